This is an optimization exercise on Yosys and OpenROAD, whose aim is small area, a short achievable clock period and few clock cycles, not a production implementation.
Where RTL was checked, it was by simulation tests only, not by an equivalence proof against the original.
Runs are listed by start time; runs that overlapped did not see each other's results, and the first one shown may already differ from the original design.
The series may have gaps, and a smaller design here may also do less where the tests do not look.
The RTL of runs 3 and 4 was laid out without a check of its function.
No activity file was given, so power comes from the tool's default toggle rates.

File: flow/run.sh
#!/bin/bash
# synth_recipe.tcl (not shown) runs the flow's synth.tcl, then flattens the netlist and writes it again
# the make line also repeats each setting of config.mk as NAME=value (left out here)
make -C /OpenROAD-flow-scripts/flow DESIGN_CONFIG=/design/flow/config.mk WORK_HOME=/design/flow/orfs CLKGATE_MAP_FILE= SYNTH_SCRIPT=/design/flow/synth_recipe.tcl finish
File: flow/config.mk
export PLATFORM = sky130hd
export DESIGN_NAME = stbrt_msgcodec
export DESIGN_NICKNAME = stbrt_msgcodec
export VERILOG_FILES = /design/flow/design.v
export SDC_FILE = /design/flow/constraint.sdc
export NUM_CORES = 4
export LEC_CHECK = 0
export CAP_MARGIN = 20
export CORE_MARGIN = 2
export CORE_UTILIZATION = 40
export SLEW_MARGIN = 20
File: flow/constraint.sdc
create_clock -name core_clock -period 12.0 [get_ports {clk}]
set_input_delay 2.4000 -clock core_clock [delete_from_list [all_inputs] [get_ports {clk}]]
set_output_delay 2.4000 -clock core_clock [all_outputs]
set_load 0.01 [all_outputs]
File: flow/design.v
module stbrt_encoder (
    input  wire        clk,
    input  wire        rst,
    input  wire        in_valid,
    output wire        in_ready,
    input  wire [15:0] in_word,
    output reg         out_valid,
    input  wire        out_ready,
    output reg  [15:0] out_dur,
    output reg         done,
    output reg  [2:0]  code,
    output reg  [6:0]  count
);
    localparam MSG_CAP    = 12;
    localparam RUNBUF_CAP = 64;
    localparam BIT_PERIOD = 208;
    localparam CODE_OK        = 3'd0;
    localparam CODE_MALFORMED = 3'd2;
    localparam CODE_TOO_LONG  = 3'd3;
    localparam S_IN     = 2'd0;
    localparam S_DECIDE = 2'd1;
    localparam S_EMIT   = 2'd2;
    localparam S_FIN    = 2'd3;
    reg [1:0]  state;
    reg [8:0]  pay [0:MSG_CAP-1];
    reg [3:0]  widx;       
    reg [3:0]  npay;       
    reg        bad;        
    reg [6:0]  nruns;      
    reg [3:0]  pidx;       
    reg [3:0]  bpos;       
    reg        lvl;        
    reg [3:0]  rlen;       
    assign in_ready = (state == S_IN);
    function [3:0] frame_runs;
        input [8:0] p;
        reg [10:0] f;
        integer i;
        begin
            f = {1'b1, p, 1'b0};
            frame_runs = 4'd1;
            for (i = 1; i < 11; i = i + 1)
                if (f[i] != f[i-1])
                    frame_runs = frame_runs + 4'd1;
        end
    endfunction
    wire [10:0] cur_frame = {1'b1, pay[pidx], 1'b0};
    wire        at_end    = (bpos == 4'd11);
    wire        run_ends  = at_end || (cur_frame[bpos] != lvl);
    wire        can_step  = !out_valid || out_ready;
    integer k;
    always @(posedge clk) begin
        if (rst) begin
            state     <= S_IN;
            widx      <= 4'd0;
            npay      <= 4'd0;
            bad       <= 1'b0;
            nruns     <= 7'd0;
            pidx      <= 4'd0;
            bpos      <= 4'd1;
            lvl       <= 1'b0;
            rlen      <= 4'd1;
            out_valid <= 1'b0;
            out_dur   <= 16'd0;
            done      <= 1'b0;
            code      <= 3'd0;
            count     <= 7'd0;
            for (k = 0; k < MSG_CAP; k = k + 1)
                pay[k] <= 9'd0;
        end else begin
            done <= 1'b0;
            case (state)
                S_IN: begin
                    if (in_valid) begin
                        if (in_word == 16'hFFFF) begin
                            npay  <= widx;
                            if (widx == 4'd0)
                                bad <= 1'b1;
                            state <= S_DECIDE;
                        end else if (widx == MSG_CAP) begin
                            bad   <= 1'b1;
                            state <= S_DECIDE;
                        end else begin
                            pay[widx] <= in_word[8:0];
                            if (in_word > 16'h01FF)
                                bad <= 1'b1;
                            if (widx == 4'd0 && !in_word[8])
                                bad <= 1'b1;
                            if (widx != 4'd0 && in_word[8])
                                bad <= 1'b1;
                            nruns <= nruns + frame_runs(in_word[8:0]);
                            widx  <= widx + 4'd1;
                        end
                    end
                end
                S_DECIDE: begin
                    if (bad || nruns > RUNBUF_CAP) begin
                        done  <= 1'b1;
                        code  <= bad ? CODE_MALFORMED : CODE_TOO_LONG;
                        count <= 7'd0;
                        state <= S_IN;
                        widx  <= 4'd0;
                        bad   <= 1'b0;
                        nruns <= 7'd0;
                    end else begin
                        pidx  <= 4'd0;
                        bpos  <= 4'd1;
                        lvl   <= 1'b0;
                        rlen  <= 4'd1;
                        state <= S_EMIT;
                    end
                end
                S_EMIT: begin
                    if (can_step) begin
                        if (run_ends) begin
                            out_valid <= 1'b1;
                            out_dur   <= rlen * BIT_PERIOD;
                            lvl       <= ~lvl;
                            rlen      <= 4'd1;
                        end else begin
                            out_valid <= 1'b0;
                            rlen      <= rlen + 4'd1;
                        end
                        if (at_end) begin
                            bpos <= 4'd1;
                            lvl  <= 1'b0;
                            pidx <= pidx + 4'd1;
                            if (pidx + 4'd1 == npay)
                                state <= S_FIN;
                        end else begin
                            bpos <= bpos + 4'd1;
                        end
                    end
                end
                S_FIN: begin
                    if (can_step) begin
                        out_valid <= 1'b0;
                        done      <= 1'b1;
                        code      <= CODE_OK;
                        count     <= nruns;
                        state     <= S_IN;
                        widx      <= 4'd0;
                        bad       <= 1'b0;
                        nruns     <= 7'd0;
                    end
                end
            endcase
        end
    end
endmodule
module stbrt_decoder (
    input  wire        clk,
    input  wire        rst,
    input  wire        in_valid,
    output wire        in_ready,
    input  wire [15:0] in_dur,
    input  wire        in_last,
    output reg         pay_valid,
    output reg  [8:0]  pay,
    output reg         done,
    output reg  [3:0]  count,
    output reg         corrupt,
    output reg         ovf
);
    localparam MSG_CAP    = 12;
    localparam FRAME_BITS = 11;
    localparam BIT_PERIOD = 208;
    localparam HALF_BIT   = 104;
    reg [3:0]  pos;         
    reg        lvl;         
    reg [10:0] frame;       
    reg [3:0]  nsaved;      
    reg        bad;         
    reg        over;        
    assign in_ready = 1'b1;
    wire [15:0] quo  = in_dur / BIT_PERIOD;
    wire [15:0] rem  = in_dur % BIT_PERIOD;
    wire [16:0] blen = quo + (rem >= HALF_BIT ? 17'd1 : 17'd0);
    wire [17:0] sum       = pos + blen;
    wire        group_end = (sum >= FRAME_BITS) || in_last;
    wire [3:0]  newpos    = (sum >= FRAME_BITS) ? FRAME_BITS[3:0] : sum[3:0];
    reg [10:0] frame_run;
    reg [10:0] frame_fin;
    integer i;
    always @(*) begin
        for (i = 0; i < FRAME_BITS; i = i + 1) begin
            frame_run[i] = (i >= pos && i < newpos) ? lvl : frame[i];
            frame_fin[i] = (i >= pos) ? lvl : frame[i];
        end
    end
    wire       fin_valid = !frame_fin[0] && frame_fin[10];
    wire       keep      = (nsaved < MSG_CAP);
    wire       bad_nx    = bad  | !fin_valid;
    wire       over_nx   = over | !keep;
    wire [3:0] nsaved_nx = keep ? nsaved + 4'd1 : nsaved;
    always @(posedge clk) begin
        if (rst) begin
            pos       <= 4'd0;
            lvl       <= 1'b0;
            frame     <= 11'd0;
            nsaved    <= 4'd0;
            bad       <= 1'b0;
            over      <= 1'b0;
            pay_valid <= 1'b0;
            pay       <= 9'd0;
            done      <= 1'b0;
            count     <= 4'd0;
            corrupt   <= 1'b0;
            ovf       <= 1'b0;
        end else begin
            pay_valid <= 1'b0;
            done      <= 1'b0;
            if (in_valid) begin
                if (group_end) begin
                    pos   <= 4'd0;
                    lvl   <= 1'b0;
                    frame <= 11'd0;
                    if (keep) begin
                        pay_valid <= 1'b1;
                        pay       <= frame_fin[9:1];
                    end
                    if (in_last) begin
                        done    <= 1'b1;
                        count   <= nsaved_nx;
                        corrupt <= bad_nx | over_nx;
                        ovf     <= over_nx;
                        nsaved  <= 4'd0;
                        bad     <= 1'b0;
                        over    <= 1'b0;
                    end else begin
                        nsaved  <= nsaved_nx;
                        bad     <= bad_nx;
                        over    <= over_nx;
                    end
                end else begin
                    pos   <= newpos;
                    lvl   <= ~lvl;
                    frame <= frame_run;
                end
            end
        end
    end
endmodule
module stbrt_msgcodec (
    input  wire        clk,
    input  wire        rst,
    input  wire        enc_in_valid,
    output wire        enc_in_ready,
    input  wire [15:0] enc_in_word,
    output wire        enc_out_valid,
    input  wire        enc_out_ready,
    output wire [15:0] enc_out_dur,
    output wire        enc_done,
    output wire [2:0]  enc_code,
    output wire [6:0]  enc_count,
    input  wire        dec_in_valid,
    output wire        dec_in_ready,
    input  wire [15:0] dec_in_dur,
    input  wire        dec_in_last,
    output wire        dec_pay_valid,
    output wire [8:0]  dec_pay,
    output wire        dec_done,
    output wire [3:0]  dec_count,
    output wire        dec_corrupt,
    output wire        dec_ovf
);
    stbrt_encoder u_enc (
        .clk       (clk),
        .rst       (rst),
        .in_valid  (enc_in_valid),
        .in_ready  (enc_in_ready),
        .in_word   (enc_in_word),
        .out_valid (enc_out_valid),
        .out_ready (enc_out_ready),
        .out_dur   (enc_out_dur),
        .done      (enc_done),
        .code      (enc_code),
        .count     (enc_count)
    );
    stbrt_decoder u_dec (
        .clk       (clk),
        .rst       (rst),
        .in_valid  (dec_in_valid),
        .in_ready  (dec_in_ready),
        .in_dur    (dec_in_dur),
        .in_last   (dec_in_last),
        .pay_valid (dec_pay_valid),
        .pay       (dec_pay),
        .done      (dec_done),
        .count     (dec_count),
        .corrupt   (dec_corrupt),
        .ovf       (dec_ovf)
    );
endmodule
==> results of run 1 <==
## state kept, by name (all words and copies together), names as in the netlist, 2 cells and up, named ones only
signal and flops:
u_enc.bpos 4, u_enc.rlen 4, u_dec.count 4, u_dec.frame 11
u_enc.npay 4, u_enc.pidx 4, u_dec.pay 9, u_enc.pay 144
u_enc.code 2, u_enc.count 7, u_dec.pos 4, u_enc.out_dur 8
u_enc.widx 4, u_enc.nruns 7, u_dec.nsaved 4
## report_power, final
part | leakage [nW] | switching [mW] | internal (mW)
combinational | 3.48 | 0.518 | 0.383
clock | 0.478 | 0.327 | 0.601
sequential | 2.20 | 0.0153 | 0.891
total | 6.16 | 0.860 | 1.88
## per-stage QoR
step / setup TNS [ns] / instance area [µm²] / hold slack (ns)
global route: 0 / 16600 / 0.483
detailed placement: -0.304 / 15500 / 0.455
floorplan: 0 / 14300 / 0.436
global placement: 0 / 15500 / 0.441
CTS: 0 / 16500 / 0.467
finish: 0 / 16600 / 0.458
## worst max-delay path, delay by kind of cell
family | cells | cell delay [ns]
AOI/OAI and AO/OA | 18 | 3.80
xor gates and xnor gates | 1 | 0.11
buffers and inverters | 4 | 1.01
muxes | 4 | 1.13
and+or+nand+nor | 7 | 2.04
adders and majority gates | 4 | 1.33
## routing by layer
metal	global-route usage, %	routed length (µm)
met5	0	0
met4	3.41	459
met3	1.76	1090
met2	31.1	16100
met1	23.7	14900
## worst paths after layout
check | cells after the start | to | startpoint | slack, ns
max | 38 | u_dec.frame[3] | dec_in_dur[13] | 0.61
max reg2reg | 10 | u_enc.out_dur[6] | flip-flop | 7.88
min reg2reg | 2 | u_dec.count[2] | u_dec.count[2] | 0.46
min | 2 | u_dec.count[2] | u_dec.count[2] | 0.46
## cell families after synthesis
group	after synthesis	synth area share, %
DFF	237	43.4
and+or+nand+nor	509	18.6
other	2	0.0527
adders and majority gates	51	4.63
AOI/OAI and AO/OA	283	14.3
muxes	101	11.3
xor gates and xnor gates	58	3.62
buffers and inverters	129	3.99
## cell usage in the layout (no fill, tap or decap), types with 11 or more instances in the layout
master and instances:
nand4_1 17, clkdlybuf4s50_1 70, or3_1 11, or2_2 11
nor4_1 22, and3_1 25, xor2_1 14, o211ai_1 15
o21ai_0 44, inv_1 32, xnor2_1 43, and2_1 86
nand3_1 26, nor3_1 56, clkbuf_16 27, buf_4 49
edfxtp_1 144, nor2_1 94, ha_1 47, nand2b_1 14
nand2_1 109, a31oi_1 22, mux4_2 46, mux2_2 12
conb_1 19, mux2i_1 40, a21oi_1 60, dfxtp_1 92
## final cells by class
type,count,area [µm²],area share [%]
clock buffers,28,679,4.10
clock inverters,19,327,1.97
repair buffers,120,1070,6.47
flip-flops and latches,237,6190,37.3
well taps,461,577,3.48
multi-input cells,1021,7610,45.9
inverters,35,131,0.792
==> summary.txt, run 1 <==
Logic synthesis
  • Yosys top cell by area: edfxtp_1
  • Async SR Flop Fraction: 0%
  • Count leader, synth: edfxtp_1
  • Post-synth top cells: edfxtp_1, nand2_1, nor2_1
  • Flops & latches, synth: 237
  • Yosys cell types: 96
  • Synth warn: 2
  • Sequential fraction of the synthesis area: a little over two fifths
  • Top post-synthesis cells by area: edfxtp_1, dfxtp_1, mux4_2
  • Syn Inst Count: roughly 1,400
  • Synthesized cell area: approximately 0.014 mm²
  • Syn Area/Cell: roughly 10 µm²
  • Share of the synthesized area in the top cell type: between 30% and 40%
  • Post-synth EDFFs: roughly 140
  • Ys flop type: edfxtp_1

Timing
  • FMAX: ~88 MHz
  • Setup ws final: just over 0.6 ns
  • RSZ-0062 raised after global routing: no
  • Slew @ Worst Pin: 0.821 ns
  • Final Critical Period: between 10 and 15 ns
  • Final period util: between 90% and 100%
  • Clock Skew: between 0.01 and 0.015 ns
  • Final Max Slew Viols: 0
  • # setup viols final: 0
  • Slew Limit Headroom: between 40% and 50%
  • Hold Vio Cnt, Final: 0

Die
  • Row count: 69
  • Core area: between 0.03 and 0.04 mm²
  • Num ports: 85
  • Die area: between 0.03 and 0.04 mm²
  • Initial core utilization: around 40%
  • Die Wd: roughly 190 µm
  • Die Y: 193 µm

Setup path
  • CP max stage delay: 0.57 ns
  • Worst-path fanout max: 14
  • Critical path launch point type: input port
  • Worst path required time: roughly 12 ns
  • Type of element capturing the critical path: flip-flop
  • Critical path arrival: 11.84 ns
  • CP max stage cell: or4_4
  • CP Class: in2reg

Placed design
  • DP HPWL: roughly 23,000 µm
  • Placed Cells: 1,874
  • Pre-CTS setup slack: -0.0622 ns
  • IO Port Bufs: 71
  • GP Congestion: 0.815

GRT
  • Initial antenna violation count: 0
  • Vias in the first global route: 10,600
  • Grt ovf: 0
  • First-pass GRT wire length: approximately 54,000 µm
  • GR Util All Layers: roughly 18%
  • Largest net degree at the start of global routing: 61

Clock network
  • Clk sinks: between 200 and 250
  • H-tree Lvls: 1
  • Clock transition at path regs: roughly 0.060 ns
  • Postcts setup bufs: 0
  • TritonCTS Buffers: 26
  • Root Driver: clkbuf_16
  • Clock buffer depth: 3
  • CTS tree: done
  • Clock insertion delay at the later pin of the skew report: between 0.5 and 0.6 ns
  • Post-cts sizing count: 0
  • Hold_buf cts: 0

Layout
  • # diodes: 0
  • Final layout net count: 1,529
  • Share of cells above drive strength 1: between 10 and 15%
  • Fill cell count: ~3,300
  • Final non-filler cell total: ~1,900
  • Synthesis-to-finish area growth: 16.4%
  • Final core utilization: 47.0%

Pwr
  • P per Cell Area: 165 mW/mm²
  • Leak: ~6 nW
  • Total Power: between 2 and 3 mW
  • Max VDD drop: approximately 0.16 mV

Routing
  • Routed vias: between 10,000 and 15,000
  • Final wirelength: 32,500 µm
  • Residual DRC count: 0
  • Iter 0 DRT Violations: approximately 730
  • Vias/cell: roughly 5.5
  • Pre-antenna DRT Iters: 5
  • DRT antenna net count: 0
  • Avg WL per Cell: 16.9 µm

Flow run
  • Max-Cap Viols: 0

Status
  • Status: timing/DRC/antenna clean

Min path
  • Hold Path Class: reg2reg
Testbench counts, summed over its fixed seeds: cycles 20,980.
==> run 2: changes to the inputs <==
==> flow/design.v (replaced) <==
module stbrt_encoder (
    input  wire        clk,
    input  wire        rst,
    input  wire        in_valid,
    output wire        in_ready,
    input  wire [15:0] in_word,
    output reg         out_valid,
    input  wire        out_ready,
    output wire [15:0] out_dur,
    output reg         done,
    output wire [2:0]  code,
    output reg  [6:0]  count
);
    localparam MSG_CAP    = 12;
    localparam RUNBUF_CAP = 64;
    reg  [7:0] pay [0:MSG_CAP-1];
    reg  [3:0] widx;       
    reg        pbad;       
    reg  [6:0] pnruns;     
    reg        pcomp;      
    reg        s_v;        
    reg  [7:0] s_w;
    reg        aact;       
    reg  [3:0] an;         
    reg  [3:0] aidx;       
    reg  [10:1] rm;        
    reg  [3:0] q;          
    reg        out_last;   
    reg  [7:0] dur13;      
    reg        code_bad;
    reg        code_long;
    assign out_dur = {4'd0, dur13, 4'd0};    
    assign code    = {1'b0, code_bad, code_long};
    wire slot_free = !aact || (widx < aidx) || (widx >= an);
    assign in_ready = !pcomp && slot_free;
    wire take    = in_valid && in_ready;
    wire is_term = (in_word == 16'hFFFF);
    wire at_cap  = (widx == MSG_CAP);
    wire w_bad   = (|in_word[15:9]) || (in_word[8] != (widx == 4'd0));
    function [3:0] frame_runs;
        input [7:0] p;
        input       m;
        reg  [10:0] f;
        integer i;
        begin
            f = {1'b1, m, p, 1'b0};
            frame_runs = 4'd1;
            for (i = 1; i < 11; i = i + 1)
                if (f[i] != f[i-1])
                    frame_runs = frame_runs + 4'd1;
        end
    endfunction
    function [10:1] frame_bounds;
        input [7:0] p;
        input       m;
        reg  [10:0] f;
        integer i;
        begin
            f = {1'b1, m, p, 1'b0};
            for (i = 1; i < 11; i = i + 1)
                frame_bounds[i] = f[i] ^ f[i-1];
        end
    endfunction
    wire p_long = (pnruns > RUNBUF_CAP);
    wire p_good = !pbad && !p_long;
    reg  [3:0] nb;
    integer j;
    always @(*) begin
        nb = 4'd11;
        for (j = 10; j >= 1; j = j - 1)
            if (rm[j]) nb = j;
    end
    wire [3:0] run_len = nb - q;
    wire       frm_end = (nb == 4'd11);
    wire       msg_end = frm_end && (aidx == an);
    reg  [7:0] len13;
    always @(*) begin
        case (run_len)
            4'd1:    len13 = 8'd13;
            4'd2:    len13 = 8'd26;
            4'd3:    len13 = 8'd39;
            4'd4:    len13 = 8'd52;
            4'd5:    len13 = 8'd65;
            4'd6:    len13 = 8'd78;
            4'd7:    len13 = 8'd91;
            4'd8:    len13 = 8'd104;
            4'd9:    len13 = 8'd117;
            default: len13 = 8'd130;
        endcase
    end
    wire can_load = !out_valid || (out_ready && !out_last);
    wire step     = aact && can_load;
    wire xfer     = !aact && pcomp && p_good;
    wire refuse   = !aact && pcomp && !p_good && !out_valid;
    wire [7:0]  ld_pay  = pay[aidx];
    wire [10:1] ld_rm   = frame_bounds(ld_pay, aidx == 4'd0);
    wire        ld      = xfer || (step && frm_end && !msg_end);
    integer k;
    always @(posedge clk) begin
        for (k = 0; k < MSG_CAP; k = k + 1)
            if (in_ready && widx == k)
                pay[k] <= in_word[7:0];
        s_w <= in_word[7:0];
    end
    always @(posedge clk) begin
        if (rst) begin
            widx      <= 4'd0;
            pbad      <= 1'b0;
            pnruns    <= 7'd0;
            pcomp     <= 1'b0;
            s_v       <= 1'b0;
            aact      <= 1'b0;
            aidx      <= 4'd0;
            out_valid <= 1'b0;
            out_last  <= 1'b0;
            done      <= 1'b0;
            count     <= 7'd0;
        end else begin
            s_v <= take && !is_term && !at_cap;
            if (s_v)
                pnruns <= pnruns + frame_runs(s_w, widx == 4'd1);
            if (take) begin
                if (is_term) begin
                    pcomp <= 1'b1;
                    if (widx == 4'd0) pbad <= 1'b1;
                end else if (at_cap) begin
                    pcomp <= 1'b1;
                    pbad  <= 1'b1;
                end else begin
                    widx <= widx + 4'd1;
                    if (w_bad) pbad <= 1'b1;
                end
            end
            if (xfer || refuse) begin
                widx   <= 4'd0;
                pbad   <= 1'b0;
                pnruns <= 7'd0;
                pcomp  <= 1'b0;
            end
            done  <= 1'b0;
            count <= (done ? 7'd0 : count) + {6'd0, out_valid && out_ready};
            if (out_valid && out_ready) begin
                out_valid <= 1'b0;
                out_last  <= 1'b0;
                if (out_last) begin
                    done      <= 1'b1;
                    code_bad  <= 1'b0;
                    code_long <= 1'b0;
                end
            end
            if (xfer) begin
                aact <= 1'b1;
                an   <= widx;
                aidx <= 4'd1;
            end
            if (refuse) begin
                done      <= 1'b1;
                code_bad  <= 1'b1;
                code_long <= !pbad;
            end
            if (step) begin
                out_valid <= 1'b1;
                out_last  <= msg_end;
                dur13     <= len13;
                if (msg_end) begin
                    aact <= 1'b0;
                    aidx <= 4'd0;
                end else if (frm_end) begin
                    aidx <= aidx + 4'd1;
                end
            end
        end
    end
    always @(posedge clk) begin
        if (ld) begin
            rm <= ld_rm;
            q  <= 4'd0;
        end else if (step) begin
            for (k = 1; k <= 10; k = k + 1)
                if (nb == k) rm[k] <= 1'b0;
            q <= nb;
        end
    end
endmodule
module stbrt_decoder (
    input  wire        clk,
    input  wire        rst,
    input  wire        in_valid,
    output wire        in_ready,
    input  wire [15:0] in_dur,
    input  wire        in_last,
    output reg         pay_valid,
    output wire [8:0]  pay,
    output reg         done,
    output wire [3:0]  count,
    output wire        corrupt,
    output wire        ovf
);
    localparam MSG_CAP    = 12;
    localparam FRAME_BITS = 11;
    assign in_ready = 1'b1;
    reg [3:0] b_in;
    always @(*) begin
        if      (in_dur >= 16'd2184) b_in = 4'd11;
        else if (in_dur >= 16'd1976) b_in = 4'd10;
        else if (in_dur >= 16'd1768) b_in = 4'd9;
        else if (in_dur >= 16'd1560) b_in = 4'd8;
        else if (in_dur >= 16'd1352) b_in = 4'd7;
        else if (in_dur >= 16'd1144) b_in = 4'd6;
        else if (in_dur >= 16'd936)  b_in = 4'd5;
        else if (in_dur >= 16'd728)  b_in = 4'd4;
        else if (in_dur >= 16'd520)  b_in = 4'd3;
        else if (in_dur >= 16'd312)  b_in = 4'd2;
        else if (in_dur >= 16'd104)  b_in = 4'd1;
        else                         b_in = 4'd0;
    end
    reg       s_v;
    reg       s_last;
    reg [3:0] s_b;
    always @(posedge clk) begin
        if (rst) s_v <= 1'b0;
        else     s_v <= in_valid;
        s_last <= in_last;
        s_b    <= b_in;
    end
    reg  [3:0] pos;         
    reg        lvl;         
    reg  [9:0] frame;       
    reg  [3:0] nsaved;      
    reg        bad;         
    reg        over;        
    wire [9:0] frame_fin;
    genvar gi;
    generate
        for (gi = 0; gi < 10; gi = gi + 1) begin : g_fin
            assign frame_fin[gi] = (pos <= gi) ? lvl : frame[gi];
        end
    endgenerate
    wire [4:0] sum       = {1'b0, pos} + {1'b0, s_b};
    wire       full      = (sum >= FRAME_BITS);
    wire       group_end = full || s_last;
    wire [3:0] nsaved_b = done ? 4'd0 : nsaved;
    wire       bad_b    = done ? 1'b0 : bad;
    wire       over_b   = done ? 1'b0 : over;
    wire       fin_good = !frame_fin[0] && lvl;
    wire       keep     = (nsaved_b != MSG_CAP);
    assign pay     = frame[9:1];
    assign count   = nsaved;
    assign corrupt = bad;
    assign ovf     = over;
    always @(posedge clk) begin
        if (rst) begin
            pos       <= 4'd0;
            lvl       <= 1'b0;
            nsaved    <= 4'd0;
            bad       <= 1'b0;
            over      <= 1'b0;
            pay_valid <= 1'b0;
            done      <= 1'b0;
        end else begin
            pay_valid <= 1'b0;
            done      <= 1'b0;
            nsaved    <= nsaved_b;
            bad       <= bad_b;
            over      <= over_b;
            if (s_v) begin
                if (group_end) begin
                    pos   <= 4'd0;
                    lvl   <= 1'b0;
                    if (keep) begin
                        pay_valid <= 1'b1;
                        nsaved    <= nsaved_b + 4'd1;
                        bad       <= bad_b | !fin_good;
                    end else begin
                        over      <= 1'b1;
                        bad       <= 1'b1;
                    end
                    done <= s_last;
                end else begin
                    pos   <= sum[3:0];
                    lvl   <= ~lvl;
                end
            end
        end
    end
    always @(posedge clk)
        if (s_v) frame <= frame_fin;
endmodule
module stbrt_msgcodec (
    input  wire        clk,
    input  wire        rst,
    input  wire        enc_in_valid,
    output wire        enc_in_ready,
    input  wire [15:0] enc_in_word,
    output wire        enc_out_valid,
    input  wire        enc_out_ready,
    output wire [15:0] enc_out_dur,
    output wire        enc_done,
    output wire [2:0]  enc_code,
    output wire [6:0]  enc_count,
    input  wire        dec_in_valid,
    output wire        dec_in_ready,
    input  wire [15:0] dec_in_dur,
    input  wire        dec_in_last,
    output wire        dec_pay_valid,
    output wire [8:0]  dec_pay,
    output wire        dec_done,
    output wire [3:0]  dec_count,
    output wire        dec_corrupt,
    output wire        dec_ovf
);
    stbrt_encoder u_enc (
        .clk       (clk),
        .rst       (rst),
        .in_valid  (enc_in_valid),
        .in_ready  (enc_in_ready),
        .in_word   (enc_in_word),
        .out_valid (enc_out_valid),
        .out_ready (enc_out_ready),
        .out_dur   (enc_out_dur),
        .done      (enc_done),
        .code      (enc_code),
        .count     (enc_count)
    );
    stbrt_decoder u_dec (
        .clk       (clk),
        .rst       (rst),
        .in_valid  (dec_in_valid),
        .in_ready  (dec_in_ready),
        .in_dur    (dec_in_dur),
        .in_last   (dec_in_last),
        .pay_valid (dec_pay_valid),
        .pay       (dec_pay),
        .done      (dec_done),
        .count     (dec_count),
        .corrupt   (dec_corrupt),
        .ovf       (dec_ovf)
    );
endmodule
==> summary.txt, run 2 <==
Logic synthesis
  • Synth warn: 3 (+1)
  • Yosys cell types: 72 (-25%)
  • Share of the synthesized area in the top cell type: 38.9% (+8.6 points)
  • Post-synth EDFFs: 130 (-9.7%)
  • Flops & latches, synth: 190 (-20%)
  • Count leader, synth: edfxtp_1
  • Synthesized cell area: 0.0100 mm² (-30%)
  • Async SR Flop Fraction: 0% (unchanged)
  • Post-synth top cells: edfxtp_1, nor2_1, a21oi_1
  • Syn Inst Count: 969 (-29%)
  • Top post-synthesis cells by area: edfxtp_1, dfxtp_1, ha_1
  • Syn Area/Cell: 10.4 µm² (-0.45%)
  • Ys flop type: edfxtp_1
  • Sequential fraction of the synthesis area: 50.9% (+7.5 points)
  • Yosys top cell by area: edfxtp_1

Setup path
  • Beginning of the critical path: u_enc.s_w[1]
  • Reg2reg end: u_enc.pnruns[6]
  • Most frequent CP cell: ha_1
  • Type of element capturing the critical path: flip-flop
  • CP max stage delay: 0.64 ns (+0.07 ns)
  • Reg2reg start: u_enc.s_w[1]
  • CP max stage cell: xnor2_2
  • Worst-path fanout max: 16 (+2)
  • Critical path launch point type: flip-flop
  • Cells on worst reg2reg path: 32 (+22)
  • CP Class: reg2reg
  • Flop-to-flop setup slack: 4.65 ns (-3.23 ns)
  • Critical path arrival: 7.64 ns (-4.20 ns)
  • Worst path required time: 12.29 ns (-0.16 ns)

Die
  • Die area: 0.0264 mm² (-29%)
  • Die Y: 162 µm (-16%)
  • Row count: 57 (-17%)
  • Core area: 0.0245 mm² (-31%)
  • Die Wd: 162 µm (-16%)
  • Num ports: 85 (unchanged)
  • Initial core utilization: 41.0% (+0.66 points)

GRT
  • Initial antenna violation count: 0 (unchanged)
  • Global-route track usage on met2: 27.3% (-3.8 points)
  • Largest net degree at the start of global routing: 35 (-43%)
  • GR Util All Layers: 17.0% (-0.73 points)
  • Vias in the first global route: 6,780 (-36%)
  • Most used routing layer: met2
  • Met3 usage: 2.29% (+0.53 points)
  • Grt ovf: 0 (unchanged)
  • First-pass GRT wire length: 35,500 µm (-34%)
  • GR Util met1: 24.1% (+0.35 points)

Routing
  • Pre-antenna DRT Iters: 5 (unchanged)
  • Residual DRC count: 0 (unchanged)
  • Routed vias: 7,208 (-32%)
  • DRT antenna net count: 0 (unchanged)
  • Avg WL per Cell: 16.4 µm (-2.8%)
  • Vias/cell: 5.35 (-3.4%)
  • Iter 0 DRT Violations: 470 (-36%)
  • Final wirelength: 22,100 µm (-32%)

Clock network
  • Clock buffer depth: 2 (-1)
  • Clock transition at path regs: 0.08 ns (+0.02 ns)
  • TritonCTS Buffers: 17 (-35%)
  • Clk sinks: 190 (-20%)
  • H-tree Lvls: 4 (+3)
  • Post-cts sizing count: 0 (unchanged)
  • Postcts setup bufs: 0 (unchanged)
  • Hold_buf cts: 0 (unchanged)
  • Clock insertion delay at the later pin of the skew report: 0.43 ns (-0.09 ns)
  • Root Driver: clkbuf_16
  • CTS tree: done

Min path
  • HP Start: u_dec.s_last
  • Worst Hold Path EP: u_dec.done
  • Hold Path Class: reg2reg
  • Hold Crit Depth: 2 (unchanged)

Timing
  • Final Critical Period: 7.35 ns (-4.04 ns)
  • Hold WS: 0.453 ns (-0.00510 ns)
  • # setup viols final: 0 (unchanged)
  • Final period util: 61.2% (-34 points)
  • RSZ-0062 raised after global routing: no
  • Slew @ Worst Pin: 1.08 ns (+0.257 ns)
  • Setup_tns: 0 ns (unchanged)
  • Final Max Slew Viols: 0 (unchanged)
  • FMAX: 136 MHz (+55%)
  • Slew Limit Headroom: 27.9% (-17 points)
  • Clock Skew: 0.0105 ns (-0.00425 ns)
  • Hold Vio Cnt, Final: 0 (unchanged)

Placed design
  • IO Port Bufs: 74 (+4.2%)
  • DP HPWL: 15,200 µm (-34%)
  • Placed inst area: 0.0109 mm² (-30%)
  • GP Congestion: 0.801 (-1.8%)

Layout
  • Largest register FFs: 96 (-33%)
  • # diodes: 0 (unchanged)
  • Largest registers: u_enc.pay x96, u_dec.frame x10, u_enc.rm x10
  • Final core utilization: 46.9% (about the same)
  • Commonest non-fill, non-tap cell in the layout: edfxtp_1
  • Final layout net count: 1,097 (-28%)
  • Share of cells above drive strength 1: 5.47% (-8.5 points)
  • Reg with most FFs: u_enc.pay
  • Synthesis-to-finish area growth: 14.5%
  • Post-route cell area: 0.0115 mm² (-31%)
  • Commonest non-fill, non-tap cells in the layout: edfxtp_1, nor2_1, a21oi_1, clkdlybuf4s50_1, nand2_1

Pwr
  • P per Cell Area: 134 mW/mm² (-19%)
  • Total Power: 1.54 mW (-44%)
  • Leak: 4.07 nW (-34%)
  • Max VDD drop: 0.0834 mV (-48%)

Flow run
  • Max-Cap Viols: 0 (unchanged)

Status
  • Status: timing/DRC/antenna clean
[run 2: cell count changes after synthesis, sizes merged, moves of 16 or more]
cell,before,now
clkbuf,60,34
dfxtp,93,60
nand2,109,69
nor4,23,7
o21ai,54,35
mux4,46,2
nor3,56,21
and2,86,13
and3,26,10
mux2i,41,12
nor2b,9,25
[run 2: layout make-up]
class / count / area [µm²]
fill: 2256 / 13000
inverter: 42 / 158
tap: 324 / 405
clock buffer: 18 / 429
clock inverter: 13 / 140
timing repair buffer: 79 / 778
multi-input combinational: 681 / 4470
sequential: 190 / 5100
[run 2: critical path: cells and delay by family, from the launching register on]
family,cells,cell delay [ns]
buf+inv,2,0.49
simple gates,7,0.72
xor+xnor,6,1.44
flops,1,0.52
mux,1,0.24
compound gates,11,2.33
fa+ha+maj,5,1.46
[run 2: kinds of logic (layout without fill, tap and decap cells)]
logic type                 count (synthesis)  after routing  synth area share (%)
DFF                                      190            190                  50.9
adders and majority gates                 48             48                  6.21
muxes                                     22             22                  2.54
other                                      2             10                0.0749
buffers and inverters                    106            152                  4.88
AOI/OAI and AO/OA                        234            234                  15.8
and+or+nand+nor                          318            318                  15.2
xor gates and xnor gates                  49             49                  4.43
[run 2: per-stage QoR]
| step | cells | setup WS, ns |
|---|---|---|
| after detailed placement | 1316 | 4.72 |
| after global placement | 1316 | 4.96 |
| after global routing | 1347 | 4.00 |
| after floorplan | 977 | 6.02 |
| after CTS | 1347 | 4.69 |
| final | 1347 | 4.65 |
[run 2: where the power goes]
part	total [mW]	internal, mW	leakage [nW]	switching (mW)
clock	0.542	0.277	0.281	0.265
combinational	0.260	0.116	2.11	0.144
sequential	0.735	0.719	1.68	0.0162
total	1.54	1.11	4.07	0.425
[run 2: per-layer routing]
metal / vias up / share of wire (%)
met3: 18 / 3.6
met2: 173 / 47
met4: 0 / 1.3
met5: - / 0
met1: 3416 / 48
li1: 3601 / -
[run 2: worst max path at each step]
stage / to / slack [ns]
floorplan: u_enc.pnruns[6] / 6.02
global placement: u_enc.pnruns[6] / 4.96
detailed placement: u_enc.pnruns[6] / 4.72
CTS: u_enc.pnruns[6] / 4.69
global route: u_enc.pnruns[5] / 4.00
finish: u_enc.pnruns[6] / 4.65
Testbench counts for the RTL of run 2, summed over its fixed seeds: cycles 14,090.
==> run 3: changes to the inputs <==
--- a/flow/design.v
+++ b/flow/design.v
@@ -2,7 +2,7 @@
     input  wire        clk,
     input  wire        rst,
     input  wire        in_valid,
-    output wire        in_ready,
+    output reg         in_ready,
     input  wire [15:0] in_word,
     output reg         out_valid,
     input  wire        out_ready,
@@ -16,27 +16,23 @@
     reg  [7:0] pay [0:MSG_CAP-1];
     reg  [3:0] widx;       
     reg        pbad;       
-    reg  [6:0] pnruns;     
     reg        pcomp;      
+    reg        pcomp2;     
+    reg  [6:0] pnruns;     
     reg        s_v;        
     reg  [7:0] s_w;
+    reg        c_v;        
+    reg  [3:0] c_n;
     reg        aact;       
     reg  [3:0] an;         
     reg  [3:0] aidx;       
-    reg  [10:1] rm;        
-    reg  [3:0] q;          
+    reg  [10:0] s;         
     reg        out_last;   
     reg  [7:0] dur13;      
     reg        code_bad;
     reg        code_long;
     assign out_dur = {4'd0, dur13, 4'd0};    
     assign code    = {1'b0, code_bad, code_long};
-    wire slot_free = !aact || (widx < aidx) || (widx >= an);
-    assign in_ready = !pcomp && slot_free;
-    wire take    = in_valid && in_ready;
-    wire is_term = (in_word == 16'hFFFF);
-    wire at_cap  = (widx == MSG_CAP);
-    wire w_bad   = (|in_word[15:9]) || (in_word[8] != (widx == 4'd0));
     function [3:0] frame_runs;
         input [7:0] p;
         input       m;
@@ -50,7 +46,7 @@
                     frame_runs = frame_runs + 4'd1;
         end
     endfunction
-    function [10:1] frame_bounds;
+    function [10:0] frame_bounds;
         input [7:0] p;
         input       m;
         reg  [10:0] f;
@@ -58,57 +54,77 @@
         begin
             f = {1'b1, m, p, 1'b0};
             for (i = 1; i < 11; i = i + 1)
-                frame_bounds[i] = f[i] ^ f[i-1];
+                frame_bounds[i-1] = f[i] ^ f[i-1];
+            frame_bounds[10] = 1'b1;
         end
     endfunction
-    wire p_long = (pnruns > RUNBUF_CAP);
+    function slot_free;
+        input [3:0] w;
+        begin
+            slot_free = !aact || (w < aidx) || (w >= an);
+        end
+    endfunction
+    wire take    = in_valid && in_ready;
+    wire is_term = (in_word == 16'hFFFF);
+    wire at_cap  = (widx == MSG_CAP);
+    wire w_bad   = (|in_word[15:9]) || (in_word[8] != (widx == 4'd0));
+    wire adv     = take && !is_term && !at_cap;
+    wire ends    = take && (is_term || at_cap);
+    wire [3:0] widx_inc = widx + 4'd1;
+    wire p_long = pnruns[6] && (|pnruns[5:0]);    
     wire p_good = !pbad && !p_long;
-    reg  [3:0] nb;
-    integer j;
+    reg  [10:0] h;
+    integer j, i2;
+    always @(*) begin
+        for (j = 0; j < 11; j = j + 1)
+            h[j] = s[j] && !(|(s & ((11'd1 << j) - 11'd1)));
+    end
+    reg  [10:0] s_nx;
     always @(*) begin
-        nb = 4'd11;
-        for (j = 10; j >= 1; j = j - 1)
-            if (rm[j]) nb = j;
-    end
-    wire [3:0] run_len = nb - q;
-    wire       frm_end = (nb == 4'd11);
-    wire       msg_end = frm_end && (aidx == an);
+        for (j = 0; j < 11; j = j + 1) begin
+            s_nx[j] = 1'b0;
+            for (i2 = 0; i2 + j + 1 < 11; i2 = i2 + 1)
+                s_nx[j] = s_nx[j] | (h[i2] & s[i2 + j + 1]);
+        end
+    end
     reg  [7:0] len13;
     always @(*) begin
-        case (run_len)
-            4'd1:    len13 = 8'd13;
-            4'd2:    len13 = 8'd26;
-            4'd3:    len13 = 8'd39;
-            4'd4:    len13 = 8'd52;
-            4'd5:    len13 = 8'd65;
-            4'd6:    len13 = 8'd78;
-            4'd7:    len13 = 8'd91;
-            4'd8:    len13 = 8'd104;
-            4'd9:    len13 = 8'd117;
-            default: len13 = 8'd130;
-        endcase
+        len13 = 8'd0;
+        for (j = 0; j < 11; j = j + 1)
+            if (h[j]) len13 = len13 | ((j + 1) * 13);
     end
+    wire frm_end = ~|s_nx;
+    wire lastp   = (aidx == an);
+    wire msg_end = frm_end && lastp;
+    wire hs       = out_valid && out_ready;
     wire can_load = !out_valid || (out_ready && !out_last);
     wire step     = aact && can_load;
-    wire xfer     = !aact && pcomp && p_good;
-    wire refuse   = !aact && pcomp && !p_good && !out_valid;
-    wire [7:0]  ld_pay  = pay[aidx];
-    wire [10:1] ld_rm   = frame_bounds(ld_pay, aidx == 4'd0);
-    wire        ld      = xfer || (step && frm_end && !msg_end);
+    wire xfer     = !aact && pcomp2 && p_good;
+    wire refuse   = !aact && pcomp2 && !p_good && !out_valid;
+    wire prst     = xfer || refuse;
+    wire [7:0]  ld_pay = pay[aidx];
+    wire [10:0] ld_s   = frame_bounds(ld_pay, aidx == 4'd0);
+    wire        ld     = xfer || (step && frm_end && !lastp);
+    wire [6:0] count_b   = done ? 7'd0 : count;
+    wire [6:0] count_inc = count_b + 7'd1;
     integer k;
     always @(posedge clk) begin
         for (k = 0; k < MSG_CAP; k = k + 1)
             if (in_ready && widx == k)
                 pay[k] <= in_word[7:0];
         s_w <= in_word[7:0];
+        c_n <= frame_runs(s_w, widx == 4'd1);
     end
     always @(posedge clk) begin
         if (rst) begin
+            in_ready  <= 1'b1;
             widx      <= 4'd0;
             pbad      <= 1'b0;
             pnruns    <= 7'd0;
             pcomp     <= 1'b0;
+            pcomp2    <= 1'b0;
             s_v       <= 1'b0;
+            c_v       <= 1'b0;
             aact      <= 1'b0;
             aidx      <= 4'd0;
             out_valid <= 1'b0;
@@ -116,30 +132,37 @@
             done      <= 1'b0;
             count     <= 7'd0;
         end else begin
-            s_v <= take && !is_term && !at_cap;
-            if (s_v)
-                pnruns <= pnruns + frame_runs(s_w, widx == 4'd1);
-            if (take) begin
-                if (is_term) begin
-                    pcomp <= 1'b1;
-                    if (widx == 4'd0) pbad <= 1'b1;
-                end else if (at_cap) begin
-                    pcomp <= 1'b1;
-                    pbad  <= 1'b1;
-                end else begin
-                    widx <= widx + 4'd1;
-                    if (w_bad) pbad <= 1'b1;
-                end
+            s_v <= adv;
+            c_v <= s_v;
+            if (c_v)
+                pnruns <= pnruns + {3'd0, c_n};
+            pcomp2 <= pcomp;
+            if (ends) begin
+                pcomp <= 1'b1;
+                if (!is_term || widx == 4'd0) pbad <= 1'b1;
+            end
+            if (adv) begin
+                widx <= widx_inc;
+                if (w_bad) pbad <= 1'b1;
             end
-            if (xfer || refuse) begin
+            if (prst) begin
                 widx   <= 4'd0;
                 pbad   <= 1'b0;
                 pnruns <= 7'd0;
                 pcomp  <= 1'b0;
+                pcomp2 <= 1'b0;
             end
+            if (prst)
+                in_ready <= 1'b1;
+            else if (pcomp || ends)
+                in_ready <= 1'b0;
+            else if (adv)
+                in_ready <= slot_free(widx_inc);
+            else
+                in_ready <= slot_free(widx);
             done  <= 1'b0;
-            count <= (done ? 7'd0 : count) + {6'd0, out_valid && out_ready};
-            if (out_valid && out_ready) begin
+            count <= hs ? count_inc : count_b;
+            if (hs) begin
                 out_valid <= 1'b0;
                 out_last  <= 1'b0;
                 if (out_last) begin
@@ -172,14 +195,10 @@
         end
     end
     always @(posedge clk) begin
-        if (ld) begin
-            rm <= ld_rm;
-            q  <= 4'd0;
-        end else if (step) begin
-            for (k = 1; k <= 10; k = k + 1)
-                if (nb == k) rm[k] <= 1'b0;
-            q <= nb;
-        end
+        if (ld)
+            s <= ld_s;
+        else if (step)
+            s <= s_nx;
     end
 endmodule
 module stbrt_decoder (
==> summary.txt, run 3 <==
Status
  • Status: timing/DRC/antenna clean

Die
  • Initial core utilization: 40.5% (-0.54 points)
  • Die Y: 163 µm (+0.49%)
  • Num ports: 85 (unchanged)
  • Die area: 0.0266 mm² (+0.98%)
  • Row count: 58 (+1.8%)
  • Die Wd: 163 µm (+0.49%)
  • Core area: 0.0250 mm² (+2.3%)

Setup path
  • Cells on worst reg2reg path: 22 (-31%)
  • Reg2reg end: u_enc.c_n[2]
  • CP Cell Sequence: inv_1 -> ha_1 -> xnor3_2 -> xnor2_1 -> inv_2 -> ha_1 -> nor4_1 -> a31o_2 -> a221oi_2 -> o2111ai_2 -> ha_1 -> xnor2_1 -> o21ai_0 -> a41oi_2 -> nand2_2 -> ha_1 -> mux2_2 -> ha_1 -> nand2_1 -> xor2_1 -> xnor2_1 -> xnor2_1
  • CP Class: reg2reg
  • CP max stage delay: 0.45 ns (-0.19 ns)
  • Flop-to-flop setup slack: 6.49 ns (+1.84 ns)
  • Critical path arrival: 5.87 ns (-1.77 ns)
  • CP max stage cell: xnor3_2
  • Worst path required time: 12.36 ns (+0.07 ns)
  • Critical path launch point type: flip-flop
  • Worst setup endpoint: u_enc.c_n[2]
  • Reg2reg start: u_enc.s_w[1]
  • Type of element capturing the critical path: flip-flop
  • Most frequent CP cell: ha_1
  • Worst-path fanout max: 19 (+3)
  • Beginning of the critical path: u_enc.s_w[1]

Clock network
  • CTS tree: done
  • Clock insertion delay at the later pin of the skew report: 0.44 ns (about the same)
  • Postcts setup bufs: 0 (unchanged)
  • Clock transition at path regs: 0.07 ns (about the same)
  • Clk sinks: 194 (+2.1%)
  • Post-cts sizing count: 0 (unchanged)
  • Hold_buf cts: 0 (unchanged)
  • TritonCTS Buffers: 17 (unchanged)
  • H-tree Lvls: 4 (unchanged)
  • Root Driver: clkbuf_16
  • Clock buffer depth: 2 (unchanged)

Timing
  • Hold Vio Cnt, Final: 0 (unchanged)
  • Final period util: 45.9% (-15 points)
  • Slew @ Worst Pin: 0.910 ns (-0.167 ns)
  • RSZ-0062 raised after global routing: no
  • FMAX: 182 MHz (+33%)
  • Slew Limit Headroom: 38.4% (+11 points)
  • Final Critical Period: 5.51 ns (-1.84 ns)
  • Setup_tns: 0 ns (unchanged)
  • Hold WS: 0.445 ns (-0.00769 ns)
  • # setup viols final: 0 (unchanged)
  • Final Max Slew Viols: 0 (unchanged)
  • Clock Skew: 0.0129 ns (+0.00232 ns)

GRT
  • Initial antenna violation count: 0 (unchanged)
  • Largest net degree at the start of global routing: 37 (+5.7%)
  • GR Util All Layers: 16.9% (-0.060 points)
  • Grt ovf: 0 (unchanged)
  • Vias in the first global route: 6,987 (+3.1%)
  • First-pass GRT wire length: 36,100 µm (+1.5%)

Layout
  • Synthesis-to-finish area growth: 14.5% (about the same)
  • Largest registers: u_enc.pay x96, u_enc.s x11, u_dec.frame x10
  • Reg with most FFs: u_enc.pay
  • Commonest non-fill, non-tap cells in the layout: edfxtp_1, nor2_1, nand2_1
  • Final layout net count: 1,091 (-0.55%)
  • Share of cells above drive strength 1: 6.45% (+0.97 points)
  • # diodes: 0 (unchanged)
  • Largest register FFs: 96 (unchanged)
  • Commonest non-fill, non-tap cell in the layout: edfxtp_1

Pwr
  • Max VDD drop: 0.0936 mV (+12%)
  • Clock share of power: 37.7% (+2.4 points)
  • Switching share of power: 27.5% (-0.14 points)
  • P per Cell Area: 133 mW/mm² (-0.93%)
  • Total net switching power: 0.423 mW (-0.46%)
  • Int Power: 1.12 mW (+0.27%)
  • Comb pwr share: 13.6% (-3.3 points)
  • Leak: 4.15 nW (+1.9%)
  • Seq pwr share: 48.7% (+0.9 points)

Logic synthesis
  • Share of the synthesized area in the top cell type: 38.5% (-0.38 points)
  • Synthesized cell area: 0.0101 mm² (+1.0%)
  • Syn Inst Count: 981 (+1.2%)
  • Flops & latches, synth: 194 (+2.1%)
  • Ys flop type: edfxtp_1
  • Sequential fraction of the synthesis area: 51.2% (+0.29 points)
  • Post-synth top cells: edfxtp_1, nor2_1, nand2_1
  • Synth warn: 3 (unchanged)
  • Yosys cell types: 81 (+13%)
  • Post-synth EDFFs: 130 (unchanged)
  • Syn Area/Cell: 10.3 µm² (-0.24%)
  • Count leader, synth: edfxtp_1
  • Top post-synthesis cells by area: edfxtp_1, dfxtp_1, ha_1
  • Yosys top cell by area: edfxtp_1
  • Async SR Flop Fraction: 0% (unchanged)

Routing
  • Vias/cell: 5.49 (+2.6%)
  • Residual DRC count: 0 (unchanged)
  • Routed vias: 7,433 (+3.1%)
  • Avg WL per Cell: 16.2 µm (-1.6%)
  • DRT antenna net count: 0 (unchanged)
  • Iter 0 DRT Violations: 578 (+23%)
  • Pre-antenna DRT Iters: 5 (unchanged)
  • Final wirelength: 21,900 µm (-1.0%)

Placed design
  • DP HPWL: 14,800 µm (-3.1%)
  • IO Port Bufs: 71 (-4.1%)
  • GP Congestion: 0.780 (-2.6%)

Flow run
  • Max-Cap Viols: 0 (unchanged)

Min path
  • Hold Path Class: reg2reg
  • HP Start: u_enc.s_v
## run 3: cell types whose count changed after synthesis, sizes merged, moves of 9 or more
| cell | before | now |
|---|---|---|
| nor2 | 102 | 91 |
| a22oi | 15 | 28 |
| a21oi | 74 | 53 |
| and2 | 13 | 3 |
| clkbuf | 34 | 44 |
| xor2 | 17 | 26 |
| nand2 | 69 | 79 |
## run 3: cells by family after synthesis
| group | share of synthesized area [%] |
|---|---|
| buffers and inverters | 5.30 |
| adder cells (fa/ha/maj) | 5.33 |
| multiplexers | 1.48 |
| flip-flops | 51.2 |
| AO/OA/AOI/OAI | 16.6 |
| other | 0.0741 |
| XOR/XNOR | 4.56 |
| AND/OR/NAND/NOR | 15.5 |
## run 3: how the worst min path moves through the flow
stage / cells past startpoint / slack (ns) / end
6_report: 1 / 0.45 / u_enc.c_v
5_1_grt: 1 / 0.46 / u_enc.c_v
4_1_cts: 1 / 0.45 / u_enc.c_v
3_5_place_dp: 1 / 0.43 / u_enc.c_v
3_3_place_gp: 1 / 0.42 / u_enc.c_v
2_1_floorplan: 1 / 0.41 / u_enc.c_v
## run 3: critical path, delay by kind of cell (launching register included)
kind	cells	cell delay (ns)
adders and majority gates	5	1.60
xor gates and xnor gates	6	1.56
AOI/OAI and AO/OA	5	1.10
DFF	1	0.41
muxes	1	0.28
and+or+nand+nor	3	0.23
buffers and inverters	2	0.23
## run 3: area by class of cell
cell class / instances / area (µm²)
clock buffers: 17 / 425
well taps: 330 / 413
multi-input cells: 677 / 4440
clock inverters: 15 / 194
repair buffers: 82 / 793
flip-flops and latches: 194 / 5180
fillers: 2386 / 13400
inverters: 39 / 148
## run 3: metal layers
metal | vias to the layer above | routed length (µm) | track usage, %
li1 | 3654 | - | -
met5 | - | 0 | 0
met3 | 15 | 1080 | 2.87
met1 | 3589 | 10300 | 23.4
met2 | 175 | 10300 | 27.9
met4 | 0 | 195 | 3.66
## run 3: stage by stage
stage / utilization [%] / cell area (µm²) / power (mW) / setup slack, ns / std cells
after floorplan: - / 10200 / 0.919 / 7.10 / 989
after global placement: 43.9 / 11000 / 0.970 / 6.66 / 1322
after detailed placement: 43.9 / 11000 / 0.975 / 6.53 / 1322
after CTS: 46.3 / 11600 / 1.55 / 6.50 / 1354
after global routing: 46.3 / 11600 / 1.61 / 6.05 / 1354
final: 46.3 / 11600 / 1.54 / 6.49 / 1354
## run 3: power groups by stage
stage	Sequential, mW	Combinational (mW)	Clock (mW)
5_1_grt	0.753	0.236	0.620
3_5_place_dp	0.765	0.209	0
6_report	0.750	0.209	0.580
2_1_floorplan	0.758	0.161	0
3_3_place_gp	0.765	0.205	0
4_1_cts	0.750	0.211	0.591
==> run 4: changes to the inputs <==
--- a/flow/config.mk
+++ b/flow/config.mk
@@ -5,7 +5,9 @@
 export SDC_FILE = /design/flow/constraint.sdc
 export NUM_CORES = 4
 export LEC_CHECK = 0
+export ABC_CLOCK_PERIOD_IN_PS = 3000
 export CAP_MARGIN = 20
 export CORE_MARGIN = 2
 export CORE_UTILIZATION = 40
+export SETUP_SLACK_MARGIN = 5
 export SLEW_MARGIN = 20
==> summary.txt, run 4 <==
Setup path
  • Type of element capturing the critical path: flip-flop
  • CP Class: reg2reg
  • Cells on worst reg2reg path: 22 (unchanged)
  • Critical path arrival: 5.87 ns (about the same)
  • CP max stage delay: 0.45 ns (about the same)
  • CP Cell Sequence: inv_1 -> ha_1 -> xnor3_2 -> xnor2_1 -> inv_2 -> ha_1 -> nor4_1 -> a31o_2 -> a221oi_2 -> o2111ai_2 -> ha_1 -> xnor2_1 -> o21ai_0 -> a41oi_2 -> nand2_2 -> ha_1 -> mux2_2 -> ha_1 -> nand2_1 -> xor2_1 -> xnor2_1 -> xnor2_1
  • Worst path required time: 12.36 ns (about the same)
  • CP max stage cell: xnor3_2
  • Most frequent CP cell: ha_1
  • Critical path launch point type: flip-flop
  • Worst-path fanout max: 19 (unchanged)

Min path
  • Hold Path Class: reg2reg
  • Hold Crit Depth: 1 (unchanged)

Logic synthesis
  • Top post-synthesis cells by area: edfxtp_1, dfxtp_1, ha_1
  • Yosys cell types: 81 (unchanged)
  • Sequential fraction of the synthesis area: 51.2% (unchanged)
  • Share of the synthesized area in the top cell type: 38.5% (unchanged)
  • Flops & latches, synth: 194 (unchanged)
  • Post-synth top cells: edfxtp_1, nor2_1, nand2_1
  • Async SR Flop Fraction: 0% (unchanged)
  • Post-synth EDFFs: 130 (unchanged)
  • Syn Inst Count: 981 (unchanged)
  • Synth warn: 3 (unchanged)
  • Synthesized cell area: 0.0101 mm² (unchanged)
  • Yosys top cell by area: edfxtp_1
  • Count leader, synth: edfxtp_1
  • Syn Area/Cell: 10.3 µm² (unchanged)
  • Ys flop type: edfxtp_1

Layout
  • Share of cells above drive strength 1: 6.45% (unchanged)
  • Final layout net count: 1,091 (unchanged)
  • Largest registers: u_enc.pay x96, u_enc.s x11, u_dec.frame x10
  • Commonest non-fill, non-tap cell in the layout: edfxtp_1
  • Largest register FFs: 96 (unchanged)
  • Reg with most FFs: u_enc.pay
  • Post-route cell area: 0.0116 mm² (unchanged)
  • Synthesis-to-finish area growth: 14.5% (unchanged)
  • # diodes: 0 (unchanged)
  • Commonest non-fill, non-tap cells in the layout: edfxtp_1, nor2_1, nand2_1
  • Final non-filler cell total: 1,354 (unchanged)

Timing
  • # setup viols final: 0 (unchanged)
  • Final period util: 45.9% (unchanged)
  • Slew @ Worst Pin: 0.910 ns (unchanged)
  • Clock Skew: 0.0129 ns (unchanged)
  • Setup ws final: 6.49 ns (unchanged)
  • RSZ-0062 raised after global routing: no
  • Slew Limit Headroom: 38.4% (unchanged)
  • Final Max Slew Viols: 0 (unchanged)
  • Final Critical Period: 5.51 ns (unchanged)
  • Hold Vio Cnt, Final: 0 (unchanged)
  • FMAX: 182 MHz (unchanged)
  • Setup_tns: 0 ns (unchanged)
  • Hold WS: 0.445 ns (unchanged)

Clock network
  • Clock transition at path regs: 0.07 ns (about the same)
  • Clk sinks: 194 (unchanged)
  • Clock insertion delay at the later pin of the skew report: 0.44 ns (about the same)
  • H-tree Lvls: 4 (unchanged)
  • CTS tree: done
  • Postcts setup bufs: 0 (unchanged)
  • TritonCTS Buffers: 17 (unchanged)
  • Hold_buf cts: 0 (unchanged)
  • Post-cts sizing count: 0 (unchanged)
  • Clock buffer depth: 2 (unchanged)
  • Root Driver: clkbuf_16

Routing
  • Residual DRC count: 0 (unchanged)
  • Routed vias: 7,433 (unchanged)
  • Avg WL per Cell: 16.2 µm (unchanged)
  • Vias/cell: 5.49 (unchanged)
  • DRT antenna net count: 0 (unchanged)
  • Pre-antenna DRT Iters: 5 (unchanged)
  • Final wirelength: 21,900 µm (unchanged)
  • Iter 0 DRT Violations: 578 (unchanged)

Placed design
  • Placed inst area: 0.0110 mm² (unchanged)
  • GP Congestion: 0.780 (unchanged)
  • Placed Cells: 1,322 (unchanged)
  • Pre-CTS setup slack: 6.53 ns (unchanged)
  • IO Port Bufs: 71 (unchanged)
  • DP HPWL: 14,800 µm (unchanged)

GRT
  • Met3 usage: 2.87% (unchanged)
  • Initial antenna violation count: 0 (unchanged)
  • Grt ovf: 0 (unchanged)
  • GR Util met1: 23.4% (unchanged)
  • Global-route track usage on met2: 27.9% (unchanged)
  • Most used routing layer: met2
  • First-pass GRT wire length: 36,100 µm (unchanged)
  • Vias in the first global route: 6,987 (unchanged)
  • Largest net degree at the start of global routing: 37 (unchanged)
  • GR Util All Layers: 16.9% (unchanged)

Die
  • Die Y: 163 µm (unchanged)
  • Row count: 58 (unchanged)
  • Die area: 0.0266 mm² (unchanged)
  • Die Wd: 163 µm (unchanged)
  • Initial core utilization: 40.5% (unchanged)
  • Num ports: 85 (unchanged)
  • Core area: 0.0250 mm² (unchanged)

Flow run
  • Max-Cap Viols: 0 (unchanged)

Pwr
  • P per Cell Area: 133 mW/mm² (unchanged)
  • Max VDD drop: 0.0936 mV (unchanged)
  • Leak: 4.15 nW (unchanged)

Status
  • Status: timing/DRC/antenna clean
run 4: cell counts after synthesis:
No cell type changed its count.
run 4: worst max-delay path: cells and delay by family, from the launching register on:
kind	cells	cell delay, ns
adder cells (fa/ha/maj)	5	1.60
AND/OR/NAND/NOR	3	0.23
AO/OA/AOI/OAI	5	1.10
flip-flops	1	0.41
buffers and inverters	2	0.23
XOR/XNOR	6	1.56
multiplexers	1	0.28
run 4: path summary, 6_finish.rpt:
path             endpoint  slack, ns          from
max          u_enc.c_n[2]       6.49  u_enc.s_w[1]
min             u_enc.c_v       0.45     u_enc.s_v
max reg2reg  u_enc.c_n[2]       6.49  u_enc.s_w[1]
min reg2reg     u_enc.c_v       0.45     u_enc.s_v
run 4: layer usage:
layer	vias up	wire (µm)
li1	3654	-
met1	3589	10300
met2	175	10300
met3	15	1080
met4	0	195
met5	-	0
run 4: cells by family after synthesis:
logic type / Yosys count / synth area share (%)
AOI/OAI and AO/OA: 237 / 16.6
xor gates and xnor gates: 51 / 4.56
adders and majority gates: 42 / 5.33
buffers and inverters: 118 / 5.30
DFF: 194 / 51.2
muxes: 14 / 1.48
other: 2 / 0.0741
and+or+nand+nor: 323 / 15.5
run 4: stage by stage:
| stage | total power, mW | util (%) |
|---|---|---|
| after floorplan | 0.919 | - |
| after global placement | 0.970 | 43.9 |
| after detailed placement | 0.975 | 43.9 |
| after CTS | 1.55 | 46.3 |
| after global routing | 1.61 | 46.3 |
| final | 1.54 | 46.3 |
run 4: final cells by class:
| class | count | area, µm² |
|---|---|---|
| repair buffers | 82 | 793 |
| clock inverters | 15 | 194 |
| well taps | 330 | 413 |
| multi-input cells | 677 | 4440 |
| flip-flops and latches | 194 | 5180 |
| fillers | 2386 | 13400 |
| clock buffers | 17 | 425 |
| inverters | 39 | 148 |
run 4: report_power, final:
part	leakage [nW]	internal, mW	switching (mW)
Clock	0.297	0.288	0.292
Sequential	1.72	0.734	0.0162
Combinational	2.13	0.0942	0.115
==> run 5: changes to the inputs <==
--- a/flow/design.v
+++ b/flow/design.v
@@ -17,12 +17,10 @@
     reg  [3:0] widx;       
     reg        pbad;       
     reg        pcomp;      
-    reg        pcomp2;     
-    reg  [6:0] pnruns;     
-    reg        s_v;        
-    reg  [7:0] s_w;
+    reg  [5:0] phalf;      
     reg        c_v;        
-    reg  [3:0] c_n;
+    reg  [3:0] c_pairs;    
+    reg        c_mp7;      
     reg        aact;       
     reg  [3:0] an;         
     reg  [3:0] aidx;       
@@ -33,17 +31,12 @@
     reg        code_long;
     assign out_dur = {4'd0, dur13, 4'd0};    
     assign code    = {1'b0, code_bad, code_long};
-    function [3:0] frame_runs;
+    function [3:0] rise_pairs;
         input [7:0] p;
-        input       m;
-        reg  [10:0] f;
-        integer i;
+        reg   [7:0] r;
         begin
-            f = {1'b1, m, p, 1'b0};
-            frame_runs = 4'd1;
-            for (i = 1; i < 11; i = i + 1)
-                if (f[i] != f[i-1])
-                    frame_runs = frame_runs + 4'd1;
+            r = p & ~{p[6:0], 1'b0};
+            rise_pairs = {r[7] | r[6], r[5] | r[4], r[3] | r[2], r[1] | r[0]};
         end
     endfunction
     function [10:0] frame_bounds;
@@ -71,7 +64,10 @@
     wire adv     = take && !is_term && !at_cap;
     wire ends    = take && (is_term || at_cap);
     wire [3:0] widx_inc = widx + 4'd1;
-    wire p_long = pnruns[6] && (|pnruns[5:0]);    
+    wire [5:0] c_half   = {5'd0, c_pairs[0]} + {5'd0, c_pairs[1]}
+                        + {5'd0, c_pairs[2]} + {5'd0, c_pairs[3]}
+                        + {5'd0, !c_mp7};
+    wire p_long = (phalf > RUNBUF_CAP / 2);
     wire p_good = !pbad && !p_long;
     reg  [10:0] h;
     integer j, i2;
@@ -99,8 +95,8 @@
     wire hs       = out_valid && out_ready;
     wire can_load = !out_valid || (out_ready && !out_last);
     wire step     = aact && can_load;
-    wire xfer     = !aact && pcomp2 && p_good;
-    wire refuse   = !aact && pcomp2 && !p_good && !out_valid;
+    wire xfer     = !aact && pcomp && p_good;
+    wire refuse   = !aact && pcomp && !p_good && !out_valid;
     wire prst     = xfer || refuse;
     wire [7:0]  ld_pay = pay[aidx];
     wire [10:0] ld_s   = frame_bounds(ld_pay, aidx == 4'd0);
@@ -112,18 +108,16 @@
         for (k = 0; k < MSG_CAP; k = k + 1)
             if (in_ready && widx == k)
                 pay[k] <= in_word[7:0];
-        s_w <= in_word[7:0];
-        c_n <= frame_runs(s_w, widx == 4'd1);
+        c_pairs <= rise_pairs(in_word[7:0]);
+        c_mp7   <= in_word[7] && (widx == 4'd0);
     end
     always @(posedge clk) begin
         if (rst) begin
             in_ready  <= 1'b1;
             widx      <= 4'd0;
             pbad      <= 1'b0;
-            pnruns    <= 7'd0;
+            phalf     <= 6'd0;
             pcomp     <= 1'b0;
-            pcomp2    <= 1'b0;
-            s_v       <= 1'b0;
             c_v       <= 1'b0;
             aact      <= 1'b0;
             aidx      <= 4'd0;
@@ -132,11 +126,9 @@
             done      <= 1'b0;
             count     <= 7'd0;
         end else begin
-            s_v <= adv;
-            c_v <= s_v;
+            c_v <= adv;
             if (c_v)
-                pnruns <= pnruns + {3'd0, c_n};
-            pcomp2 <= pcomp;
+                phalf <= phalf + c_half;
             if (ends) begin
                 pcomp <= 1'b1;
                 if (!is_term || widx == 4'd0) pbad <= 1'b1;
@@ -148,9 +140,8 @@
             if (prst) begin
                 widx   <= 4'd0;
                 pbad   <= 1'b0;
-                pnruns <= 7'd0;
+                phalf  <= 6'd0;
                 pcomp  <= 1'b0;
-                pcomp2 <= 1'b0;
             end
             if (prst)
                 in_ready <= 1'b1;
==> flow/flow/run.sh (new file) <==
#!/bin/bash
# Layout flow: the standard synthesis unchanged, then the standard ORFS
# layout with two knobs: port buffers of a plain buffer cell, and timing
# repair that aims for setup slack well beyond the clock period's need.
set -euo pipefail
MARGIN=${MARGIN:-8.5}
bash standard.sh synth > synth.log 2>&1
bash standard.sh \
  "SETUP_SLACK_MARGIN=$MARGIN" \
  "BUFFER_PORTS_ARGS=-buffer_cell sky130_fd_sc_hd__buf_2" \
  finish > layout.log 2>&1
==> flow/standard.sh (new file) <==
#!/bin/bash
# synth_recipe.tcl (not shown) runs the flow's synth.tcl, then flattens the netlist and writes it again
# the make line also repeats each setting of config.mk as NAME=value (left out here)
make -C /OpenROAD-flow-scripts/flow DESIGN_CONFIG=/design/flow/config.mk WORK_HOME=/design/flow/orfs CLKGATE_MAP_FILE= SYNTH_SCRIPT=/design/flow/synth_recipe.tcl "${@:-finish}"
==> flow/config.mk (replaced) <==
export PLATFORM = sky130hd
export DESIGN_NAME = stbrt_msgcodec
export DESIGN_NICKNAME = stbrt_msgcodec
export VERILOG_FILES = /design/flow/design.v
export SDC_FILE = /design/flow/constraint.sdc
export NUM_CORES = 4
export LEC_CHECK = 0
export CAP_MARGIN = 20
export CORE_MARGIN = 2
export CORE_UTILIZATION = 65
export SLEW_MARGIN = 20
removed: flow/run.sh
==> summary.txt, run 5 <==
Die
  • Die Y: 122 µm (-25%)
  • Initial core utilization: 66.1% (+26 points)
  • Die area: 0.0150 mm² (-44%)
  • Row count: 43 (-26%)
  • Die Wd: 122 µm (-25%)
  • Num ports: 85 (unchanged)
  • Core area: 0.0138 mm² (-45%)

Layout
  • Largest registers: u_enc.pay x96, u_enc.s x11, u_dec.frame x10
  • Largest register FFs: 96 (unchanged)
  • Sequential Area: 0.00499 mm² (-3.7%)
  • Final non-filler cell total: 1,074 (-21%)
  • Fill cell count: 954 (-60%)
  • Multi-input gate area: 0.00378 mm² (-15%)
  • Reg with most FFs: u_enc.pay
  • Share of cells above drive strength 1: 17.7% (+11 points)
  • Synthesis-to-finish area growth: 13.4%
  • # diodes: 0 (unchanged)
  • Commonest non-fill, non-tap cells in the layout: edfxtp_1, nor2_1, nand2_1
  • Commonest non-fill, non-tap cell in the layout: edfxtp_1
  • Final layout net count: 956 (-12%)

Placed design
  • DP HPWL: 13,400 µm (-9.1%)
  • Placed Cells: 1,027 (-22%)
  • GP Congestion: 0.889 (+14%)
  • IO Port Bufs: 71 (unchanged)

Routing
  • DRT antenna net count: 0 (unchanged)
  • Iter 0 DRT Violations: 695 (+20%)
  • Pre-antenna DRT Iters: 6 (+1)
  • Final wirelength: 20,600 µm (-6.1%)
  • Routed vias: 6,739 (-9.3%)
  • Residual DRC count: 0 (unchanged)
  • Avg WL per Cell: 19.1 µm (+18%)
  • Vias/cell: 6.27 (+14%)

Min path
  • Hold Crit Depth: 2 (+1)
  • Worst Hold Path EP: u_dec.bad
  • Hold Path Class: reg2reg
  • HP Start: u_dec.bad

Logic synthesis
  • Post-synth top cells: edfxtp_1, nor2_1, nand2_1
  • Flops & latches, synth: 184 (-5.2%)
  • Ys flop type: edfxtp_1
  • Share of the synthesized area in the top cell type: 42.9% (+4.4 points)
  • Yosys cell types: 78 (-3.7%)
  • Post-synth EDFFs: 130 (unchanged)
  • Yosys top cell by area: edfxtp_1
  • Async SR Flop Fraction: 0% (unchanged)
  • Syn Area/Cell: 11.0 µm² (+6.4%)
  • Top post-synthesis cells by area: edfxtp_1, dfxtp_1, ha_1
  • Synth warn: 3 (unchanged)
  • Syn Inst Count: 828 (-16%)
  • Synthesized cell area: 0.00910 mm² (-10%)
  • Count leader, synth: edfxtp_1
  • Sequential fraction of the synthesis area: 54.8% (+3.6 points)

Setup path
  • Beginning of the critical path: enc_out_ready
  • Cells on worst reg2reg path: 7 (-68%)
  • Worst path required time: 12.19 ns (-0.17 ns)
  • Reg2reg start: u_enc.s[0]
  • Type of element capturing the critical path: flip-flop
  • Flop-to-flop setup slack: 8.71 ns (+2.22 ns)
  • CP Class: in2reg
  • Reg2reg end: u_enc.s[0]
  • Critical path launch point type: input port
  • Critical path arrival: 3.87 ns (-2.00 ns)
  • Worst-path fanout max: 6 (-13)

Timing
  • FMAX: 272 MHz (+50%)
  • Slew Limit Headroom: 34.2% (-4.3 points)
  • # setup viols final: 0 (unchanged)
  • Slew @ Worst Pin: 0.984 ns (+0.0736 ns)
  • Final Critical Period: 3.68 ns (-1.83 ns)
  • Final Max Slew Viols: 0 (unchanged)
  • Setup_tns: 0 ns (unchanged)
  • Final period util: 30.7% (-15 points)
  • RSZ-0062 raised after global routing: yes
  • Clock Skew: 0.00814 ns (-0.00471 ns)
  • Hold Vio Cnt, Final: 0 (unchanged)

GRT
  • Vias in the first global route: 6,325 (-9.5%)
  • First-pass GRT wire length: 32,200 µm (-11%)
  • Initial antenna violation count: 0 (unchanged)
  • Largest net degree at the start of global routing: 33 (-11%)
  • Grt ovf: 0 (unchanged)
  • GR Util All Layers: 28.1% (+11 points)

Clock network
  • TritonCTS Buffers: 17 (unchanged)
  • CTS tree: done
  • Clock buffer depth: 2 (unchanged)
  • Clock transition at path regs: 0.07 ns (about the same)
  • Clk sinks: 184 (-5.2%)
  • Clock insertion delay at the later pin of the skew report: 0.43 ns (about the same)
  • H-tree Lvls: 4 (unchanged)
  • Root Driver: clkbuf_16
  • Hold_buf cts: 0 (unchanged)

Pwr
  • Leak: 3.87 nW (-6.6%)
  • Max VDD drop: 0.118 mV (+26%)
  • P per Cell Area: 131 mW/mm² (-1.5%)

Status
  • Status: timing/DRC/antenna clean

Flow run
  • Max-Cap Viols: 0 (unchanged)
run 5: cell types whose count changed after synthesis, sizes merged, moves of 7 or more:
cell | previous run | this run
a22oi | 28 | 13
clkbuf | 44 | 29
dfxtp | 64 | 54
ha | 40 | 33
inv | 37 | 28
nand2 | 79 | 62
nand3 | 26 | 19
nor2 | 91 | 70
nor2b | 28 | 18
o21ai | 36 | 26
xnor2 | 24 | 15
xor2 | 26 | 12
run 5: kinds of logic (layout without fill, tap and decap cells):
family / Yosys count / in the layout / synth area share, %
mux: 24 / 24 / 2.79
other cells: 2 / 10 / 0.0825
buf+inv: 96 / 154 / 5.27
fa+ha+maj: 37 / 37 / 5.42
xor+xnor: 27 / 27 / 2.60
flops: 184 / 184 / 54.8
simple gates: 264 / 264 / 14.6
compound gates: 194 / 194 / 14.5
run 5: critical path: stages:
cell and delay [ns]:
buf_12 0.09, inv_8 0.03, o21ai_4 0.11, nand3_1 0.09, or4b_4 0.53, o21ai_4 0.30
mux2_4 0.32
run 5: report_power, final:
part / leakage [nW] / switching, mW / internal, mW / total [mW]
clock network: 0.278 / 0.263 / 0.278 / 0.541
registers: 1.63 / 0.0114 / 0.695 / 0.706
logic: 1.96 / 0.0580 / 0.0438 / 0.102
run 5: routing by layer:
layer  GRT usage (%)  up-vias  share of wire, %
met2            47.8      292                51
met1            36.5     3247                41
li1                -     3157                 -
met4            9.77        0               1.9
met5               0        -                 0
met3            4.97       43               6.6
run 5: repair_timing:
action | in CTS | in global routing
pin swaps | 5 | 7
setup endpoints to repair | 22 | 23
setup buffers | 10 | 5
resized for setup | 27 | 20
run 5: how the worst max path moves through the flow:
stage / end / slack (ns) / depth (start not counted)
after floorplan: u_enc.s[0] / 7.98 / 7
after global placement: u_enc.s[9] / 7.33 / 7
after detailed placement: u_enc.s[9] / 7.29 / 7
after CTS: u_enc.s[9] / 8.33 / 7
after global routing: u_enc.s[9] / 8.28 / 7
final: u_enc.s[0] / 8.32 / 7
run 5: metrics by stage:
stage               cell area (µm²)  power, mW  utilization (%)  hold slack, ns  worst slack (ns)
floorplan                      9200      0.783                -           0.443              7.98
global placement               9460      0.809             68.7           0.460              7.33
detailed placement             9460      0.815             68.7           0.468              7.29
CTS                           10200       1.35             74.0           0.482              8.33
global route                  10300       1.39             74.9           0.521              8.28
finish                        10300       1.35             74.9           0.480              8.32
run 5: layout make-up:
class,count,share of cell area (%)
Clock buffer,17,4.12
Tap cell,180,2.18
Sequential cell,184,48.4
Clock inverter,15,1.44
Inverter,30,1.16
Multi-Input combinational cell,556,36.6
Timing Repair Buffer,92,6.06
Testbench counts for the RTL of run 5, summed over its fixed seeds: cycles 14,100.
==> run 6: changes to the inputs <==
--- a/flow/design.v
+++ b/flow/design.v
@@ -53,8 +53,11 @@
     endfunction
     function slot_free;
         input [3:0] w;
+        input       act;
+        input [3:0] idx;
+        input [3:0] n;
         begin
-            slot_free = !aact || (w < aidx) || (w >= an);
+            slot_free = !act || (w < idx) || (w >= n);
         end
     endfunction
     wire take    = in_valid && in_ready;
@@ -98,6 +101,8 @@
     wire xfer     = !aact && pcomp && p_good;
     wire refuse   = !aact && pcomp && !p_good && !out_valid;
     wire prst     = xfer || refuse;
+    wire rdy_word = !is_term && !at_cap && slot_free(widx_inc, aact, aidx, an);
+    wire rdy_nx   = prst || (!pcomp && (take ? rdy_word : slot_free(widx, aact, aidx, an)));
     wire [7:0]  ld_pay = pay[aidx];
     wire [10:0] ld_s   = frame_bounds(ld_pay, aidx == 4'd0);
     wire        ld     = xfer || (step && frm_end && !lastp);
@@ -143,14 +148,7 @@
                 phalf  <= 6'd0;
                 pcomp  <= 1'b0;
             end
-            if (prst)
-                in_ready <= 1'b1;
-            else if (pcomp || ends)
-                in_ready <= 1'b0;
-            else if (adv)
-                in_ready <= slot_free(widx_inc);
-            else
-                in_ready <= slot_free(widx);
+            in_ready <= rdy_nx;
             done  <= 1'b0;
             count <= hs ? count_inc : count_b;
             if (hs) begin
@@ -185,11 +183,10 @@
             end
         end
     end
+    wire s_take_ld = xfer || (aact && frm_end && !lastp);
     always @(posedge clk) begin
-        if (ld)
-            s <= ld_s;
-        else if (step)
-            s <= s_nx;
+        if (xfer || step)
+            s <= s_take_ld ? ld_s : s_nx;
     end
 endmodule
 module stbrt_decoder (
==> summary.txt, run 6 <==
Status
  • Status: timing/DRC/antenna clean

Timing
  • FMAX: 290 MHz (+6.8%)
  • Setup_tns: 0 ns (unchanged)
  • Setup ws final: 8.55 ns (+0.234 ns)
  • Slew Limit Headroom: 33.7% (-0.50 points)
  • Final Max Slew Viols: 0 (unchanged)
  • Hold Vio Cnt, Final: 0 (unchanged)
  • Slew @ Worst Pin: 0.995 ns (+0.0111 ns)
  • RSZ-0062 raised after global routing: no
  • Clock Skew: 0.00886 ns (+0.000713 ns)
  • Final Critical Period: 3.45 ns (-0.234 ns)
  • Final period util: 28.7% (-2.0 points)
  • # setup viols final: 0 (unchanged)

Min path
  • HP Start: u_dec.bad
  • Worst Hold Path EP: u_dec.bad
  • Hold Path Class: reg2reg
  • Hold Crit Depth: 2 (unchanged)

Layout
  • Reg with most FFs: u_enc.pay
  • Share of cells above drive strength 1: 17.8% (+0.097 points)
  • Final core utilization: 73.3% (-1.6 points)
  • Commonest non-fill, non-tap cell in the layout: edfxtp_1
  • Final layout net count: 923 (-3.5%)
  • Largest registers: u_enc.pay x96, u_enc.s x11, u_dec.frame x10
  • Multi-input gate area: 0.00376 mm² (-0.63%)
  • Sequential Area: 0.00500 mm² (+0.15%)
  • Fill cell count: 962 (+0.84%)
  • Commonest non-fill, non-tap cells in the layout: edfxtp_1, buf_2, nor2_1
  • Largest register FFs: 96 (unchanged)
  • # diodes: 0 (unchanged)
  • Synthesis-to-finish area growth: 10.8%

Logic synthesis
  • Flops & latches, synth: 184 (unchanged)
  • Synthesized cell area: 0.00911 mm² (about the same)
  • Top post-synthesis cells by area: edfxtp_1, dfxtp_1, ha_1
  • Syn Area/Cell: 11.3 µm² (+2.7%)
  • Post-synth EDFFs: 131 (+0.77%)
  • Yosys cell types: 79 (+1.3%)
  • Count leader, synth: edfxtp_1
  • Post-synth top cells: edfxtp_1, nor2_1, a21oi_1, nand2_1, dfxtp_1
  • Sequential fraction of the synthesis area: 54.8% (+0.057 points)
  • Ys flop type: edfxtp_1
  • Async SR Flop Fraction: 0% (unchanged)
  • Share of the synthesized area in the top cell type: 43.2% (+0.29 points)
  • Synth warn: 3 (unchanged)
  • Yosys top cell by area: edfxtp_1
  • Syn Inst Count: 807 (-2.5%)

Flow run
  • Max-Cap Viols: 0 (unchanged)

Routing
  • Routed vias: 6,561 (-2.6%)
  • DRT antenna net count: 0 (unchanged)
  • Final wirelength: 19,600 µm (-4.6%)
  • Vias/cell: 6.30 (+0.44%)
  • Residual DRC count: 0 (unchanged)
  • Pre-antenna DRT Iters: 5 (-1)
  • Avg WL per Cell: 18.8 µm (-1.6%)
  • Iter 0 DRT Violations: 712 (+2.4%)

Pwr
  • Max VDD drop: 0.107 mV (-9.2%)
  • Leak: 3.71 nW (-4.1%)
  • P per Cell Area: 132 mW/mm² (+0.98%)

GRT
  • Largest net degree at the start of global routing: 36 (+9.1%)
  • GR Util All Layers: 27.0% (-1.1 points)
  • Initial antenna violation count: 0 (unchanged)
  • First-pass GRT wire length: 31,200 µm (-3.1%)
  • Grt ovf: 0 (unchanged)
  • Vias in the first global route: 6,160 (-2.6%)

Setup path
  • Cells on worst reg2reg path: 7 (unchanged)
  • CP max stage cell: dfxtp_1
  • CP Cell Sequence: buf_2
  • CP max stage delay: 0.44 ns (-0.09 ns)
  • Worst path required time: 9.60 ns (-2.59 ns)
  • Reg2reg end: u_enc.s[1]
  • Flop-to-flop setup slack: 8.71 ns (about the same)
  • Type of element capturing the critical path: primary output
  • Critical path launch point type: flip-flop
  • CP Class: reg2out
  • Critical path arrival: 1.05 ns (-2.82 ns)
  • Reg2reg start: u_enc.s[0]
  • CP Buf/Inv Count: 1 (-1)
  • Top delay family on crit path: flip-flops
  • Worst-path fanout max: 7 (+1)

Clock network
  • Root Driver: clkbuf_16
  • Clk sinks: 184 (unchanged)
  • CTS tree: done
  • TritonCTS Buffers: 17 (unchanged)
  • Clock insertion delay at the later pin of the skew report: 0.44 ns (about the same)
  • H-tree Lvls: 4 (unchanged)
  • Hold_buf cts: 0 (unchanged)
  • Clock buffer depth: 2 (unchanged)
  • Clock transition at path regs: 0.07 ns (about the same)

Placed design
  • IO Port Bufs: 71 (unchanged)
  • Pre-CTS setup slack: 7.94 ns (+0.645 ns)
  • GP Congestion: 0.878 (-1.2%)
  • DP HPWL: 12,800 µm (-4.4%)

Die
  • Initial core utilization: 66.1% (about the same)
  • Row count: 43 (unchanged)
  • Die Wd: 122 µm (about the same)
  • Die area: 0.0150 mm² (about the same)
  • Core area: 0.0138 mm² (unchanged)
  • Die Y: 122 µm (about the same)
  • Num ports: 85 (unchanged)
## run 6: cell types whose count changed after synthesis, moves of 4 or more
cell,before,now
a211oi_1,11,5
clkbuf_1,29,33
nand2b_1,20,12
nor4_1,10,6
a22o_1,9,1
nand2_1,62,55
nor2_1,70,64
and2_1,6,1
a21oi_1,59,55
nor2b_1,17,23
## run 6: power by group
group          internal, mW  switching [mW]
registers             0.695         0.00925
logic                0.0377          0.0561
clock network         0.275           0.260
## run 6: cell families (layout without fill, tap and decap cells)
| family | Yosys count | in the layout | synth area share (%) |
|---|---|---|---|
| simple gates | 246 | 246 | 13.8 |
| mux | 26 | 26 | 2.99 |
| compound gates | 188 | 188 | 15.0 |
| xor+xnor | 30 | 30 | 2.88 |
| fa+ha+maj | 37 | 37 | 5.41 |
| buf+inv | 94 | 140 | 4.97 |
| other cells | 2 | 10 | 0.0824 |
| flops | 184 | 184 | 54.8 |
## run 6: worst max-delay path by stage
| stage | start | endpoint | slack [ns] | cells after the start |
|---|---|---|---|---|
| 3_5_place_dp | enc_out_ready | u_enc.aidx[1] | 7.94 | 8 |
| 3_3_place_gp | enc_out_ready | u_enc.aidx[1] | 8.02 | 8 |
| 5_1_grt | enc_in_word[0] | u_enc.widx[2] | 8.50 | 8 |
| 4_1_cts | enc_out_ready | u_enc.aidx[1] | 8.48 | 9 |
| 2_1_floorplan | rst | u_enc.dur13[0] | 8.29 | 4 |
| 6_report | u_dec.done | dec_done | 8.55 | 1 |
## run 6: metrics by stage
step                      hold WS [ns]  total power, mW  cells  area [µm²]
after CTS                        0.507             1.34   1041       10100
after global routing             0.527             1.38   1041       10100
after floorplan                  0.460            0.781    815        9180
final                            0.497             1.33   1041       10100
after detailed placement         0.496            0.811   1003        9450
after global placement           0.460            0.805   1003        9440
## run 6: cell type report
cell class              count  share of cell area [%]
well taps                 180                    2.23
repair buffers             82                    4.57
clock inverters            14                    1.26
flip-flops and latches    184                    49.5
multi-input cells         537                    37.2
inverters                  26                   0.967
clock buffers              18                    4.25
## run 6: what timing repair did
action | 4_1_cts | 5_1_grt
setup buffers | 6 | 0
pin swaps | 2 | 1
endpoints found under the hold margin | 0 | 0
gates resized for setup | 6 | 7
endpoints found under the setup margin | 6 | 10
## run 6: worst min-delay path, delay by kind of cell, from the launching register on
kind,cells,cell delay (ns)
AOI/OAI and AO/OA,1,0.07
and+or+nand+nor,1,0.07
DFF,1,0.31
## run 6: per-layer routing
layer	GRT usage, %	vias to the layer above	wire (µm)
li1	-	3070	-
met1	35.5	3154	8180
met2	44.9	308	9850
met3	4.97	29	1250
met4	9.91	0	334
met5	0	-	0
Testbench counts for the RTL of run 6, summed over its fixed seeds: cycles 14,100.
==> run 7: changes to the inputs <==
--- a/flow/design.v
+++ b/flow/design.v
@@ -24,7 +24,8 @@
     reg        aact;       
     reg  [3:0] an;         
     reg  [3:0] aidx;       
-    reg  [10:0] s;         
+    reg  [10:1] rm;        
+    reg  [3:0]  q;         
     reg        out_last;   
     reg  [7:0] dur13;      
     reg        code_bad;
@@ -39,7 +40,7 @@
             rise_pairs = {r[7] | r[6], r[5] | r[4], r[3] | r[2], r[1] | r[0]};
         end
     endfunction
-    function [10:0] frame_bounds;
+    function [10:1] frame_bounds;
         input [7:0] p;
         input       m;
         reg  [10:0] f;
@@ -47,8 +48,7 @@
         begin
             f = {1'b1, m, p, 1'b0};
             for (i = 1; i < 11; i = i + 1)
-                frame_bounds[i-1] = f[i] ^ f[i-1];
-            frame_bounds[10] = 1'b1;
+                frame_bounds[i] = f[i] ^ f[i-1];
         end
     endfunction
     function slot_free;
@@ -72,27 +72,33 @@
                         + {5'd0, !c_mp7};
     wire p_long = (phalf > RUNBUF_CAP / 2);
     wire p_good = !pbad && !p_long;
-    reg  [10:0] h;
-    integer j, i2;
+    reg  [3:0] nb;
+    reg  [10:1] h;
+    integer j;
     always @(*) begin
-        for (j = 0; j < 11; j = j + 1)
-            h[j] = s[j] && !(|(s & ((11'd1 << j) - 11'd1)));
-    end
-    reg  [10:0] s_nx;
-    always @(*) begin
-        for (j = 0; j < 11; j = j + 1) begin
-            s_nx[j] = 1'b0;
-            for (i2 = 0; i2 + j + 1 < 11; i2 = i2 + 1)
-                s_nx[j] = s_nx[j] | (h[i2] & s[i2 + j + 1]);
-        end
+        nb = 4'd11;
+        for (j = 10; j >= 1; j = j - 1)
+            if (rm[j]) nb = j;
+        for (j = 1; j <= 10; j = j + 1)
+            h[j] = (nb == j);
     end
+    wire [3:0] run_len = nb - q;
     reg  [7:0] len13;
     always @(*) begin
-        len13 = 8'd0;
-        for (j = 0; j < 11; j = j + 1)
-            if (h[j]) len13 = len13 | ((j + 1) * 13);
+        case (run_len)
+            4'd1:    len13 = 8'd13;
+            4'd2:    len13 = 8'd26;
+            4'd3:    len13 = 8'd39;
+            4'd4:    len13 = 8'd52;
+            4'd5:    len13 = 8'd65;
+            4'd6:    len13 = 8'd78;
+            4'd7:    len13 = 8'd91;
+            4'd8:    len13 = 8'd104;
+            4'd9:    len13 = 8'd117;
+            default: len13 = 8'd130;
+        endcase
     end
-    wire frm_end = ~|s_nx;
+    wire frm_end = (nb == 4'd11);
     wire lastp   = (aidx == an);
     wire msg_end = frm_end && lastp;
     wire hs       = out_valid && out_ready;
@@ -104,7 +110,7 @@
     wire rdy_word = !is_term && !at_cap && slot_free(widx_inc, aact, aidx, an);
     wire rdy_nx   = prst || (!pcomp && (take ? rdy_word : slot_free(widx, aact, aidx, an)));
     wire [7:0]  ld_pay = pay[aidx];
-    wire [10:0] ld_s   = frame_bounds(ld_pay, aidx == 4'd0);
+    wire [10:1] ld_rm  = frame_bounds(ld_pay, aidx == 4'd0);
     wire        ld     = xfer || (step && frm_end && !lastp);
     wire [6:0] count_b   = done ? 7'd0 : count;
     wire [6:0] count_inc = count_b + 7'd1;
@@ -185,8 +191,10 @@
     end
     wire s_take_ld = xfer || (aact && frm_end && !lastp);
     always @(posedge clk) begin
-        if (xfer || step)
-            s <= s_take_ld ? ld_s : s_nx;
+        if (xfer || step) begin
+            rm <= s_take_ld ? ld_rm : (rm & ~h);
+            q  <= s_take_ld ? 4'd0 : nb;
+        end
     end
 endmodule
 module stbrt_decoder (
==> flow/flow/run.sh (replaced) <==
#!/bin/bash
# Layout flow: the standard synthesis unchanged, then the standard ORFS
# layout with these knobs: port buffers of a plain buffer cell; timing repair
# that aims for setup slack well beyond the clock period's need; and a clock
# tree of clkbuf_8 without dummy loads.
set -euo pipefail
MARGIN=${MARGIN:-8.5}
bash standard.sh synth > synth.log 2>&1
bash standard.sh \
  "SETUP_SLACK_MARGIN=$MARGIN" \
  "BUFFER_PORTS_ARGS=-buffer_cell sky130_fd_sc_hd__buf_2" \
  "CTS_ARGS=-sink_clustering_enable -repair_clock_nets -dont_use_dummy_load -buf_list sky130_fd_sc_hd__clkbuf_8" \
  finish > layout.log 2>&1
--- a/flow/config.mk
+++ b/flow/config.mk
@@ -7,5 +7,5 @@
 export LEC_CHECK = 0
 export CAP_MARGIN = 20
 export CORE_MARGIN = 2
-export CORE_UTILIZATION = 65
+export CORE_UTILIZATION = 80
 export SLEW_MARGIN = 20
==> summary.txt, run 7 <==
Status
  • Status: timing/DRC/antenna clean

Setup path
  • CP Class: in2reg
  • Cells on worst reg2reg path: 10 (+3)
  • Reg2reg start: u_enc.rm[9]
  • Beginning of the critical path: dec_in_dur[8]
  • Worst path required time: 12.34 ns (+2.74 ns)
  • Worst setup endpoint: u_dec.s_b[0]
  • Type of element capturing the critical path: flip-flop
  • Reg2reg end: u_enc.dur13[3]
  • Critical path launch point type: input port
  • Critical path arrival: 4.14 ns (+3.09 ns)
  • Flop-to-flop setup slack: 8.67 ns (-0.04 ns)
  • Worst-path fanout max: 9 (+2)

Logic synthesis
  • Syn Area/Cell: 11.3 µm² (+0.27%)
  • Top post-synthesis cells by area: edfxtp_1, dfxtp_1, ha_1
  • Multiplexer share of the synthesized area: 1.72% (-1.3 points)
  • Largest family of logic cells by synthesized area: compound AO/OA/AOI/OAI gates
  • Synth warn: 3 (unchanged)
  • Synthesized cell area: 0.00901 mm² (-1.1%)
  • Syn Inst Count: 796 (-1.4%)
  • Share of the synthesized area in the top cell type: 44.7% (+1.5 points)
  • Post-synthesis simple-gate area fraction: 12.6% (-1.2 points)
  • Ys flop type: edfxtp_1
  • Sequential fraction of the synthesis area: 56.4% (+1.6 points)
  • Async SR Flop Fraction: 0% (unchanged)
  • Yosys top cell by area: edfxtp_1
  • Post-synth EDFFs: 134 (+2.3%)
  • XOR/XNOR Fraction of Synth Area: 3.21% (+0.32 points)
  • Post-synthesis compound-gate area fraction: 14.6% (-0.39 points)
  • Synthesized-area fraction occupied by adder cells: 6.94% (+1.5 points)
  • Yosys cell types: 66 (-16%)
  • Flops & latches, synth: 187 (+1.6%)
  • Count leader, synth: edfxtp_1
  • Post-synth top cells: edfxtp_1, nor2_1, a21oi_1

Die
  • Num ports: 85 (unchanged)
  • Row count: 38 (-12%)
  • Initial core utilization: 82.4% (+16 points)
  • Die Wd: 110 µm (-10%)
  • Die Y: 110 µm (-10%)
  • Core area: 0.0109 mm² (-21%)
  • Die area: 0.0121 mm² (-19%)

Timing
  • Hold Vio Cnt, Final: 0 (unchanged)
  • Final period util: 31.6% (+2.9 points)
  • Final Max Slew Viols: 0 (unchanged)
  • Slew @ Worst Pin: 1.10 ns (+0.105 ns)
  • RSZ-0062 raised after global routing: yes
  • # setup viols final: 0 (unchanged)
  • Slew Limit Headroom: 26.6% (-7.0 points)
  • Clock Skew: 0.0350 ns (+0.0262 ns)
  • FMAX: 264 MHz (-9.2%)
  • Final Critical Period: 3.79 ns (+0.348 ns)
  • Setup_tns: 0 ns (unchanged)

Placed design
  • DP HPWL: 14,000 µm (+9.0%)
  • IO Port Bufs: 74 (+4.2%)
  • GP Congestion: 0.894 (+1.8%)

Routing
  • Residual DRC count: 0 (unchanged)
  • Vias/cell: 6.86 (+8.8%)
  • Avg WL per Cell: 20.9 µm (+11%)
  • Iter 0 DRT Violations: 967 (+36%)
  • Pre-antenna DRT Iters: 8 (+3)
  • Final wirelength: 20,600 µm (+5.3%)
  • DRT antenna net count: 0 (unchanged)
  • Routed vias: 6,762 (+3.1%)

Clock network
  • CTS tree: done
  • Clk sinks: 187 (+1.6%)
  • Postcts setup bufs: 0 (-6)
  • Clock buffer depth: 2 (unchanged)
  • TritonCTS Buffers: 17 (unchanged)
  • Hold_buf cts: 0 (unchanged)
  • H-tree Lvls: 4 (unchanged)
  • Root Driver: clkbuf_8
  • Clock transition at path regs: 0.08 ns (about the same)
  • Clock insertion delay at the later pin of the skew report: 0.49 ns (+0.05 ns)

Layout
  • Reg with most FFs: u_enc.pay
  • Final layout net count: 933 (+1.1%)
  • Synthesis-to-finish area growth: 6.87%
  • Largest registers: u_enc.pay x96, u_dec.frame x10, u_enc.rm x10
  • Commonest non-fill, non-tap cells in the layout: edfxtp_1, buf_2, nor2_1
  • Commonest non-fill, non-tap cell in the layout: edfxtp_1
  • Largest register FFs: 96 (unchanged)
  • # diodes: 0 (unchanged)
  • Final core utilization: 88.1% (+15 points)
  • Share of cells above drive strength 1: 14.5% (-3.2 points)

GRT
  • First-pass GRT wire length: 32,200 µm (+3.1%)
  • Grt ovf: 0 (unchanged)
  • Largest net degree at the start of global routing: 36 (unchanged)
  • Initial antenna violation count: 0 (unchanged)
  • GR Util All Layers: 35.9% (+8.9 points)
  • Vias in the first global route: 6,553 (+6.4%)

Min path
  • Hold Path Class: reg2reg
  • HP Start: u_dec.over

Pwr
  • Total Power: 1.13 mW (-15%)
  • Leak: 3.60 nW (-2.9%)
  • Max VDD drop: 0.130 mV (+22%)
  • P per Cell Area: 117 mW/mm² (-11%)

Flow run
  • Max-Cap Viols: 0 (unchanged)
-- run 7: worst max-delay path: stages --
cell and delay (ns):
buf_4 0.14, or4_4 0.53, or3_4 0.36, a221oi_2 0.24, a211oi_1 0.06, or4_1 0.40
-- run 7: logic make-up after synthesis --
kind of cell	after synthesis
buffers and inverters	81
XOR/XNOR	33
flip-flops	187
AND/OR/NAND/NOR	233
AO/OA/AOI/OAI	198
adder cells (fa/ha/maj)	47
other	2
multiplexers	15
-- run 7: repair_timing --
| action | CTS | global route |
|---|---|---|
| setup endpoints to repair | 11 | 31 |
| resized for setup | 6 | 7 |
| pin swaps | 2 | 2 |
-- run 7: worst min path at each step --
| stage | slack (ns) | cells after the start | endpoint |
|---|---|---|---|
| floorplan | 0.46 | 1 | u_dec.done |
| global placement | 0.44 | 2 | u_dec.bad |
| detailed placement | 0.45 | 2 | u_dec.over |
| CTS | 0.46 | 2 | u_dec.over |
| global route | 0.49 | 2 | u_dec.over |
| finish | 0.47 | 2 | u_dec.over |
-- run 7: metal layers --
layer / share of wire [%] / track usage (%) / wire length, µm / vias up
met5: 0 / 0 / 0 / -
met4: 3.1 / 16.0 / 631 / 0
met3: 9.9 / 8.17 / 2040 / 73
met2: 51 / 62.1 / 10600 / 446
met1: 36 / 43.0 / 7360 / 3222
li1: - / - / - / 3021
-- run 7: area by class of cell --
| cell class | instances | area (µm²) |
|---|---|---|
| sequential | 187 | 5090 |
| timing repair buffer | 80 | 418 |
| multi-input combinational | 536 | 3620 |
| tap | 140 | 175 |
| clock buffer | 17 | 234 |
| inverter | 26 | 97.6 |
| fill | 510 | 1310 |
-- run 7: where the power goes --
group	switching, mW	total [mW]	leakage, nW	internal, mW
logic	0.0579	0.0960	1.82	0.0381
clock network	0.189	0.314	0.122	0.125
registers	0.0102	0.716	1.66	0.706
-- run 7: metrics by stage --
step	hold WS, ns	instance area [µm²]	instances	setup WS, ns
finish	0.467	9630	986	8.21
detailed placement	0.445	9340	969	7.68
global placement	0.440	9340	969	7.74
floorplan	0.461	9060	804	7.88
CTS	0.465	9600	986	8.21
global route	0.487	9630	986	8.15
Testbench counts for the RTL of run 7, summed over its fixed seeds: cycles 14,100.
==> run 8: changes to the inputs <==
--- a/flow/config.mk
+++ b/flow/config.mk
@@ -7,5 +7,5 @@
 export LEC_CHECK = 0
 export CAP_MARGIN = 20
 export CORE_MARGIN = 2
-export CORE_UTILIZATION = 80
+export CORE_UTILIZATION = 70
 export SLEW_MARGIN = 20
==> summary.txt, run 8 <==
Status
  • Status: timing/DRC/antenna clean

Timing
  • Setup ws final: 8.19 ns (-0.0134 ns)
  • Final Critical Period: 3.81 ns (+0.0134 ns)
  • Final period util: 31.7% (+0.11 points)
  • FMAX: 263 MHz (-0.35%)
  • Clock Skew: 0.0262 ns (-0.00883 ns)
  • Final Max Slew Viols: 0 (unchanged)
  • # setup viols final: 0 (unchanged)
  • Slew Limit Headroom: 31.7% (+5.0 points)
  • Slew @ Worst Pin: 1.02 ns (-0.0755 ns)
  • Setup_tns: 0 ns (unchanged)
  • Hold Vio Cnt, Final: 0 (unchanged)
  • RSZ-0062 raised after global routing: yes

Layout
  • Final layout net count: 934 (+0.11%)
  • Commonest non-fill, non-tap cells in the layout: edfxtp_1, buf_2, nor2_1
  • Post-route cell area: 0.00969 mm² (+0.64%)
  • Largest register FFs: 96 (unchanged)
  • Final non-filler cell total: 1,019 (+3.3%)
  • Commonest non-fill, non-tap cell in the layout: edfxtp_1
  • # diodes: 0 (unchanged)
  • Fill cell count: 820 (+61%)
  • Share of cells above drive strength 1: 14.8% (+0.22 points)
  • Reg with most FFs: u_enc.pay
  • Largest registers: u_enc.pay x96, u_dec.frame x10, u_enc.rm x10
  • Synthesis-to-finish area growth: 7.55%

GRT
  • Grt ovf: 0 (unchanged)
  • Vias in the first global route: 6,173 (-5.8%)
  • Largest net degree at the start of global routing: 36 (unchanged)
  • Initial antenna violation count: 0 (unchanged)
  • GR Util All Layers: 27.9% (-8.0 points)
  • First-pass GRT wire length: 30,500 µm (-5.3%)

Pwr
  • Total net switching power: 0.245 mW (-5.0%)
  • Int Power: 0.868 mW (-0.10%)
  • Switching share of power: 22.0% (-0.87 points)
  • Max VDD drop: 0.114 mV (-12%)
  • Comb pwr share: 8.2% (-0.3 points)
  • Leak: 3.62 nW (+0.58%)
  • Total Power: 1.11 mW (-1.2%)
  • P per Cell Area: 115 mW/mm² (-1.8%)
  • Seq pwr share: 64.2% (+0.6 points)
  • Clock share of power: 27.5% (-0.4 points)

Min path
  • Hold Path Class: reg2reg
  • HP Start: u_dec.over

Die
  • Num ports: 85 (unchanged)
  • Die Y: 117 µm (+6.7%)
  • Row count: 41 (+7.9%)
  • Die area: 0.0138 mm² (+14%)
  • Die Wd: 117 µm (+6.7%)
  • Initial core utilization: 71.7% (-11 points)
  • Core area: 0.0126 mm² (+15%)

Routing
  • DRT antenna net count: 0 (unchanged)
  • Routed vias: 6,338 (-6.3%)
  • Avg WL per Cell: 18.2 µm (-13%)
  • Final wirelength: 18,500 µm (-10%)
  • Residual DRC count: 0 (unchanged)
  • Iter 0 DRT Violations: 682 (-29%)
  • Vias/cell: 6.22 (-9.3%)
  • Pre-antenna DRT Iters: 5 (-3)

Clock network
  • Clock buffer depth: 2 (unchanged)
  • Clk sinks: 187 (unchanged)
  • Hold_buf cts: 0 (unchanged)
  • CTS tree: done
  • TritonCTS Buffers: 17 (unchanged)
  • Clock insertion delay at the later pin of the skew report: 0.46 ns (-0.03 ns)
  • Clock transition at path regs: 0.08 ns (about the same)
  • H-tree Lvls: 4 (unchanged)
  • Postcts setup bufs: 0 (unchanged)
  • Root Driver: clkbuf_8

Setup path
  • Worst path required time: 12.31 ns (-0.03 ns)
  • Reg2reg end: u_enc.dur13[7]
  • Critical path launch point type: input port
  • Reg2reg start: u_enc.rm[6]
  • Worst-path fanout max: 6 (-3)
  • Worst setup endpoint: u_dec.s_b[0]
  • Beginning of the critical path: dec_in_dur[5]
  • CP Class: in2reg
  • Flop-to-flop setup slack: 8.75 ns (+0.08 ns)
  • Critical path arrival: 4.12 ns (-0.02 ns)
  • Cells on worst reg2reg path: 9 (-1)
  • Type of element capturing the critical path: flip-flop

Logic synthesis
  • Ys flop type: edfxtp_1
  • Syn Inst Count: 796 (unchanged)
  • Post-synth EDFFs: 134 (unchanged)
  • Synthesized cell area: 0.00901 mm² (unchanged)
  • Sequential fraction of the synthesis area: 56.4% (unchanged)
  • Yosys top cell by area: edfxtp_1
  • Post-synth top cells: edfxtp_1, nor2_1, a21oi_1
  • Share of the synthesized area in the top cell type: 44.7% (unchanged)
  • Synth warn: 3 (unchanged)
  • Yosys cell types: 66 (unchanged)
  • Async SR Flop Fraction: 0% (unchanged)
  • Flops & latches, synth: 187 (unchanged)
  • Top post-synthesis cells by area: edfxtp_1, dfxtp_1, ha_1
  • Count leader, synth: edfxtp_1
  • Syn Area/Cell: 11.3 µm² (unchanged)

Flow run
  • Max-Cap Viols: 0 (unchanged)

Placed design
  • Placed inst area: 0.00940 mm² (+0.56%)
  • Pre-CTS setup slack: 7.70 ns (+0.0170 ns)
  • GP Congestion: 0.923 (+3.2%)
  • DP HPWL: 12,700 µm (-8.9%)
  • IO Port Bufs: 74 (unchanged)
  • Placed Cells: 1,002 (+3.4%)
run 8: worst min path at each step:
stage,to,depth (start not counted)
floorplan,u_dec.done,1
global placement,u_dec.bad,2
detailed placement,u_dec.over,2
CTS,u_dec.over,2
global route,u_dec.bad,2
finish,u_dec.over,2
run 8: layout make-up:
| cell class | count | area (µm²) | share of cell area (%) |
|---|---|---|---|
| tap | 172 | 215 | 2.22 |
| multi-input combinational | 536 | 3630 | 37.5 |
| timing repair buffer | 81 | 425 | 4.39 |
| sequential | 187 | 5090 | 52.5 |
| inverter | 26 | 97.6 | 1.01 |
| clock buffer | 17 | 234 | 2.41 |
run 8: what timing repair did:
| item | in CTS | in global routing |
|---|---|---|
| pin swaps | 4 | 1 |
| gates resized for setup | 5 | 9 |
| setup endpoints to repair | 6 | 32 |
run 8: per-layer routing:
metal,vias up,part of all wire (%),GRT usage [%]
met4,0,1.5,9.86
met2,266,51,47.4
met1,3028,41,36.0
met3,30,6.4,5.57
li1,3014,-,-
met5,-,0,0
run 8: critical path, stage by stage:
cell and delay, ns:
buf_2 0.13, or4_4 0.54, or3_4 0.35, a221oi_2 0.23, a211oi_1 0.08, or4_1 0.39
run 8: per-stage QoR:
stage | hold WS [ns] | util [%]
after global routing | 0.509 | 77.1
after global placement | 0.442 | 74.8
after CTS | 0.471 | 76.7
final | 0.469 | 77.1
after floorplan | 0.461 | -
after detailed placement | 0.453 | 74.8
run 8: power by group through the flow:
stage | combinational (mW) | clock, mW | sequential, mW
6_report | 0.0915 | 0.306 | 0.715
5_1_grt | 0.103 | 0.335 | 0.716
4_1_cts | 0.0910 | 0.312 | 0.715
3_5_place_dp | 0.0902 | 0 | 0.729
3_3_place_gp | 0.0865 | 0 | 0.728
2_1_floorplan | 0.0636 | 0 | 0.727
run 8: logic make-up after synthesis:
group,after synthesis,synth area share [%]
AND/OR/NAND/NOR,233,12.6
AO/OA/AOI/OAI,198,14.6
flip-flops,187,56.4
buffers and inverters,81,4.42
adder cells (fa/ha/maj),47,6.94
XOR/XNOR,33,3.21
multiplexers,15,1.72
other,2,0.0834
==> run 9: changes to the inputs <==
--- a/flow/design.v
+++ b/flow/design.v
@@ -214,30 +214,34 @@
     localparam MSG_CAP    = 12;
     localparam FRAME_BITS = 11;
     assign in_ready = 1'b1;
-    reg [3:0] b_in;
+    wire [8:0] x_in = in_dur[11:3];
+    reg  [3:0] b_lo;
     always @(*) begin
-        if      (in_dur >= 16'd2184) b_in = 4'd11;
-        else if (in_dur >= 16'd1976) b_in = 4'd10;
-        else if (in_dur >= 16'd1768) b_in = 4'd9;
-        else if (in_dur >= 16'd1560) b_in = 4'd8;
-        else if (in_dur >= 16'd1352) b_in = 4'd7;
-        else if (in_dur >= 16'd1144) b_in = 4'd6;
-        else if (in_dur >= 16'd936)  b_in = 4'd5;
-        else if (in_dur >= 16'd728)  b_in = 4'd4;
-        else if (in_dur >= 16'd520)  b_in = 4'd3;
-        else if (in_dur >= 16'd312)  b_in = 4'd2;
-        else if (in_dur >= 16'd104)  b_in = 4'd1;
-        else                         b_in = 4'd0;
+        if      (x_in >= 9'd273)  b_lo = 4'd11;
+        else if (x_in >= 9'd247)  b_lo = 4'd10;
+        else if (x_in >= 9'd221)  b_lo = 4'd9;
+        else if (x_in >= 9'd195)  b_lo = 4'd8;
+        else if (x_in >= 9'd169)  b_lo = 4'd7;
+        else if (x_in >= 9'd143)  b_lo = 4'd6;
+        else if (x_in >= 9'd117)  b_lo = 4'd5;
+        else if (x_in >= 9'd91)   b_lo = 4'd4;
+        else if (x_in >= 9'd65)   b_lo = 4'd3;
+        else if (x_in >= 9'd39)   b_lo = 4'd2;
+        else if (x_in >= 9'd13)   b_lo = 4'd1;
+        else                      b_lo = 4'd0;
     end
     reg       s_v;
     reg       s_last;
-    reg [3:0] s_b;
+    reg       s_hi;         
+    reg [3:0] s_blo;        
     always @(posedge clk) begin
         if (rst) s_v <= 1'b0;
         else     s_v <= in_valid;
         s_last <= in_last;
-        s_b    <= b_in;
+        s_hi   <= |in_dur[15:12];
+        s_blo  <= b_lo;
     end
+    wire [3:0] s_b = s_hi ? 4'd11 : s_blo;
     reg  [3:0] pos;         
     reg        lvl;         
     reg  [9:0] frame;       
--- a/flow/config.mk
+++ b/flow/config.mk
@@ -7,5 +7,5 @@
 export LEC_CHECK = 0
 export CAP_MARGIN = 20
 export CORE_MARGIN = 2
-export CORE_UTILIZATION = 70
+export CORE_UTILIZATION = 75
 export SLEW_MARGIN = 20
==> summary.txt, run 9 <==
Pwr
  • Leak: 3.67 nW (+1.4%)
  • Clock share of power: 27.7% (+0.2 points)
  • Max VDD drop: 0.119 mV (+4.3%)
  • Total net switching power: 0.253 mW (+3.5%)
  • P per Cell Area: 115 mW/mm² (+0.52%)
  • Total Power: 1.13 mW (+1.3%)
  • Switching share of power: 22.4% (+0.46 points)
  • Comb pwr share: 8.4% (+0.2 points)
  • Int Power: 0.874 mW (+0.74%)
  • Seq pwr share: 63.8% (-0.4 points)

Logic synthesis
  • Flops & latches, synth: 188 (+0.53%)
  • Synth warn: 3 (unchanged)
  • Ys flop type: edfxtp_1
  • Post-synth top cells: edfxtp_1, nor2_1, dfxtp_1
  • Post-synth EDFFs: 134 (unchanged)
  • Sequential fraction of the synthesis area: 55.4% (-0.99 points)
  • Syn Area/Cell: 11.5 µm² (+1.8%)
  • Top post-synthesis cells by area: edfxtp_1, dfxtp_1, ha_1
  • Yosys cell types: 77 (+17%)
  • Synthesized cell area: 0.00921 mm² (+2.2%)
  • Async SR Flop Fraction: 0% (unchanged)
  • Yosys top cell by area: edfxtp_1
  • Share of the synthesized area in the top cell type: 43.7% (-0.96 points)
  • Count leader, synth: edfxtp_1
  • Syn Inst Count: 799 (+0.38%)

Flow run
  • Max-Cap Viols: 0 (unchanged)

Setup path
  • Critical path arrival: 1.04 ns (-3.08 ns)
  • Worst-path fanout max: 8 (+2)
  • Worst path required time: 9.60 ns (-2.71 ns)
  • CP max stage cell: dfxtp_2
  • CP Class: reg2out
  • CP max stage delay: 0.43 ns (-0.11 ns)
  • Critical path launch point type: flip-flop
  • CP Buf/Inv Count: 1 (unchanged)
  • Beginning of the critical path: u_enc.in_ready
  • Type of element capturing the critical path: primary output
  • CP Cell Sequence: buf_2
  • Top delay family on crit path: flip-flops
  • Reg2reg start: u_enc.rm[10]

Clock network
  • CTS tree: done
  • Postcts setup bufs: 0 (unchanged)
  • H-tree Lvls: 4 (unchanged)
  • Clock transition at path regs: 0.08 ns (about the same)
  • Clock insertion delay at the later pin of the skew report: 0.46 ns (about the same)
  • Hold_buf cts: 0 (unchanged)
  • Clk sinks: 188 (+0.53%)
  • Clock buffer depth: 2 (unchanged)
  • Root Driver: clkbuf_8
  • TritonCTS Buffers: 17 (unchanged)

Timing
  • RSZ-0062 raised after global routing: yes
  • # setup viols final: 0 (unchanged)
  • Hold Vio Cnt, Final: 0 (unchanged)
  • Final period util: 28.6% (-3.1 points)
  • Clock Skew: 0.0371 ns (+0.0109 ns)
  • Slew Limit Headroom: 35.3% (+3.6 points)
  • Final Max Slew Viols: 0 (unchanged)
  • Setup_tns: 0 ns (unchanged)
  • Final Critical Period: 3.44 ns (-0.370 ns)
  • Slew @ Worst Pin: 0.966 ns (-0.0590 ns)
  • FMAX: 291 MHz (+11%)
  • Setup ws final: 8.56 ns (+0.370 ns)

Routing
  • Residual DRC count: 0 (unchanged)
  • Avg WL per Cell: 18.5 µm (+1.8%)
  • Vias/cell: 6.37 (+2.4%)
  • Iter 0 DRT Violations: 606 (-11%)
  • Routed vias: 6,317 (-0.33%)
  • DRT antenna net count: 0 (unchanged)
  • Pre-antenna DRT Iters: 5 (unchanged)
  • Final wirelength: 18,400 µm (-0.87%)

Placed design
  • IO Port Bufs: 71 (-4.1%)
  • Placed inst area: 0.00951 mm² (+1.2%)
  • DP HPWL: 12,400 µm (-2.6%)
  • Placed Cells: 975 (-2.7%)
  • GP Congestion: 0.892 (-3.4%)
  • Pre-CTS setup slack: 8.06 ns (+0.356 ns)

Die
  • Initial core utilization: 76.7% (+5.0 points)
  • Die area: 0.0132 mm² (-4.5%)
  • Die Y: 115 µm (-2.3%)
  • Core area: 0.0120 mm² (-4.4%)
  • Row count: 40 (-2.4%)
  • Num ports: 85 (unchanged)
  • Die Wd: 115 µm (-2.3%)

Layout
  • Multi-input gate area: 0.00371 mm² (+2.2%)
  • Largest registers: u_enc.pay x96, u_dec.frame x10, u_enc.rm x10
  • Sequential Area: 0.00511 mm² (+0.42%)
  • Final layout net count: 932 (-0.21%)
  • Synthesis-to-finish area growth: 6.10%
  • Final non-filler cell total: 992 (-2.6%)
  • Commonest non-fill, non-tap cells in the layout: edfxtp_1, buf_2, nor2_1
  • Largest register FFs: 96 (unchanged)
  • Fill cell count: 734 (-10%)
  • Commonest non-fill, non-tap cell in the layout: edfxtp_1
  • Share of cells above drive strength 1: 15.6% (+0.86 points)
  • Post-route cell area: 0.00977 mm² (+0.81%)
  • Reg with most FFs: u_enc.pay
  • # diodes: 0 (unchanged)

Min path
  • Hold Path Class: reg2reg
  • HP Start: u_dec.bad

GRT
  • Initial antenna violation count: 0 (unchanged)
  • GR Util All Layers: 28.8% (+0.95 points)
  • Largest net degree at the start of global routing: 35 (-2.8%)
  • First-pass GRT wire length: 29,000 µm (-4.7%)
  • Vias in the first global route: 6,019 (-2.5%)
  • Grt ovf: 0 (unchanged)

Status
  • Status: timing/DRC/antenna clean
run 9: cell count changes in the layout (fill, tap and decap cells not counted), sizes merged, moves of 5 or more:
cell,delta
inv,+11
nor2b,+11
a21oi,-10
nand2,-9
nand3,-7
o21ai,-7
nand2b,+6
nand4,+5
o2bb2ai,-5
run 9: cell type report:
cell class,instances,area share (%)
Timing Repair Buffer,77,4.10
Clock buffer,17,2.39
Inverter,35,1.34
Sequential cell,188,52.3
Tap cell,147,1.88
Multi-Input combinational cell,528,38.0
run 9: worst paths after layout:
path         cells after the start             end  slack (ns)
max                              1    enc_in_ready        8.56
min                              2       u_dec.bad        0.47
max reg2reg                     10  u_enc.dur13[5]        8.88
min reg2reg                      2       u_dec.bad        0.47
run 9: stage by stage:
stage / hold slack [ns] / util, %
global route: 0.501 / 81.3
CTS: 0.473 / 81.2
global placement: 0.457 / 79.2
floorplan: 0.432 / -
finish: 0.470 / 81.3
detailed placement: 0.460 / 79.2
run 9: layer usage:
metal	track usage, %	up-vias	wire length, µm
met5	0	-	0
met4	11.9	0	368
met3	5.85	34	1240
met2	47.7	246	9120
met1	37.9	3038	7640
li1	-	2999	-
run 9: logic make-up (layout without fill, tap and decap cells):
kind of cell	Yosys count	after routing	synth area share, %
xor gates and xnor gates	34	34	3.23
and+or+nand+nor	235	235	13.1
DFF	188	188	55.4
buffers and inverters	91	129	4.97
other	2	10	0.0816
AOI/OAI and AO/OA	182	182	13.9
muxes	20	20	2.45
adders and majority gates	47	47	6.79
run 9: power by group through the flow:
stage                     sequential (mW)  combinational [mW]  clock (mW)
final                               0.720              0.0948       0.313
after global placement              0.733              0.0882           0
after detailed placement            0.734              0.0936           0
after CTS                           0.719              0.0944       0.314
after floorplan                     0.731              0.0682           0
after global routing                0.721               0.105       0.336
run 9: what timing repair did:
action | CTS | global route
setup endpoints to repair | 4 | 6
resized for setup | 4 | 3
pin swaps | 0 | 0
Testbench counts for the RTL of run 9, summed over its fixed seeds: cycles 14,100.
==> run 10: changes to the inputs <==
--- a/flow/config.mk
+++ b/flow/config.mk
@@ -7,5 +7,5 @@
 export LEC_CHECK = 0
 export CAP_MARGIN = 20
 export CORE_MARGIN = 2
-export CORE_UTILIZATION = 75
+export CORE_UTILIZATION = 80
 export SLEW_MARGIN = 20
==> summary.txt, run 10 <==
Min path
  • Hold Crit Depth: 2 (unchanged)
  • HP Start: u_dec.bad
  • Worst Hold Path EP: u_dec.bad
  • Hold Path Class: reg2reg

Timing
  • FMAX: 292 MHz (+0.22%)
  • Final period util: 28.6% (-0.062 points)
  • Clock Skew: 0.0434 ns (+0.00624 ns)
  • Slew Limit Headroom: 35.6% (+0.33 points)
  • # setup viols final: 0 (unchanged)
  • Slew @ Worst Pin: 0.966 ns (+0.000319 ns)
  • Final Critical Period: 3.43 ns (-0.00745 ns)
  • Final Max Slew Viols: 0 (unchanged)
  • RSZ-0062 raised after global routing: no
  • Hold Vio Cnt, Final: 0 (unchanged)
  • Setup_tns: 0 ns (unchanged)

Logic synthesis
  • Synth warn: 3 (unchanged)
  • Syn Area/Cell: 11.5 µm² (unchanged)
  • Yosys cell types: 77 (unchanged)
  • Yosys top cell by area: edfxtp_1
  • Post-synth EDFFs: 134 (unchanged)
  • Sequential fraction of the synthesis area: 55.4% (unchanged)
  • Count leader, synth: edfxtp_1
  • Async SR Flop Fraction: 0% (unchanged)
  • Flops & latches, synth: 188 (unchanged)
  • Syn Inst Count: 799 (unchanged)
  • Synthesized cell area: 0.00921 mm² (unchanged)
  • Post-synth top cells: edfxtp_1, nor2_1, dfxtp_1
  • Top post-synthesis cells by area: edfxtp_1, dfxtp_1, ha_1
  • Share of the synthesized area in the top cell type: 43.7% (unchanged)
  • Ys flop type: edfxtp_1

Layout
  • Multi-input gate area: 0.00372 mm² (+0.30%)
  • Final core utilization: 86.4% (+5.1 points)
  • Sequential Area: 0.00511 mm² (unchanged)
  • Final non-filler cell total: 989 (-0.30%)
  • Share of cells above drive strength 1: 15.7% (+0.10 points)
  • Largest registers: u_enc.pay x96, u_dec.frame x10, u_enc.rm x10
  • # diodes: 0 (unchanged)
  • Largest register FFs: 96 (unchanged)
  • Fill cell count: 578 (-21%)
  • Synthesis-to-finish area growth: 6.25%
  • Commonest non-fill, non-tap cell in the layout: edfxtp_1
  • Final layout net count: 933 (+0.11%)
  • Commonest non-fill, non-tap cells in the layout: edfxtp_1, buf_2, nor2_1
  • Reg with most FFs: u_enc.pay

Routing
  • Met3 WL: 1420 µm (+14%)
  • DRT antenna net count: 0 (unchanged)
  • Vias/cell: 6.51 (+2.2%)
  • Pre-antenna DRT Iters: 8 (+3)
  • Final wirelength: 19,200 µm (+4.6%)
  • DR top layer: met4
  • Metal2 WL: 9930 µm (+8.9%)
  • Routed vias: 6,437 (+1.9%)
  • Residual DRC count: 0 (unchanged)
  • Avg WL per Cell: 19.4 µm (+5.0%)
  • Iter 0 DRT Violations: 737 (+22%)
  • M1 WL: 7470 µm (-2.2%)

Placed design
  • GP Congestion: 0.875 (-1.8%)
  • IO Port Bufs: 71 (unchanged)
  • Placed Cells: 972 (-0.31%)
  • DP HPWL: 13,300 µm (+7.3%)

Setup path
  • CP max stage cell: dfxtp_2
  • Reg2reg end: u_enc.dur13[5]
  • CP max stage delay: 0.43 ns (about the same)
  • Worst path required time: 9.60 ns (about the same)
  • Flop-to-flop setup slack: 8.73 ns (-0.15 ns)
  • Critical path arrival: 1.03 ns (about the same)
  • CP Class: reg2out
  • CP Buf/Inv Count: 1 (unchanged)
  • Top delay family on crit path: flip-flops
  • Reg2reg start: u_enc.rm[10]
  • CP Cell Sequence: buf_2
  • Cells on worst reg2reg path: 10 (unchanged)
  • Type of element capturing the critical path: primary output
  • Critical path launch point type: flip-flop
  • Worst-path fanout max: 8 (unchanged)

Clock network
  • Clock insertion delay at the later pin of the skew report: 0.48 ns (+0.02 ns)
  • Clock buffer depth: 2 (unchanged)
  • CTS tree: done
  • Clock transition at path regs: 0.07 ns (about the same)
  • TritonCTS Buffers: 17 (unchanged)
  • Postcts setup bufs: 0 (unchanged)
  • H-tree Lvls: 4 (unchanged)
  • Root Driver: clkbuf_8
  • Clk sinks: 188 (unchanged)
  • Hold_buf cts: 0 (unchanged)

GRT
  • Initial antenna violation count: 0 (unchanged)
  • GR Util All Layers: 31.9% (+3.1 points)
  • Largest net degree at the start of global routing: 35 (unchanged)
  • Vias in the first global route: 6,376 (+5.9%)
  • First-pass GRT wire length: 31,200 µm (+7.6%)
  • Grt ovf: 0 (unchanged)

Die
  • Core area: 0.0113 mm² (-5.7%)
  • Initial core utilization: 81.3% (+4.7 points)
  • Num ports: 85 (unchanged)
  • Die Y: 111 µm (-3.1%)
  • Row count: 39 (-2.5%)
  • Die Wd: 111 µm (-3.1%)
  • Die area: 0.0124 mm² (-6.0%)

Pwr
  • Max VDD drop: 0.122 mV (+2.6%)
  • Leak: 3.70 nW (+0.62%)
  • P per Cell Area: 115 mW/mm² (-0.35%)
  • Total Power: 1.13 mW (-0.21%)

Flow run
  • Max-Cap Viols: 0 (unchanged)

Status
  • Status: timing/DRC/antenna clean
-- run 10: cells by family after synthesis --
kind of cell             Yosys count  share of synthesized area [%]
AND/OR/NAND/NOR                  235                           13.1
flip-flops                       188                           55.4
AO/OA/AOI/OAI                    182                           13.9
buffers and inverters             91                           4.97
adder cells (fa/ha/maj)           47                           6.79
XOR/XNOR                          34                           3.23
multiplexers                      20                           2.45
other                              2                         0.0816
-- run 10: power breakdown --
group	leakage, nW	switching, mW	internal [mW]	total (mW)
registers	1.65	0.0101	0.710	0.720
clock network	0.122	0.184	0.125	0.310
logic	1.92	0.0560	0.0393	0.0954
-- run 10: repair_timing --
action                     CTS  global route
gates cloned                 0             0
pin swaps                    0             1
setup endpoints to repair    6            12
resized for setup            5             4
-- run 10: routing by layer --
layer,vias up,track usage [%]
met4,0,11.9
met3,39,6.67
met1,3082,41.2
met2,317,53.9
met5,-,0
li1,2999,-
-- run 10: worst max path at each step --
stage	from	endpoint	depth (start not counted)
global placement	enc_in_word[1]	u_enc.widx[2]	7
floorplan	dec_in_dur[6]	u_dec.s_blo[1]	5
finish	u_enc.in_ready	enc_in_ready	1
global route	u_enc.in_ready	enc_in_ready	1
detailed placement	enc_in_word[1]	u_enc.widx[2]	7
CTS	u_enc.rm[10]	u_enc.dur13[5]	10
-- run 10: cell type report --
class,instances,share of cell area [%]
Timing Repair Buffer,78,4.17
Inverter,35,1.34
Tap cell,143,1.83
Clock buffer,17,2.39
Sequential cell,188,52.2
Multi-Input combinational cell,528,38.0
-- run 10: worst register-to-register path: stages, from the launching register on --
cell and delay (ns):
edfxtp_1 0.41, nor2b_1 0.15, o21ai_0 0.15, a21oi_1 0.11
o21bai_1 0.33, inv_1 0.15, ha_1 0.26, fa_1 0.42
xor2_2 0.48, mux2_2 0.39, a21o_1 0.17
-- run 10: through the flow --
step           hold WS (ns)  setup WS (ns)  area, µm²
2_1_floorplan         0.432           8.41       9260
3_3_place_gp          0.457           8.12       9510
3_5_place_dp          0.486           8.01       9510
4_1_cts               0.493           8.55       9750
5_1_grt               0.506           8.52       9780
6_report              0.490           8.57       9780
==> run 11: changes to the inputs <==
--- a/flow/design.v
+++ b/flow/design.v
@@ -18,7 +18,6 @@
     reg        pbad;       
     reg        pcomp;      
     reg  [5:0] phalf;      
-    reg        c_v;        
     reg  [3:0] c_pairs;    
     reg        c_mp7;      
     reg        aact;       
@@ -30,6 +29,7 @@
     reg  [7:0] dur13;      
     reg        code_bad;
     reg        code_long;
+    reg        cclr;       
     assign out_dur = {4'd0, dur13, 4'd0};    
     assign code    = {1'b0, code_bad, code_long};
     function [3:0] rise_pairs;
@@ -111,35 +111,34 @@
     wire rdy_nx   = prst || (!pcomp && (take ? rdy_word : slot_free(widx, aact, aidx, an)));
     wire [7:0]  ld_pay = pay[aidx];
     wire [10:1] ld_rm  = frame_bounds(ld_pay, aidx == 4'd0);
-    wire        ld     = xfer || (step && frm_end && !lastp);
-    wire [6:0] count_b   = done ? 7'd0 : count;
+    wire [6:0] count_b   = cclr ? 7'd0 : count;
     wire [6:0] count_inc = count_b + 7'd1;
     integer k;
     always @(posedge clk) begin
         for (k = 0; k < MSG_CAP; k = k + 1)
             if (in_ready && widx == k)
                 pay[k] <= in_word[7:0];
-        c_pairs <= rise_pairs(in_word[7:0]);
-        c_mp7   <= in_word[7] && (widx == 4'd0);
+        count   <= hs ? count_inc : count_b;
     end
     always @(posedge clk) begin
         if (rst) begin
             in_ready  <= 1'b1;
             widx      <= 4'd0;
             pbad      <= 1'b0;
-            phalf     <= 6'd0;
             pcomp     <= 1'b0;
-            c_v       <= 1'b0;
+            phalf     <= 6'd0;
+            c_pairs   <= 4'd0;
+            c_mp7     <= 1'b1;
+            cclr      <= 1'b1;
             aact      <= 1'b0;
             aidx      <= 4'd0;
             out_valid <= 1'b0;
             out_last  <= 1'b0;
             done      <= 1'b0;
-            count     <= 7'd0;
         end else begin
-            c_v <= adv;
-            if (c_v)
-                phalf <= phalf + c_half;
+            phalf   <= prst ? 6'd0 : phalf + c_half;
+            c_pairs <= adv ? rise_pairs(in_word[7:0]) : 4'd0;
+            c_mp7   <= adv ? (in_word[7] && (widx == 4'd0)) : 1'b1;
             if (ends) begin
                 pcomp <= 1'b1;
                 if (!is_term || widx == 4'd0) pbad <= 1'b1;
@@ -151,12 +150,11 @@
             if (prst) begin
                 widx   <= 4'd0;
                 pbad   <= 1'b0;
-                phalf  <= 6'd0;
                 pcomp  <= 1'b0;
             end
             in_ready <= rdy_nx;
             done  <= 1'b0;
-            count <= hs ? count_inc : count_b;
+            cclr  <= (hs && out_last) || refuse;
             if (hs) begin
                 out_valid <= 1'b0;
                 out_last  <= 1'b0;
--- a/flow/config.mk
+++ b/flow/config.mk
@@ -7,5 +7,5 @@
 export LEC_CHECK = 0
 export CAP_MARGIN = 20
 export CORE_MARGIN = 2
-export CORE_UTILIZATION = 80
+export CORE_UTILIZATION = 75
 export SLEW_MARGIN = 20
==> summary.txt, run 11 <==
Status
  • Status: timing/DRC/antenna clean

Logic synthesis
  • Ys flop type: edfxtp_1
  • Async SR Flop Fraction: 0% (unchanged)
  • Synth warn: 3 (unchanged)
  • Synthesized cell area: 0.00905 mm² (-1.7%)
  • Post-synth top cells: edfxtp_1, nor2_1, dfxtp_1
  • Count leader, synth: edfxtp_1
  • Flops & latches, synth: 188 (unchanged)
  • Syn Area/Cell: 11.5 µm² (-0.48%)
  • Syn Inst Count: 789 (-1.3%)
  • Yosys cell types: 72 (-6.5%)
  • Yosys top cell by area: edfxtp_1
  • Share of the synthesized area in the top cell type: 44.5% (+0.77 points)
  • Top post-synthesis cells by area: edfxtp_1, dfxtp_1, ha_1
  • Post-synth EDFFs: 134 (unchanged)
  • Sequential fraction of the synthesis area: 56.4% (+0.97 points)

Clock network
  • Clk sinks: 188 (unchanged)
  • Clock insertion delay at the later pin of the skew report: 0.46 ns (-0.02 ns)
  • Clock buffer depth: 2 (unchanged)
  • TritonCTS Buffers: 17 (unchanged)
  • Clock transition at path regs: 0.08 ns (about the same)
  • Hold_buf cts: 0 (unchanged)
  • Root Driver: clkbuf_8
  • CTS tree: done
  • H-tree Lvls: 4 (unchanged)

Layout
  • Largest registers: u_enc.pay x96, u_dec.frame x10, u_enc.rm x10
  • Final core utilization: 81.4% (-5.0 points)
  • Commonest non-fill, non-tap cell in the layout: edfxtp_1
  • Share of cells above drive strength 1: 15.2% (-0.50 points)
  • # diodes: 0 (unchanged)
  • Commonest non-fill, non-tap cells in the layout: edfxtp_1, buf_2, nor2_1
  • Largest register FFs: 96 (unchanged)
  • Final non-filler cell total: 988 (-0.10%)
  • Final layout net count: 928 (-0.54%)
  • Synthesis-to-finish area growth: 7.15%
  • Reg with most FFs: u_enc.pay

Die
  • Die area: 0.0130 mm² (+4.7%)
  • Initial core utilization: 76.0% (-5.4 points)
  • Die Y: 114 µm (+2.3%)
  • Core area: 0.0119 mm² (+5.2%)
  • Die Wd: 114 µm (+2.3%)
  • Row count: 40 (+2.6%)
  • Num ports: 85 (unchanged)

Timing
  • Hold Vio Cnt, Final: 0 (unchanged)
  • Hold WS: 0.480 ns (-0.0101 ns)
  • # setup viols final: 0 (unchanged)
  • Final Critical Period: 3.54 ns (+0.107 ns)
  • Clock Skew: 0.0244 ns (-0.0190 ns)
  • Slew @ Worst Pin: 1.07 ns (+0.103 ns)
  • Setup_tns: 0 ns (unchanged)
  • RSZ-0062 raised after global routing: yes
  • FMAX: 283 MHz (-3.0%)
  • Slew Limit Headroom: 28.7% (-6.9 points)
  • Final Max Slew Viols: 0 (unchanged)
  • Final period util: 29.5% (+0.89 points)

Placed design
  • GP Congestion: 0.895 (+2.3%)
  • DP HPWL: 12,800 µm (-3.5%)
  • Placed Cells: 969 (-0.31%)
  • IO Port Bufs: 71 (unchanged)

Setup path
  • Top delay family on crit path: compound AO/OA/AOI/OAI gates
  • CP max stage cell: or4_4
  • Reg2reg start: u_enc.rm[5]
  • Type of element capturing the critical path: flip-flop
  • Worst path required time: 12.32 ns (+2.72 ns)
  • Beginning of the critical path: dec_in_dur[4]
  • Critical path launch point type: input port
  • CP Cell Sequence: buf_2 -> or4_4 -> a2111o_1 -> a221oi_2 -> o21ai_1
  • Critical path arrival: 3.86 ns (+2.83 ns)
  • CP Buf/Inv Count: 1 (unchanged)
  • Worst-path fanout max: 7 (-1)
  • CP Class: in2reg
  • CP max stage delay: 0.54 ns (+0.11 ns)

GRT
  • First-pass GRT wire length: 29,800 µm (-4.5%)
  • Largest net degree at the start of global routing: 32 (-8.6%)
  • Grt ovf: 0 (unchanged)
  • GR Util All Layers: 29.8% (-2.2 points)
  • Vias in the first global route: 6,158 (-3.4%)
  • Initial antenna violation count: 0 (unchanged)

Routing
  • Final wirelength: 18,800 µm (-2.3%)
  • Pre-antenna DRT Iters: 10 (+2)
  • Vias/cell: 6.40 (-1.7%)
  • Avg WL per Cell: 19.0 µm (-2.2%)
  • Routed vias: 6,322 (-1.8%)
  • Residual DRC count: 0 (unchanged)
  • DRT antenna net count: 0 (unchanged)
  • Iter 0 DRT Violations: 693 (-6.0%)

Min path
  • HP Start: u_dec.bad
  • Hold Path Class: reg2reg

Flow run
  • Max-Cap Viols: 0 (unchanged)

Pwr
  • P per Cell Area: 115 mW/mm² (+0.22%)
  • Leak: 3.63 nW (-1.7%)
  • Total Power: 1.12 mW (-0.68%)
  • Max VDD drop: 0.106 mV (-13%)
## run 11: worst reg2reg max path: cells and delay by family, from the launching register on
family / cells / cell delay (ns)
buffers and inverters: 2 / 0.21
and+or+nand+nor: 1 / 0.37
xor gates and xnor gates: 1 / 0.51
AOI/OAI and AO/OA: 4 / 0.73
adders and majority gates: 2 / 0.66
DFF: 1 / 0.46
## run 11: final cells by class
type,instances,area (µm²)
multi-input combinational,523,3630
sequential,188,5110
clock buffer,17,234
fill,725,2220
inverter,34,128
timing repair buffer,79,415
tap,147,184
## run 11: cells by family after synthesis
family	after synthesis	synth area share (%)
DFF	188	56.4
adders and majority gates	47	6.91
muxes	16	1.81
AOI/OAI and AO/OA	187	14.3
and+or+nand+nor	229	12.7
xor gates and xnor gates	34	3.29
other	2	0.0830
buffers and inverters	86	4.51
## run 11: per-stage QoR
step	area, µm²	setup slack, ns
final	9700	8.46
after CTS	9650	8.49
after floorplan	9120	8.26
after global placement	9410	8.08
after global routing	9700	8.45
after detailed placement	9410	8.03
## run 11: path summary, 6_finish.rpt
| check | end | slack [ns] | depth (start not counted) |
|---|---|---|---|
| setup / recovery | u_dec.s_blo[0] | 8.46 | 5 |
| hold / removal | u_dec.bad | 0.48 | 2 |
| setup reg to reg | u_enc.dur13[7] | 8.76 | 10 |
| hold reg to reg | u_dec.bad | 0.48 | 2 |
## run 11: per-layer routing
layer	track usage (%)	wire (µm)	share of wire, %	vias to the layer above
met2	50.2	9360	50	294
li1	-	-	-	2978
met1	36.9	7580	40	2998
met5	0	0	0	-
met4	14.1	515	2.7	0
met3	6.43	1320	7.0	52
## run 11: what timing repair did
item | in CTS | in global routing
cloned | 0 | 0
gates resized for setup | 2 | 5
setup endpoints to repair | 3 | 22
pin swaps | 0 | 1
setup buffers | 0 | 2
## run 11: report_power, final
part / leakage, nW / switching [mW] / internal (mW)
logic: 1.87 / 0.0531 / 0.0349
clock network: 0.122 / 0.184 / 0.125
registers: 1.64 / 0.00968 / 0.710
total: 3.63 / 0.247 / 0.871
Testbench counts for the RTL of run 11, summed over its fixed seeds: cycles 14,100.
==> run 12: changes to the inputs <==
--- a/flow/flow/run.sh
+++ b/flow/flow/run.sh
@@ -4,7 +4,7 @@
 # that aims for setup slack well beyond the clock period's need; and a clock
 # tree of clkbuf_8 without dummy loads.
 set -euo pipefail
-MARGIN=${MARGIN:-8.5}
+MARGIN=${MARGIN:-8.65}
 bash standard.sh synth > synth.log 2>&1
 bash standard.sh \
   "SETUP_SLACK_MARGIN=$MARGIN" \
==> summary.txt, run 12 <==
Layout
  • Reg with most FFs: u_enc.pay
  • Final non-filler cell total: 1,004 (+1.6%)
  • Post-route cell area: 0.00998 mm² (+2.9%)
  • Largest registers: u_enc.pay x96, u_dec.frame x10, u_enc.rm x10
  • Share of cells above drive strength 1: 18.7% (+3.5 points)
  • Synthesis-to-finish area growth: 10.3%
  • Final layout net count: 943 (+1.6%)
  • Largest register FFs: 96 (unchanged)
  • Commonest non-fill, non-tap cells in the layout: edfxtp_1, nor2_1, buf_2
  • Commonest non-fill, non-tap cell in the layout: edfxtp_1

Min path
  • HP Start: u_dec.done
  • Worst Hold Path EP: u_dec.nsaved[3]
  • Hold Path Class: reg2reg
  • Hold Crit Depth: 1 (-1)

Pwr
  • Switching share of power: 22.8% (+0.68 points)
  • Leak: 3.76 nW (+3.5%)
  • Comb pwr share: 8.3% (+0.4 points)
  • Int Power: 0.873 mW (+0.32%)
  • Clock share of power: 28.1% (+0.4 points)
  • Seq pwr share: 63.6% (-0.8 points)
  • Total net switching power: 0.258 mW (+4.3%)
  • Max VDD drop: 0.128 mV (+21%)
  • P per Cell Area: 113 mW/mm² (-1.7%)

GRT
  • Largest net degree at the start of global routing: 32 (unchanged)
  • Initial antenna violation count: 1 (+1)
  • Vias in the first global route: 6,138 (-0.32%)
  • GR Util All Layers: 30.1% (+0.28 points)
  • Grt ovf: 0 (unchanged)
  • First-pass GRT wire length: 29,800 µm (+0.11%)

Placed design
  • Placed inst area: 0.00943 mm² (+0.20%)
  • Placed Cells: 970 (+0.10%)
  • IO Port Bufs: 71 (unchanged)
  • DP HPWL: 12,900 µm (+0.20%)
  • GP Congestion: 0.894 (-0.13%)

Setup path
  • Critical path arrival: 3.79 ns (-0.07 ns)
  • CP Buf/Inv Count: 1 (unchanged)
  • Worst path required time: 12.34 ns (+0.02 ns)
  • Cells on worst reg2reg path: 10 (unchanged)
  • CP Class: in2reg
  • CP Cell Sequence: buf_2 -> or4_4 -> a2111o_1 -> a221oi_2 -> o21ai_1
  • Critical path launch point type: input port
  • Reg2reg start: u_enc.rm[5]
  • Top delay family on crit path: compound AO/OA/AOI/OAI gates
  • CP max stage cell: or4_4
  • Flop-to-flop setup slack: 8.82 ns (+0.06 ns)
  • Reg2reg end: u_enc.dur13[7]
  • Type of element capturing the critical path: flip-flop
  • Worst-path fanout max: 7 (unchanged)
  • CP max stage delay: 0.49 ns (-0.05 ns)

Routing
  • Iter 0 DRT Violations: 816 (+18%)
  • DRT antenna net count: 0 (unchanged)
  • Final wirelength: 19,800 µm (+5.6%)
  • Avg WL per Cell: 19.7 µm (+3.9%)
  • Residual DRC count: 0 (unchanged)
  • Routed vias: 6,461 (+2.2%)
  • Vias/cell: 6.44 (+0.57%)
  • Pre-antenna DRT Iters: 6 (-4)

Logic synthesis
  • Sequential fraction of the synthesis area: 56.4% (unchanged)
  • Post-synth top cells: edfxtp_1, nor2_1, dfxtp_1
  • Syn Inst Count: 789 (unchanged)
  • Yosys top cell by area: edfxtp_1
  • Top post-synthesis cells by area: edfxtp_1, dfxtp_1, ha_1
  • Synth warn: 3 (unchanged)
  • Ys flop type: edfxtp_1
  • Flops & latches, synth: 188 (unchanged)
  • Async SR Flop Fraction: 0% (unchanged)
  • Synthesized cell area: 0.00905 mm² (unchanged)
  • Share of the synthesized area in the top cell type: 44.5% (unchanged)
  • Post-synth EDFFs: 134 (unchanged)
  • Syn Area/Cell: 11.5 µm² (unchanged)
  • Yosys cell types: 72 (unchanged)
  • Count leader, synth: edfxtp_1

Die
  • Die Wd: 114 µm (unchanged)
  • Die area: 0.0130 mm² (unchanged)
  • Num ports: 85 (unchanged)
  • Row count: 40 (unchanged)
  • Core area: 0.0119 mm² (unchanged)
  • Initial core utilization: 76.0% (unchanged)
  • Die Y: 114 µm (unchanged)

Timing
  • Hold WS: 0.503 ns (+0.0226 ns)
  • Slew Limit Headroom: 32.4% (+3.7 points)
  • # setup viols final: 0 (unchanged)
  • Final Max Slew Viols: 0 (unchanged)
  • FMAX: 289 MHz (+2.4%)
  • Final Critical Period: 3.45 ns (-0.0821 ns)
  • Final period util: 28.8% (-0.68 points)
  • Slew @ Worst Pin: 1.01 ns (-0.0593 ns)
  • Setup_tns: 0 ns (unchanged)
  • RSZ-0062 raised after global routing: yes
  • Clock Skew: 0.0285 ns (+0.00409 ns)
  • Hold Vio Cnt, Final: 0 (unchanged)

Clock network
  • TritonCTS Buffers: 17 (unchanged)
  • Root Driver: clkbuf_8
  • Clk sinks: 188 (unchanged)
  • Clock transition at path regs: 0.08 ns (about the same)
  • Clock insertion delay at the later pin of the skew report: 0.47 ns (about the same)
  • CTS tree: done
  • Clock buffer depth: 2 (unchanged)
  • H-tree Lvls: 4 (unchanged)

Flow run
  • Max-Cap Viols: 0 (unchanged)

Status
  • Status: timing/DRC/antenna clean
-- run 12: stage by stage --
stage	utilization [%]	total power, mW	setup WS [ns]
after CTS	82.2	1.12	8.58
after detailed placement	79.2	0.822	8.05
final	83.8	1.13	8.55
after global routing	83.8	1.16	8.45
after global placement	79.2	0.815	8.08
after floorplan	-	0.792	8.26
-- run 12: cells by family after synthesis --
family                     share of synthesized area, %
muxes                                              1.81
AOI/OAI and AO/OA                                  14.3
DFF                                                56.4
xor gates and xnor gates                           3.29
other                                            0.0830
adders and majority gates                          6.91
buffers and inverters                              4.51
and+or+nand+nor                                    12.7
-- run 12: final cells by class --
class,instances,area (µm²)
fillers,654,1930
inverters,34,128
flip-flops and latches,188,5130
diodes,1,2.50
clock buffers,17,234
well taps,147,184
multi-input cells,523,3660
repair buffers,94,637
-- run 12: power groups by stage --
stage / Clock, mW / Combinational, mW / Sequential [mW]
4_1_cts: 0.314 / 0.0902 / 0.719
3_5_place_dp: 0 / 0.0879 / 0.734
6_report: 0.318 / 0.0935 / 0.719
2_1_floorplan: 0 / 0.0608 / 0.731
3_3_place_gp: 0 / 0.0816 / 0.733
5_1_grt: 0.341 / 0.102 / 0.721
-- run 12: how the worst max path moves through the flow --
stage,start,to,slack [ns],depth (start not counted)
2_1_floorplan,dec_in_dur[6],u_dec.s_blo[0],8.26,5
3_3_place_gp,dec_in_dur[4],u_dec.s_blo[0],8.08,5
3_5_place_dp,enc_out_ready,u_enc.aidx[2],8.05,7
4_1_cts,u_enc.in_ready,enc_in_ready,8.58,1
5_1_grt,dec_in_dur[5],u_dec.s_blo[0],8.45,5
6_report,dec_in_dur[5],u_dec.s_blo[0],8.55,5
-- run 12: what timing repair did --
item / in CTS / in global routing
endpoints found under the setup margin: 35 / 54
setup buffers: 6 / 10
gates resized for setup: 31 / 32
hold buffers: 0 / 0
pin swaps: 4 / 5
-- run 12: metal layers --
layer	track usage, %	wire length (µm)
met4	15.1	574
met1	37.1	7610
met5	0	0
met2	50.4	10200
met3	6.59	1410
==> run 13: changes to the inputs <==
--- a/flow/design.v
+++ b/flow/design.v
@@ -213,33 +213,56 @@
     localparam FRAME_BITS = 11;
     assign in_ready = 1'b1;
     wire [8:0] x_in = in_dur[11:3];
-    reg  [3:0] b_lo;
+    wire [4:0] u_in = x_in[8:4];
+    wire [3:0] l_in = x_in[3:0];
+    wire       hi   = |in_dur[15:12];
+    reg  [3:0] base_in;
+    reg        f_in;
     always @(*) begin
-        if      (x_in >= 9'd273)  b_lo = 4'd11;
-        else if (x_in >= 9'd247)  b_lo = 4'd10;
-        else if (x_in >= 9'd221)  b_lo = 4'd9;
-        else if (x_in >= 9'd195)  b_lo = 4'd8;
-        else if (x_in >= 9'd169)  b_lo = 4'd7;
-        else if (x_in >= 9'd143)  b_lo = 4'd6;
-        else if (x_in >= 9'd117)  b_lo = 4'd5;
-        else if (x_in >= 9'd91)   b_lo = 4'd4;
-        else if (x_in >= 9'd65)   b_lo = 4'd3;
-        else if (x_in >= 9'd39)   b_lo = 4'd2;
-        else if (x_in >= 9'd13)   b_lo = 4'd1;
-        else                      b_lo = 4'd0;
+        case (u_in)
+            5'd0:         base_in = 4'd0;
+            5'd1, 5'd2:   base_in = 4'd1;
+            5'd3, 5'd4:   base_in = 4'd2;
+            5'd5:         base_in = 4'd3;
+            5'd6, 5'd7:   base_in = 4'd4;
+            5'd8:         base_in = 4'd5;
+            5'd9, 5'd10:  base_in = 4'd6;
+            5'd11, 5'd12: base_in = 4'd7;
+            5'd13:        base_in = 4'd8;
+            5'd14, 5'd15: base_in = 4'd9;
+            5'd16, 5'd17: base_in = 4'd10;
+            default:      base_in = 4'd11;
+        endcase
+        case (u_in)
+            5'd0:    f_in = (l_in >= 4'd13);    
+            5'd2:    f_in = (l_in >= 4'd7);     
+            5'd4:    f_in = (l_in >= 4'd1);     
+            5'd5:    f_in = (l_in >= 4'd11);    
+            5'd7:    f_in = (l_in >= 4'd5);     
+            5'd8:    f_in = (l_in >= 4'd15);    
+            5'd10:   f_in = (l_in >= 4'd9);     
+            5'd12:   f_in = (l_in >= 4'd3);     
+            5'd13:   f_in = (l_in >= 4'd13);    
+            5'd15:   f_in = (l_in >= 4'd7);     
+            5'd17:   f_in = (l_in >= 4'd1);     
+            default: f_in = 1'b0;
+        endcase
+        if (hi) begin
+            base_in = 4'd11;
+            f_in    = 1'b0;
+        end
     end
     reg       s_v;
     reg       s_last;
-    reg       s_hi;         
-    reg [3:0] s_blo;        
+    reg [3:0] s_base;
+    reg       s_f;
     always @(posedge clk) begin
         if (rst) s_v <= 1'b0;
         else     s_v <= in_valid;
         s_last <= in_last;
-        s_hi   <= |in_dur[15:12];
-        s_blo  <= b_lo;
+        s_base <= base_in;
+        s_f    <= f_in;
     end
-    wire [3:0] s_b = s_hi ? 4'd11 : s_blo;
     reg  [3:0] pos;         
     reg        lvl;         
     reg  [9:0] frame;       
@@ -253,7 +276,7 @@
             assign frame_fin[gi] = (pos <= gi) ? lvl : frame[gi];
         end
     endgenerate
-    wire [4:0] sum       = {1'b0, pos} + {1'b0, s_b};
+    wire [4:0] sum       = {1'b0, pos} + {1'b0, s_base} + {4'd0, s_f};
     wire       full      = (sum >= FRAME_BITS);
     wire       group_end = full || s_last;
     wire [3:0] nsaved_b = done ? 4'd0 : nsaved;
--- a/flow/flow/run.sh
+++ b/flow/flow/run.sh
@@ -4,7 +4,7 @@
 # that aims for setup slack well beyond the clock period's need; and a clock
 # tree of clkbuf_8 without dummy loads.
 set -euo pipefail
-MARGIN=${MARGIN:-8.65}
+MARGIN=${MARGIN:-8.5}
 bash standard.sh synth > synth.log 2>&1
 bash standard.sh \
   "SETUP_SLACK_MARGIN=$MARGIN" \
==> summary.txt, run 13 <==
Routing
  • DRT antenna net count: 0 (unchanged)
  • Pre-antenna DRT Iters: 5 (-1)
  • Iter 0 DRT Violations: 863 (+5.8%)
  • Residual DRC count: 0 (unchanged)
  • Vias/cell: 6.50 (+1.1%)
  • Avg WL per Cell: 19.4 µm (-1.5%)
  • Final wirelength: 19,200 µm (-3.3%)
  • Routed vias: 6,413 (-0.74%)

Logic synthesis
  • Top post-synthesis cells by area: edfxtp_1, dfxtp_1, ha_1
  • Post-synth top cells: edfxtp_1, nor2_1, dfxtp_1
  • Ys flop type: edfxtp_1
  • Async SR Flop Fraction: 0% (unchanged)
  • Post-synth EDFFs: 134 (unchanged)
  • Yosys top cell by area: edfxtp_1
  • Synthesized cell area: 0.00917 mm² (+1.3%)
  • Synth warn: 3 (unchanged)
  • Syn Area/Cell: 11.6 µm² (+0.96%)
  • Flops & latches, synth: 188 (unchanged)
  • Sequential fraction of the synthesis area: 55.7% (-0.75 points)
  • Yosys cell types: 76 (+5.6%)
  • Syn Inst Count: 792 (+0.38%)
  • Count leader, synth: edfxtp_1
  • Share of the synthesized area in the top cell type: 43.9% (-0.59 points)

Clock network
  • Clock insertion delay at the later pin of the skew report: 0.46 ns (about the same)
  • H-tree Lvls: 4 (unchanged)
  • Clk sinks: 188 (unchanged)
  • Hold_buf cts: 0 (unchanged)
  • CTS tree: done
  • Root Driver: clkbuf_8
  • Postcts setup bufs: 0 (-6)
  • Clock buffer depth: 2 (unchanged)
  • Clock transition at path regs: 0.08 ns (about the same)
  • TritonCTS Buffers: 17 (unchanged)

Status
  • Status: timing/DRC/antenna clean

Setup path
  • Worst-path fanout max: 9 (+2)
  • Type of element capturing the critical path: primary output
  • CP max stage cell: dfxtp_2
  • CP Buf/Inv Count: 1 (unchanged)
  • CP Class: reg2out
  • Critical path launch point type: flip-flop
  • Worst path required time: 9.60 ns (-2.74 ns)
  • Top delay family on crit path: flip-flops
  • CP max stage delay: 0.41 ns (-0.08 ns)
  • CP Cell Sequence: buf_2
  • Critical path arrival: 1.03 ns (-2.76 ns)

Timing
  • Final Critical Period: 3.43 ns (-0.0239 ns)
  • Final Max Slew Viols: 0 (unchanged)
  • Hold Vio Cnt, Final: 0 (unchanged)
  • Setup_tns: 0 ns (unchanged)
  • Slew @ Worst Pin: 0.973 ns (-0.0371 ns)
  • Final period util: 28.6% (-0.20 points)
  • RSZ-0062 raised after global routing: yes
  • Hold WS: 0.462 ns (-0.0403 ns)
  • FMAX: 291 MHz (+0.70%)
  • Clock Skew: 0.0244 ns (-0.00406 ns)
  • Slew Limit Headroom: 35.2% (+2.7 points)
  • # setup viols final: 0 (unchanged)

Layout
  • Share of cells above drive strength 1: 15.0% (-3.7 points)
  • # diodes: 0 (-1)
  • Synthesis-to-finish area growth: 6.18%
  • Fill cell count: 722 (+10%)
  • Largest registers: u_enc.pay x96, u_dec.frame x10, u_enc.rm x10
  • Final layout net count: 930 (-1.4%)
  • Final core utilization: 81.4% (-2.4 points)
  • Reg with most FFs: u_enc.pay
  • Commonest non-fill, non-tap cells in the layout: edfxtp_1, buf_2, nor2_1
  • Commonest non-fill, non-tap cell in the layout: edfxtp_1
  • Largest register FFs: 96 (unchanged)

Die
  • Initial core utilization: 76.7% (+0.70 points)
  • Core area: 0.0120 mm² (+0.42%)
  • Die Wd: 115 µm (+0.65%)
  • Num ports: 85 (unchanged)
  • Die Y: 115 µm (+0.65%)
  • Die area: 0.0131 mm² (+1.3%)
  • Row count: 40 (unchanged)

GRT
  • First-pass GRT wire length: 29,800 µm (about the same)
  • Largest net degree at the start of global routing: 36 (+13%)
  • Grt ovf: 0 (unchanged)
  • Initial antenna violation count: 0 (-1)
  • Vias in the first global route: 5,938 (-3.3%)
  • GR Util All Layers: 29.8% (-0.27 points)

Min path
  • Hold Path Class: reg2reg

Pwr
  • P per Cell Area: 115 mW/mm² (+1.8%)
  • Leak: 3.66 nW (-2.7%)
  • Max VDD drop: 0.0842 mV (-34%)

Placed design
  • GP Congestion: 0.841 (-5.9%)
  • IO Port Bufs: 71 (unchanged)
  • DP HPWL: 13,100 µm (+1.6%)

Flow run
  • Max-Cap Viols: 0 (unchanged)
-- run 13: changes by cell type after synthesis, moves of 4 or more --
cell	before	now
a21oi_1	45	33
a22oi_1	10	17
a2bb2oi_1	0	4
a311oi_1	7	2
clkbuf_1	24	17
inv_1	34	38
mux2_2	3	7
nand2_1	46	53
nand2b_1	22	15
nor2b_1	16	11
o2bb2ai_1	4	0
-- run 13: final cells by class --
cell class              count  area, µm²  area share (%)
flip-flops and latches    188       5110            52.5
multi-input cells         519       3670            37.7
repair buffers             75        385            3.96
clock buffers              17        234            2.40
well taps                 147        184            1.89
inverters                  40        150            1.54
-- run 13: logic make-up after synthesis --
| family | Yosys count | synth area share, % |
|---|---|---|
| and+or+nand+nor | 220 | 11.9 |
| DFF | 188 | 55.7 |
| AOI/OAI and AO/OA | 183 | 14.0 |
| buffers and inverters | 93 | 5.23 |
| adders and majority gates | 51 | 7.45 |
| xor gates and xnor gates | 35 | 3.42 |
| muxes | 20 | 2.28 |
| other | 2 | 0.0819 |
-- run 13: what timing repair did --
item / 4_1_cts / 5_1_grt
endpoints found under the hold margin: 0 / 0
endpoints found under the setup margin: 4 / 30
gates resized for setup: 3 / 3
pin swaps: 0 / 0
-- run 13: worst paths after layout --
path / to / cells past startpoint / startpoint / slack [ns]
worst max-delay path: enc_out_valid / 1 / u_enc.out_valid / 8.57
worst min-delay path: u_dec.over / 2 / u_dec.over / 0.46
worst max register to register: u_enc.dur13[3] / 13 / u_enc.rm[6] / 8.66
worst min register to register: u_dec.over / 2 / u_dec.over / 0.46
-- run 13: per-layer routing --
layer | vias up | routed length [µm] | track usage, %
li1 | 2977 | - | -
met1 | 3114 | 8160 | 40.8
met2 | 293 | 9480 | 49.3
met3 | 29 | 1220 | 4.39
met4 | 0 | 316 | 9.84
met5 | - | 0 | 0
-- run 13: power breakdown --
part	switching, mW	internal (mW)
sequential	0.00988	0.710
combinational	0.0560	0.0361
clock	0.187	0.125
total	0.252	0.871
-- run 13: stage by stage --
| stage | setup WS (ns) | total power [mW] | instances | instance area [µm²] |
|---|---|---|---|---|
| floorplan | 8.50 | 0.796 | 800 | 9230 |
| global route | 8.48 | 1.15 | 986 | 9740 |
| global placement | 8.10 | 0.818 | 969 | 9470 |
| detailed placement | 8.05 | 0.824 | 969 | 9480 |
| CTS | 8.50 | 1.12 | 986 | 9720 |
| finish | 8.57 | 1.12 | 986 | 9740 |
Testbench counts for the RTL of run 13, summed over its fixed seeds: cycles 14,100.
==> run 14: changes to the inputs <==
--- a/flow/flow/run.sh
+++ b/flow/flow/run.sh
@@ -4,7 +4,7 @@
 # that aims for setup slack well beyond the clock period's need; and a clock
 # tree of clkbuf_8 without dummy loads.
 set -euo pipefail
-MARGIN=${MARGIN:-8.5}
+MARGIN=${MARGIN:-8.6}
 bash standard.sh synth > synth.log 2>&1
 bash standard.sh \
   "SETUP_SLACK_MARGIN=$MARGIN" \
==> summary.txt, run 14 <==
Layout
  • # diodes: 0 (unchanged)
  • Synthesis-to-finish area growth: 7.46%
  • Final layout net count: 937 (+0.75%)
  • Reg with most FFs: u_enc.pay
  • Final core utilization: 82.4% (+0.98 points)
  • Share of cells above drive strength 1: 17.1% (+2.1 points)
  • Largest registers: u_enc.pay x96, u_dec.frame x10, u_enc.rm x10
  • Final non-filler cell total: 993 (+0.71%)
  • Largest register FFs: 96 (unchanged)
  • Commonest non-fill, non-tap cell in the layout: edfxtp_1
  • Fill cell count: 680 (-5.8%)
  • Commonest non-fill, non-tap cells in the layout: edfxtp_1, buf_2, nor2_1

Logic synthesis
  • Post-synthesis compound-gate area fraction: 14.0% (unchanged)
  • Multiplexer share of the synthesized area: 2.28% (unchanged)
  • Post-synthesis simple-gate area fraction: 11.9% (unchanged)
  • Synthesized-area fraction occupied by adder cells: 7.45% (unchanged)
  • Synthesized cell area: 0.00917 mm² (unchanged)
  • Largest family of logic cells by synthesized area: compound AO/OA/AOI/OAI gates
  • Sequential fraction of the synthesis area: 55.7% (unchanged)
  • Post-synth top cells: edfxtp_1, nor2_1, dfxtp_1
  • Count leader, synth: edfxtp_1
  • Post-synth EDFFs: 134 (unchanged)
  • Synth warn: 3 (unchanged)
  • Yosys top cell by area: edfxtp_1
  • Flops & latches, synth: 188 (unchanged)
  • Syn Area/Cell: 11.6 µm² (unchanged)
  • Syn Inst Count: 792 (unchanged)
  • XOR/XNOR Fraction of Synth Area: 3.42% (unchanged)
  • Ys flop type: edfxtp_1
  • Top post-synthesis cells by area: edfxtp_1, dfxtp_1, ha_1
  • Async SR Flop Fraction: 0% (unchanged)
  • Yosys cell types: 76 (unchanged)
  • Share of the synthesized area in the top cell type: 43.9% (unchanged)

GRT
  • Initial antenna violation count: 0 (unchanged)
  • GR Util All Layers: 29.7% (-0.057 points)
  • First-pass GRT wire length: 29,900 µm (+0.21%)
  • Vias in the first global route: 6,136 (+3.3%)
  • Grt ovf: 0 (unchanged)
  • Largest net degree at the start of global routing: 36 (unchanged)

Setup path
  • Critical path launch point type: flip-flop
  • CP Cell Sequence: buf_2
  • CP Buf/Inv Count: 1 (unchanged)
  • Critical path arrival: 0.97 ns (-0.06 ns)
  • CP max stage cell: dfxtp_4
  • CP Class: reg2out
  • Top delay family on crit path: flip-flops
  • Worst-path fanout max: 6 (-3)
  • CP max stage delay: 0.39 ns (-0.02 ns)
  • Worst path required time: 9.60 ns (about the same)
  • Type of element capturing the critical path: primary output

Routing
  • Avg WL per Cell: 19.2 µm (-1.0%)
  • Final wirelength: 19,100 µm (-0.33%)
  • Vias/cell: 6.50 (about the same)
  • Residual DRC count: 0 (unchanged)
  • Routed vias: 6,455 (+0.65%)
  • Pre-antenna DRT Iters: 7 (+2)
  • Iter 0 DRT Violations: 861 (-0.23%)
  • DRT antenna net count: 0 (unchanged)

Timing
  • FMAX: 297 MHz (+1.8%)
  • Final Max Slew Viols: 0 (unchanged)
  • Clock Skew: 0.0194 ns (-0.00499 ns)
  • Slew @ Worst Pin: 0.934 ns (-0.0386 ns)
  • Slew Limit Headroom: 37.5% (+2.3 points)
  • Final Critical Period: 3.37 ns (-0.0619 ns)
  • Final period util: 28.1% (-0.52 points)
  • RSZ-0062 raised after global routing: yes
  • Hold Vio Cnt, Final: 0 (unchanged)
  • # setup viols final: 0 (unchanged)
  • Setup_tns: 0 ns (unchanged)

Placed design
  • DP HPWL: 13,000 µm (-0.20%)
  • IO Port Bufs: 71 (unchanged)
  • GP Congestion: 0.859 (+2.0%)
  • Placed Cells: 971 (+0.21%)

Pwr
  • P per Cell Area: 114 mW/mm² (-1.3%)
  • Leak: 3.70 nW (+1.2%)
  • Max VDD drop: 0.0832 mV (-1.1%)

Die
  • Die area: 0.0131 mm² (unchanged)
  • Die Y: 115 µm (unchanged)
  • Num ports: 85 (unchanged)
  • Die Wd: 115 µm (unchanged)
  • Core area: 0.0120 mm² (unchanged)
  • Initial core utilization: 76.7% (unchanged)
  • Row count: 40 (unchanged)

Clock network
  • H-tree Lvls: 4 (unchanged)
  • Clock insertion delay at the later pin of the skew report: 0.46 ns (about the same)
  • Clock transition at path regs: 0.08 ns (about the same)
  • Clock buffer depth: 2 (unchanged)
  • Clk sinks: 188 (unchanged)
  • CTS tree: done
  • Root Driver: clkbuf_8
  • TritonCTS Buffers: 17 (unchanged)

Status
  • Status: timing/DRC/antenna clean

Min path
  • Hold Path Class: reg2reg

Flow run
  • Max-Cap Viols: 0 (unchanged)
## run 14: through the flow
stage	hold slack (ns)	area, µm²	power, mW	worst slack, ns
final	0.482	9850	1.12	8.63
after CTS	0.485	9790	1.12	8.60
after floorplan	0.456	9280	0.797	8.61
after global routing	0.505	9850	1.15	8.56
after global placement	0.435	9530	0.820	8.25
after detailed placement	0.471	9530	0.825	8.19
## run 14: cell families (layout without fill, tap and decap cells)
family	count (synthesis)	count (layout)
DFF	188	188
xor gates and xnor gates	35	35
adders and majority gates	51	51
buffers and inverters	93	139
other	2	10
muxes	20	20
AOI/OAI and AO/OA	183	183
and+or+nand+nor	220	220
## run 14: what timing repair did
item                       CTS  global route
pin swaps                    0             2
setup buffers                1             4
resized for setup            9            10
setup endpoints to repair   13            19
hold buffers                 0             0
## run 14: final cells by class
cell class	instances	area [µm²]	area share [%]
repair buffers	82	438	4.44
well taps	147	184	1.87
inverters	40	153	1.55
clock buffers	17	234	2.37
multi-input cells	519	3720	37.8
flip-flops and latches	188	5120	52.0
## run 14: path summary, 6_finish.rpt
| check | endpoint | slack [ns] | startpoint | depth (start not counted) |
|---|---|---|---|---|
| max | dec_done | 8.63 | u_dec.done | 1 |
| min | u_dec.done | 0.48 | u_dec.s_last | 1 |
| max reg2reg | u_enc.dur13[3] | 8.67 | u_enc.rm[9] | 13 |
| min reg2reg | u_dec.done | 0.48 | u_dec.s_last | 1 |
## run 14: where the power goes
part | total (mW) | internal, mW | switching (mW)
registers | 0.719 | 0.709 | 0.00986
clock network | 0.310 | 0.125 | 0.185
logic | 0.0927 | 0.0373 | 0.0555
## run 14: metal layers
layer,global-route usage (%),part of all wire (%),up-vias
met5,0,0,-
met1,39.5,41,3108
met4,11.1,1.7,0
met3,4.61,7.0,31
li1,-,-,2995
met2,49.8,50,321
==> run 15: changes to the inputs <==
==> flow/flow/run.sh (replaced) <==
#!/bin/bash
# Layout flow: the standard synthesis unchanged, then the standard ORFS
# layout with these knobs: port buffers of a plain buffer cell; timing repair
# that aims for setup slack well beyond the clock period's need; and a clock
# tree of clkbuf_8 under a clkbuf_16 root, without dummy loads.
set -euo pipefail
MARGIN=${MARGIN:-8.5}
bash standard.sh synth > synth.log 2>&1
bash standard.sh \
  "SETUP_SLACK_MARGIN=$MARGIN" \
  "BUFFER_PORTS_ARGS=-buffer_cell sky130_fd_sc_hd__buf_2" \
  "CTS_ARGS=-sink_clustering_enable -repair_clock_nets -dont_use_dummy_load -buf_list sky130_fd_sc_hd__clkbuf_8 -root_buf sky130_fd_sc_hd__clkbuf_16" \
  finish > layout.log 2>&1
==> summary.txt, run 15 <==
Clock network
  • Clock insertion delay at the later pin of the skew report: 0.39 ns (-0.07 ns)
  • Root Driver: clkbuf_16
  • Clock buffer depth: 2 (unchanged)
  • TritonCTS Buffers: 17 (unchanged)
  • Clk sinks: 188 (unchanged)
  • Hold_buf cts: 0 (unchanged)
  • CTS tree: done
  • Clock transition at path regs: 0.08 ns (about the same)
  • H-tree Lvls: 4 (unchanged)

GRT
  • Vias in the first global route: 5,986 (-2.4%)
  • GR Util All Layers: 29.9% (+0.15 points)
  • Initial antenna violation count: 0 (unchanged)
  • Grt ovf: 0 (unchanged)
  • Largest net degree at the start of global routing: 36 (unchanged)
  • First-pass GRT wire length: 30,000 µm (+0.21%)

Layout
  • Largest registers: u_enc.pay x96, u_dec.frame x10, u_enc.rm x10
  • Commonest non-fill, non-tap cells in the layout: edfxtp_1, buf_2, nor2_1
  • Synthesis-to-finish area growth: 6.86%
  • Largest register FFs: 96 (unchanged)
  • Reg with most FFs: u_enc.pay
  • Final layout net count: 931 (-0.64%)
  • Final non-filler cell total: 987 (-0.60%)
  • # diodes: 0 (unchanged)
  • Post-route cell area: 0.00980 mm² (-0.56%)
  • Share of cells above drive strength 1: 15.7% (-1.4 points)
  • Commonest non-fill, non-tap cell in the layout: edfxtp_1

Routing
  • Final wirelength: 19,400 µm (+1.7%)
  • Vias/cell: 6.47 (-0.45%)
  • Routed vias: 6,387 (-1.1%)
  • DRT antenna net count: 0 (unchanged)
  • Avg WL per Cell: 19.7 µm (+2.3%)
  • Iter 0 DRT Violations: 843 (-2.1%)
  • Pre-antenna DRT Iters: 5 (-2)
  • Residual DRC count: 0 (unchanged)

Logic synthesis
  • Async SR Flop Fraction: 0% (unchanged)
  • Syn Inst Count: 792 (unchanged)
  • Sequential fraction of the synthesis area: 55.7% (unchanged)
  • Count leader, synth: edfxtp_1
  • Share of the synthesized area in the top cell type: 43.9% (unchanged)
  • Ys flop type: edfxtp_1
  • Yosys cell types: 76 (unchanged)
  • Top post-synthesis cells by area: edfxtp_1, dfxtp_1, ha_1
  • Flops & latches, synth: 188 (unchanged)
  • Post-synth top cells: edfxtp_1, nor2_1, dfxtp_1
  • Synth warn: 3 (unchanged)
  • Syn Area/Cell: 11.6 µm² (unchanged)
  • Synthesized cell area: 0.00917 mm² (unchanged)
  • Yosys top cell by area: edfxtp_1
  • Post-synth EDFFs: 134 (unchanged)

Flow run
  • Max-Cap Viols: 0 (unchanged)

Die
  • Die Y: 115 µm (unchanged)
  • Row count: 40 (unchanged)
  • Initial core utilization: 76.7% (unchanged)
  • Num ports: 85 (unchanged)
  • Core area: 0.0120 mm² (unchanged)
  • Die area: 0.0131 mm² (unchanged)
  • Die Wd: 115 µm (unchanged)

Placed design
  • GP Congestion: 0.841 (-2.0%)
  • IO Port Bufs: 71 (unchanged)
  • Placed Cells: 969 (-0.21%)
  • Placed inst area: 0.00948 mm² (-0.54%)
  • DP HPWL: 13,100 µm (+0.20%)

Min path
  • Hold Path Class: reg2reg
  • HP Start: u_dec.over

Timing
  • Final period util: 28.4% (+0.30 points)
  • Slew Limit Headroom: 33.2% (-4.3 points)
  • Final Max Slew Viols: 0 (unchanged)
  • Slew @ Worst Pin: 1.00 ns (+0.0682 ns)
  • Setup_tns: 0 ns (unchanged)
  • Hold Vio Cnt, Final: 0 (unchanged)
  • Final Critical Period: 3.41 ns (+0.0359 ns)
  • Hold WS: 0.462 ns (-0.0201 ns)
  • # setup viols final: 0 (unchanged)
  • Clock Skew: 0.0238 ns (+0.00443 ns)
  • FMAX: 294 MHz (-1.1%)
  • RSZ-0062 raised after global routing: yes

Setup path
  • Most frequent CP cell: a31oi_1
  • CP Class: in2reg
  • CP max stage delay: 0.36 ns (-0.03 ns)
  • Beginning of the critical path: enc_in_word[7]
  • CP max stage cell: nor4_4
  • CP Cell Sequence: buf_2 -> nand4_1 -> nor4_4 -> a31o_2 -> a31oi_1 -> nor2_1 -> a31oi_1
  • Type of element capturing the critical path: flip-flop
  • Critical path arrival: 3.65 ns (+2.68 ns)
  • Reg2reg start: u_enc.rm[9]
  • Critical path launch point type: input port
  • Worst path required time: 12.25 ns (+2.65 ns)
  • Worst-path fanout max: 15 (+9)

Pwr
  • Max VDD drop: 0.0845 mV (+1.6%)
  • Leak: 3.68 nW (-0.52%)
  • P per Cell Area: 116 mW/mm² (+1.6%)

Status
  • Status: timing/DRC/antenna clean
==> run 15: cell count changes in the layout (fill, tap and decap cells not counted), sizes merged <==
cell	previous run	this run
buf	82	75
clkbuf	17	18
==> run 15: layer usage <==
layer,vias to the layer above,part of all wire [%],GRT usage [%]
met1,3060,41,40.5
met3,33,7.2,4.82
met5,-,0,0
li1,2982,-,-
met4,0,1.9,10.2
met2,312,49,49.6
==> run 15: final cells by class <==
class / instances / area (µm²)
timing repair buffer: 76 / 395
fill: 724 / 2160
clock buffer: 17 / 245
sequential: 188 / 5110
inverter: 40 / 150
tap: 147 / 184
multi-input combinational: 519 / 3720
==> run 15: kinds of logic (layout without fill, tap and decap cells) <==
logic type               after synthesis  count (layout)  share of synthesized area, %
flip-flops                           188             188                          55.7
other                                  2              10                        0.0819
XOR/XNOR                              35              35                          3.42
buffers and inverters                 93             133                          5.23
multiplexers                          20              20                          2.28
adder cells (fa/ha/maj)               51              51                          7.45
AND/OR/NAND/NOR                      220             220                          11.9
AO/OA/AOI/OAI                        183             183                          14.0
==> run 15: worst max-delay path, delay by kind of cell <==
kind | cells | cell delay [ns]
buffers and inverters | 1 | 0.25
AOI/OAI and AO/OA | 3 | 0.31
and+or+nand+nor | 3 | 0.68
==> run 15: final timing paths <==
kind | slack [ns] | to | cells past startpoint
setup / recovery | 8.59 | u_enc.in_ready | 7
hold reg to reg | 0.46 | u_dec.over | 2
setup reg to reg | 8.65 | u_enc.dur13[3] | 13
hold / removal | 0.46 | u_dec.over | 2
==> run 15: report_power, final <==
group | switching [mW] | internal, mW
registers | 0.00985 | 0.710
logic | 0.0567 | 0.0364
clock network | 0.187 | 0.134
==> run 15: repair_timing <==
| action | CTS | global route |
|---|---|---|
| setup endpoints to repair | 5 | 27 |
| gates resized for setup | 2 | 13 |
| setup buffers | 0 | 1 |
| pin swaps | 0 | 1 |
| hold endpoints to repair | 0 | 0 |
==> run 15: per-stage QoR <==
step	power [mW]	utilization (%)	worst slack (ns)
finish	1.13	81.9	8.59
global route	1.16	81.9	8.48
CTS	1.13	81.4	8.54
detailed placement	0.824	79.2	8.05
global placement	0.818	79.1	8.10
floorplan	0.796	-	8.50
==> run 16: changes to the inputs <==
--- a/flow/config.mk
+++ b/flow/config.mk
@@ -7,5 +7,5 @@
 export LEC_CHECK = 0
 export CAP_MARGIN = 20
 export CORE_MARGIN = 2
-export CORE_UTILIZATION = 75
+export CORE_UTILIZATION = 80
 export SLEW_MARGIN = 20
==> summary.txt, run 16 <==
Logic synthesis
  • Ys flop type: edfxtp_1
  • Flops & latches, synth: 188 (unchanged)
  • Yosys top cell by area: edfxtp_1
  • Post-synth EDFFs: 134 (unchanged)
  • Post-synth top cells: edfxtp_1, nor2_1, dfxtp_1
  • Synth warn: 3 (unchanged)
  • Sequential fraction of the synthesis area: 55.7% (unchanged)
  • Top post-synthesis cells by area: edfxtp_1, dfxtp_1, ha_1
  • Syn Inst Count: 792 (unchanged)
  • Count leader, synth: edfxtp_1
  • Synthesized cell area: 0.00917 mm² (unchanged)
  • Share of the synthesized area in the top cell type: 43.9% (unchanged)
  • Syn Area/Cell: 11.6 µm² (unchanged)
  • Async SR Flop Fraction: 0% (unchanged)
  • Yosys cell types: 76 (unchanged)

Placed design
  • Placed inst area: 0.00948 mm² (unchanged)
  • DP HPWL: 14,000 µm (+6.7%)
  • GP Congestion: 0.888 (+5.5%)
  • IO Port Bufs: 71 (unchanged)

Timing
  • Hold Vio Cnt, Final: 0 (unchanged)
  • Clock Skew: 0.0304 ns (+0.00660 ns)
  • FMAX: 288 MHz (-1.9%)
  • Slew Limit Headroom: 29.7% (-3.5 points)
  • Final Critical Period: 3.47 ns (+0.0651 ns)
  • Final period util: 28.9% (+0.54 points)
  • Final Max Slew Viols: 0 (unchanged)
  • Setup_tns: 0 ns (unchanged)
  • Slew @ Worst Pin: 1.04 ns (+0.0387 ns)
  • # setup viols final: 0 (unchanged)
  • RSZ-0062 raised after global routing: yes

Routing
  • Routed vias: 6,745 (+5.6%)
  • Pre-antenna DRT Iters: 7 (+2)
  • Avg WL per Cell: 21.2 µm (+7.8%)
  • Final wirelength: 21,000 µm (+7.8%)
  • Residual DRC count: 0 (unchanged)
  • Iter 0 DRT Violations: 1,014 (+20%)
  • DRT antenna net count: 0 (unchanged)
  • Vias/cell: 6.83 (+5.6%)

Setup path
  • CP Cell Sequence: buf_2
  • Reg2reg start: u_enc.rm[7]
  • Type of element capturing the critical path: primary output
  • Worst path required time: 9.60 ns (-2.65 ns)
  • Crit. path cell count: 1 (-6)
  • Worst-path fanout max: 9 (-6)
  • CP max stage delay: 0.50 ns (+0.14 ns)
  • CP Class: reg2out
  • Flop-to-flop setup slack: 8.62 ns (-0.03 ns)
  • Critical path launch point type: flip-flop
  • Cells on worst reg2reg path: 8 (-5)
  • CP max stage cell: dfxtp_1
  • Top delay family on crit path: flip-flops
  • Reg2reg end: u_enc.dur13[5]
  • CP Buf/Inv Count: 1 (unchanged)
  • Critical path arrival: 1.07 ns (-2.58 ns)

Layout
  • Largest register FFs: 96 (unchanged)
  • Synthesis-to-finish area growth: 7.07%
  • Commonest non-fill, non-tap cells in the layout: edfxtp_1, buf_2, nor2_1
  • Final layout net count: 935 (+0.43%)
  • Commonest non-fill, non-tap cell in the layout: edfxtp_1
  • Largest registers: u_enc.pay x96, u_dec.frame x10, u_enc.rm x10
  • Share of cells above drive strength 1: 15.8% (+0.044 points)
  • Reg with most FFs: u_enc.pay
  • # diodes: 0 (unchanged)
  • Post-route cell area: 0.00982 mm² (+0.19%)

GRT
  • Vias in the first global route: 6,680 (+12%)
  • First-pass GRT wire length: 32,800 µm (+9.5%)
  • GR Util All Layers: 33.9% (+4.0 points)
  • Initial antenna violation count: 0 (unchanged)
  • Grt ovf: 0 (unchanged)
  • Largest net degree at the start of global routing: 36 (unchanged)

Die
  • Num ports: 85 (unchanged)
  • Initial core utilization: 81.0% (+4.3 points)
  • Core area: 0.0113 mm² (-5.4%)
  • Row count: 39 (-2.5%)
  • Die Y: 111 µm (-3.1%)
  • Die Wd: 111 µm (-3.1%)
  • Die area: 0.0123 mm² (-6.0%)

Min path
  • Hold Crit Depth: 2 (unchanged)
  • Hold Path Class: reg2reg
  • Worst Hold Path EP: u_dec.bad
  • HP Start: u_dec.bad

Pwr
  • Total net switching power: 0.254 mW (+0.10%)
  • Int Power: 0.881 mW (+0.11%)
  • Switching share of power: 22.3% (about the same)
  • Seq pwr share: 63.4% (about the same)
  • Max VDD drop: 0.0803 mV (-5.0%)
  • P per Cell Area: 116 mW/mm² (about the same)
  • Comb pwr share: 8.3% (about the same)
  • Leak: 3.70 nW (+0.45%)
  • Clock share of power: 28.3% (about the same)

Clock network
  • Clk sinks: 188 (unchanged)
  • TritonCTS Buffers: 17 (unchanged)
  • H-tree Lvls: 4 (unchanged)
  • Clock insertion delay at the later pin of the skew report: 0.38 ns (about the same)
  • Clock buffer depth: 2 (unchanged)
  • CTS tree: done
  • Root Driver: clkbuf_16
  • Clock transition at path regs: 0.08 ns (about the same)

Status
  • Status: timing/DRC/antenna clean

Flow run
  • Max-Cap Viols: 0 (unchanged)
-- run 16: cell counts after synthesis --
Identical to the previous run, type by type.
-- run 16: per-stage QoR --
stage / total power, mW / worst slack, ns / utilization (%) / hold slack, ns / instances
final: 1.13 / 8.53 / 86.7 / 0.467 / 987
after global routing: 1.16 / 8.48 / 86.7 / 0.504 / 987
after CTS: 1.13 / 8.44 / 86.1 / 0.468 / 984
after detailed placement: 0.826 / 8.05 / 83.7 / 0.449 / 967
after global placement: 0.818 / 8.10 / 83.7 / 0.435 / 967
after floorplan: 0.796 / 8.50 / - / 0.456 / 800
-- run 16: cells by family (layout without fill, tap and decap cells) --
kind of cell / count (synthesis) / after routing / synth area share [%]
AND/OR/NAND/NOR: 220 / 220 / 11.9
other: 2 / 10 / 0.0819
XOR/XNOR: 35 / 35 / 3.42
adder cells (fa/ha/maj): 51 / 51 / 7.45
multiplexers: 20 / 20 / 2.28
buffers and inverters: 93 / 137 / 5.23
flip-flops: 188 / 188 / 55.7
AO/OA/AOI/OAI: 183 / 183 / 14.0
-- run 16: repair_timing --
item / CTS / global route
setup buffers: 0 / 3
endpoints found under the setup margin: 13 / 35
hold buffers: 0 / 0
pin swaps: 0 / 2
gates resized for setup: 3 / 13
-- run 16: layout make-up --
type / instances / area, µm²
Fill cell: 536 / 1500
Clock buffer: 17 / 245
Timing Repair Buffer: 80 / 430
Tap cell: 143 / 179
Sequential cell: 188 / 5100
Multi-Input combinational cell: 519 / 3710
Inverter: 40 / 150
-- run 16: metal layers --
| metal | GRT usage (%) | share of wire (%) | routed length [µm] |
|---|---|---|---|
| met5 | 0 | 0 | 0 |
| met4 | 15.6 | 3.5 | 733 |
| met3 | 6.45 | 10 | 2150 |
| met2 | 56.2 | 50 | 10400 |
| met1 | 44.0 | 37 | 7650 |
-- run 16: worst max-delay path by stage --
stage,startpoint,end,slack [ns]
final,u_enc.out_valid,enc_out_valid,8.53
after global routing,enc_out_ready,u_enc.aact,8.48
after CTS,u_enc.rm[9],u_enc.dur13[3],8.44
after detailed placement,enc_out_ready,u_enc.aact,8.05
after global placement,enc_in_word[2],u_enc.widx[3],8.10
after floorplan,rst,u_enc.an[0],8.50
-- run 16: power groups by stage --
stage	Combinational, mW	Sequential [mW]	Clock, mW
6_report	0.0940	0.720	0.321
5_1_grt	0.104	0.721	0.340
4_1_cts	0.0925	0.720	0.318
3_5_place_dp	0.0916	0.734	0
3_3_place_gp	0.0858	0.733	0
2_1_floorplan	0.0645	0.731	0
==> run 17: changes to the inputs <==
==> flow/flow/run.sh (replaced) <==
#!/bin/bash
# Layout flow: the standard synthesis unchanged, then the standard ORFS
# layout with these knobs: port buffers of a plain buffer cell; timing repair
# that aims for setup slack well beyond the clock period's need; and a clock
# tree of clkbuf_8 without dummy loads.
set -euo pipefail
MARGIN=${MARGIN:-8.4}
bash standard.sh synth > synth.log 2>&1
bash standard.sh \
  "SETUP_SLACK_MARGIN=$MARGIN" \
  "BUFFER_PORTS_ARGS=-buffer_cell sky130_fd_sc_hd__buf_2" \
  "CTS_ARGS=-sink_clustering_enable -repair_clock_nets -dont_use_dummy_load -buf_list sky130_fd_sc_hd__clkbuf_8" \
  finish > layout.log 2>&1
--- a/flow/config.mk
+++ b/flow/config.mk
@@ -7,5 +7,5 @@
 export LEC_CHECK = 0
 export CAP_MARGIN = 20
 export CORE_MARGIN = 2
-export CORE_UTILIZATION = 80
+export CORE_UTILIZATION = 75
 export SLEW_MARGIN = 20
==> summary.txt, run 17 <==
Routing
  • Routed vias: 6,417 (-4.9%)
  • Residual DRC count: 0 (unchanged)
  • Pre-antenna DRT Iters: 7 (unchanged)
  • Final wirelength: 19,400 µm (-7.2%)
  • DRT antenna net count: 0 (unchanged)
  • Avg WL per Cell: 19.7 µm (-7.4%)
  • Iter 0 DRT Violations: 856 (-16%)
  • Vias/cell: 6.49 (-5.1%)

Die
  • Die area: 0.0131 mm² (+6.4%)
  • Num ports: 85 (unchanged)
  • Die Wd: 115 µm (+3.2%)
  • Die Y: 115 µm (+3.2%)
  • Initial core utilization: 76.7% (-4.3 points)
  • Core area: 0.0120 mm² (+5.7%)
  • Row count: 40 (+2.6%)

Clock network
  • Clock transition at path regs: 0.08 ns (about the same)
  • H-tree Lvls: 4 (unchanged)
  • Clock insertion delay at the later pin of the skew report: 0.47 ns (+0.09 ns)
  • TritonCTS Buffers: 17 (unchanged)
  • Clk sinks: 188 (unchanged)
  • Root Driver: clkbuf_8
  • Postcts setup bufs: 0 (unchanged)
  • Clock buffer depth: 2 (unchanged)
  • CTS tree: done
  • Hold_buf cts: 0 (unchanged)

Timing
  • Slew Limit Headroom: 33.1% (+3.3 points)
  • Hold WS: 0.465 ns (-0.00153 ns)
  • Setup ws final: 8.45 ns (-0.0759 ns)
  • Clock Skew: 0.0217 ns (-0.00878 ns)
  • Setup_tns: 0 ns (unchanged)
  • Final period util: 29.5% (+0.63 points)
  • RSZ-0062 raised after global routing: no
  • # setup viols final: 0 (unchanged)
  • Hold Vio Cnt, Final: 0 (unchanged)
  • Final Max Slew Viols: 0 (unchanged)
  • Final Critical Period: 3.55 ns (+0.0759 ns)
  • Slew @ Worst Pin: 1.00 ns (-0.0405 ns)
  • FMAX: 282 MHz (-2.1%)

Logic synthesis
  • Async SR Flop Fraction: 0% (unchanged)
  • Sequential fraction of the synthesis area: 55.7% (unchanged)
  • Ys flop type: edfxtp_1
  • Top post-synthesis cells by area: edfxtp_1, dfxtp_1, ha_1
  • Synthesized cell area: 0.00917 mm² (unchanged)
  • Count leader, synth: edfxtp_1
  • Syn Area/Cell: 11.6 µm² (unchanged)
  • Syn Inst Count: 792 (unchanged)
  • Post-synth EDFFs: 134 (unchanged)
  • Synth warn: 3 (unchanged)
  • Flops & latches, synth: 188 (unchanged)
  • Yosys cell types: 76 (unchanged)
  • Share of the synthesized area in the top cell type: 43.9% (unchanged)
  • Post-synth top cells: edfxtp_1, nor2_1, dfxtp_1
  • Yosys top cell by area: edfxtp_1

Min path
  • Hold Path Class: reg2reg

Setup path
  • CP Class: reg2out
  • CP Cell Sequence: buf_2
  • Critical path arrival: 1.15 ns (+0.08 ns)
  • Type of element capturing the critical path: primary output
  • Worst path required time: 9.60 ns (about the same)
  • CP Buf/Inv Count: 1 (unchanged)
  • Top delay family on crit path: flip-flops
  • CP max stage cell: dfxtp_1
  • CP max stage delay: 0.49 ns (about the same)
  • Critical path launch point type: flip-flop
  • Flop-to-flop setup slack: 8.63 ns (about the same)
  • Worst-path fanout max: 8 (-1)

GRT
  • Global-route track usage on met2: 51.0% (-5.1 points)
  • First-pass GRT wire length: 30,800 µm (-6.2%)
  • Initial antenna violation count: 0 (unchanged)
  • Most used routing layer: met2
  • GR Util met1: 40.2% (-3.8 points)
  • GR Util All Layers: 31.0% (-2.9 points)
  • Largest net degree at the start of global routing: 36 (unchanged)
  • Met3 usage: 6.41% (-0.046 points)
  • Vias in the first global route: 6,282 (-6.0%)
  • Grt ovf: 0 (unchanged)

Layout
  • Final layout net count: 933 (-0.21%)
  • Synthesis-to-finish area growth: 6.24%
  • Share of cells above drive strength 1: 14.7% (-1.0 points)
  • Reg with most FFs: u_enc.pay
  • Commonest non-fill, non-tap cells in the layout: edfxtp_1, buf_2, nor2_1
  • Sequential Area: 0.00511 mm² (about the same)
  • Largest register FFs: 96 (unchanged)
  • Post-route cell area: 0.00974 mm² (-0.78%)
  • Commonest non-fill, non-tap cell in the layout: edfxtp_1
  • # diodes: 0 (unchanged)
  • Fill cell count: 710 (+32%)
  • Multi-input gate area: 0.00366 mm² (-1.3%)
  • Largest registers: u_enc.pay x96, u_dec.frame x10, u_enc.rm x10

Placed design
  • GP Congestion: 0.881 (-0.81%)
  • Placed inst area: 0.00948 mm² (about the same)
  • IO Port Bufs: 71 (unchanged)
  • DP HPWL: 13,400 µm (-3.8%)
  • Pre-CTS setup slack: 7.92 ns (-0.134 ns)

Status
  • Status: timing/DRC/antenna clean

Pwr
  • Total Power: 1.12 mW (-0.94%)
  • P per Cell Area: 115 mW/mm² (-0.17%)
  • Max VDD drop: 0.0910 mV (+13%)
  • Leak: 3.67 nW (-0.87%)

Flow run
  • Max-Cap Viols: 0 (unchanged)
-- run 17: stage by stage --
stage	utilization, %	instances
after floorplan	-	800
after global placement	79.2	972
after detailed placement	79.2	972
after CTS	81.3	989
after global routing	81.4	989
final	81.4	989
-- run 17: worst register-to-register path, delay by kind of cell, from the launching register on --
family	cells	cell delay [ns]
AOI/OAI and AO/OA	4	0.81
buffers and inverters	2	0.21
adders and majority gates	3	1.07
DFF	1	0.41
and+or+nand+nor	4	0.71
-- run 17: cells by family after synthesis --
family                     after synthesis  share of synthesized area, %
muxes                                   20                          2.28
other                                    2                        0.0819
AOI/OAI and AO/OA                      183                          14.0
and+or+nand+nor                        220                          11.9
DFF                                    188                          55.7
xor gates and xnor gates                35                          3.42
adders and majority gates               51                          7.45
buffers and inverters                   93                          5.23
-- run 17: path summary, 6_finish.rpt --
kind | from | end | cells past startpoint
min reg2reg | u_dec.over | u_dec.over | 2
max reg2reg | u_enc.rm[9] | u_enc.dur13[3] | 13
max | u_enc.in_ready | enc_in_ready | 1
min | u_dec.over | u_dec.over | 2
-- run 17: power by group --
part | total, mW | switching, mW | internal [mW]
logic | 0.0923 | 0.0557 | 0.0367
clock network | 0.312 | 0.187 | 0.125
registers | 0.719 | 0.00982 | 0.710
-- run 17: what timing repair did --
action                     in CTS  in global routing
resized for setup               2                  3
hold endpoints to repair        0                  0
setup endpoints to repair       2                  6
-- run 17: routing by layer --
layer | vias up | routed length, µm
li1 | 2986 | -
met3 | 48 | 1500
met1 | 3063 | 7690
met2 | 320 | 9730
met4 | 0 | 508
met5 | - | 0
-- run 17: layout make-up --
class                      count  area share (%)
clock buffer                  17            2.40
multi-input combinational    519            37.6
timing repair buffer          78            4.19
inverter                      40            1.54
tap                          147            1.89
sequential                   188            52.4
==> run 18: changes to the inputs <==
--- a/flow/flow/run.sh
+++ b/flow/flow/run.sh
@@ -4,7 +4,7 @@
 # that aims for setup slack well beyond the clock period's need; and a clock
 # tree of clkbuf_8 without dummy loads.
 set -euo pipefail
-MARGIN=${MARGIN:-8.4}
+MARGIN=${MARGIN:-8.45}
 bash standard.sh synth > synth.log 2>&1
 bash standard.sh \
   "SETUP_SLACK_MARGIN=$MARGIN" \
==> summary.txt, run 18 <==
Pwr
  • Leak: 3.65 nW (-0.40%)
  • Comb pwr share: 8.3% (about the same)
  • Seq pwr share: 63.9% (about the same)
  • Total net switching power: 0.254 mW (+0.42%)
  • Max VDD drop: 0.0744 mV (-18%)
  • Switching share of power: 22.6% (+0.075 points)
  • Total Power: 1.13 mW (about the same)
  • Clock share of power: 27.7% (about the same)
  • Int Power: 0.871 mW (about the same)
  • P per Cell Area: 116 mW/mm² (+0.33%)

GRT
  • First-pass GRT wire length: 30,000 µm (-2.4%)
  • GR Util All Layers: 30.1% (-0.96 points)
  • Initial antenna violation count: 0 (unchanged)
  • Grt ovf: 0 (unchanged)
  • Largest net degree at the start of global routing: 36 (unchanged)
  • Vias in the first global route: 6,204 (-1.2%)

Clock network
  • Clock buffer depth: 2 (unchanged)
  • TritonCTS Buffers: 17 (unchanged)
  • Postcts setup bufs: 0 (unchanged)
  • H-tree Lvls: 4 (unchanged)
  • Clk sinks: 188 (unchanged)
  • Root Driver: clkbuf_8
  • Clock insertion delay at the later pin of the skew report: 0.47 ns (about the same)
  • Clock transition at path regs: 0.07 ns (about the same)
  • CTS tree: done

Routing
  • Pre-antenna DRT Iters: 6 (-1)
  • DRT antenna net count: 0 (unchanged)
  • Metal2 WL: 9610 µm (-1.2%)
  • Final wirelength: 19,100 µm (-1.5%)
  • Avg WL per Cell: 19.4 µm (-1.3%)
  • Iter 0 DRT Violations: 722 (-16%)
  • Routed vias: 6,397 (-0.31%)
  • Met3 WL: 1450 µm (-3.7%)
  • M1 WL: 7690 µm (about the same)
  • Residual DRC count: 0 (unchanged)
  • Vias/cell: 6.48 (-0.11%)
  • DR top layer: met4

Layout
  • # diodes: 0 (unchanged)
  • Synthesis-to-finish area growth: 5.98%
  • Final layout net count: 931 (-0.21%)
  • Largest registers: u_enc.pay x96, u_dec.frame x10, u_enc.rm x10
  • Commonest non-fill, non-tap cell in the layout: edfxtp_1
  • Commonest non-fill, non-tap cells in the layout: edfxtp_1, buf_2, nor2_1
  • Fill cell count: 731 (+3.0%)
  • Largest register FFs: 96 (unchanged)
  • Share of cells above drive strength 1: 14.9% (+0.15 points)
  • Final core utilization: 81.2% (-0.20 points)
  • Reg with most FFs: u_enc.pay

Min path
  • Hold Path Class: reg2reg
  • HP Start: u_dec.over
  • Worst Hold Path EP: u_dec.over
  • Hold Crit Depth: 2 (unchanged)

Timing
  • Hold Vio Cnt, Final: 0 (unchanged)
  • Slew Limit Headroom: 28.1% (-4.9 points)
  • Final Critical Period: 3.44 ns (-0.101 ns)
  • Slew @ Worst Pin: 1.07 ns (+0.0736 ns)
  • FMAX: 290 MHz (+2.9%)
  • RSZ-0062 raised after global routing: no
  • Final period util: 28.7% (-0.84 points)
  • Setup_tns: 0 ns (unchanged)
  • Final Max Slew Viols: 0 (unchanged)
  • Clock Skew: 0.0176 ns (-0.00406 ns)
  • # setup viols final: 0 (unchanged)

Die
  • Initial core utilization: 76.7% (unchanged)
  • Num ports: 85 (unchanged)
  • Die area: 0.0131 mm² (unchanged)
  • Core area: 0.0120 mm² (unchanged)
  • Die Y: 115 µm (unchanged)
  • Row count: 40 (unchanged)
  • Die Wd: 115 µm (unchanged)

Placed design
  • IO Port Bufs: 71 (unchanged)
  • GP Congestion: 0.893 (+1.4%)
  • DP HPWL: 13,300 µm (-0.95%)

Setup path
  • CP Class: reg2out
  • Reg2reg start: u_enc.rm[9]
  • Worst path required time: 9.60 ns (about the same)
  • Critical path arrival: 1.04 ns (-0.11 ns)
  • Flop-to-flop setup slack: 8.64 ns (about the same)
  • CP max stage delay: 0.41 ns (-0.08 ns)
  • CP Buf/Inv Count: 1 (unchanged)
  • Type of element capturing the critical path: primary output
  • Top delay family on crit path: flip-flops
  • CP Cell Sequence: buf_2
  • Worst-path fanout max: 6 (-2)
  • Critical path launch point type: flip-flop
  • Reg2reg end: u_enc.dur13[3]
  • Cells on worst reg2reg path: 13 (unchanged)
  • CP max stage cell: dfxtp_1

Logic synthesis
  • Sequential fraction of the synthesis area: 55.7% (unchanged)
  • Flops & latches, synth: 188 (unchanged)
  • Post-synth EDFFs: 134 (unchanged)
  • Post-synthesis simple-gate area fraction: 11.9% (unchanged)
  • Post-synth top cells: edfxtp_1, nor2_1, dfxtp_1
  • XOR/XNOR Fraction of Synth Area: 3.42% (unchanged)
  • Share of the synthesized area in the top cell type: 43.9% (unchanged)
  • Synthesized-area fraction occupied by adder cells: 7.45% (unchanged)
  • Largest family of logic cells by synthesized area: compound AO/OA/AOI/OAI gates
  • Yosys cell types: 76 (unchanged)
  • Top post-synthesis cells by area: edfxtp_1, dfxtp_1, ha_1
  • Async SR Flop Fraction: 0% (unchanged)
  • Ys flop type: edfxtp_1
  • Post-synthesis compound-gate area fraction: 14.0% (unchanged)
  • Count leader, synth: edfxtp_1
  • Synthesized cell area: 0.00917 mm² (unchanged)
  • Syn Area/Cell: 11.6 µm² (unchanged)
  • Synth warn: 3 (unchanged)
  • Syn Inst Count: 792 (unchanged)
  • Multiplexer share of the synthesized area: 2.28% (unchanged)
  • Yosys top cell by area: edfxtp_1

Status
  • Status: timing/DRC/antenna clean

Flow run
  • Max-Cap Viols: 0 (unchanged)
-- run 18: worst max-delay path by stage --
| stage | to | cells after the start | startpoint |
|---|---|---|---|
| finish | dec_done | 1 | u_dec.done |
| global route | u_enc.aact | 7 | enc_out_ready |
| CTS | u_enc.dur13[3] | 13 | u_enc.rm[9] |
| detailed placement | u_enc.widx[2] | 7 | enc_in_word[2] |
| global placement | u_enc.widx[3] | 7 | enc_in_word[2] |
| floorplan | u_enc.dur13[0] | 4 | rst |
-- run 18: what timing repair did --
action,CTS,global route
endpoints found under the setup margin,2,5
resized for setup,2,2
pin swaps,0,0
hold buffers,0,0
-- run 18: stage by stage --
| stage | hold WS, ns | std cells | setup WS (ns) | instance area [µm²] |
|---|---|---|---|---|
| CTS | 0.481 | 987 | 8.51 | 9710 |
| floorplan | 0.456 | 800 | 8.42 | 9220 |
| finish | 0.481 | 987 | 8.56 | 9720 |
| global route | 0.513 | 987 | 8.45 | 9720 |
| global placement | 0.434 | 970 | 8.12 | 9470 |
| detailed placement | 0.464 | 970 | 8.05 | 9470 |
-- run 18: metal layers --
layer / track usage [%] / vias to the layer above
li1: - / 2982
met1: 39.7 / 3044
met2: 50.3 / 329
met3: 4.55 / 42
met4: 12.5 / 0
met5: 0 / -
-- run 18: logic make-up (layout without fill, tap and decap cells) --
family / Yosys count / in the layout
and+or+nand+nor: 220 / 220
AOI/OAI and AO/OA: 183 / 183
other: 2 / 10
muxes: 20 / 20
DFF: 188 / 188
xor gates and xnor gates: 35 / 35
buffers and inverters: 93 / 133
adders and majority gates: 51 / 51
-- run 18: layout make-up --
type                            count  area (µm²)  share of cell area (%)
Timing Repair Buffer               76         393                    4.04
Inverter                           40         150                    1.54
Multi-Input combinational cell    519        3650                    37.5
Tap cell                          147         184                    1.89
Sequential cell                   188        5110                    52.6
Clock buffer                       17         234                    2.41
-- run 18: power by group through the flow --
stage	combinational (mW)	sequential, mW	clock, mW
after detailed placement	0.0917	0.734	0
after global placement	0.0860	0.733	0
after CTS	0.0923	0.719	0.313
after global routing	0.103	0.721	0.331
final	0.0937	0.719	0.312
after floorplan	0.0643	0.731	0
-- run 18: worst register-to-register path, cell delays in order, from the launching register on --
cell	delay [ns]
edfxtp_1	0.43
or2b_1	0.25
a221oi_2	0.36
nor2_1	0.19
nor2_1	0.16
o21ba_2	0.16
ha_1	0.14
inv_1	0.06
fa_1	0.62
inv_1	0.15
ha_1	0.33
o21ai_0	0.09
nand2_1	0.09
o21ai_0	0.08

==> separate check: timing with driven ports <==
How much do the figures lean on ideal ports? The routed layouts below were timed once more, with nothing changed but the port constraints.
Step 1: set_driving_cell puts a clkbuf_16 on clk and a buf_2 on each other input, an assumption about the parent block.
Step 2 adds t to the input delays and takes it off the output delays; t is the mean of the earliest and latest rising clock arrival at the registers after step 1. Input paths then give back, and output paths get back, about the clock's delay inside the block.
Slacks: ideal / step 1 / step 2; pairs: ideal / step 1.
run	shift t [ns]	setup WS [ns]	worst slew at a driven data input, ns	pins driven straight from the clock port
run 1	0.567	0.611 / 0.641 / 0.074	0.05	1
run 2	0.472	4.654 / 4.654 / 4.654	0.05	1
run 3	0.472	6.492 / 6.492 / 6.492	0.04	1
run 4	0.472	6.492 / 6.492 / 6.492	0.04	1
run 5	0.474	8.319 / 8.284 / 7.810	0.07	1
run 6	0.473	8.554 / 8.513 / 8.140	0.03	1
run 7	0.506	8.206 / 8.217 / 7.711	0.04	1
run 8	0.482	8.192 / 8.212 / 7.730	0.05	1
run 9	0.486	8.562 / 8.526 / 8.164	0.04	1
run 10	0.495	8.569 / 8.530 / 8.162	0.04	1
run 11	0.482	8.463 / 8.481 / 7.999	0.04	1
run 12	0.494	8.545 / 8.547 / 8.053	0.05	1
run 13	0.486	8.569 / 8.533 / 8.145	0.03	1
run 14	0.483	8.631 / 8.593 / 8.209	0.05	1
run 15	0.414	8.595 / 8.569 / 8.196	0.03	1
run 16	0.405	8.530 / 8.488 / 8.139	0.04	1
run 17	0.493	8.454 / 8.416 / 8.112	0.04	1
run 18	0.500	8.555 / 8.520 / 8.151	0.03	1
After both steps every run listed still meets setup and hold. For run 1, which loses most, drivers alone change the setup slack by +0.030 ns; drivers and shift together by -0.537 ns.
